What follows belongs to an exercise in optimizing a design on an open flow for small area, a short achievable clock period and few clock cycles; a production flow would make more cautious choices.
RTL that was checked went through simulation tests only; none was proved equivalent to the original.
Runs are listed by start time; runs that overlapped did not see each other's results, and the first one shown may already differ from the original design.
The series may have gaps, and a smaller design here may also do less where the tests do not look.
Only the layout flow was run in runs 2, 4, 5, 8 to 10, 13, 14, 17, 21 and 22; the RTL was not checked for function there.

==> design.v <==
module montpow32 (
    input  wire        clk,
    input  wire        rst,       
    input  wire        start,     
    input  wire [1:0]  variant,
    input  wire [31:0] n,
    input  wire [31:0] ninv,
    input  wire [31:0] rmodn,
    input  wire [31:0] base,
    input  wire [31:0] exp,
    output wire        ready,
    output reg         done,
    output wire [31:0] result
);
    localparam integer K  = 4;
    localparam integer NC = 32 / K;
    localparam integer CW = (NC > 16) ? 5 : (NC > 8) ? 4 : (NC > 4) ? 3 : (NC > 2) ? 2 : 1;
    localparam [1:0] S_IDLE = 2'd0,
                     S_MUL  = 2'd1,    
                     S_SQ   = 2'd2,    
                     S_FIN  = 2'd3;    
    reg [1:0]    state;
    reg [CW-1:0] cnt;
    reg          pendm;     
    reg          fin_mul;   
    reg          first;     
    reg          qany;      
    reg [1:0]  var_q;
    reg [31:0] n_q;
    reg [31:0] res_q;
    reg [31:0] base_q;
    reg [31:0] k_q;
    reg [32:0] s_q;
    reg [32:0] c_q;
    wire          init = (cnt == {CW{1'b0}});
    wire [31:0]   xw   = (state == S_SQ) ? base_q : res_q;
    wire [K-1:0]  xd   = xw[cnt*K +: K];
    wire [32:0] ss [0:K];
    wire [32:0] cc [0:K];
    wire [K-1:0] qv;
    assign ss[0] = init ? 33'd0 : s_q;
    assign cc[0] = init ? 33'd0 : c_q;
    genvar gi;
    generate
        for (gi = 0; gi < K; gi = gi + 1) begin : g_step
            wire [33:0] s0 = {1'b0, ss[gi]};
            wire [33:0] c0 = {1'b0, cc[gi]};
            wire [33:0] a  = xd[gi] ? {2'b00, base_q} : 34'd0;
            wire [33:0] s1 = s0 ^ c0 ^ a;
            wire [33:0] m1 = (s0 & c0) | (s0 & a) | (c0 & a);
            wire [33:0] c1 = {m1[32:0], 1'b0};
            wire        q  = s1[0];
            wire [33:0] b  = q ? {2'b00, n_q} : 34'd0;
            wire [33:0] s2 = s1 ^ c1 ^ b;
            wire [33:0] m2 = (s1 & c1) | (s1 & b) | (c1 & b);
            wire [33:0] c2 = {m2[32:0], 1'b0};
            assign qv[gi]    = q;
            assign ss[gi+1]  = s2[33:1];
            assign cc[gi+1]  = c2[33:1];
        end
    endgenerate
    wire [33:0] t  = {1'b0, s_q} + {1'b0, c_q};
    wire        e  = t[33];
    wire [33:0] o  = var_q[1] ? (qany ? 34'd0 : {2'b00, n_q}) : ~{2'b00, n_q};
    wire [33:0] us = {1'b0, s_q} ^ {1'b0, c_q} ^ o;
    wire [33:0] um = ({1'b0, s_q} & {1'b0, c_q}) | ({1'b0, s_q} & o) | ({1'b0, c_q} & o);
    wire [33:0] uc = {um[32:0], ~var_q[1]};
    wire [33:0] u  = us + uc;
    wire        use_u   = var_q[1] | ~(u[33] ^ e);
    wire [31:0] fin_res = use_u ? u[31:0] : t[31:0];
    assign ready  = (state == S_IDLE);
    assign result = res_q;
    always @(posedge clk) begin
        s_q  <= ss[K];
        c_q  <= cc[K];
        qany <= (init ? 1'b0 : qany) | (|qv);
        if (rst) begin
            state <= S_IDLE;
            done  <= 1'b0;
            pendm <= 1'b0;
            cnt   <= {CW{1'b0}};
        end else begin
            done <= 1'b0;
            case (state)
                S_IDLE: begin
                    if (start) begin
                        var_q <= variant;
                        n_q   <= n;
                        base_q <= base;
                        first <= 1'b1;
                        pendm <= 1'b0;
                        cnt   <= {CW{1'b0}};
                        if (exp == 32'd0) begin
                            res_q <= rmodn;
                            done  <= 1'b1;
                        end else if (exp[0] & ~variant[1]) begin
                            res_q <= base;
                            first <= 1'b0;
                            if (exp[31:1] == 31'd0)
                                done <= 1'b1;
                            else begin
                                state <= S_SQ;
                                k_q   <= {1'b0, exp[31:1]};
                            end
                        end else begin
                            res_q <= rmodn;
                            if (exp[0]) begin
                                state <= S_MUL;
                                k_q   <= exp;
                            end else begin
                                state <= S_SQ;
                                k_q   <= {1'b0, exp[31:1]};
                            end
                        end
                    end
                end
                S_MUL: begin
                    cnt <= cnt + 1'b1;
                    if (cnt == NC - 1) begin
                        cnt   <= {CW{1'b0}};
                        first <= 1'b0;
                        if (k_q[31:1] != 31'd0) begin
                            state <= S_SQ;
                            k_q   <= {1'b0, k_q[31:1]};
                            pendm <= 1'b1;
                        end else begin
                            state   <= S_FIN;
                            fin_mul <= 1'b1;
                        end
                    end
                end
                S_SQ: begin
                    if (pendm) begin
                        res_q <= fin_res;
                        pendm <= 1'b0;
                    end
                    cnt <= cnt + 1'b1;
                    if (cnt == NC - 1) begin
                        cnt     <= {CW{1'b0}};
                        state   <= S_FIN;
                        fin_mul <= 1'b0;
                    end
                end
                S_FIN: begin
                    if (fin_mul) begin
                        res_q <= fin_res;
                        done  <= 1'b1;
                        state <= S_IDLE;
                    end else begin
                        base_q <= fin_res;
                        if (k_q[0] & ~(first & ~var_q[1])) begin
                            state <= S_MUL;
                        end else begin
                            if (k_q[0]) begin
                                res_q <= fin_res;
                                first <= 1'b0;
                            end
                            if (k_q[31:1] != 31'd0) begin
                                state <= S_SQ;
                                k_q   <= {1'b0, k_q[31:1]};
                            end else begin
                                done  <= 1'b1;
                                state <= S_IDLE;
                            end
                        end
                    end
                end
            endcase
        end
    end
endmodule
==> run.sh <==
#!/bin/bash
# synth_recipe.tcl (not shown) runs the flow's synth.tcl, then flattens the netlist and writes it again
# the make line also repeats each setting of config.mk as NAME=value (left out here)
make -C /OpenROAD-flow-scripts/flow DESIGN_CONFIG=/design/flow/config.mk WORK_HOME=/design/flow/orfs CLKGATE_MAP_FILE= SYNTH_SCRIPT=/design/flow/synth_recipe.tcl finish
==> config.mk <==
export PLATFORM = sky130hd
export DESIGN_NAME = montpow32
export DESIGN_NICKNAME = montpow32
export VERILOG_FILES = /design/flow/design.v
export SDC_FILE = /design/flow/constraint.sdc
export NUM_CORES = 4
export LEC_CHECK = 0
export CAP_MARGIN = 20
export CORE_MARGIN = 2
export CORE_UTILIZATION = 40
export SLEW_MARGIN = 20
==> constraint.sdc <==
create_clock -name core_clock -period 15.0 [get_ports {clk}]
set_input_delay 3.0000 -clock core_clock [delete_from_list [all_inputs] [get_ports {clk}]]
set_output_delay 3.0000 -clock core_clock [all_outputs]
set_load 0.01 [all_outputs]
==> results of run 1 <==
-- kinds of logic (layout without fill, tap and decap cells) --
family,Yosys count,after routing,share of synthesized area [%]
and+or+nand+nor,702,702,16.2
adders and majority gates,371,371,33.1
AOI/OAI and AO/OA,347,347,10.4
buffers and inverters,343,484,6.35
DFF,205,205,26.3
muxes,82,82,5.32
xor gates and xnor gates,54,54,2.33
-- metrics by stage --
step	cells	utilization, %	hold WS, ns	area (um^2)
after floorplan	2104	-	0.427	20600
after global placement	2874	44.8	0.454	22900
after detailed placement	2874	44.8	0.466	22900
after CTS	2924	46.6	0.482	23800
after global routing	2925	46.7	0.507	23900
final	2925	46.7	0.487	23900
-- final timing paths --
check / slack [ns] / end / from
max: 5.16 / s_q[17] / state[0]
min: 0.49 / qany / qany
max reg2reg: 5.16 / s_q[17] / state[0]
min reg2reg: 0.49 / qany / qany
-- sequential cells by signal (all words and copies together) (netlist names) --
signal	cells
c_q	33
s_q	33
cnt	3
done	1
pendm	1
fin_mul	1
first	1
res_q	32
var_q	1
n_q	32
base_q	32
state	2
qany	1
k_q	32
-- cell usage in the layout, fill, tap and decap left out, types with 8 or more instances in the layout --
cell | Yosys | layout
nand2_1 | 321 | 320
fa_1 | 290 | 288
inv_1 | 253 | 253
clkdlybuf4s50_1 | 0 | 165
a21oi_1 | 144 | 144
edfxtp_1 | 131 | 131
nand2b_1 | 99 | 97
nor2_1 | 99 | 96
ha_1 | 81 | 80
dfxtp_1 | 74 | 74
o21ai_0 | 67 | 67
mux2i_1 | 55 | 55
nor2b_1 | 49 | 47
xnor2_1 | 43 | 43
a21o_1 | 36 | 36
and3_1 | 32 | 32
clkbuf_16 | 0 | 27
mux4_2 | 20 | 20
nor3_1 | 19 | 19
nor4_1 | 19 | 18
and2_1 | 17 | 17
a31oi_1 | 17 | 17
buf_4 | 2 | 15
nand3_1 | 12 | 12
nand4_1 | 12 | 12
a211oi_1 | 11 | 10
xor2_1 | 10 | 10
o21bai_1 | 9 | 9
o21a_1 | 8 | 8
-- layer usage --
layer / global-route usage [%] / share of wire [%] / up-vias
met2: 37.8 / 47 / 480
li1: - / - / 7208
met4: 6.07 / 2.9 / 2
met5: 0 / 0.023 / -
met3: 4.59 / 7.3 / 98
met1: 30.5 / 43 / 7949
-- worst register-to-register path, delay by kind of cell, from the launching register on --
family                     cells  cell delay [ns]
adders and majority gates      9             6.27
buffers and inverters          5             1.02
DFF                            1             0.34
muxes                          2             1.26
and+or+nand+nor                5             0.80
-- final cells by class --
type / instances / area, um^2
timing repair buffer: 181 / 1790
clock buffer: 36 / 749
inverter: 253 / 950
clock inverter: 14 / 170
sequential: 205 / 5420
tap: 680 / 851
multi-input combinational: 1556 / 13900
fill: 4874 / 27200
==> results.toml, run 1 <==
[routing]
dr_total_vias = 15737
wl_per_cell_um = 20.4
totalWireLength_mm = 59.7
drtAntennaViolNets = 0
drt_pass1_iterations = 5
first_iter_violations = 1091
viasPerCell = 5.38
post-route-drc-count = 0

[timing]
max_freq_mhz = 102
finalHoldViolCount = 0
worst_slack_ns = 5.16
final-setup-viol-count = 0
slew_headroom_pct = 30.7
period_minus_slack_ns = 9.84
final_max_slew_viol_count = 0
tns_ns = 0
period_share_pct = 65.6
finClkSkew_ns = 0.0420
rsz0062_at_grt = "no"
tightest_slew_ns = 1.03

[clocking]
clk_latency_ns = 0.60
postCtsSetupBuffers = 0
numCtsBuffers = 27
cts_tree = "built"
cts_max_path_buffers = 3
clock-sinks = 205
htreeDepth = 1
cts_resized = 0
clkTransAtPathRegs_ns = 0.06
clockRootBuffer = "clkbuf_16"
holdBufCountCts = 0

[yosys]
syn_area_per_cell_um2 = 9.78
yosysMostFrequentCell = "nand2_1"
synth_common_cells = "321 x nand2_1, 290 x fa_1, 253 x inv_1"
yosysTopAreaCellShare_pct = 28.2
ys_seq_elements = 205
synthTopCellsByArea = "fa_1 28%, edfxtp_1 19%, dfxtp_1 7.2%"
yosysSeqAreaShare_pct = 26.3
synth_top_area_cell = "fa_1"
ys.flop_type = "edfxtp_1"
synth_nets = 2640
yosysWarningCount = 1
async_reset_ff_share_pct = 0
synth_edf_count = 131
syn_inst = 2104
synth.distinct_cells = 77
synth_area_mm2 = 0.0206

[min_path]
hp-class = "reg2reg"
whs_path_depth = 1

[final_layout]
antenna_cells = 0
syn_to_final_growth_pct = 15.9
fin_nets = 2760
drive_above_1_share_pct = 5.17

[critical_path]
worst-path-buf-inv = 5
r2r_cells = 21
path_cells = "inv_1 -> ha_1 -> buf_4 -> mux4_2 -> mux4_2 -> nand2_1 -> fa_1 -> nor2b_1 -> fa_1 -> inv_1 -> fa_2 -> nor2b_1 -> fa_1 -> inv_1 -> fa_2 -> nand2b_1 -> fa_1 -> fa_1 -> buf_4 -> nor2b_1 -> fa_1"
slowest_stage = "fa_2"
crit_path_end_kind = "register"
critPathMaxFanout = 33
path_delay_family = "adder cells"
cp-start-kind = "register"
crit_cells = 21
cp_slowest_stage_delay_ns = 1.13
worstPathRequired_ns = 15.44
cp_common_cell = "fa_1"
path_class = "reg2reg"
arrival_ns = 10.28

[floorplan]
start_util_pct = 40.3
fp.dieH_um = 231
ios = 199
die-area_mm2 = 0.0533
coreArea_mm2 = 0.0511
fp.dieW_um = 231
core.rowCount = 83

[status]
status = "complete, no violations"

[place]
dp_slack_ns = 5.17
finalWeightedCongestion = 0.900
dp_hpwl_mm = 45.1
portBuffers = 165

[global_route]
grt_pass1_wl_mm = 93.8
overflow = 0
antenna_found_initial = 3
grt_max_degree = 69
grtUsageTotal_pct = 22.8
grt_pass1_vias = 16673

[flow_run]
drv_cap = 0
Testbench counts, summed over its fixed seeds: cycles 316,342.
Power of run 1 is not shown: default switching activity piles up to over one toggle a cycle in this logic, so the estimate is an artifact.
==> run 2: changes to the inputs <==
--- a/design.v
+++ b/design.v
@@ -14,3 +14,3 @@
 );
-    localparam integer K  = 4;
+    localparam integer K  = 8;
     localparam integer NC = 32 / K;
==> run 2 against run 1 <==
Routed wire length rose by 29%. Clock skew fell by 0.018 ns. Utilization fell by 1.3 points. Count of clock-buffer cells in the layout fell by 6. Register-to-register slack got worse by 3.8 ns. Synthesized area rose by 34%. Highest routed layer is now met4. Critical path type unchanged. Cell count rose by 27%. Fmax fell by 28%. Flip-flop and latch count fell by 1. First-iteration DRC count rose by 27%. Via count rose by 25%. Critical endpoint is now s_q[14].
==> results.toml, run 2 <==
[status]
status = "complete, no violations"

[clocking]
numCtsBuffers = 28
clkTransAtPathRegs_ns = 0.06
clk_latency_ns = 0.60
cts_max_path_buffers = 3
clock-sinks = 204
htreeDepth = 1
holdBufCountCts = 0
cts_tree = "built"
postCtsSetupBuffers = 0
clockRootBuffer = "clkbuf_16"
cts_resized = 0

[place]
finalWeightedCongestion = 0.921
dp_slack_ns = 1.40
portBuffers = 165
dpl.cell_count = 3662
dp_hpwl_mm = 61.2

[routing]
viasPerCell = 5.31
wl_met1_mm = 31.9
dr_total_vias = 19739
met2_length_mm = 37.5
drtAntennaViolNets = 0
first_iter_violations = 1388
post-route-drc-count = 0
totalWireLength_mm = 77.1
dr_wl_met3_mm = 5.16
wl_per_cell_um = 20.8
top_layer = "met4"
drt_pass1_iterations = 5

[yosys]
yosysTopAreaCellShare_pct = 39.6
async_reset_ff_share_pct = 0
ys.flop_type = "edfxtp_1"
ys_seq_elements = 204
synth_edf_count = 131
syn_inst = 2730
synthTopCellsByArea = "fa_1 40%, edfxtp_1 14%, dfxtp_1 5.3%"
synth_nets = 3529
synth_area_mm2 = 0.0276
yosysSeqAreaShare_pct = 19.5
synth.distinct_cells = 76
synth_common_cells = "546 x fa_1, 350 x nand2_1, 315 x inv_1"
yosysMostFrequentCell = "fa_1"
synth_top_area_cell = "fa_1"
syn_area_per_cell_um2 = 10.1
yosysWarningCount = 1

[critical_path]
rrSetupSlack_ns = 1.35
cp_slowest_stage_delay_ns = 0.59
r2r_cells = 37
r2r-end = "s_q[14]"
r2r_start = "cnt[1]"
slowest_stage = "ha_1"
path_class = "reg2reg"
worstPathRequired_ns = 15.45
crit_path_end_kind = "register"
cp-start-kind = "register"
cp_common_cell = "fa_1"
critPathMaxFanout = 51
arrival_ns = 14.10

[global_route]
antenna_found_initial = 4
grt_max_degree = 66
grt_pass1_vias = 21713
grt_pass1_wl_mm = 124
overflow = 0
grtUsageTotal_pct = 22.6

[timing]
tightest_slew_ns = 0.958
slew_headroom_pct = 36.1
final_max_slew_viol_count = 0
finClkSkew_ns = 0.0237
period_share_pct = 91.0
period_minus_slack_ns = 13.65
finalHoldViolCount = 0
worst_slack_ns = 1.35
fin_hold_ws_ns = 0.491
tns_ns = 0
final-setup-viol-count = 0
max_freq_mhz = 73.3
rsz0062_at_grt = "no"

[min_path]
min_from = "qany"
hold_end = "qany"
hp-class = "reg2reg"
whs_path_depth = 1

[final_layout]
drive_above_1_share_pct = 4.41
syn_to_final_growth_pct = 12.5
layout_commonest_cell = "fa_1"
fin_nets = 3609
instances_no_fill = 3715
layout_top_registers = "c_q x33, s_q x33"
layout_common_cells = "546 x fa_1, 348 x nand2_1, 315 x inv_1"

[floorplan]
fp.dieH_um = 267
core.rowCount = 96
start_util_pct = 40.3
coreArea_mm2 = 0.0685
fp.dieW_um = 267
die-area_mm2 = 0.0711
ios = 199

[flow_run]
drv_cap = 0
run 2: cell count changes in the layout (fill, tap and decap cells not counted), moves of 31 or more:
| cell | change |
|---|---|
| fa_1 | +258 |
| nand2b_1 | +116 |
| inv_1 | +62 |
| nor2b_1 | +49 |
| and2_1 | +48 |
| a211oi_1 | +31 |
run 2: routing by layer:
layer / vias up / GRT usage, %
li1: 8892 / -
met1: 10218 / 30.1
met2: 528 / 38.3
met3: 101 / 3.30
met4: 0 / 6.59
met5: - / 0
run 2: worst max-delay path, delay by kind of cell (launching register included):
family        cells  cell delay (ns)
simple gates      7             1.07
fa+ha+maj        17             8.45
flops             1             0.52
buf+inv          13             3.40
run 2: layout make-up:
cell class	count	area (um^2)
clock buffers	30	708
diodes	1	2.50
flip-flops and latches	204	5400
fillers	6524	37400
clock inverters	22	298
well taps	882	1100
repair buffers	195	1880
multi-input cells	2063	20500
inverters	318	1190
run 2: through the flow:
step | utilization, % | cell area (um^2)
after floorplan | - | 27600
after global placement | 43.9 | 30000
after detailed placement | 43.9 | 30000
after CTS | 45.3 | 31000
after global routing | 45.3 | 31000
final | 45.4 | 31100
run 2: cell families (layout without fill, tap and decap cells):
family | Yosys count | count (layout) | synth area share (%)
compound gates | 372 | 372 | 8.23
xor+xnor | 55 | 55 | 1.80
buf+inv | 463 | 565 | 6.47
mux | 78 | 78 | 3.59
other cells | 0 | 1 | 0
simple gates | 924 | 924 | 16.8
flops | 204 | 204 | 19.5
fa+ha+maj | 634 | 634 | 43.6
run 2: worst max-delay path by stage:
stage	start	endpoint	slack [ns]
6_report	cnt[1]	s_q[14]	1.35
3_3_place_gp	cnt[1]	s_q[3]	1.62
2_1_floorplan	cnt[0]	s_q[3]	2.32
4_1_cts	cnt[1]	s_q[7]	1.33
5_1_grt	cnt[1]	s_q[9]	0.71
3_5_place_dp	cnt[1]	s_q[14]	1.40
Power of run 2 is left out for the same reason.
==> run 3: changes to the inputs <==
--- a/design.v
+++ b/design.v
@@ -14,3 +14,3 @@
 );
-    localparam integer K  = 8;
+    localparam integer K  = 4;
     localparam integer NC = 32 / K;
==> flow/run.sh (new file) <==
#!/bin/bash
# Standard ORFS layout, with repair_timing aiming for extra setup slack.
set -euo pipefail
MARGIN=$(cat flow/margin.txt)
bash standard.sh SETUP_SLACK_MARGIN=$MARGIN finish > make_finish.log 2>&1
==> flow/margin.txt (new file) <==
10
==> standard.sh (new file) <==
#!/bin/bash
# synth_recipe.tcl (not shown) runs the flow's synth.tcl, then flattens the netlist and writes it again
# the make line also repeats each setting of config.mk as NAME=value (left out here)
make -C /OpenROAD-flow-scripts/flow DESIGN_CONFIG=/design/flow/config.mk WORK_HOME=/design/flow/orfs CLKGATE_MAP_FILE= SYNTH_SCRIPT=/design/flow/synth_recipe.tcl "${@:-finish}"
removed: run.sh
==> run 3 against run 2 <==
Still clean. Sequential share of layout area up 4.1 points. Via count decreased by 18%. Critical path depth fell by 17. Hold slack better by 0.015 ns. Clock skew shrank 0.0013 ns. Fmax is 98% higher. Global-route usage rose by 1.6 points. Synthesized cell count down 23%. Largest cell class unchanged.
==> results.toml, run 3 <==
[clocking]
numCtsBuffers = 27
holdBufCountCts = 0
clock-sinks = 205
clockRootBuffer = "clkbuf_16"
clkTransAtPathRegs_ns = 0.06
clk_latency_ns = 0.59
cts_max_path_buffers = 3
cts_tree = "built"
htreeDepth = 1

[critical_path]
r2r_start = "cnt[0]"
slowest_stage = "mux4_4"
critPathMaxFanout = 7
path_cells = "buf_12 -> mux4_2 -> mux4_4 -> nand2_2 -> fa_2 -> nor2b_4 -> fa_1 -> inv_2 -> fa_2 -> nor2b_2 -> fa_1 -> inv_1 -> fa_2 -> nand2b_4 -> fa_1 -> fa_2 -> buf_12 -> buf_12 -> nor2b_4 -> fa_1"
cp-start-kind = "register"
crit_path_end_kind = "register"
path_delay_family = "adder cells"
startpoint = "cnt[0]"
path_class = "reg2reg"
arrival_ns = 7.35
cp_slowest_stage_delay_ns = 0.68
worstPathRequired_ns = 15.44
worst-path-buf-inv = 5

[yosys]
synth_compound_area_share_pct = 10.4
synth_xor_area_share_pct = 2.33
synth_edf_count = 131
synth_top_area_cell = "fa_1"
yosysWarningCount = 1
synthMuxAreaShare_pct = 5.32
synth_comb_area_leader = "adder cells"
synth_area_mm2 = 0.0206
synth_nets = 2640
async_reset_ff_share_pct = 0
synth_common_cells = "321 x nand2_1, 290 x fa_1, 253 x inv_1"
ys.flop_type = "edfxtp_1"
yosysTopAreaCellShare_pct = 28.2
synthTopCellsByArea = "fa_1 28%, edfxtp_1 19%, dfxtp_1 7.2%"
synth.distinct_cells = 77
synth-simple-area-share_pct = 16.2
yosysMostFrequentCell = "nand2_1"
yosysSeqAreaShare_pct = 26.3
syn_inst = 2104
syn_area_per_cell_um2 = 9.78
synthAdderAreaFrac_pct = 33.1
ys_seq_elements = 205

[routing]
dr_total_vias = 16256
drtAntennaViolNets = 0
totalWireLength_mm = 64.5
viasPerCell = 5.45
first_iter_violations = 1157
wl_per_cell_um = 21.6
drt_pass1_iterations = 5
post-route-drc-count = 0

[timing]
finalHoldViolCount = 0
tns_ns = 0
rsz0062_at_grt = "yes"
final_max_slew_viol_count = 0
final-setup-viol-count = 0
worst_slack_ns = 8.10
period_share_pct = 46.0
period_minus_slack_ns = 6.90
finClkSkew_ns = 0.0225
tightest_slew_ns = 1.01
slew_headroom_pct = 32.7
max_freq_mhz = 145

[status]
status = "complete, no violations"

[place]
portBuffers = 165
dp_slack_ns = 5.46
dp_hpwl_mm = 45.6
finalWeightedCongestion = 0.899

[global_route]
grt_pass1_vias = 17033
antenna_found_initial = 4
overflow = 0
grt_max_degree = 70
grt_pass1_wl_mm = 98.8
grtUsageTotal_pct = 24.2

[final_layout]
layout_common_cells = "318 x nand2_1, 266 x fa_1, 247 x inv_1"
fin_nets = 2817
antenna_cells = 0
syn_to_final_growth_pct = 22.9
layout_top_registers = "c_q x33, s_q x33"
drive_above_1_share_pct = 12.1
layout_commonest_cell = "nand2_1"

[floorplan]
die-area_mm2 = 0.0533
fp.dieH_um = 231
start_util_pct = 40.3
fp.dieW_um = 231
coreArea_mm2 = 0.0511
core.rowCount = 83
ios = 199

[min_path]
min_from = "state[1]"
hp-class = "reg2reg"

[flow_run]
drv_cap = 0
run 3: changes by cell type after synthesis, moves of 29 or more:
cell      delta
inv_1       -62
nor2b_1     -48
nand2b_1   -114
a211oi_1    -31
nand2_1     -29
and2_1      -48
fa_1       -256
run 3: repair_timing:
action | in CTS | in global routing
setup endpoints to repair | 132 | 132
setup buffers | 38 | 8
cloned | 6 | 4
resized for setup | 125 | 61
pin swaps | 52 | 27
run 3: routing by layer:
metal / GRT usage (%) / up-vias / wire length (um)
met5: 0 / - / 13
met1: 32.4 / 8247 / 27200
met3: 3.59 / 96 / 4550
met4: 6.47 / 2 / 1980
li1: - / 7323 / -
met2: 40.8 / 588 / 30800
run 3: path summary, 6_finish.rpt:
| kind | endpoint | slack (ns) | cells after the start |
|---|---|---|---|
| setup / recovery | s_q[13] | 8.10 | 20 |
| hold reg to reg | state[1] | 0.51 | 2 |
| setup reg to reg | s_q[13] | 8.10 | 20 |
| hold / removal | state[1] | 0.51 | 2 |
run 3: logic make-up (layout without fill, tap and decap cells):
group	Yosys count	count (layout)
AO/OA/AOI/OAI	347	347
XOR/XNOR	54	54
adder cells (fa/ha/maj)	371	371
buffers and inverters	343	540
flip-flops	205	205
multiplexers	82	83
AND/OR/NAND/NOR	702	702
run 3: metrics by stage:
stage	utilization, %	cell area [um^2]	hold slack (ns)	cells
finish	49.5	25300	0.507	2982
global route	49.5	25300	0.539	2982
global placement	44.9	22900	0.456	2875
detailed placement	44.9	22900	0.470	2875
floorplan	-	20700	0.427	2104
CTS	48.7	24900	0.484	2969
run 3: area by class of cell:
cell class	instances	area (um^2)
Clock inverter	15	196
Sequential cell	205	5420
Multi-Input combinational cell	1557	14500
Tap cell	680	851
Fill cell	4758	25800
Inverter	253	953
Timing Repair Buffer	237	2640
Clock buffer	35	706
run 3: worst register-to-register path, stage by stage (launching register included):
cell and delay, ns:
dfxtp_4 0.38, buf_12 0.16, mux4_2 0.60, mux4_4 0.68, nand2_2 0.10, fa_2 0.49, nor2b_4 0.15, fa_1 0.45
inv_2 0.08, fa_2 0.47, nor2b_2 0.15, fa_1 0.43, inv_1 0.08, fa_2 0.44, nand2b_4 0.16, fa_1 0.50
fa_2 0.59, buf_12 0.16, buf_12 0.18, nor2b_4 0.08, fa_1 0.44
Testbench counts for the RTL of run 3, summed over its fixed seeds: cycles 316,342.
Power of run 3 is left out for the same reason.
==> run 4: changes to the inputs <==
--- a/design.v
+++ b/design.v
@@ -34,5 +34,7 @@
     reg [32:0] c_q;
-    wire          init = (cnt == {CW{1'b0}});
+    reg           init;      
+    reg  [K-1:0]  xd;        
     wire [31:0]   xw   = (state == S_SQ) ? base_q : res_q;
-    wire [K-1:0]  xd   = xw[cnt*K +: K];
+    wire [CW-1:0] cnt1 = cnt + 1'b1;
+    wire [K-1:0]  xd_cont = xw[cnt1*K +: K];    
     wire [32:0] ss [0:K];
@@ -76,2 +78,4 @@
         qany <= (init ? 1'b0 : qany) | (|qv);
+        init <= 1'b0;
+        xd   <= xd_cont;
         if (rst) begin
@@ -103,2 +107,4 @@
                                 k_q   <= {1'b0, exp[31:1]};
+                                init  <= 1'b1;
+                                xd    <= base[K-1:0];
                             end
@@ -106,2 +112,3 @@
                             res_q <= rmodn;
+                            init  <= 1'b1;
                             if (exp[0]) begin
@@ -109,2 +116,3 @@
                                 k_q   <= exp;
+                                xd    <= rmodn[K-1:0];
                             end else begin
@@ -112,2 +120,3 @@
                                 k_q   <= {1'b0, exp[31:1]};
+                                xd    <= base[K-1:0];
                             end
@@ -125,2 +134,4 @@
                             pendm <= 1'b1;
+                            init  <= 1'b1;
+                            xd    <= base_q[K-1:0];
                         end else begin
@@ -152,2 +163,4 @@
                             state <= S_MUL;
+                            init  <= 1'b1;
+                            xd    <= res_q[K-1:0];
                         end else begin
@@ -160,2 +173,4 @@
                                 k_q   <= {1'b0, k_q[31:1]};
+                                init  <= 1'b1;
+                                xd    <= fin_res[K-1:0];
                             end else begin
==> run 4 against run 3 <==
Hold slack worse by 0.0059 ns. Routed wire length is 4.2% higher. Clock skew hardly changed. Via count is 4.4% higher. Synthesized area is 3.7% higher. Register-to-register slack better by 0.66 ns. Flip-flop and latch count is 5 higher. Global-route usage is 0.27 points higher. Fmax is 11% higher. Still clean on timing, DRC and antenna. Die area is 3.7% higher. Count of clock-buffer cells in the layout is 2 lower. Largest cell class unchanged.
==> results.toml, run 4 <==
[final_layout]
fin_nets = 2962
layout_commonest_cell = "inv_1"
syn_to_final_growth_pct = 21.4
layout_top_registers = "c_q x33, s_q x33"
layout_common_cells = "295 x inv_1, 272 x fa_1, 232 x nand2_1"
drive_above_1_share_pct = 10.0
fin_util_pct = 49.2
antenna_cells = 0

[routing]
drt_pass1_iterations = 5
wl_per_cell_um = 21.4
viasPerCell = 5.41
totalWireLength_mm = 67.2
dr_total_vias = 16969
first_iter_violations = 1351
drtAntennaViolNets = 0
post-route-drc-count = 0

[yosys]
async_reset_ff_share_pct = 0
ys_seq_elements = 210
yosysWarningCount = 1
yosysTopAreaCellShare_pct = 27.2
synth_edf_count = 131
synth.distinct_cells = 70
synth_area_mm2 = 0.0214
syn_inst = 2255
yosysMostFrequentCell = "inv_1"
ys.flop_type = "edfxtp_1"
yosysSeqAreaShare_pct = 25.8
syn_area_per_cell_um2 = 9.47
synthTopCellsByArea = "fa_1 27%, edfxtp_1 18%, dfxtp_1 7.4%"
synth_top_area_cell = "fa_1"
synth_nets = 2790
synth_common_cells = "297 x inv_1, 290 x fa_1, 235 x nand2_1"

[critical_path]
cp-start-kind = "register"
r2r_cells = 17
crit_path_end_kind = "register"
startpoint = "xd[0]"
r2r-end = "s_q[0]"
worstPathRequired_ns = 15.48
arrival_ns = 6.72
r2r_start = "xd[0]"
endpoint = "s_q[0]"
critPathMaxFanout = 8
path_class = "reg2reg"
rrSetupSlack_ns = 8.76

[timing]
slew_headroom_pct = 28.3
finalHoldViolCount = 0
final-setup-viol-count = 0
final_max_slew_viol_count = 0
finClkSkew_ns = 0.0227
rsz0062_at_grt = "yes"
tightest_slew_ns = 1.07
tns_ns = 0
period_share_pct = 41.6
worst_slack_ns = 8.76
period_minus_slack_ns = 6.24
max_freq_mhz = 160

[place]
dp_hpwl_mm = 48.1
portBuffers = 165
dp_slack_ns = 6.52
finalWeightedCongestion = 0.916

[floorplan]
fp.dieH_um = 235
ios = 199
coreArea_mm2 = 0.0527
fp.dieW_um = 235
die-area_mm2 = 0.0552
core.rowCount = 84
start_util_pct = 40.5

[global_route]
grt_pass1_wl_mm = 105
grt_pass1_vias = 17880
grtUsageTotal_pct = 24.4
grt_max_degree = 66
antenna_found_initial = 2
overflow = 0

[min_path]
hp-class = "reg2reg"

[status]
status = "complete, no violations"

[clocking]
cts_max_path_buffers = 3
clockRootBuffer = "clkbuf_16"
clkTransAtPathRegs_ns = 0.06
clk_latency_ns = 0.60
numCtsBuffers = 29
htreeDepth = 1
holdBufCountCts = 0
cts_tree = "built"
clock-sinks = 210

[flow_run]
drv_cap = 0
[run 4: changes by cell type after synthesis, sizes merged, moves of 10 or more]
cell,delta
nor2,+76
and2,+47
o21ai,+40
o22ai,+10
xor2,+12
inv,+44
xnor2,-13
a21oi,+32
nand2b,+14
nand2,-86
[run 4: per-layer routing]
metal  up-vias  part of all wire, %  GRT usage, %
met4         0                  2.9          5.75
met1      8490                   44          34.1
li1       7772                    -             -
met5         -                    0             0
met2       617                   46          40.0
met3        90                  7.3          3.89
[run 4: cells by family after synthesis]
| kind of cell | share of synthesized area (%) |
|---|---|
| AO/OA/AOI/OAI | 11.4 |
| XOR/XNOR | 2.21 |
| adder cells (fa/ha/maj) | 31.9 |
| buffers and inverters | 6.99 |
| flip-flops | 25.8 |
| multiplexers | 4.41 |
| AND/OR/NAND/NOR | 17.3 |
[run 4: layout make-up]
class	instances	area, um^2
Clock buffer	33	741
Clock inverter	20	244
Fill cell	4862	26700
Inverter	297	1120
Multi-Input combinational cell	1657	14900
Sequential cell	210	5520
Tap cell	688	861
Timing Repair Buffer	232	2520
[run 4: worst max-delay path, cell delays in order, from the launching register on]
cell and delay (ns):
dfxtp_4 0.36, buf_12 0.11, nand2_4 0.05, fa_4 0.86, nor2b_2 0.05, fa_1 0.47, inv_1 0.05, fa_4 0.76
nand2b_4 0.13, fa_1 0.43, fa_4 0.81, nand2b_4 0.13, fa_1 0.45, fa_2 0.58, buf_12 0.15, buf_16 0.17
nor2b_1 0.08, fa_1 0.46
[run 4: worst min path at each step]
stage	cells after the start	startpoint	to	slack, ns
after floorplan	2	qany	qany	0.43
after global placement	2	qany	qany	0.46
after detailed placement	2	qany	qany	0.47
after CTS	2	qany	qany	0.51
after global routing	2	qany	qany	0.52
final	2	qany	qany	0.50
[run 4: repair_timing]
item / in CTS / in global routing
setup buffers: 25 / 16
setup endpoints to repair: 170 / 191
pin swaps: 17 / 11
gates resized for setup: 76 / 58
cloned: 5 / 2
[run 4: metrics by stage]
stage               hold slack (ns)  instances  area [um^2]
global route                  0.521       3137        25900
floorplan                     0.430       2255        21500
global placement              0.457       3035        23800
finish                        0.501       3137        25900
CTS                           0.508       3119        25500
detailed placement            0.466       3036        23800
Power of run 4 is left out for the same reason.
==> run 5: changes to the inputs <==
==> flow/margin.txt (replaced) <==
11
==> run 5 against run 4 <==
Still clean on timing, DRC and antenna. Flip-flop and latch count unchanged. Cell count rose by 1.9%. Die area unchanged. Routed wire length grew 4.9%. Fmax grew 3.3%. Register-to-register slack gained 0.20 ns. Final area grew 3.9%. Critical path type unchanged. Critical endpoint is now s_q[5].
==> results.toml, run 5 <==
[final_layout]
num-fill-cells = 4803
drive_above_1_share_pct = 17.2
final_cell_area_mm2 = 0.0269
layout_commonest_cell = "inv_1"
layout_top_registers = "c_q x33, s_q x33"
multi_input_area_mm2 = 0.0156
layout.area.seq_mm2 = 0.00553
fin_nets = 3020
syn_to_final_growth_pct = 26.0
fin_util_pct = 51.1
layout_common_cells = "291 x inv_1, 265 x fa_1, 227 x nand2_1"

[clocking]
clock-sinks = 210
htreeDepth = 1
numCtsBuffers = 29
cts_max_path_buffers = 3
holdBufCountCts = 0
clockRootBuffer = "clkbuf_16"
clkTransAtPathRegs_ns = 0.07
cts_tree = "built"
clk_latency_ns = 0.60

[global_route]
antenna_found_initial = 3
grt_pass1_vias = 18390
grtUsageTotal_pct = 25.7
grt_pass1_wl_mm = 110
overflow = 0
grt_max_degree = 66

[yosys]
synthTopCellsByArea = "fa_1 27%, edfxtp_1 18%, dfxtp_1 7.4%"
ys.flop_type = "edfxtp_1"
yosysSeqAreaShare_pct = 25.8
synth_compound_area_share_pct = 11.4
yosysTopAreaCellShare_pct = 27.2
synth_top_area_cell = "fa_1"
synth_area_mm2 = 0.0214
synthAdderAreaFrac_pct = 31.9
synth-simple-area-share_pct = 17.3
yosysWarningCount = 1
synth_comb_area_leader = "adder cells"
ys_seq_elements = 210
synth_xor_area_share_pct = 2.21
synthMuxAreaShare_pct = 4.41
syn_inst = 2255
async_reset_ff_share_pct = 0
synth_edf_count = 131
synth.distinct_cells = 70
yosysMostFrequentCell = "inv_1"
synth_nets = 2790
synth_common_cells = "297 x inv_1, 290 x fa_1, 235 x nand2_1"
syn_area_per_cell_um2 = 9.47

[timing]
finalHoldViolCount = 0
rsz0062_at_grt = "yes"
slew_headroom_pct = 33.9
final-setup-viol-count = 0
max_freq_mhz = 165
period_minus_slack_ns = 6.04
final_max_slew_viol_count = 0
tightest_slew_ns = 0.988
period_share_pct = 40.3
finClkSkew_ns = 0.0236
tns_ns = 0

[critical_path]
path_class = "reg2reg"
arrival_ns = 6.58
crit_path_end_kind = "register"
worstPathRequired_ns = 15.54
critPathMaxFanout = 6
cp-start-kind = "register"

[floorplan]
die-area_mm2 = 0.0552
fp.dieW_um = 235
fp.dieH_um = 235
start_util_pct = 40.5
coreArea_mm2 = 0.0527
ios = 199
core.rowCount = 84

[routing]
first_iter_violations = 1471
totalWireLength_mm = 70.5
drt_pass1_iterations = 5
viasPerCell = 5.41
dr_total_vias = 17307
post-route-drc-count = 0
wl_per_cell_um = 22.1
drtAntennaViolNets = 0

[place]
portBuffers = 165
dp_hpwl_mm = 48.5
post_dp_cell_area_mm2 = 0.0241
finalWeightedCongestion = 0.889

[flow_run]
drv_cap = 0

[min_path]
hp-class = "reg2reg"

[status]
status = "complete, no violations"
## run 5: repair_timing
item | CTS | global route
setup buffers | 80 | 15
pin swaps | 37 | 5
gates cloned | 11 | 1
setup endpoints to repair | 335 | 237
hold endpoints to repair | 0 | 0
resized for setup | 444 | 40
## run 5: cell type report
type | instances | share of cell area (%)
Inverter | 297 | 4.16
Tap cell | 688 | 3.20
Clock buffer | 39 | 3.02
Antenna cell | 1 | 0.00930
Clock inverter | 15 | 0.772
Sequential cell | 210 | 20.5
Multi-Input combinational cell | 1663 | 57.8
Timing Repair Buffer | 284 | 10.5
## run 5: cells by family (layout without fill, tap and decap cells)
| family | Yosys count | in the layout |
|---|---|---|
| muxes | 69 | 69 |
| xor gates and xnor gates | 53 | 53 |
| buffers and inverters | 388 | 635 |
| DFF | 210 | 210 |
| AOI/OAI and AO/OA | 411 | 411 |
| other | 0 | 1 |
| adders and majority gates | 370 | 370 |
| and+or+nand+nor | 754 | 760 |
## run 5: routing by layer
| metal | global-route usage [%] | up-vias | part of all wire, % |
|---|---|---|---|
| met1 | 35.8 | 8664 | 43 |
| met5 | 0 | - | 0 |
| met4 | 6.81 | 0 | 2.6 |
| met3 | 4.30 | 97 | 7.4 |
| li1 | - | 7896 | - |
| met2 | 41.7 | 650 | 46 |
## run 5: worst paths after layout
path	from	to	slack (ns)	cells past startpoint
worst min-delay path	qany	qany	0.51	2
worst max-delay path	init	s_q[5]	8.96	16
worst min register to register	qany	qany	0.51	2
worst max register to register	init	s_q[5]	8.96	16
## run 5: metrics by stage
step / worst slack (ns) / cells / hold WS, ns
floorplan: 9.21 / 2255 / 0.442
global placement: 6.34 / 3035 / 0.451
detailed placement: 6.27 / 3035 / 0.471
CTS: 9.06 / 3180 / 0.487
global route: 8.87 / 3196 / 0.531
finish: 8.96 / 3197 / 0.508
## run 5: critical path, stage by stage, from the launching register on
cell and delay [ns]:
dfxtp_4 0.37, nand2b_4 0.15, fa_2 0.61, nor2b_2 0.06, fa_1 0.51, inv_2 0.04, fa_4 0.76, nand2b_4 0.12
fa_1 0.42, fa_4 0.80, nand2b_4 0.13, fa_1 0.44, fa_2 0.63, buf_12 0.16, buf_12 0.15, nor2b_4 0.05
fa_2 0.55
Power of run 5 is left out for the same reason.
==> run 6: changes to the inputs <==
--- a/design.v
+++ b/design.v
@@ -24,2 +24,5 @@
     reg          pendm;     
+    reg          pendc;     
+    reg          fin_cp;    
+    reg          ready_q;
     reg          fin_mul;   
@@ -42,2 +45,4 @@
     wire [K-1:0] qv;
+    wire [K-1:0] qc;    
+    assign qc[0] = 1'b0;
     assign ss[0] = init ? 33'd0 : s_q;
@@ -53,3 +58,6 @@
             wire [33:0] c1 = {m1[32:0], 1'b0};
-            wire        q  = s1[0];
+            wire        q  = (gi == 0) ? s1[0] : qc[gi];
+            if (gi + 1 < K) begin : g_qn
+                assign qc[gi+1] = (s1[1] ^ m1[0] ^ (xd[gi+1] & base_q[0])) ^ (q & ~n_q[1]);
+            end
             wire [33:0] b  = q ? {2'b00, n_q} : 34'd0;
@@ -72,3 +80,3 @@
     wire [31:0] fin_res = use_u ? u[31:0] : t[31:0];
-    assign ready  = (state == S_IDLE);
+    assign ready  = ready_q;
     assign result = res_q;
@@ -81,6 +89,8 @@
         if (rst) begin
-            state <= S_IDLE;
-            done  <= 1'b0;
-            pendm <= 1'b0;
-            cnt   <= {CW{1'b0}};
+            state   <= S_IDLE;
+            ready_q <= 1'b1;
+            done    <= 1'b0;
+            pendm   <= 1'b0;
+            pendc   <= 1'b0;
+            cnt     <= {CW{1'b0}};
         end else begin
@@ -89,34 +99,32 @@
                 S_IDLE: begin
+                    var_q  <= variant;
+                    n_q    <= n;
+                    base_q <= base;
+                    res_q  <= rmodn;
+                    k_q    <= exp;
+                    first  <= 1'b1;
+                    pendm  <= 1'b0;
+                    pendc  <= 1'b0;
+                    cnt    <= {CW{1'b0}};
+                    init   <= 1'b1;
+                    xd     <= (exp[0] & variant[1]) ? rmodn[K-1:0] : base[K-1:0];
                     if (start) begin
-                        var_q <= variant;
-                        n_q   <= n;
-                        base_q <= base;
-                        first <= 1'b1;
-                        pendm <= 1'b0;
-                        cnt   <= {CW{1'b0}};
                         if (exp == 32'd0) begin
-                            res_q <= rmodn;
-                            done  <= 1'b1;
-                        end else if (exp[0] & ~variant[1]) begin
-                            res_q <= base;
-                            first <= 1'b0;
-                            if (exp[31:1] == 31'd0)
-                                done <= 1'b1;
-                            else begin
-                                state <= S_SQ;
-                                k_q   <= {1'b0, exp[31:1]};
-                                init  <= 1'b1;
-                                xd    <= base[K-1:0];
-                            end
+                            done <= 1'b1;
                         end else begin
-                            res_q <= rmodn;
-                            init  <= 1'b1;
-                            if (exp[0]) begin
+                            ready_q <= 1'b0;
+                            if (exp[0] & variant[1]) begin
                                 state <= S_MUL;
-                                k_q   <= exp;
-                                xd    <= rmodn[K-1:0];
                             end else begin
-                                state <= S_SQ;
-                                k_q   <= {1'b0, exp[31:1]};
-                                xd    <= base[K-1:0];
+                                if (exp[0]) begin
+                                    first <= 1'b0;
+                                    pendc <= 1'b1;
+                                end
+                                if (exp[31:1] != 31'd0) begin
+                                    state <= S_SQ;
+                                end else begin
+                                    state   <= S_FIN;
+                                    fin_mul <= 1'b1;
+                                    fin_cp  <= 1'b1;
+                                end
                             end
@@ -132,3 +140,2 @@
                             state <= S_SQ;
-                            k_q   <= {1'b0, k_q[31:1]};
                             pendm <= 1'b1;
@@ -139,2 +146,3 @@
                             fin_mul <= 1'b1;
+                            fin_cp  <= 1'b0;
                         end
@@ -143,6 +151,6 @@
                 S_SQ: begin
-                    if (pendm) begin
-                        res_q <= fin_res;
-                        pendm <= 1'b0;
-                    end
+                    if (pendm | pendc)
+                        res_q <= pendc ? base_q : fin_res;
+                    pendm <= 1'b0;
+                    pendc <= 1'b0;
                     cnt <= cnt + 1'b1;
@@ -156,8 +164,10 @@
                     if (fin_mul) begin
-                        res_q <= fin_res;
-                        done  <= 1'b1;
-                        state <= S_IDLE;
+                        res_q   <= fin_cp ? base_q : fin_res;
+                        done    <= 1'b1;
+                        ready_q <= 1'b1;
+                        state   <= S_IDLE;
                     end else begin
                         base_q <= fin_res;
-                        if (k_q[0] & ~(first & ~var_q[1])) begin
+                        k_q    <= {1'b0, k_q[31:1]};
+                        if (k_q[1] & ~(first & ~var_q[1])) begin
                             state <= S_MUL;
@@ -166,3 +176,3 @@
                         end else begin
-                            if (k_q[0]) begin
+                            if (k_q[1]) begin
                                 res_q <= fin_res;
@@ -170,5 +180,4 @@
                             end
-                            if (k_q[31:1] != 31'd0) begin
+                            if (k_q[31:2] != 30'd0) begin
                                 state <= S_SQ;
-                                k_q   <= {1'b0, k_q[31:1]};
                                 init  <= 1'b1;
@@ -176,4 +185,5 @@
                             end else begin
-                                done  <= 1'b1;
-                                state <= S_IDLE;
+                                done    <= 1'b1;
+                                ready_q <= 1'b1;
+                                state   <= S_IDLE;
                             end
==> run 6 against run 5 <==
Utilization is 1.4 points higher. Hold slack worse by 0.015 ns. Worst setup slack better by 0.65 ns. Non-clock buffer count is 9 higher. Via count is 7.3% higher. Highest routed layer is now met5. Routed wire length is 10% higher.
==> results.toml, run 6 <==
[status]
status = "complete, no violations"

[routing]
wl_per_cell_um = 24.0
first_iter_violations = 1299
totalWireLength_mm = 77.6
drt_pass1_iterations = 5
post-route-drc-count = 0
drtAntennaViolNets = 0
dr_total_vias = 18564
viasPerCell = 5.75

[yosys]
yosysTopAreaCellShare_pct = 26.6
synth_nets = 2817
synth_edf_count = 131
synth.distinct_cells = 84
async_reset_ff_share_pct = 0
yosysWarningCount = 1
yosysSeqAreaShare_pct = 25.5
ys_seq_elements = 212
syn_area_per_cell_um2 = 9.57
synth_common_cells = "291 x inv_1, 290 x fa_1, 206 x nor2_1"
yosysMostFrequentCell = "inv_1"
ys.flop_type = "edfxtp_1"
synth_top_area_cell = "fa_1"
synth_area_mm2 = 0.0218
syn_inst = 2277
synthTopCellsByArea = "fa_1 27%, edfxtp_1 18%, dfxtp_1 7.4%"

[timing]
period_share_pct = 35.9
fin_hold_ws_ns = 0.493
slew_headroom_pct = 18.0
finalHoldViolCount = 0
final-setup-viol-count = 0
final_max_slew_viol_count = 0
tightest_slew_ns = 1.22
period_minus_slack_ns = 5.39
rsz0062_at_grt = "yes"
finClkSkew_ns = 0.0300
max_freq_mhz = 186
tns_ns = 0

[final_layout]
layout.area.seq_mm2 = 0.00556
layout_top_registers = "c_q x33, s_q x33"
layout_commonest_cell = "inv_1"
layout_common_cells = "279 x inv_1, 214 x fa_1, 190 x nor2_1"
fin_util_pct = 52.5
drive_above_1_share_pct = 24.1
multi_input_area_mm2 = 0.0166
syn_to_final_growth_pct = 29.8
fin_nets = 3047
num-fill-cells = 4866

[clocking]
clockRootBuffer = "clkbuf_16"
htreeDepth = 1
cts_tree = "built"
clock-sinks = 212
clkTransAtPathRegs_ns = 0.06
cts_max_path_buffers = 3
clk_latency_ns = 0.59
numCtsBuffers = 29
holdBufCountCts = 0

[critical_path]
critPathMaxFanout = 7
crit_path_end_kind = "register"
rrSetupSlack_ns = 9.61
worstPathRequired_ns = 15.47
arrival_ns = 5.86
slowest_stage = "fa_2"
cp_slowest_stage_delay_ns = 0.58
cp-start-kind = "register"
r2r_cells = 15
path_cells = "buf_12 -> nand2b_4 -> fa_2 -> buf_12 -> buf_12 -> buf_4 -> nand2b_4 -> fa_2 -> fa_1 -> fa_1 -> fa_1 -> fa_1 -> inv_1 -> fa_2 -> fa_2"
r2r_start = "init"
path_class = "reg2reg"
r2r-end = "s_q[22]"

[flow_run]
drv_cap = 0

[global_route]
grt_pass1_vias = 19550
antenna_found_initial = 2
grt_pass1_wl_mm = 118
grtUsageTotal_pct = 27.7
overflow = 0
grt_max_degree = 69

[floorplan]
ios = 199
coreArea_mm2 = 0.0538
fp.dieH_um = 237
core.rowCount = 85
die-area_mm2 = 0.0563
fp.dieW_um = 237
start_util_pct = 40.5

[place]
portBuffers = 165
finalWeightedCongestion = 0.926
dp_hpwl_mm = 51.6

[min_path]
min_from = "ready_q"
hp-class = "reg2reg"
whs_path_depth = 2
hold_end = "ready_q"
run 6: final cells by class:
class	instances	share of cell area, %
sequential	212	19.7
inverter	292	3.97
clock inverter	20	0.589
tap	696	3.08
timing repair buffer	293	11.2
timing repair inverter	1	0.0575
clock buffer	34	2.70
multi-input combinational	1678	58.7
antenna	1	0.00885
run 6: kinds of logic after synthesis:
| group | Yosys count | synth area share, % |
|---|---|---|
| AO/OA/AOI/OAI | 458 | 13.3 |
| XOR/XNOR | 58 | 2.50 |
| adder cells (fa/ha/maj) | 375 | 31.5 |
| buffers and inverters | 388 | 6.77 |
| flip-flops | 212 | 25.5 |
| multiplexers | 72 | 4.66 |
| AND/OR/NAND/NOR | 714 | 15.8 |
run 6: metrics by stage:
stage / std cells / cell area [um^2] / worst slack (ns)
after global placement: 3063 / 24900 / 8.29
after global routing: 3226 / 28300 / 9.54
after CTS: 3204 / 27700 / 9.67
final: 3227 / 28300 / 9.61
after floorplan: 2277 / 22700 / 9.76
after detailed placement: 3063 / 24900 / 8.20
run 6: how the worst max path moves through the flow:
| stage | startpoint | cells after the start | to |
|---|---|---|---|
| after CTS | init | 14 | s_q[25] |
| final | init | 15 | s_q[22] |
| after detailed placement | init | 17 | s_q[29] |
| after floorplan | rst | 2 | base_q[0] |
| after global routing | init | 16 | s_q[28] |
| after global placement | init | 17 | s_q[29] |
run 6: worst max-delay path, delay by kind of cell (launching register included):
family	cells	cell delay [ns]
flip-flops	1	0.35
AND/OR/NAND/NOR	2	0.28
adder cells (fa/ha/maj)	8	3.99
buffers and inverters	5	0.65
run 6: repair_timing:
item,in CTS,in global routing
pin swaps,111,78
setup endpoints to repair,303,202
setup buffers,72,21
cloned,15,1
resized for setup,417,133
run 6: per-layer routing:
| metal | global-route usage [%] | vias up | share of wire, % |
|---|---|---|---|
| met5 | 0 | - | 0.015 |
| met4 | 9.91 | 2 | 4.3 |
| met3 | 5.32 | 200 | 7.9 |
| met2 | 46.1 | 758 | 47 |
| met1 | 36.1 | 9493 | 40 |
| li1 | - | 8111 | - |
Testbench counts for the RTL of run 6, summed over its fixed seeds: cycles 316,342.
Power of run 6 is left out for the same reason.
==> run 7: changes to the inputs <==
==> flow/margin.txt (replaced) <==
10
==> run 7 against run 6 <==
Critical path depth is 1 lower. Non-clock buffer count is 36 lower. Flip-flop and latch count stayed put. Die area stayed put. Count of clock-buffer cells in the layout is 4 higher. Register-to-register slack better by 0.11 ns. Synthesized area stayed put. Hold slack worse by 0.0081 ns. Worst setup slack better by 0.11 ns. Critical path type unchanged. Largest cell class unchanged.
==> results.toml, run 7 <==
[status]
status = "complete, no violations"

[critical_path]
critPathMaxFanout = 8
crit_path_end_kind = "register"
arrival_ns = 5.76
cp-start-kind = "register"
worstPathRequired_ns = 15.48
path_class = "reg2reg"

[global_route]
grtUsageTotal_pct = 26.5
antenna_found_initial = 8
grt_pass1_vias = 19004
grt_pass1_wl_mm = 113
overflow = 0
grt_max_degree = 71

[floorplan]
fp.dieH_um = 237
fp.dieW_um = 237
coreArea_mm2 = 0.0538
ios = 199
die-area_mm2 = 0.0563
start_util_pct = 40.5
core.rowCount = 85

[clocking]
cts_tree = "built"
clk_latency_ns = 0.61
clkTransAtPathRegs_ns = 0.06
htreeDepth = 1
clock-sinks = 212
numCtsBuffers = 30
clockRootBuffer = "clkbuf_16"
holdBufCountCts = 0
cts_max_path_buffers = 3

[yosys]
synth_nets = 2817
synth_top_area_cell = "fa_1"
ys_seq_elements = 212
yosysSeqAreaShare_pct = 25.5
async_reset_ff_share_pct = 0
yosysMostFrequentCell = "inv_1"
syn_inst = 2277
synth_edf_count = 131
synth.distinct_cells = 84
synth_common_cells = "291 x inv_1, 290 x fa_1, 206 x nor2_1"
yosysTopAreaCellShare_pct = 26.6
syn_area_per_cell_um2 = 9.57
yosysWarningCount = 1
ys.flop_type = "edfxtp_1"
synthTopCellsByArea = "fa_1 27%, edfxtp_1 18%, dfxtp_1 7.4%"
synth_area_mm2 = 0.0218

[routing]
first_iter_violations = 1598
viasPerCell = 5.75
totalWireLength_mm = 77.6
post-route-drc-count = 0
dr_total_vias = 18366
wl_per_cell_um = 24.3
drtAntennaViolNets = 0
drt_pass1_iterations = 8

[timing]
final_max_slew_viol_count = 0
max_freq_mhz = 189
finalHoldViolCount = 0
finClkSkew_ns = 0.0145
final-setup-viol-count = 0
slew_headroom_pct = 25.1
period_minus_slack_ns = 5.28
rsz0062_at_grt = "yes"
tns_ns = 0
tightest_slew_ns = 1.12
period_share_pct = 35.2

[final_layout]
drive_above_1_share_pct = 16.6
num-fill-cells = 4883
layout_commonest_cell = "inv_1"
layout_top_registers = "c_q x33, s_q x33"
syn_to_final_growth_pct = 25.4
multi_input_area_mm2 = 0.0158
fin_nets = 3011
layout.area.seq_mm2 = 0.00556
layout_common_cells = "279 x inv_1, 238 x fa_1, 197 x nand2_1"

[place]
dp_hpwl_mm = 51.5
finalWeightedCongestion = 0.918
portBuffers = 165

[flow_run]
drv_cap = 0

[min_path]
hp-class = "reg2reg"
## run 7: cell counts after synthesis
No cell type changed its count.
## run 7: final timing paths
| check | cells past startpoint | to | from | slack, ns |
|---|---|---|---|---|
| setup / recovery | 14 | s_q[16] | init | 9.72 |
| hold / removal | 2 | ready_q | ready_q | 0.49 |
| setup reg to reg | 14 | s_q[16] | init | 9.72 |
| hold reg to reg | 2 | ready_q | ready_q | 0.49 |
## run 7: repair_timing
action                                  4_1_cts  5_1_grt
hold endpoints to repair                      0        0
pin swaps                                    51       76
endpoints found under the setup margin      134      128
setup buffers                                30       21
cloned                                        9       11
gates resized for setup                     135      132
## run 7: through the flow
stage	cells	utilization (%)	hold WS, ns	setup slack, ns	instance area, um^2
floorplan	2277	-	0.458	9.76	21900
global placement	3064	45.0	0.474	7.77	24200
detailed placement	3064	45.0	0.479	7.49	24200
CTS	3159	48.9	0.491	9.77	26300
global route	3191	50.8	0.519	9.63	27300
finish	3193	50.8	0.485	9.72	27300
## run 7: critical path: stages, from the launching register on
cell and delay (ns):
dfxtp_4 0.37, nand2b_4 0.15, fa_2 0.52, buf_6 0.15, buf_12 0.14, buf_16 0.16, nand2b_1 0.18, fa_2 0.58
fa_1 0.42, fa_1 0.52, fa_2 0.45, fa_1 0.49, inv_1 0.05, fa_2 0.53, fa_2 0.42
## run 7: area by class of cell
class / count / area share [%]
repair buffers: 257 / 11.0
multi-input cells: 1678 / 57.8
clock inverters: 18 / 0.728
well taps: 696 / 3.19
inverters: 292 / 4.02
flip-flops and latches: 212 / 20.4
diodes: 2 / 0.0183
clock buffers: 38 / 2.93
## run 7: per-layer routing
| metal | track usage, % | vias up | part of all wire (%) |
|---|---|---|---|
| li1 | - | 8032 | - |
| met1 | 33.9 | 9342 | 39 |
| met2 | 44.0 | 787 | 47 |
| met3 | 5.52 | 203 | 9.0 |
| met4 | 10.3 | 2 | 5.3 |
| met5 | 0.952 | - | 0.017 |
## run 7: kinds of logic after synthesis
family / synth area share (%)
adders and majority gates: 31.5
muxes: 4.66
DFF: 25.5
and+or+nand+nor: 15.8
AOI/OAI and AO/OA: 13.3
xor gates and xnor gates: 2.50
buffers and inverters: 6.77
Power of run 7 is left out for the same reason.
==> run 8: changes to the inputs <==
==> design.v (replaced) <==
module montpow32 (
    input  wire        clk,
    input  wire        rst,       
    input  wire        start,     
    input  wire [1:0]  variant,
    input  wire [31:0] n,
    input  wire [31:0] ninv,
    input  wire [31:0] rmodn,
    input  wire [31:0] base,
    input  wire [31:0] exp,
    output wire        ready,
    output reg         done,
    output wire [31:0] result
);
    localparam integer K  = 4;
    localparam integer NC = 32 / K;
    localparam integer CW = (NC > 16) ? 5 : (NC > 8) ? 4 : (NC > 4) ? 3 : (NC > 2) ? 2 : 1;
    localparam [2:0] S_IDLE = 3'd0,
                     S_PREP = 3'd1,    
                     S_MUL  = 3'd2,    
                     S_SQ   = 3'd3,    
                     S_FIN  = 3'd4;    
    reg [2:0]    state;
    reg [CW-1:0] cnt;
    reg          ready_q;
    reg          pendm;     
    reg          fin_mul;   
    reg          first;     
    reg          qany;      
    reg [1:0]  var_q;
    reg [31:0] n_q;
    reg [31:0] res_q;
    reg [31:0] base_q;
    reg [32:0] yn_q;        
    reg [31:0] k_q;
    reg [31:0] s_q;
    reg [32:0] c_q;
    reg           init;      
    reg  [K-1:0]  xd;        
    wire [31:0]   xw   = (state == S_SQ) ? base_q : res_q;
    wire [CW-1:0] cnt1 = cnt + 1'b1;
    wire [K-1:0]  xd_cont = xw[cnt1*K +: K];    
    wire [32:0] y33 = {1'b0, base_q};
    wire [32:0] n33 = {1'b0, n_q};
    wire [32:0] ss [0:K];
    wire [32:0] cc [0:K];
    wire [K:0]  qq;
    assign ss[0] = init ? 33'd0 : {1'b0, s_q};
    assign cc[0] = init ? 33'd0 : c_q;
    assign qq[0] = ss[0][0] ^ cc[0][0] ^ (xd[0] & base_q[0]);
    genvar gi;
    generate
        for (gi = 0; gi < K; gi = gi + 1) begin : g_step
            wire        x = xd[gi];
            wire        q = qq[gi];
            wire [32:0] d = x ? (q ? yn_q : y33) : (q ? n33 : 33'd0);
            wire [32:0] s = ss[gi] ^ cc[gi] ^ d;
            wire [32:0] m = (ss[gi] & cc[gi]) | (ss[gi] & d) | (cc[gi] & d);
            assign ss[gi+1] = {1'b0, s[32:1]};
            assign cc[gi+1] = m;
            if (gi + 1 < K) begin : g_q
                wire p = ss[gi][1] ^ cc[gi][1] ^ (x & base_q[1]) ^ (ss[gi][0] | cc[gi][0])
                         ^ (xd[gi+1] & base_q[0]);
                assign qq[gi+1] = p ^ (q & (n_q[1] ^ (x & base_q[0])));
            end else begin : g_qlast
                assign qq[gi+1] = 1'b0;
            end
        end
    endgenerate
    wire        prep = (state == S_PREP);
    wire [33:0] fs = prep ? {2'b00, base_q} : {2'b00, s_q};
    wire [33:0] fc = prep ? 34'd0 : {1'b0, c_q};
    wire        qz = ~qany & ~prep & var_q[1];    
    wire [33:0] nn = {2'b00, n_q};
    wire [33:0] o0 = ~nn;
    wire [33:0] o1 = qz ? nn : 34'd0;
    wire [33:0] o2 = qz ? {nn[32:0], 1'b0} : nn;
    wire [33:0] a0 = fs ^ fc ^ o0;
    wire [33:0] b0 = {((fs & fc) | (fs & o0) | (fc & o0)), 1'b1};
    wire [33:0] a1 = fs ^ fc ^ o1;
    wire [33:0] b1 = {((fs & fc) | (fs & o1) | (fc & o1)), 1'b0};
    wire [33:0] a2 = fs ^ fc ^ o2;
    wire [33:0] b2 = {((fs & fc) | (fs & o2) | (fc & o2)), 1'b0};
    wire [33:0] x0 = a0 + b0;
    wire [33:0] x1 = a1 + b1;
    wire [33:0] x2 = a2 + b2;
    wire        ge      = ~var_q[1] & ~x0[33];
    wire [31:0] fin_res = ge ? x0[31:0] : x1[31:0];
    wire [32:0] fin_yn  = ge ? x1[32:0] : x2[32:0];
    assign ready  = ready_q;
    assign result = res_q;
    always @(posedge clk) begin
        s_q  <= ss[K][31:0];
        c_q  <= cc[K];
        qany <= (init ? 1'b0 : qany) | (|qq[K-1:0]);
        init <= 1'b0;
        xd   <= xd_cont;
        if (rst) begin
            state   <= S_IDLE;
            ready_q <= 1'b1;
            done    <= 1'b0;
            pendm   <= 1'b0;
            cnt     <= {CW{1'b0}};
        end else begin
            done <= 1'b0;
            case (state)
                S_IDLE: begin
                    var_q  <= variant;
                    n_q    <= n;
                    base_q <= base;
                    res_q  <= rmodn;
                    k_q    <= exp;
                    first  <= 1'b1;
                    pendm  <= 1'b0;
                    cnt    <= {CW{1'b0}};
                    if (start) begin
                        ready_q <= 1'b0;
                        state   <= S_PREP;
                    end
                end
                S_PREP: begin
                    yn_q <= fin_yn;
                    init <= 1'b1;
                    if (k_q == 32'd0) begin
                        done    <= 1'b1;
                        ready_q <= 1'b1;
                        state   <= S_IDLE;
                    end else if (k_q[0] & var_q[1]) begin
                        state <= S_MUL;
                        xd    <= res_q[K-1:0];
                    end else begin
                        if (k_q[0]) begin
                            res_q <= base_q;
                            first <= 1'b0;
                        end
                        if (k_q[31:1] != 31'd0) begin
                            state <= S_SQ;
                            xd    <= base_q[K-1:0];
                        end else begin
                            done    <= 1'b1;
                            ready_q <= 1'b1;
                            state   <= S_IDLE;
                        end
                    end
                end
                S_MUL: begin
                    cnt <= cnt + 1'b1;
                    if (cnt == NC - 1) begin
                        cnt   <= {CW{1'b0}};
                        first <= 1'b0;
                        if (k_q[31:1] != 31'd0) begin
                            state <= S_SQ;
                            pendm <= 1'b1;
                            init  <= 1'b1;
                            xd    <= base_q[K-1:0];
                        end else begin
                            state   <= S_FIN;
                            fin_mul <= 1'b1;
                        end
                    end
                end
                S_SQ: begin
                    if (pendm)
                        res_q <= fin_res;
                    pendm <= 1'b0;
                    cnt <= cnt + 1'b1;
                    if (cnt == NC - 1) begin
                        cnt     <= {CW{1'b0}};
                        state   <= S_FIN;
                        fin_mul <= 1'b0;
                    end
                end
                default: begin    
                    if (fin_mul) begin
                        res_q   <= fin_res;
                        done    <= 1'b1;
                        ready_q <= 1'b1;
                        state   <= S_IDLE;
                    end else begin
                        base_q <= fin_res;
                        yn_q   <= fin_yn;
                        k_q    <= {1'b0, k_q[31:1]};
                        if (k_q[1] & ~(first & ~var_q[1])) begin
                            state <= S_MUL;
                            init  <= 1'b1;
                            xd    <= res_q[K-1:0];
                        end else begin
                            if (k_q[1]) begin
                                res_q <= fin_res;
                                first <= 1'b0;
                            end
                            if (k_q[31:2] != 30'd0) begin
                                state <= S_SQ;
                                init  <= 1'b1;
                                xd    <= fin_res[K-1:0];
                            end else begin
                                done    <= 1'b1;
                                ready_q <= 1'b1;
                                state   <= S_IDLE;
                            end
                        end
                    end
                end
            endcase
        end
    end
endmodule
==> run 8 against run 7 <==
Synthesized area increased by 14%. Non-clock buffer count increased by 103. Largest cell class unchanged. Routed wire length increased by 29%.
==> results.toml, run 8 <==
[status]
status = "complete, no violations"

[yosys]
synth_nets = 3276
synth_common_cells = "429 x nand2_1, 329 x inv_1, 219 x a21oi_1"
yosysWarningCount = 1
ys_seq_elements = 244
synthTopCellsByArea = "edfxtp_1 20%, fa_1 17%, nand2_1 6.5%"
syn_inst = 2790
ys.flop_type = "edfxtp_1"
synth_area_mm2 = 0.0248
yosysSeqAreaShare_pct = 26.4
syn_area_per_cell_um2 = 8.88
yosysTopAreaCellShare_pct = 19.9
synth_edf_count = 164
synth.distinct_cells = 82
synth_top_area_cell = "edfxtp_1"
async_reset_ff_share_pct = 0
yosysMostFrequentCell = "nand2_1"

[final_layout]
drive_above_1_share_pct = 21.1
layout_top_registers = "c_q x33, yn_q x33"
antenna_cells = 0
final_cell_area_mm2 = 0.0324
syn_to_final_growth_pct = 31.0
num-fill-cells = 5490
layout_common_cells = "391 x nand2_1, 322 x inv_1, 182 x a21oi_1"
layout_commonest_cell = "nand2_1"
fin_nets = 3543

[critical_path]
r2r_start = "init"
critPathMaxFanout = 8
r2r_cells = 25
arrival_ns = 6.49
r2r-end = "s_q[4]"
crit_path_end_kind = "register"
cp-start-kind = "register"
path_class = "reg2reg"
rrSetupSlack_ns = 9.01
worstPathRequired_ns = 15.50

[clocking]
clk_latency_ns = 0.57
clockRootBuffer = "clkbuf_16"
holdBufCountCts = 0
htreeDepth = 2
cts_max_path_buffers = 3
clock-sinks = 244
cts_tree = "built"
clkTransAtPathRegs_ns = 0.06
numCtsBuffers = 36

[min_path]
hold_end = "pendm"
whs_path_depth = 2
hp-class = "reg2reg"
min_from = "pendm"

[global_route]
grtUsageTotal_pct = 30.4
grt_pass1_vias = 22987
antenna_found_initial = 2
overflow = 0
grt_max_degree = 54
grt_pass1_wl_mm = 144

[floorplan]
start_util_pct = 40.3
core.rowCount = 91
die-area_mm2 = 0.0639
fp.dieW_um = 253
coreArea_mm2 = 0.0615
ios = 199
fp.dieH_um = 253

[routing]
post-route-drc-count = 0
first_iter_violations = 2169
viasPerCell = 5.96
wl_per_cell_um = 25.8
drt_pass1_iterations = 5
totalWireLength_mm = 100
drtAntennaViolNets = 0
dr_total_vias = 23086

[timing]
period_share_pct = 39.9
slew_headroom_pct = 30.6
final-setup-viol-count = 0
tightest_slew_ns = 1.04
tns_ns = 0
final_max_slew_viol_count = 0
finalHoldViolCount = 0
rsz0062_at_grt = "yes"
max_freq_mhz = 167
finClkSkew_ns = 0.0248
period_minus_slack_ns = 5.99

[place]
finalWeightedCongestion = 0.984
portBuffers = 165
post_dp_cell_area_mm2 = 0.0275
dp_hpwl_mm = 65.3

[flow_run]
drv_cap = 0
==> run 8: changes by cell type after synthesis, sizes merged, moves of 33 or more <==
cell,delta
a21oi,+78
a22o,+41
and2,-81
edfxtp,+33
fa,-75
inv,+38
mux2,+47
mux2i,+33
nand2,+228
nor2,-42
nor2b,+88
==> run 8: per-layer routing <==
| layer | wire length [um] | track usage, % | vias to the layer above |
|---|---|---|---|
| li1 | - | - | 10063 |
| met1 | 40600 | 39.9 | 11507 |
| met2 | 44900 | 48.6 | 1211 |
| met3 | 8540 | 5.38 | 301 |
| met4 | 5970 | 14.3 | 4 |
| met5 | 30 | 0 | - |
==> run 8: layout make-up <==
cell class              count  area, um^2  share of cell area (%)
clock inverters            27         468                    1.44
clock buffers              39         933                    2.88
inverters                 331        1250                    3.87
flip-flops and latches    244        6540                    20.2
well taps                 790         988                    3.05
repair buffers            360        3980                    12.3
multi-input cells        2084       18300                    56.3
==> run 8: cells by family after synthesis <==
logic type / after synthesis / share of synthesized area (%)
AND/OR/NAND/NOR: 862 / 15.6
AO/OA/AOI/OAI: 641 / 16.5
buffers and inverters: 464 / 7.16
adder cells (fa/ha/maj): 328 / 23.0
flip-flops: 244 / 26.4
multiplexers: 152 / 7.57
XOR/XNOR: 99 / 3.74
==> run 8: repair_timing <==
| action | CTS | global route |
|---|---|---|
| cloned | 19 | 5 |
| pin swaps | 56 | 98 |
| hold endpoints to repair | 0 | 0 |
| endpoints found under the setup margin | 206 | 151 |
| setup buffers | 83 | 53 |
| resized for setup | 206 | 204 |
==> run 8: stage by stage <==
step	setup WS (ns)	util (%)	hold slack, ns	cells
floorplan	9.44	-	0.446	2790
global placement	7.11	44.7	0.467	3649
detailed placement	7.03	44.7	0.489	3649
CTS	8.96	50.6	0.500	3817
global route	8.91	52.8	0.548	3875
finish	9.01	52.8	0.497	3875
==> run 8: worst max-delay path by stage <==
stage	slack, ns	from	cells after the start	end
global placement	7.11	init	25	s_q[27]
global route	8.91	init	27	s_q[27]
CTS	8.96	init	25	s_q[29]
floorplan	9.44	init	25	s_q[11]
finish	9.01	init	25	s_q[4]
detailed placement	7.03	init	25	s_q[27]
==> run 8: critical path: stages, from the launching register on <==
cell and delay, ns:
dfxtp_4 0.35, buf_12 0.13, clkinv_8 0.05, nand2_4 0.05, ha_4 0.35, xor2_4 0.29, buf_12 0.16, mux2_4 0.30
nand2_2 0.07, o21ai_2 0.07, fa_1 0.51, inv_2 0.05, fa_1 0.54, inv_2 0.06, ha_4 0.27, xor3_2 0.32
o21ai_4 0.11, a2111o_1 0.15, o21ai_1 0.10, nor3_4 0.34, xor2_4 0.19, buf_12 0.19, buf_16 0.18, mux2_4 0.32
a22o_1 0.21, fa_2 0.52
Power of run 8 is left out for the same reason.
==> run 9: changes to the inputs <==
==> design.v (replaced) <==
module montpow32 (
    input  wire        clk,
    input  wire        rst,       
    input  wire        start,     
    input  wire [1:0]  variant,
    input  wire [31:0] n,
    input  wire [31:0] ninv,
    input  wire [31:0] rmodn,
    input  wire [31:0] base,
    input  wire [31:0] exp,
    output wire        ready,
    output reg         done,
    output wire [31:0] result
);
    localparam integer K  = 4;
    localparam integer NC = 32 / K;
    localparam integer CW = (NC > 16) ? 5 : (NC > 8) ? 4 : (NC > 4) ? 3 : (NC > 2) ? 2 : 1;
    localparam [1:0] S_IDLE = 2'd0,
                     S_MUL  = 2'd1,    
                     S_SQ   = 2'd2,    
                     S_FIN  = 2'd3;    
    reg [1:0]    state;
    reg [CW-1:0] cnt;
    reg          pendm;     
    reg          pendc;     
    reg          fin_cp;    
    reg          ready_q;
    reg          fin_mul;   
    reg          first;     
    reg          qany;      
    reg [1:0]  var_q;
    reg [31:0] n_q;
    reg [31:0] res_q;
    reg [31:0] base_q;
    reg [31:0] k_q;
    reg [32:0] s_q;
    reg [32:0] c_q;
    reg           init;      
    reg  [K-1:0]  xd;        
    reg           q0;        
    wire [31:0]   xw   = (state == S_SQ) ? base_q : res_q;
    wire [CW-1:0] cnt1 = cnt + 1'b1;
    wire [K-1:0]  xd_cont = xw[cnt1*K +: K];    
    wire [32:0] ss [0:K];
    wire [32:0] cc [0:K];
    wire [K-1:0] qv;
    wire [K:0]   qc;    
    assign qc[0] = 1'b0;
    assign ss[0] = init ? 33'd0 : s_q;
    assign cc[0] = init ? 33'd0 : c_q;
    genvar gi;
    generate
        for (gi = 0; gi < K; gi = gi + 1) begin : g_step
            wire [33:0] s0 = {1'b0, ss[gi]};
            wire [33:0] c0 = {1'b0, cc[gi]};
            wire [33:0] a  = xd[gi] ? {2'b00, base_q} : 34'd0;
            wire [33:0] s1 = s0 ^ c0 ^ a;
            wire [33:0] m1 = (s0 & c0) | (s0 & a) | (c0 & a);
            wire [33:0] c1 = {m1[32:0], 1'b0};
            wire        q  = (gi == 0) ? q0 : qc[gi];
            if (gi + 1 < K) begin : g_qn
                assign qc[gi+1] = (s1[1] ^ m1[0] ^ (xd[gi+1] & base_q[0])) ^ (q & ~n_q[1]);
            end else begin : g_qk
                assign qc[gi+1] = s1[1] ^ m1[0] ^ (q & ~n_q[1]);
            end
            wire [33:0] b  = q ? {2'b00, n_q} : 34'd0;
            wire [33:0] s2 = s1 ^ c1 ^ b;
            wire [33:0] m2 = (s1 & c1) | (s1 & b) | (c1 & b);
            wire [33:0] c2 = {m2[32:0], 1'b0};
            assign qv[gi]    = q;
            assign ss[gi+1]  = s2[33:1];
            assign cc[gi+1]  = c2[33:1];
        end
    endgenerate
    wire [33:0] t  = {1'b0, s_q} + {1'b0, c_q};
    wire        e  = t[33];
    wire [33:0] o  = var_q[1] ? (qany ? 34'd0 : {2'b00, n_q}) : ~{2'b00, n_q};
    wire [33:0] us = {1'b0, s_q} ^ {1'b0, c_q} ^ o;
    wire [33:0] um = ({1'b0, s_q} & {1'b0, c_q}) | ({1'b0, s_q} & o) | ({1'b0, c_q} & o);
    wire [33:0] uc = {um[32:0], ~var_q[1]};
    wire [33:0] u  = us + uc;
    wire        use_u   = var_q[1] | ~(u[33] ^ e);
    wire [31:0] fin_res = use_u ? u[31:0] : t[31:0];
    assign ready  = ready_q;
    assign result = res_q;
    always @(posedge clk) begin
        s_q  <= ss[K];
        c_q  <= cc[K];
        qany <= (init ? 1'b0 : qany) | (|qv);
        init <= 1'b0;
        xd   <= xd_cont;
        q0   <= qc[K] ^ (xd_cont[0] & base_q[0]);
        if (rst) begin
            state   <= S_IDLE;
            ready_q <= 1'b1;
            done    <= 1'b0;
            pendm   <= 1'b0;
            pendc   <= 1'b0;
            cnt     <= {CW{1'b0}};
        end else begin
            done <= 1'b0;
            case (state)
                S_IDLE: begin
                    var_q  <= variant;
                    n_q    <= n;
                    base_q <= base;
                    res_q  <= rmodn;
                    k_q    <= exp;
                    first  <= 1'b1;
                    pendm  <= 1'b0;
                    pendc  <= 1'b0;
                    cnt    <= {CW{1'b0}};
                    init   <= 1'b1;
                    xd     <= (exp[0] & variant[1]) ? rmodn[K-1:0] : base[K-1:0];
                    q0     <= ((exp[0] & variant[1]) ? rmodn[0] : base[0]) & base[0];
                    if (start) begin
                        if (exp == 32'd0) begin
                            done <= 1'b1;
                        end else begin
                            ready_q <= 1'b0;
                            if (exp[0] & variant[1]) begin
                                state <= S_MUL;
                            end else begin
                                if (exp[0]) begin
                                    first <= 1'b0;
                                    pendc <= 1'b1;
                                end
                                if (exp[31:1] != 31'd0) begin
                                    state <= S_SQ;
                                end else begin
                                    state   <= S_FIN;
                                    fin_mul <= 1'b1;
                                    fin_cp  <= 1'b1;
                                end
                            end
                        end
                    end
                end
                S_MUL: begin
                    cnt <= cnt + 1'b1;
                    if (cnt == NC - 1) begin
                        cnt   <= {CW{1'b0}};
                        first <= 1'b0;
                        if (k_q[31:1] != 31'd0) begin
                            state <= S_SQ;
                            pendm <= 1'b1;
                            init  <= 1'b1;
                            xd    <= base_q[K-1:0];
                            q0    <= base_q[0];
                        end else begin
                            state   <= S_FIN;
                            fin_mul <= 1'b1;
                            fin_cp  <= 1'b0;
                        end
                    end
                end
                S_SQ: begin
                    if (pendm | pendc)
                        res_q <= pendc ? base_q : fin_res;
                    pendm <= 1'b0;
                    pendc <= 1'b0;
                    cnt <= cnt + 1'b1;
                    if (cnt == NC - 1) begin
                        cnt     <= {CW{1'b0}};
                        state   <= S_FIN;
                        fin_mul <= 1'b0;
                    end
                end
                S_FIN: begin
                    if (fin_mul) begin
                        res_q   <= fin_cp ? base_q : fin_res;
                        done    <= 1'b1;
                        ready_q <= 1'b1;
                        state   <= S_IDLE;
                    end else begin
                        base_q <= fin_res;
                        k_q    <= {1'b0, k_q[31:1]};
                        if (k_q[1] & ~(first & ~var_q[1])) begin
                            state <= S_MUL;
                            init  <= 1'b1;
                            xd    <= res_q[K-1:0];
                            q0    <= res_q[0] & fin_res[0];
                        end else begin
                            if (k_q[1]) begin
                                res_q <= fin_res;
                                first <= 1'b0;
                            end
                            if (k_q[31:2] != 30'd0) begin
                                state <= S_SQ;
                                init  <= 1'b1;
                                xd    <= fin_res[K-1:0];
                                q0    <= fin_res[0];
                            end else begin
                                done    <= 1'b1;
                                ready_q <= 1'b1;
                                state   <= S_IDLE;
                            end
                        end
                    end
                end
            endcase
        end
    end
endmodule
==> run 9 against run 8 <==
Non-clock buffer count shrank 78. Synthesized area shrank 13%. Still clean. Utilization shrank 1.1 points. Critical path type unchanged.
==> results.toml, run 9 <==
[global_route]
grt_pass1_wl_mm = 112
grt_use_met2_pct = 43.9
overflow = 0
antenna_found_initial = 4
use_met1_pct = 35.5
grt_max_degree = 67
busiest_layer = "met2"
grt_pass1_vias = 18501
grtUsageTotal_pct = 26.6
use_met3_pct = 4.07

[final_layout]
layout_top_registers = "c_q x33, s_q x33"
drive_above_1_share_pct = 19.5
layout_common_cells = "274 x inv_1, 230 x fa_1, 198 x nand2_1"
fin_nets = 3004
fin_util_pct = 51.7
layout_commonest_cell = "inv_1"
syn_to_final_growth_pct = 28.5

[timing]
period_minus_slack_ns = 5.28
finalHoldViolCount = 0
rsz0062_at_grt = "yes"
tightest_slew_ns = 1.06
tns_ns = 0
worst_slack_ns = 9.72
final_max_slew_viol_count = 0
slew_headroom_pct = 29.2
finClkSkew_ns = 0.0234
period_share_pct = 35.2
max_freq_mhz = 190
final-setup-viol-count = 0

[yosys]
synth_nets = 2787
synth_area_mm2 = 0.0216
synth_top_area_cell = "fa_1"
synth.distinct_cells = 79
yosysMostFrequentCell = "inv_1"
ys.flop_type = "edfxtp_1"
yosysTopAreaCellShare_pct = 26.9
yosysSeqAreaShare_pct = 25.9
syn_inst = 2246
synth-simple-area-share_pct = 13.8
synth_comb_area_leader = "adder cells"
synthAdderAreaFrac_pct = 31.9
synth_compound_area_share_pct = 13.1
synth_xor_area_share_pct = 2.40
ys_seq_elements = 213
yosysWarningCount = 1
async_reset_ff_share_pct = 0
syn_area_per_cell_um2 = 9.60
synth_common_cells = "303 x inv_1, 290 x fa_1, 241 x nand2_1"
synthTopCellsByArea = "fa_1 27%, edfxtp_1 18%, dfxtp_1 7.6%"
synthMuxAreaShare_pct = 5.73
synth_edf_count = 131

[critical_path]
crit_path_end_kind = "register"
r2r_cells = 22
cp-start-kind = "register"
startpoint = "init"
path_class = "reg2reg"
r2r_start = "init"
worstPathRequired_ns = 15.46
arrival_ns = 5.73
critPathMaxFanout = 8

[flow_run]
drv_cap = 0

[min_path]
hp-class = "reg2reg"
whs_path_depth = 2
min_from = "cnt[2]"

[floorplan]
ios = 199
core.rowCount = 85
die-area_mm2 = 0.0558
start_util_pct = 40.2
fp.dieH_um = 236
coreArea_mm2 = 0.0536
fp.dieW_um = 236

[place]
portBuffers = 165
dp_hpwl_mm = 51.1
finalWeightedCongestion = 0.933
dp_slack_ns = 8.20

[status]
status = "complete, no violations"

[routing]
viasPerCell = 5.66
post-route-drc-count = 0
totalWireLength_mm = 75.9
dr_total_vias = 18030
drtAntennaViolNets = 0
wl_per_cell_um = 23.8
first_iter_violations = 1423
drt_pass1_iterations = 7

[clocking]
clock-sinks = 213
clkTransAtPathRegs_ns = 0.06
numCtsBuffers = 29
htreeDepth = 1
cts_tree = "built"
holdBufCountCts = 0
cts_max_path_buffers = 3
clk_latency_ns = 0.60
clockRootBuffer = "clkbuf_16"
==> run 9: cell count changes in the layout (fill, tap and decap cells not counted), moves of 36 or more <==
cell,before,now
nor2b_1,103,19
a22o_1,44,1
buf_4,129,55
mux2_4,37,1
inv_1,322,274
fa_1,180,230
and2_1,21,93
a21oi_1,182,136
nand2_1,391,198
==> run 9: critical path, cell delays in order (launching register included) <==
cell and delay (ns):
dfxtp_4 0.35, buf_12 0.15, inv_12 0.07, nand2_2 0.06, fa_1 0.52, buf_4 0.13
buf_6 0.08, fa_2 0.44, fa_2 0.44, inv_2 0.08, ha_4 0.21, xor2_4 0.20
xnor2_4 0.19, buf_12 0.13, buf_6 0.08, buf_8 0.12, buf_12 0.17, buf_6 0.13
nand2_4 0.04, fa_1 0.50, inv_2 0.04, fa_2 0.54, fa_2 0.43
==> run 9: cell type report <==
class	count	area [um^2]
fill	4932	25900
multi-input combinational	1633	15900
sequential	213	5580
timing repair buffer	282	3240
inverter	303	1150
tap	696	871
clock buffer	38	779
clock inverter	16	208
timing repair inverter	1	16.3
antenna	3	7.51
==> run 9: worst paths after layout <==
kind / to / slack, ns
max: s_q[16] / 9.72
max reg2reg: s_q[16] / 9.72
min: cnt[2] / 0.50
min reg2reg: cnt[2] / 0.50
==> run 9: kinds of logic after synthesis <==
family,after synthesis
AND/OR/NAND/NOR,646
flip-flops,213
XOR/XNOR,59
adder cells (fa/ha/maj),376
multiplexers,94
AO/OA/AOI/OAI,458
buffers and inverters,400
==> run 9: layer usage <==
layer  wire length [um]  vias up
li1                   -     7929
met1              30400     9142
met2              35700      790
met3               6080      169
met4               3670        0
met5                  0        -
==> run 9: repair_timing <==
item	CTS	global route
setup buffers	40	40
pin swaps	22	103
gates resized for setup	120	284
gates cloned	11	7
endpoints found under the setup margin	185	114
==> run 9: per-stage QoR <==
| step | cell area [um^2] | hold slack, ns | instances |
|---|---|---|---|
| floorplan | 21700 | 0.458 | 2246 |
| global placement | 24000 | 0.475 | 3030 |
| detailed placement | 24000 | 0.484 | 3030 |
| CTS | 26100 | 0.498 | 3135 |
| global route | 27700 | 0.521 | 3184 |
| finish | 27700 | 0.496 | 3185 |
Power of run 9 is left out for the same reason.
==> run 10: changes to the inputs <==
==> flow/margin.txt (replaced) <==
11
==> run 10 against run 9 <==
Cell count increased by 2.4%. Still clean. Die area did not move. Count of clock-buffer cells in the layout up 6. Via count is 2.5% higher.
==> results.toml, run 10 <==
[timing]
max_freq_mhz = 191
final-setup-viol-count = 0
tightest_slew_ns = 1.05
rsz0062_at_grt = "yes"
finClkSkew_ns = 0.0225
worst_slack_ns = 9.76
slew_headroom_pct = 29.9
period_minus_slack_ns = 5.24
tns_ns = 0
period_share_pct = 34.9
final_max_slew_viol_count = 0
finalHoldViolCount = 0

[final_layout]
layout_top_registers = "c_q x33, s_q x33"
drive_above_1_share_pct = 30.4
syn_to_final_growth_pct = 35.4
layout_commonest_cell = "inv_1"
layout_common_cells = "266 x inv_1, 202 x fa_1, 180 x nand2_1"
fin_nets = 3082
num-fill-cells = 4772

[min_path]
hp-class = "reg2reg"
whs_path_depth = 2
hold_end = "pendm"
min_from = "pendm"

[place]
portBuffers = 165
dp_slack_ns = 8.32
dp_hpwl_mm = 51.4
finalWeightedCongestion = 0.904

[routing]
met2_length_mm = 37.4
dr_total_vias = 18486
wl_per_cell_um = 24.3
top_layer = "met4"
drt_pass1_iterations = 5
post-route-drc-count = 0
dr_wl_met3_mm = 5.78
viasPerCell = 5.67
drtAntennaViolNets = 0
first_iter_violations = 1742
wl_met1_mm = 32.6
totalWireLength_mm = 79.4

[yosys]
async_reset_ff_share_pct = 0
synth_edf_count = 131
synth.distinct_cells = 79
syn_inst = 2246
synth_top_area_cell = "fa_1"
yosysTopAreaCellShare_pct = 26.9
synth_nets = 2787
synthTopCellsByArea = "fa_1 27%, edfxtp_1 18%, dfxtp_1 7.6%"
yosysSeqAreaShare_pct = 25.9
ys.flop_type = "edfxtp_1"
synth_common_cells = "303 x inv_1, 290 x fa_1, 241 x nand2_1"
yosysMostFrequentCell = "inv_1"
synth_area_mm2 = 0.0216
yosysWarningCount = 1
syn_area_per_cell_um2 = 9.60
ys_seq_elements = 213

[clocking]
clk_latency_ns = 0.61
clkTransAtPathRegs_ns = 0.06
cts_tree = "built"
numCtsBuffers = 29
clock-sinks = 213
clockRootBuffer = "clkbuf_16"
htreeDepth = 1
cts_max_path_buffers = 3

[critical_path]
r2r_cells = 17
rrSetupSlack_ns = 9.76
arrival_ns = 5.76
cp-start-kind = "register"
path_class = "reg2reg"
crit_path_end_kind = "register"
critPathMaxFanout = 8
startpoint = "init"
r2r_start = "init"
r2r-end = "q0"
worstPathRequired_ns = 15.53

[floorplan]
coreArea_mm2 = 0.0536
fp.dieH_um = 236
core.rowCount = 85
die-area_mm2 = 0.0558
fp.dieW_um = 236
start_util_pct = 40.2
ios = 199

[global_route]
antenna_found_initial = 4
grt_pass1_vias = 19102
grtUsageTotal_pct = 27.6
grt_max_degree = 72
overflow = 0
grt_pass1_wl_mm = 116

[status]
status = "complete, no violations"

[flow_run]
drv_cap = 0
run 10: how the worst max path moves through the flow:
stage / cells past startpoint / slack, ns / end
after floorplan: 2 / 9.76 / base_q[0]
after global placement: 18 / 8.40 / res_q[26]
after detailed placement: 18 / 8.32 / res_q[26]
after CTS: 18 / 9.81 / q0
after global routing: 17 / 9.59 / q0
final: 17 / 9.76 / q0
run 10: critical path, cell delays in order, from the launching register on:
cell and delay [ns]:
dfxtp_4 0.35, buf_12 0.14, inv_16 0.08, buf_8 0.12
nand2_2 0.05, fa_1 0.53, fa_1 0.45, fa_1 0.55
fa_1 0.45, fa_1 0.56, fa_1 0.45, fa_1 0.51
inv_2 0.06, ha_4 0.22, xnor2_2 0.14, xnor2_2 0.15
a21o_1 0.17, a32oi_2 0.17
run 10: layer usage:
metal,GRT usage (%),vias to the layer above
met1,36.7,9464
met3,4.45,164
met5,0,-
li1,-,8095
met4,11.1,0
met2,45.0,763
run 10: cell families (layout without fill, tap and decap cells):
logic type               after synthesis  in the layout  synth area share, %
AND/OR/NAND/NOR                      646            647                 13.8
AO/OA/AOI/OAI                        458            458                 13.1
buffers and inverters                400            717                 7.17
adder cells (fa/ha/maj)              376            376                 31.9
flip-flops                           213            213                 25.9
multiplexers                          94             94                 5.73
XOR/XNOR                              59             59                 2.40
other                                  0              2                    0
run 10: final cells by class:
cell class                      instances  area (um^2)  share of cell area (%)
Antenna cell                            2         5.00                  0.0171
Clock buffer                           44          832                    2.85
Clock inverter                         10         80.1                   0.274
Inverter                              303         1170                    4.01
Multi-Input combinational cell       1634        16600                    56.9
Sequential cell                       213         5590                    19.1
Tap cell                              696          871                    2.98
Timing Repair Buffer                  360         4060                    13.9
run 10: repair_timing:
item / CTS / global route
pin swaps: 117 / 130
setup buffers: 98 / 58
resized for setup: 518 / 257
hold buffers: 0 / 0
endpoints found under the setup margin: 305 / 205
cloned: 15 / 7
run 10: through the flow:
| step | hold slack [ns] | utilization [%] | instance area (um^2) | instances |
|---|---|---|---|---|
| 3_5_place_dp | 0.484 | 45.9 | 24600 | 3028 |
| 3_3_place_gp | 0.469 | 45.9 | 24600 | 3028 |
| 2_1_floorplan | 0.458 | - | 22500 | 2246 |
| 4_1_cts | 0.498 | 51.8 | 27800 | 3195 |
| 6_report | 0.496 | 54.5 | 29200 | 3262 |
| 5_1_grt | 0.546 | 54.5 | 29200 | 3262 |
Power of run 10 is left out for the same reason.
==> run 11: changes to the inputs <==
--- a/design.v
+++ b/design.v
@@ -39,3 +39,2 @@
     reg  [K-1:0]  xd;        
-    reg           q0;        
     wire [31:0]   xw   = (state == S_SQ) ? base_q : res_q;
@@ -46,3 +45,3 @@
     wire [K-1:0] qv;
-    wire [K:0]   qc;    
+    wire [K-1:0] qc;    
     assign qc[0] = 1'b0;
@@ -59,7 +58,5 @@
             wire [33:0] c1 = {m1[32:0], 1'b0};
-            wire        q  = (gi == 0) ? q0 : qc[gi];
+            wire        q  = (gi == 0) ? s1[0] : qc[gi];
             if (gi + 1 < K) begin : g_qn
                 assign qc[gi+1] = (s1[1] ^ m1[0] ^ (xd[gi+1] & base_q[0])) ^ (q & ~n_q[1]);
-            end else begin : g_qk
-                assign qc[gi+1] = s1[1] ^ m1[0] ^ (q & ~n_q[1]);
             end
@@ -91,3 +88,2 @@
         xd   <= xd_cont;
-        q0   <= qc[K] ^ (xd_cont[0] & base_q[0]);
         if (rst) begin
@@ -114,3 +110,2 @@
                     xd     <= (exp[0] & variant[1]) ? rmodn[K-1:0] : base[K-1:0];
-                    q0     <= ((exp[0] & variant[1]) ? rmodn[0] : base[0]) & base[0];
                     if (start) begin
@@ -148,3 +143,2 @@
                             xd    <= base_q[K-1:0];
-                            q0    <= base_q[0];
                         end else begin
@@ -181,3 +175,2 @@
                             xd    <= res_q[K-1:0];
-                            q0    <= res_q[0] & fin_res[0];
                         end else begin
@@ -191,3 +184,2 @@
                                 xd    <= fin_res[K-1:0];
-                                q0    <= fin_res[0];
                             end else begin
==> flow/margin.txt (replaced) <==
10
--- a/config.mk
+++ b/config.mk
@@ -9,3 +9,4 @@
 export CORE_MARGIN = 2
-export CORE_UTILIZATION = 40
+export CORE_UTILIZATION = 60
+export PLACE_DENSITY = 0.7
 export SLEW_MARGIN = 20
==> run 11 against run 10 <==
Cell count down 10%. Die area decreased by 32%. Synthesized cell count increased by 1.4%. Critical endpoint is now s_q[22]. Largest cell class unchanged. Highest routed layer is now met5.
==> results.toml, run 11 <==
[critical_path]
cp_slowest_stage_delay_ns = 0.89
path_cells = "nand2b_4 -> fa_4 -> buf_6 -> clkbuf_16 -> nand2b_4 -> fa_1 -> fa_1 -> fa_1 -> fa_1 -> fa_1 -> inv_1 -> fa_2 -> fa_1"
worstPathRequired_ns = 15.43
path_delay_family = "adder cells"
critPathMaxFanout = 8
cp-start-kind = "register"
crit_path_end_kind = "register"
arrival_ns = 5.83
path_class = "reg2reg"
worst-path-buf-inv = 3
slowest_stage = "fa_4"
cp_common_cell = "fa_1"

[routing]
wl_per_cell_um = 23.5
totalWireLength_mm = 68.9
viasPerCell = 6.16
drtAntennaViolNets = 0
drt_pass1_iterations = 7
dr_total_vias = 18037
post-route-drc-count = 0
first_iter_violations = 1632

[yosys]
ys_seq_elements = 212
yosysMostFrequentCell = "inv_1"
synth_nets = 2817
yosysWarningCount = 1
synth_common_cells = "291 x inv_1, 290 x fa_1, 206 x nor2_1"
ys.flop_type = "edfxtp_1"
synth_edf_count = 131
synth_top_area_cell = "fa_1"
syn_area_per_cell_um2 = 9.57
synth.distinct_cells = 84
synth_area_mm2 = 0.0218
async_reset_ff_share_pct = 0
yosysSeqAreaShare_pct = 25.5
yosysTopAreaCellShare_pct = 26.6
syn_inst = 2277
synthTopCellsByArea = "fa_1 27%, edfxtp_1 18%, dfxtp_1 7.4%"

[final_layout]
layout_common_cells = "289 x inv_1, 283 x fa_1, 205 x nor2_1"
fin_nets = 2985
layout_top_registers = "c_q x33, s_q x33"
layout_commonest_cell = "inv_1"
drive_above_1_share_pct = 10.9
syn_to_final_growth_pct = 19.0
final_cell_area_mm2 = 0.0259

[timing]
final_max_slew_viol_count = 0
finClkSkew_ns = 0.0260
slew_headroom_pct = 13.1
period_share_pct = 36.0
tightest_slew_ns = 1.30
rsz0062_at_grt = "yes"
max_freq_mhz = 185
finalHoldViolCount = 0
period_minus_slack_ns = 5.40
final-setup-viol-count = 0
tns_ns = 0

[global_route]
grt_max_degree = 76
grt_pass1_vias = 18812
antenna_found_initial = 2
overflow = 0
grtUsageTotal_pct = 36.2
grt_pass1_wl_mm = 105

[place]
post_dp_cell_area_mm2 = 0.0240
finalWeightedCongestion = 0.962
portBuffers = 165
dp_hpwl_mm = 48.0

[floorplan]
fp.dieH_um = 195
ios = 199
die-area_mm2 = 0.0378
fp.dieW_um = 195
start_util_pct = 61.1
core.rowCount = 69
coreArea_mm2 = 0.0357

[clocking]
clock-sinks = 212
clkTransAtPathRegs_ns = 0.06
cts_max_path_buffers = 3
cts_tree = "built"
holdBufCountCts = 0
htreeDepth = 1
clk_latency_ns = 0.57
numCtsBuffers = 25
clockRootBuffer = "clkbuf_16"

[flow_run]
drv_cap = 0

[min_path]
hp-class = "reg2reg"

[status]
status = "complete, no violations"
run 11: cell families after synthesis:
family                     after synthesis  share of synthesized area (%)
muxes                                   72                           4.66
and+or+nand+nor                        714                           15.8
adders and majority gates              375                           31.5
buffers and inverters                  388                           6.77
DFF                                    212                           25.5
AOI/OAI and AO/OA                      458                           13.3
xor gates and xnor gates                58                           2.50
run 11: final timing paths:
kind / start / end / slack, ns / cells after the start
max: init / s_q[22] / 9.60 / 13
min reg2reg: ready_q / ready_q / 0.48 / 2
min: ready_q / ready_q / 0.48 / 2
max reg2reg: init / s_q[22] / 9.60 / 13
run 11: per-layer routing:
metal | track usage (%) | up-vias | wire length (um)
met3 | 5.59 | 203 | 6370
met4 | 14.8 | 4 | 3400
met1 | 48.5 | 8977 | 26600
li1 | - | 7963 | -
met5 | 0 | - | 25
met2 | 59.4 | 890 | 32400
run 11: layout make-up:
type / instances / area [um^2]
Antenna cell: 1 / 2.50
Clock buffer: 30 / 684
Clock inverter: 16 / 140
Fill cell: 2670 / 9730
Inverter: 292 / 1100
Multi-Input combinational cell: 1680 / 15400
Sequential cell: 212 / 5560
Tap cell: 461 / 577
Timing Repair Buffer: 234 / 2450
run 11: metrics by stage:
step | util, % | setup slack (ns) | cells | hold slack (ns)
3_3_place_gp | 67.1 | 8.28 | 2827 | 0.468
2_1_floorplan | - | 9.76 | 2277 | 0.458
6_report | 72.7 | 9.60 | 2926 | 0.485
4_1_cts | 71.1 | 9.68 | 2906 | 0.489
5_1_grt | 72.7 | 9.50 | 2925 | 0.520
3_5_place_dp | 67.2 | 8.17 | 2829 | 0.475
run 11: worst min-delay path: cells and delay by family (launching register included):
kind / cells / cell delay [ns]
AO/OA/AOI/OAI: 1 / 0.07
flip-flops: 1 / 0.31
AND/OR/NAND/NOR: 1 / 0.05
run 11: what timing repair did:
item	4_1_cts	5_1_grt
cloned	2	5
setup buffers	29	14
resized for setup	52	68
endpoints found under the setup margin	186	188
pin swaps	14	29
Testbench counts for the RTL of run 11, summed over its fixed seeds: cycles 316,342.
Power of run 11 is left out for the same reason.
==> run 12: changes to the inputs <==
==> flow/margin.txt (replaced) <==
9
--- a/config.mk
+++ b/config.mk
@@ -9,4 +9,3 @@
 export CORE_MARGIN = 2
-export CORE_UTILIZATION = 60
-export PLACE_DENSITY = 0.7
+export CORE_UTILIZATION = 40
 export SLEW_MARGIN = 20
==> run 12 against run 11 <==
First-iteration DRC count is 25% lower. Still clean. Critical endpoint is now res_q[20]. Count of clock-buffer cells in the layout up 3. Flip-flop and latch count is the same. Via count fell by 3.3%. Synthesized cell count did not move. Hold slack gained 0.0061 ns. Clock skew is 0.0069 ns lower. Global-route usage decreased by 11 points.
==> results.toml, run 12 <==
[final_layout]
antenna_cells = 0
drive_above_1_share_pct = 7.07
fin_nets = 2950
layout_common_cells = "291 x inv_1, 289 x fa_1, 204 x nor2_1"
syn_to_final_growth_pct = 16.1
layout_top_registers = "c_q x33, s_q x33"
layout_commonest_cell = "inv_1"

[routing]
post-route-drc-count = 0
dr_total_vias = 17450
drt_pass1_iterations = 5
first_iter_violations = 1222
drtAntennaViolNets = 0
wl_per_cell_um = 22.1
viasPerCell = 5.58
totalWireLength_mm = 69.3

[global_route]
grt_pass1_vias = 18806
grt_pass1_wl_mm = 109
grtUsageTotal_pct = 25.2
overflow = 0
grt_max_degree = 73
antenna_found_initial = 2

[floorplan]
die-area_mm2 = 0.0563
core.rowCount = 85
start_util_pct = 40.5
coreArea_mm2 = 0.0538
ios = 199
fp.dieH_um = 237
fp.dieW_um = 237

[timing]
tns_ns = 0
finClkSkew_ns = 0.0191
rsz0062_at_grt = "no"
max_freq_mhz = 175
final-setup-viol-count = 0
tightest_slew_ns = 1.25
finalHoldViolCount = 0
fin_hold_ws_ns = 0.491
period_share_pct = 38.1
slew_headroom_pct = 16.5
period_minus_slack_ns = 5.71
final_max_slew_viol_count = 0

[critical_path]
path_class = "reg2reg"
worstPathRequired_ns = 15.31
path_cells = "buf_12 -> clkinv_1 -> nor2_4 -> buf_4 -> a21oi_1 -> fa_1 -> inv_1 -> ha_1 -> a211oi_1 -> o211ai_1 -> a2111oi_4 -> o21ai_2 -> a211oi_2 -> o2bb2ai_4 -> xor2_4 -> nand2_2 -> mux2i_1 -> o21ai_0"
crit_path_end_kind = "register"
arrival_ns = 6.02
cp_slowest_stage_delay_ns = 0.55
critPathMaxFanout = 56
slowest_stage = "a2111oi_4"
cp-start-kind = "register"

[yosys]
synth.distinct_cells = 84
synthAdderAreaFrac_pct = 31.5
synth_nets = 2817
async_reset_ff_share_pct = 0
synthTopCellsByArea = "fa_1 27%, edfxtp_1 18%, dfxtp_1 7.4%"
syn_area_per_cell_um2 = 9.57
synth_area_mm2 = 0.0218
synth_compound_area_share_pct = 13.3
synthMuxAreaShare_pct = 4.66
synth_top_area_cell = "fa_1"
yosysWarningCount = 1
yosysMostFrequentCell = "inv_1"
ys.flop_type = "edfxtp_1"
synth_comb_area_leader = "adder cells"
synth_xor_area_share_pct = 2.50
ys_seq_elements = 212
syn_inst = 2277
yosysSeqAreaShare_pct = 25.5
yosysTopAreaCellShare_pct = 26.6
synth_common_cells = "291 x inv_1, 290 x fa_1, 206 x nor2_1"
synth_edf_count = 131
synth-simple-area-share_pct = 15.8

[clocking]
numCtsBuffers = 28
clkTransAtPathRegs_ns = 0.06
clk_latency_ns = 0.58
clockRootBuffer = "clkbuf_16"
cts_max_path_buffers = 3
cts_tree = "built"
htreeDepth = 1
clock-sinks = 212

[flow_run]
drv_cap = 0

[min_path]
hp-class = "reg2reg"

[place]
finalWeightedCongestion = 0.933
dp_hpwl_mm = 51.6
portBuffers = 165

[status]
status = "complete, no violations"
==> run 12: path summary, 6_finish.rpt <==
| path | start | endpoint | slack (ns) | cells past startpoint |
|---|---|---|---|---|
| max | var_q[1] | res_q[20] | 9.29 | 18 |
| min | ready_q | ready_q | 0.49 | 2 |
| max reg2reg | var_q[1] | res_q[20] | 9.29 | 18 |
| min reg2reg | ready_q | ready_q | 0.49 | 2 |
==> run 12: per-layer routing <==
metal  vias to the layer above  GRT usage [%]  part of all wire [%]
li1                       7880              -                     -
met4                         0           9.19                   4.1
met2                       556           42.2                    48
met5                         -              0                     0
met1                      8878           33.4                    42
met3                       136           3.18                   6.0
==> run 12: cells by family (layout without fill, tap and decap cells) <==
family / Yosys count / count (layout)
multiplexers: 72 / 72
adder cells (fa/ha/maj): 375 / 375
AO/OA/AOI/OAI: 458 / 458
buffers and inverters: 388 / 543
AND/OR/NAND/NOR: 714 / 714
XOR/XNOR: 58 / 58
flip-flops: 212 / 212
==> run 12: stage by stage <==
step | instances | worst slack, ns | utilization (%) | cell area [um^2]
after detailed placement | 3067 | 7.95 | 45.0 | 24200
final | 3128 | 9.29 | 47.0 | 25300
after global routing | 3128 | 8.99 | 47.0 | 25300
after CTS | 3128 | 9.10 | 47.0 | 25300
after global placement | 3067 | 8.02 | 45.0 | 24200
after floorplan | 2277 | 9.49 | - | 21800
==> run 12: final cells by class <==
class	instances	area [um^2]
clock buffers	33	741
clock inverters	19	233
multi-input cells	1677	14800
repair buffers	199	1950
flip-flops and latches	212	5560
well taps	696	871
fillers	5177	28500
inverters	292	1100
==> run 12: critical path, delay by kind of cell (launching register included) <==
kind	cells	cell delay (ns)
fa+ha+maj	2	0.79
buf+inv	4	0.90
flops	1	0.37
xor+xnor	1	0.21
simple gates	2	0.50
compound gates	8	2.15
mux	1	0.48
==> run 12: timing repair <==
action                     CTS  global route
setup buffers                9             0
setup endpoints to repair  130           112
resized for setup            5             7
hold buffers                 0             0
pin swaps                    3             0
Power of run 12 is left out for the same reason.
==> run 13: changes to the inputs <==
--- a/design.v
+++ b/design.v
@@ -39,2 +39,3 @@
     reg  [K-1:0]  xd;        
+    reg           q0;        
     wire [31:0]   xw   = (state == S_SQ) ? base_q : res_q;
@@ -45,3 +46,3 @@
     wire [K-1:0] qv;
-    wire [K-1:0] qc;    
+    wire [K:0]   qc;    
     assign qc[0] = 1'b0;
@@ -55,12 +56,18 @@
             wire [33:0] a  = xd[gi] ? {2'b00, base_q} : 34'd0;
-            wire [33:0] s1 = s0 ^ c0 ^ a;
-            wire [33:0] m1 = (s0 & c0) | (s0 & a) | (c0 & a);
+            wire [33:0] m1;
             wire [33:0] c1 = {m1[32:0], 1'b0};
-            wire        q  = (gi == 0) ? s1[0] : qc[gi];
+            wire        q;
+            wire [33:0] b  = q ? {2'b00, n_q} : 34'd0;
+            wire [33:0] s1, s2, m2;
+            genvar gj;
+            for (gj = 0; gj < 34; gj = gj + 1) begin : g_fa
+                assign {m1[gj], s1[gj]} = {1'b0, s0[gj]} + {1'b0, c0[gj]} + {1'b0, a[gj]};
+                assign {m2[gj], s2[gj]} = {1'b0, s1[gj]} + {1'b0, c1[gj]} + {1'b0, b[gj]};
+            end
+            assign      q  = (gi == 0) ? q0 : qc[gi];
             if (gi + 1 < K) begin : g_qn
                 assign qc[gi+1] = (s1[1] ^ m1[0] ^ (xd[gi+1] & base_q[0])) ^ (q & ~n_q[1]);
+            end else begin : g_qk
+                assign qc[gi+1] = s1[1] ^ m1[0] ^ (q & ~n_q[1]);
             end
-            wire [33:0] b  = q ? {2'b00, n_q} : 34'd0;
-            wire [33:0] s2 = s1 ^ c1 ^ b;
-            wire [33:0] m2 = (s1 & c1) | (s1 & b) | (c1 & b);
             wire [33:0] c2 = {m2[32:0], 1'b0};
@@ -88,2 +95,3 @@
         xd   <= xd_cont;
+        q0   <= qc[K] ^ (xd_cont[0] & base_q[0]);
         if (rst) begin
@@ -110,2 +118,3 @@
                     xd     <= (exp[0] & variant[1]) ? rmodn[K-1:0] : base[K-1:0];
+                    q0     <= ((exp[0] & variant[1]) ? rmodn[0] : base[0]) & base[0];
                     if (start) begin
@@ -143,2 +152,3 @@
                             xd    <= base_q[K-1:0];
+                            q0    <= base_q[0];
                         end else begin
@@ -175,2 +185,3 @@
                             xd    <= res_q[K-1:0];
+                            q0    <= res_q[0] & fin_res[0];
                         end else begin
@@ -184,2 +195,3 @@
                                 xd    <= fin_res[K-1:0];
+                                q0    <= fin_res[0];
                             end else begin
==> flow/margin.txt (replaced) <==
10
==> run 13 against run 12 <==
Hold slack worse by 0.0066 ns. Still clean. Critical path type unchanged. Cell count down 5.3%. Via count down 3.8%. First-iteration DRC count up 13%. Global-route usage up 0.49 points.
==> results.toml, run 13 <==
[floorplan]
die-area_mm2 = 0.0544
start_util_pct = 40.7
ios = 199
fp.dieW_um = 233
fp.dieH_um = 233
core.rowCount = 83
coreArea_mm2 = 0.0516

[flow_run]
drv_cap = 0

[clocking]
cts_max_path_buffers = 3
cts_tree = "built"
htreeDepth = 1
clock-sinks = 213
holdBufCountCts = 0
clockRootBuffer = "clkbuf_16"
clkTransAtPathRegs_ns = 0.06
numCtsBuffers = 29
clk_latency_ns = 0.58

[yosys]
ys.flop_type = "edfxtp_1"
yosysSeqAreaShare_pct = 26.5
synth_edf_count = 131
yosysTopAreaCellShare_pct = 27.6
synth_top_area_cell = "fa_1"
synth_common_cells = "290 x fa_1, 238 x and2_1, 178 x inv_1"
syn_area_per_cell_um2 = 10.4
synth_area_mm2 = 0.0210
async_reset_ff_share_pct = 0
synthTopCellsByArea = "fa_1 28%, edfxtp_1 19%, dfxtp_1 7.8%"
yosysWarningCount = 1
yosysMostFrequentCell = "fa_1"
ys_seq_elements = 213
synth_nets = 2559
synth.distinct_cells = 69
syn_inst = 2022

[timing]
rsz0062_at_grt = "yes"
tightest_slew_ns = 0.939
max_freq_mhz = 195
final-setup-viol-count = 0
final_max_slew_viol_count = 0
finalHoldViolCount = 0
period_share_pct = 34.2
finClkSkew_ns = 0.0147
period_minus_slack_ns = 5.12
fin_hold_ws_ns = 0.484
slew_headroom_pct = 37.4
tns_ns = 0

[critical_path]
critPathMaxFanout = 7
cp-start-kind = "register"
rrSetupSlack_ns = 9.88
path_class = "reg2reg"
arrival_ns = 5.58
r2r_start = "init"
r2r_cells = 12
crit_path_end_kind = "register"
worstPathRequired_ns = 15.45
r2r-end = "s_q[5]"

[status]
status = "complete, no violations"

[global_route]
grtUsageTotal_pct = 25.6
grt_max_degree = 69
grt_pass1_wl_mm = 104
antenna_found_initial = 5
grt_pass1_vias = 17587
overflow = 0

[routing]
first_iter_violations = 1375
wl_per_cell_um = 24.0
dr_total_vias = 16781
totalWireLength_mm = 71.0
viasPerCell = 5.67
drt_pass1_iterations = 6
post-route-drc-count = 0
drtAntennaViolNets = 0

[final_layout]
layout_commonest_cell = "fa_1"
final_cell_area_mm2 = 0.0274
fin_nets = 2796
layout_top_registers = "c_q x33, s_q x33"
syn_to_final_growth_pct = 30.5
layout_common_cells = "208 x fa_1, 200 x and2_1, 166 x inv_1"
drive_above_1_share_pct = 23.9
num-fill-cells = 4468

[place]
portBuffers = 165
post_dp_cell_area_mm2 = 0.0234
dp_hpwl_mm = 47.4
finalWeightedCongestion = 0.940

[min_path]
hp-class = "reg2reg"
min_from = "ready_q"
whs_path_depth = 2
hold_end = "ready_q"
==> run 13: metal layers <==
| metal | routed length [um] | track usage, % | vias up |
|---|---|---|---|
| met5 | 15 | 0 | - |
| met4 | 3040 | 9.75 | 2 |
| met3 | 6370 | 6.67 | 145 |
| met2 | 33900 | 42.2 | 678 |
| met1 | 27700 | 32.3 | 8579 |
| li1 | - | - | 7377 |
==> run 13: critical path, stage by stage (launching register included) <==
cell,delay (ns)
dfxtp_4,0.42
buf_12,0.17
buf_6,0.12
clkbuf_16,0.16
nor2_2,0.05
fa_2,0.52
fa_1,0.42
fa_2,0.55
fa_2,0.47
fa_2,0.60
fa_2,0.47
fa_2,0.61
fa_2,0.43
==> run 13: per-stage QoR <==
step / worst slack, ns / util, % / std cells
after CTS: 9.96 / 50.5 / 2913
final: 9.88 / 53.1 / 2961
after global routing: 9.79 / 53.1 / 2961
after detailed placement: 8.57 / 45.3 / 2797
after floorplan: 9.76 / - / 2022
after global placement: 8.66 / 45.3 / 2797
==> run 13: final cells by class <==
cell class,instances,area [um^2],area share (%)
tap,680,851,3.10
clock buffer,42,835,3.04
inverter,179,688,2.51
clock inverter,10,97.6,0.356
multi-input combinational,1542,15900,58.2
timing repair buffer,294,3410,12.4
antenna,1,2.50,0.00913
sequential,213,5590,20.4
==> run 13: worst max path at each step <==
stage | startpoint | end | slack [ns]
after detailed placement | var_q[1] | res_q[7] | 8.57
final | init | s_q[5] | 9.88
after global routing | var_q[1] | res_q[22] | 9.79
after CTS | init | s_q[14] | 9.96
after global placement | var_q[1] | res_q[22] | 8.66
after floorplan | rst | base_q[0] | 9.76
==> run 13: logic make-up (layout without fill, tap and decap cells) <==
logic type	Yosys count	after routing	share of synthesized area, %
simple gates	612	612	15.2
compound gates	394	394	11.9
fa+ha+maj	372	372	32.5
buf+inv	267	525	4.84
flops	213	213	26.5
mux	100	100	6.32
xor+xnor	64	64	2.67
other cells	0	1	0
==> run 13: repair_timing <==
item                       in CTS  in global routing
gates resized for setup       202                219
setup endpoints to repair     134                130
setup buffers                  50                 39
pin swaps                     115                194
gates cloned                   14                  8
Power of run 13 is left out for the same reason.
==> run 14: changes to the inputs <==
==> design.v (replaced) <==
module montpow32 (
    input  wire        clk,
    input  wire        rst,       
    input  wire        start,     
    input  wire [1:0]  variant,
    input  wire [31:0] n,
    input  wire [31:0] ninv,
    input  wire [31:0] rmodn,
    input  wire [31:0] base,
    input  wire [31:0] exp,
    output wire        ready,
    output reg         done,
    output wire [31:0] result
);
    localparam integer K  = 4;
    localparam integer NC = 32 / K;
    localparam integer CW = (NC > 16) ? 5 : (NC > 8) ? 4 : (NC > 4) ? 3 : (NC > 2) ? 2 : 1;
    localparam [2:0] S_IDLE = 3'd0,
                     S_PREP = 3'd1,    
                     S_MUL  = 3'd2,    
                     S_SQ   = 3'd3,    
                     S_FIN  = 3'd4;    
    reg [2:0]    state;
    reg [CW-1:0] cnt;
    reg          ready_q;
    reg          pendm;     
    reg          fin_mul;   
    reg          first;     
    reg          qany;      
    reg [1:0]  var_q;
    reg [31:0] n_q;
    reg [31:0] res_q;
    reg [31:0] base_q;
    reg [32:0] yn_q;        
    reg [31:0] k_q;
    reg [31:0] s_q;
    reg [32:0] c_q;
    reg           init;      
    reg  [K-1:0]  xd;        
    reg           q0;        
    wire [31:0]   xw   = (state == S_SQ) ? base_q : res_q;
    wire [CW-1:0] cnt1 = cnt + 1'b1;
    wire [K-1:0]  xd_cont = xw[cnt1*K +: K];    
    wire [32:0] y33 = {1'b0, base_q};
    wire [32:0] n33 = {1'b0, n_q};
    wire [32:0] ss [0:K];
    wire [32:0] cc [0:K];
    wire [K:0]  qq;
    assign ss[0] = init ? 33'd0 : {1'b0, s_q};
    assign cc[0] = init ? 33'd0 : c_q;
    assign qq[0] = q0;
    genvar gi;
    generate
        for (gi = 0; gi < K; gi = gi + 1) begin : g_step
            wire        x = xd[gi];
            wire        q = qq[gi];
            wire [32:0] d1 = x ? yn_q : n33;
            wire [32:0] d0 = x ? y33 : 33'd0;
            wire [32:0] d  = q ? d1 : d0;
            wire [32:0] s, m;
            genvar gj;
            for (gj = 0; gj < 33; gj = gj + 1) begin : g_fa
                assign {m[gj], s[gj]} = {1'b0, ss[gi][gj]} + {1'b0, cc[gi][gj]} + {1'b0, d[gj]};
            end
            assign ss[gi+1] = {1'b0, s[32:1]};
            assign cc[gi+1] = m;
            wire p = ss[gi][1] ^ cc[gi][1] ^ (x & base_q[1]) ^ (ss[gi][0] | cc[gi][0])
                     ^ ((gi + 1 < K) ? (xd[(gi+1) % K] & base_q[0]) : 1'b0);
            assign qq[gi+1] = p ^ (q & (n_q[1] ^ (x & base_q[0])));
        end
    endgenerate
    wire        prep = (state == S_PREP);
    wire [32:0] t  = prep ? {1'b0, base_q} : ({1'b0, s_q} + c_q);
    wire        qz = ~qany & ~prep & var_q[1];    
    wire [33:0] nn = {2'b00, n_q};
    wire [33:0] o1 = var_q[1] ? (qz ? nn : 34'd0) : ~nn;
    wire [33:0] o2 = qz ? {nn[32:0], 1'b0} : nn;
    wire [33:0] u  = {1'b0, t} + o1 + {33'd0, ~var_q[1]};
    wire [33:0] w  = {1'b0, t} + o2;
    wire        ge      = ~var_q[1] & ~u[33];
    wire [31:0] fin_res = (var_q[1] | ge) ? u[31:0] : t[31:0];
    wire [32:0] fin_yn  = ge ? t : w[32:0];
    assign ready  = ready_q;
    assign result = res_q;
    always @(posedge clk) begin
        s_q  <= ss[K][31:0];
        c_q  <= cc[K];
        qany <= (init ? 1'b0 : qany) | (|qq[K-1:0]);
        init <= 1'b0;
        xd   <= xd_cont;
        q0   <= qq[K] ^ (xd_cont[0] & base_q[0]);
        if (rst) begin
            state   <= S_IDLE;
            ready_q <= 1'b1;
            done    <= 1'b0;
            pendm   <= 1'b0;
            cnt     <= {CW{1'b0}};
        end else begin
            done <= 1'b0;
            case (state)
                S_IDLE: begin
                    var_q  <= variant;
                    n_q    <= n;
                    base_q <= base;
                    res_q  <= rmodn;
                    k_q    <= exp;
                    first  <= 1'b1;
                    pendm  <= 1'b0;
                    cnt    <= {CW{1'b0}};
                    if (start) begin
                        ready_q <= 1'b0;
                        state   <= S_PREP;
                    end
                end
                S_PREP: begin
                    yn_q <= fin_yn;
                    init <= 1'b1;
                    if (k_q == 32'd0) begin
                        done    <= 1'b1;
                        ready_q <= 1'b1;
                        state   <= S_IDLE;
                    end else if (k_q[0] & var_q[1]) begin
                        state <= S_MUL;
                        xd    <= res_q[K-1:0];
                        q0    <= res_q[0] & base_q[0];
                    end else begin
                        if (k_q[0]) begin
                            res_q <= base_q;
                            first <= 1'b0;
                        end
                        if (k_q[31:1] != 31'd0) begin
                            state <= S_SQ;
                            xd    <= base_q[K-1:0];
                            q0    <= base_q[0];
                        end else begin
                            done    <= 1'b1;
                            ready_q <= 1'b1;
                            state   <= S_IDLE;
                        end
                    end
                end
                S_MUL: begin
                    cnt <= cnt + 1'b1;
                    if (cnt == NC - 1) begin
                        cnt   <= {CW{1'b0}};
                        first <= 1'b0;
                        if (k_q[31:1] != 31'd0) begin
                            state <= S_SQ;
                            pendm <= 1'b1;
                            init  <= 1'b1;
                            xd    <= base_q[K-1:0];
                            q0    <= base_q[0];
                        end else begin
                            state   <= S_FIN;
                            fin_mul <= 1'b1;
                        end
                    end
                end
                S_SQ: begin
                    if (pendm)
                        res_q <= fin_res;
                    pendm <= 1'b0;
                    cnt <= cnt + 1'b1;
                    if (cnt == NC - 1) begin
                        cnt     <= {CW{1'b0}};
                        state   <= S_FIN;
                        fin_mul <= 1'b0;
                    end
                end
                default: begin    
                    if (fin_mul) begin
                        res_q   <= fin_res;
                        done    <= 1'b1;
                        ready_q <= 1'b1;
                        state   <= S_IDLE;
                    end else begin
                        base_q <= fin_res;
                        yn_q   <= fin_yn;
                        k_q    <= {1'b0, k_q[31:1]};
                        if (k_q[1] & ~(first & ~var_q[1])) begin
                            state <= S_MUL;
                            init  <= 1'b1;
                            xd    <= res_q[K-1:0];
                            q0    <= res_q[0] & fin_res[0];
                        end else begin
                            if (k_q[1]) begin
                                res_q <= fin_res;
                                first <= 1'b0;
                            end
                            if (k_q[31:2] != 30'd0) begin
                                state <= S_SQ;
                                init  <= 1'b1;
                                xd    <= fin_res[K-1:0];
                                q0    <= fin_res[0];
                            end else begin
                                done    <= 1'b1;
                                ready_q <= 1'b1;
                                state   <= S_IDLE;
                            end
                        end
                    end
                end
            endcase
        end
    end
endmodule
==> flow/margin.txt (replaced) <==
11
--- a/config.mk
+++ b/config.mk
@@ -9,3 +9,4 @@
 export CORE_MARGIN = 2
-export CORE_UTILIZATION = 40
+export CORE_UTILIZATION = 60
+export PLACE_DENSITY = 0.7
 export SLEW_MARGIN = 20
==> run 14 against run 13 <==
Final area increased by 12%. Still clean on timing, DRC and antenna. Routed wire length increased by 28%. Cell count grew 17%. Critical endpoint is now yn_q[32]. First-iteration DRC count rose by 110%. Hold slack better by 0.062 ns. Utilization grew 29 points. Worst setup slack got worse by 0.20 ns.
==> results.toml, run 14 <==
[final_layout]
num-fill-cells = 2320
layout_common_cells = "382 x nand2_1, 166 x a21oi_1, 164 x edfxtp_1"
fin_nets = 3314
layout_commonest_cell = "nand2_1"
drive_above_1_share_pct = 28.9
syn_to_final_growth_pct = 33.7
layout_top_registers = "c_q x33, yn_q x33"

[yosys]
synthTopCellsByArea = "edfxtp_1 21%, fa_1 11%, nand2_1 7.1%"
synth_edf_count = 164
ys.flop_type = "edfxtp_1"
syn_area_per_cell_um2 = 8.69
syn_inst = 2651
yosysSeqAreaShare_pct = 28.4
synth_top_area_cell = "edfxtp_1"
synth_area_mm2 = 0.0230
async_reset_ff_share_pct = 0
synth.distinct_cells = 89
synth_nets = 3050
ys_seq_elements = 245
synth_common_cells = "435 x nand2_1, 251 x a21oi_1, 164 x edfxtp_1"
yosysWarningCount = 1
yosysMostFrequentCell = "nand2_1"
yosysTopAreaCellShare_pct = 21.4

[routing]
totalWireLength_mm = 90.8
dr_total_vias = 23236
drt_pass1_iterations = 8
post-route-drc-count = 0
first_iter_violations = 2827
viasPerCell = 6.73
wl_per_cell_um = 26.3
drtAntennaViolNets = 0

[critical_path]
worstPathRequired_ns = 15.32
critPathMaxFanout = 4
r2r-end = "yn_q[32]"
rrSetupSlack_ns = 9.68
cp_slowest_stage_delay_ns = 0.40
r2r_cells = 21
arrival_ns = 5.64
crit_path_end_kind = "register"
path_class = "reg2reg"
cp-start-kind = "register"
slowest_stage = "fa_2"
path_cells = "ha_4 -> fa_2 -> a211oi_4 -> o21ai_4 -> a32o_2 -> a2bb2oi_2 -> a21o_1 -> a21oi_2 -> xnor2_2 -> o21ai_4 -> buf_12 -> ha_4 -> nand4_1 -> buf_4 -> a2111oi_4 -> o311ai_4 -> a21boi_2 -> o2111a_2 -> o2111a_1 -> nor3_2 -> xnor2_1"
r2r_start = "s_q[0]"

[floorplan]
fp.dieH_um = 200
core.rowCount = 71
ios = 199
coreArea_mm2 = 0.0378
start_util_pct = 61.0
fp.dieW_um = 200
die-area_mm2 = 0.0400

[timing]
period_minus_slack_ns = 5.32
final-setup-viol-count = 0
worst_slack_ns = 9.68
final_max_slew_viol_count = 0
rsz0062_at_grt = "yes"
max_freq_mhz = 188
slew_headroom_pct = 14.5
finalHoldViolCount = 0
period_share_pct = 35.5
tns_ns = 0
finClkSkew_ns = 0.0276
tightest_slew_ns = 1.28

[min_path]
hp-class = "reg2reg"
hold_end = "k_q[9]"
min_from = "k_q[10]"
whs_path_depth = 2

[global_route]
grt_pass1_wl_mm = 129
overflow = 0
antenna_found_initial = 2
grt_pass1_vias = 21897
grtUsageTotal_pct = 42.8
grt_max_degree = 69

[clocking]
cts_max_path_buffers = 3
htreeDepth = 1
clock-sinks = 245
numCtsBuffers = 30
clk_latency_ns = 0.61
cts_tree = "built"
clockRootBuffer = "clkbuf_16"
clkTransAtPathRegs_ns = 0.06

[status]
status = "complete, no violations"

[place]
dp_slack_ns = 7.66
portBuffers = 165
dp_hpwl_mm = 54.9
finalWeightedCongestion = 1.06

[flow_run]
drv_cap = 0
-- run 14: changes by cell type in the layout (fill, tap and decap cells not counted), sizes merged, moves of 33 or more --
cell / delta
o21ai: +66
a31oi: +40
edfxtp: +33
nor3b: +36
and2: -229
buf: +113
clkdlybuf4s50: -34
mux2: +50
fa: -162
nand2: +352
a21oi: +128
nor2b: +87
-- run 14: area by class of cell --
cell class,instances,area [um^2],area share [%]
multi-input combinational,2096,17900,58.2
clock inverter,21,228,0.739
inverter,165,624,2.03
antenna,2,5.00,0.0162
timing repair buffer,377,4030,13.1
tap,511,639,2.07
sequential,245,6570,21.3
clock buffer,35,801,2.60
-- run 14: metal layers --
metal | global-route usage [%] | part of all wire (%) | vias to the layer above | routed length (um)
li1 | - | - | 9983 | -
met1 | 53.4 | 35 | 11164 | 31600
met2 | 65.9 | 44 | 1627 | 40200
met3 | 9.04 | 12 | 458 | 10900
met4 | 31.6 | 8.9 | 4 | 8060
met5 | 0 | 0.029 | - | 26
-- run 14: stage by stage --
stage / util [%] / hold WS [ns] / area, um^2 / instances
global route: 81.6 / 0.575 / 30800 / 3450
global placement: 67.8 / 0.489 / 25600 / 3216
detailed placement: 67.8 / 0.520 / 25600 / 3216
floorplan: - / 0.472 / 23800 / 2651
CTS: 77.6 / 0.534 / 29300 / 3396
finish: 81.6 / 0.546 / 30800 / 3452
-- run 14: critical path: cells and delay by family (launching register included) --
family                     cells  cell delay, ns
adders and majority gates      3            0.85
and+or+nand+nor                2            0.29
buffers and inverters          2            0.39
AOI/OAI and AO/OA             12            2.76
xor gates and xnor gates       2            0.42
DFF                            1            0.37
-- run 14: kinds of logic (layout without fill, tap and decap cells) --
logic type	count (synthesis)	after routing	share of synthesized area, %
AOI/OAI and AO/OA	720	720	19.6
DFF	245	245	28.4
adders and majority gates	234	234	16.9
buffers and inverters	313	598	5.27
other	0	2	0
xor gates and xnor gates	85	86	3.29
muxes	149	149	8.18
and+or+nand+nor	905	907	18.4
-- run 14: how the worst max path moves through the flow --
stage / start / end / slack (ns)
after floorplan: rst / base_q[0] / 10.10
after global placement: init / s_q[20] / 7.82
after detailed placement: init / s_q[17] / 7.66
after CTS: init / s_q[26] / 9.85
after global routing: base_q[1] / s_q[29] / 9.56
final: s_q[0] / yn_q[32] / 9.68
-- run 14: what timing repair did --
action | CTS | global route
setup buffers | 107 | 48
setup endpoints to repair | 364 | 285
gates resized for setup | 454 | 238
pin swaps | 83 | 110
cloned | 17 | 6
hold buffers | 0 | 0
Power of run 14 is left out for the same reason.
==> run 15: changes to the inputs <==
==> design.v (replaced) <==
module montpow32 (
    input  wire        clk,
    input  wire        rst,       
    input  wire        start,     
    input  wire [1:0]  variant,
    input  wire [31:0] n,
    input  wire [31:0] ninv,
    input  wire [31:0] rmodn,
    input  wire [31:0] base,
    input  wire [31:0] exp,
    output wire        ready,
    output reg         done,
    output wire [31:0] result
);
    localparam integer K  = 4;
    localparam integer NC = 32 / K;
    localparam integer CW = (NC > 16) ? 5 : (NC > 8) ? 4 : (NC > 4) ? 3 : (NC > 2) ? 2 : 1;
    localparam [1:0] S_IDLE = 2'd0,
                     S_MUL  = 2'd1,    
                     S_SQ   = 2'd2,    
                     S_FIN  = 2'd3;    
    reg [1:0]    state;
    reg [CW-1:0] cnt;
    reg          pendm;     
    reg          pendc;     
    reg          fin_cp;    
    reg          ready_q;
    reg          fin_mul;   
    reg          first;     
    reg          qany;      
    reg [1:0]  var_q;
    reg [31:0] n_q;
    reg [31:0] res_q;
    reg [31:0] base_q;
    reg [31:0] k_q;
    reg [32:0] s_q;
    reg [32:0] c_q;
    reg           init;      
    reg  [K-1:0]  xd;        
    reg           q0;        
    wire [31:0]   xw   = (state == S_SQ) ? base_q : res_q;
    wire [CW-1:0] cnt1 = cnt + 1'b1;
    wire [K-1:0]  xd_cont = xw[cnt1*K +: K];    
    wire [32:0] ss [0:K];
    wire [32:0] cc [0:K];
    wire [K-1:0] qv;
    wire [K:0]   qc;    
    assign qc[0] = 1'b0;
    assign ss[0] = init ? 33'd0 : s_q;
    assign cc[0] = init ? 33'd0 : c_q;
    genvar gi;
    generate
        for (gi = 0; gi < K; gi = gi + 1) begin : g_step
            wire [33:0] s0 = {1'b0, ss[gi]};
            wire [33:0] c0 = {1'b0, cc[gi]};
            wire [33:0] a  = xd[gi] ? {2'b00, base_q} : 34'd0;
            wire [33:0] m1;
            wire [33:0] c1 = {m1[32:0], 1'b0};
            wire        q;
            wire [33:0] b  = q ? {2'b00, n_q} : 34'd0;
            wire [33:0] s1, s2, m2;
            genvar gj;
            for (gj = 0; gj < 34; gj = gj + 1) begin : g_fa
                assign {m1[gj], s1[gj]} = {1'b0, s0[gj]} + {1'b0, c0[gj]} + {1'b0, a[gj]};
                assign {m2[gj], s2[gj]} = {1'b0, s1[gj]} + {1'b0, c1[gj]} + {1'b0, b[gj]};
            end
            assign      q  = (gi == 0) ? q0 : qc[gi];
            if (gi + 1 < K) begin : g_qn
                assign qc[gi+1] = (s1[1] ^ m1[0] ^ (xd[gi+1] & base_q[0])) ^ (q & ~n_q[1]);
            end else begin : g_qk
                assign qc[gi+1] = s1[1] ^ m1[0] ^ (q & ~n_q[1]);
            end
            wire [33:0] c2 = {m2[32:0], 1'b0};
            assign qv[gi]    = q;
            assign ss[gi+1]  = s2[33:1];
            assign cc[gi+1]  = c2[33:1];
        end
    endgenerate
    wire [32:0] t  = s_q + c_q;
    wire [33:0] o  = var_q[1] ? (qany ? 34'd0 : {2'b00, n_q}) : ~{2'b00, n_q};
    wire [33:0] u  = {1'b0, t} + o + {33'd0, ~var_q[1]};
    wire        use_u   = var_q[1] | ~u[33];
    wire [31:0] fin_res = use_u ? u[31:0] : t[31:0];
    assign ready  = ready_q;
    assign result = res_q;
    always @(posedge clk) begin
        s_q  <= ss[K];
        c_q  <= cc[K];
        qany <= (init ? 1'b0 : qany) | (|qv);
        init <= 1'b0;
        xd   <= xd_cont;
        q0   <= qc[K] ^ (xd_cont[0] & base_q[0]);
        if (rst) begin
            state   <= S_IDLE;
            ready_q <= 1'b1;
            done    <= 1'b0;
            pendm   <= 1'b0;
            pendc   <= 1'b0;
            cnt     <= {CW{1'b0}};
        end else begin
            done <= 1'b0;
            case (state)
                S_IDLE: begin
                    var_q  <= variant;
                    n_q    <= n;
                    base_q <= base;
                    res_q  <= rmodn;
                    k_q    <= exp;
                    first  <= 1'b1;
                    pendm  <= 1'b0;
                    pendc  <= 1'b0;
                    cnt    <= {CW{1'b0}};
                    init   <= 1'b1;
                    xd     <= (exp[0] & variant[1]) ? rmodn[K-1:0] : base[K-1:0];
                    q0     <= ((exp[0] & variant[1]) ? rmodn[0] : base[0]) & base[0];
                    if (start) begin
                        if (exp == 32'd0) begin
                            done <= 1'b1;
                        end else begin
                            ready_q <= 1'b0;
                            if (exp[0] & variant[1]) begin
                                state <= S_MUL;
                            end else begin
                                if (exp[0]) begin
                                    first <= 1'b0;
                                    pendc <= 1'b1;
                                end
                                if (exp[31:1] != 31'd0) begin
                                    state <= S_SQ;
                                end else begin
                                    state   <= S_FIN;
                                    fin_mul <= 1'b1;
                                    fin_cp  <= 1'b1;
                                end
                            end
                        end
                    end
                end
                S_MUL: begin
                    cnt <= cnt + 1'b1;
                    if (cnt == NC - 1) begin
                        cnt   <= {CW{1'b0}};
                        first <= 1'b0;
                        if (k_q[31:1] != 31'd0) begin
                            state <= S_SQ;
                            pendm <= 1'b1;
                            init  <= 1'b1;
                            xd    <= base_q[K-1:0];
                            q0    <= base_q[0];
                        end else begin
                            state   <= S_FIN;
                            fin_mul <= 1'b1;
                            fin_cp  <= 1'b0;
                        end
                    end
                end
                S_SQ: begin
                    if (pendm | pendc)
                        res_q <= pendc ? base_q : fin_res;
                    pendm <= 1'b0;
                    pendc <= 1'b0;
                    cnt <= cnt + 1'b1;
                    if (cnt == NC - 1) begin
                        cnt     <= {CW{1'b0}};
                        state   <= S_FIN;
                        fin_mul <= 1'b0;
                    end
                end
                S_FIN: begin
                    if (fin_mul) begin
                        res_q   <= fin_cp ? base_q : fin_res;
                        done    <= 1'b1;
                        ready_q <= 1'b1;
                        state   <= S_IDLE;
                    end else begin
                        base_q <= fin_res;
                        k_q    <= {1'b0, k_q[31:1]};
                        if (k_q[1] & ~(first & ~var_q[1])) begin
                            state <= S_MUL;
                            init  <= 1'b1;
                            xd    <= res_q[K-1:0];
                            q0    <= res_q[0] & fin_res[0];
                        end else begin
                            if (k_q[1]) begin
                                res_q <= fin_res;
                                first <= 1'b0;
                            end
                            if (k_q[31:2] != 30'd0) begin
                                state <= S_SQ;
                                init  <= 1'b1;
                                xd    <= fin_res[K-1:0];
                                q0    <= fin_res[0];
                            end else begin
                                done    <= 1'b1;
                                ready_q <= 1'b1;
                                state   <= S_IDLE;
                            end
                        end
                    end
                end
            endcase
        end
    end
endmodule
==> flow/margin.txt (replaced) <==
10
==> run 15 against run 14 <==
Synthesized cell count fell by 26%. Register-to-register slack improved by 0.22 ns. Final area fell by 17%. Routed wire length fell by 27%. Count of clock-buffer cells in the layout did not move. Critical endpoint is now q0. Highest routed layer is now met4.
==> results.toml, run 15 <==
[final_layout]
fin_nets = 2692
multi_input_area_mm2 = 0.0152
syn_to_final_growth_pct = 24.8
num-fill-cells = 2234
layout.area.seq_mm2 = 0.00559
layout_commonest_cell = "and2_1"
drive_above_1_share_pct = 18.4
layout_common_cells = "250 x and2_1, 237 x fa_1, 165 x clkdlybuf4s50_1"
layout_top_registers = "c_q x33, s_q x33"

[global_route]
grt_pass1_wl_mm = 98.3
antenna_found_initial = 2
grtUsageTotal_pct = 36.5
grt_pass1_vias = 17159
overflow = 0
grt_max_degree = 80

[clocking]
holdBufCountCts = 0
cts_max_path_buffers = 3
clockRootBuffer = "clkbuf_16"
cts_tree = "built"
htreeDepth = 1
clkTransAtPathRegs_ns = 0.06
clock-sinks = 213
clk_latency_ns = 0.57
numCtsBuffers = 27

[place]
portBuffers = 165
finalWeightedCongestion = 0.986
dp_hpwl_mm = 45.4
dp_slack_ns = 8.21

[routing]
totalWireLength_mm = 66.6
viasPerCell = 6.44
post-route-drc-count = 0
drtAntennaViolNets = 0
wl_per_cell_um = 25.0
drt_pass1_iterations = 6
dr_total_vias = 17128
first_iter_violations = 1689

[yosys]
yosysTopAreaCellShare_pct = 25.3
yosysMostFrequentCell = "fa_1"
synthTopCellsByArea = "fa_1 25%, edfxtp_1 19%, dfxtp_1 8.0%"
synth_edf_count = 131
synth.distinct_cells = 80
yosysWarningCount = 1
ys_seq_elements = 213
synth_top_area_cell = "fa_1"
synth_common_cells = "258 x fa_1, 250 x and2_1, 131 x edfxtp_1"
ys.flop_type = "edfxtp_1"
synth_nets = 2467
syn_area_per_cell_um2 = 10.4
syn_inst = 1964
async_reset_ff_share_pct = 0
synth_area_mm2 = 0.0204
yosysSeqAreaShare_pct = 27.3

[timing]
finClkSkew_ns = 0.0164
rsz0062_at_grt = "yes"
worst_slack_ns = 9.90
period_share_pct = 34.0
period_minus_slack_ns = 5.10
final-setup-viol-count = 0
max_freq_mhz = 196
slew_headroom_pct = 28.5
tns_ns = 0
final_max_slew_viol_count = 0
finalHoldViolCount = 0
tightest_slew_ns = 1.07

[flow_run]
drv_cap = 0

[floorplan]
die-area_mm2 = 0.0355
coreArea_mm2 = 0.0335
fp.dieH_um = 188
core.rowCount = 67
start_util_pct = 60.8
fp.dieW_um = 188
ios = 199

[critical_path]
worstPathRequired_ns = 15.45
crit_path_end_kind = "register"
critPathMaxFanout = 33
arrival_ns = 5.55
path_delay_family = "adder cells"
path_class = "reg2reg"
cp-start-kind = "register"
slowest_stage = "fa_2"
path_cells = "buf_12 -> nor2b_1 -> fa_1 -> fa_2 -> fa_2 -> xnor2_2 -> xnor2_2 -> xnor2_2 -> buf_12 -> and2_1 -> fa_1 -> fa_2 -> xnor2_2 -> xnor2_1 -> xnor2_1 -> nand2_1 -> o2bb2ai_1"
worst-path-buf-inv = 2
cp_common_cell = "xnor2_2"
cp_slowest_stage_delay_ns = 0.56

[status]
status = "complete, no violations"

[min_path]
hp-class = "reg2reg"
==> run 15: cell type report <==
class	count	area share (%)
Inverter	60	0.900
Multi-Input combinational cell	1601	59.8
Clock buffer	35	3.05
Tap cell	448	2.20
Antenna cell	2	0.0197
Timing Repair Buffer	286	11.4
Sequential cell	213	22.0
Clock inverter	15	0.718
==> run 15: logic make-up (layout without fill, tap and decap cells) <==
family,Yosys count,after routing,share of synthesized area (%)
compound gates,424,424,13.3
buf+inv,150,396,2.86
fa+ha+maj,338,338,30.2
xor+xnor,62,62,2.73
mux,79,79,5.35
other cells,0,2,0
simple gates,698,698,18.2
flops,213,213,27.3
==> run 15: layer usage <==
metal	track usage [%]	part of all wire (%)
met3	6.30	11
met2	59.2	46
met5	0	0
met4	16.1	6.1
met1	48.7	37
==> run 15: repair_timing <==
action,in CTS,in global routing
resized for setup,116,132
setup endpoints to repair,185,127
pin swaps,70,100
setup buffers,45,42
endpoints found under the hold margin,0,0
gates cloned,4,5
==> run 15: worst paths after layout <==
kind,startpoint,end,slack [ns],cells after the start
worst max-delay path,init,q0,9.90,17
worst min-delay path,cnt[1],cnt[1],0.51,2
worst max register to register,init,q0,9.90,17
worst min register to register,cnt[1],cnt[1],0.51,2
==> run 15: metrics by stage <==
stage	instance area, um^2	std cells	hold WS, ns	util, %
after global routing	25400	2658	0.564	75.9
after CTS	24400	2611	0.513	72.8
final	25500	2660	0.514	75.9
after detailed placement	22500	2512	0.498	67.2
after floorplan	20500	1964	0.454	-
after global placement	22500	2512	0.476	67.2
==> run 15: worst reg2reg max path: cells and delay by family (launching register included) <==
family	cells	cell delay (ns)
AO/OA/AOI/OAI	1	0.12
XOR/XNOR	6	1.08
adder cells (fa/ha/maj)	5	2.56
buffers and inverters	2	0.34
flip-flops	1	0.39
AND/OR/NAND/NOR	3	0.48
Testbench counts for the RTL of run 15, summed over its fixed seeds: cycles 316,342.
Power of run 15 is left out for the same reason.
==> run 16: changes to the inputs <==
==> flow/margin.txt (replaced) <==
10.5
==> run 16 against run 15 <==
First-iteration DRC count is 11% higher. Sequential share of layout area is 1.3 points lower. Still clean on timing, DRC and antenna. Highest routed layer unchanged. Utilization is 4.9 points higher. Global-route usage is 1.1 points higher. Via count is 2.3% higher. Critical path type unchanged. Count of clock-buffer cells in the layout is 3 lower. Critical endpoint is now s_q[28].
==> results.toml, run 16 <==
[critical_path]
path_class = "reg2reg"
r2r_cells = 19
rrSetupSlack_ns = 9.74
worstPathRequired_ns = 15.50
arrival_ns = 5.76
r2r-end = "s_q[28]"
slowest_stage = "fa_2"
critPathMaxFanout = 8
cp-start-kind = "register"
path_cells = "buf_12 -> buf_4 -> nor2b_4 -> fa_1 -> fa_2 -> fa_2 -> xnor2_2 -> xnor2_2 -> xnor2_4 -> buf_4 -> buf_8 -> clkbuf_16 -> buf_4 -> nor2b_4 -> xnor2_4 -> buf_12 -> clkbuf_16 -> and2_4 -> fa_2"
cp_slowest_stage_delay_ns = 0.56
crit_path_end_kind = "register"
r2r_start = "init"

[final_layout]
syn_to_final_growth_pct = 32.9
fin_util_pct = 80.8
final_cell_area_mm2 = 0.0271
drive_above_1_share_pct = 30.6
fin_nets = 2736
layout_top_registers = "c_q x33, s_q x33"
layout_commonest_cell = "and2_1"
layout_common_cells = "178 x and2_1, 159 x fa_1, 131 x edfxtp_1"
instances_no_fill = 2704

[yosys]
synth_compound_area_share_pct = 13.3
syn_area_per_cell_um2 = 10.4
synth-simple-area-share_pct = 18.2
synth_nets = 2467
synthAdderAreaFrac_pct = 30.2
synthMuxAreaShare_pct = 5.35
yosysMostFrequentCell = "fa_1"
synth_xor_area_share_pct = 2.73
yosysSeqAreaShare_pct = 27.3
yosysTopAreaCellShare_pct = 25.3
ys.flop_type = "edfxtp_1"
synthTopCellsByArea = "fa_1 25%, edfxtp_1 19%, dfxtp_1 8.0%"
synth_comb_area_leader = "adder cells"
synth_common_cells = "258 x fa_1, 250 x and2_1, 131 x edfxtp_1"
synth_top_area_cell = "fa_1"
synth_edf_count = 131
async_reset_ff_share_pct = 0
synth_area_mm2 = 0.0204
ys_seq_elements = 213
yosysWarningCount = 1
syn_inst = 1964
synth.distinct_cells = 80

[place]
post_dp_cell_area_mm2 = 0.0229
finalWeightedCongestion = 0.976
dpl.cell_count = 2507
dp_hpwl_mm = 45.2
portBuffers = 165

[global_route]
grt_use_met2_pct = 61.4
busiest_layer = "met2"
grt_max_degree = 99
grt_pass1_vias = 17613
antenna_found_initial = 6
overflow = 0
use_met3_pct = 7.13
use_met1_pct = 49.0
grtUsageTotal_pct = 37.6
grt_pass1_wl_mm = 102

[routing]
viasPerCell = 6.48
post-route-drc-count = 0
drtAntennaViolNets = 0
wl_per_cell_um = 26.1
dr_total_vias = 17524
first_iter_violations = 1873
drt_pass1_iterations = 6
totalWireLength_mm = 70.7

[timing]
rsz0062_at_grt = "yes"
tns_ns = 0
tightest_slew_ns = 1.24
period_share_pct = 35.1
finClkSkew_ns = 0.0139
final-setup-viol-count = 0
period_minus_slack_ns = 5.26
max_freq_mhz = 190
finalHoldViolCount = 0
final_max_slew_viol_count = 0
slew_headroom_pct = 17.5

[status]
status = "complete, no violations"

[flow_run]
drv_cap = 0

[clocking]
htreeDepth = 1
cts_max_path_buffers = 3
clock-sinks = 213
clkTransAtPathRegs_ns = 0.06
numCtsBuffers = 28
clk_latency_ns = 0.57
cts_tree = "built"
clockRootBuffer = "clkbuf_16"

[min_path]
whs_path_depth = 2
hp-class = "reg2reg"
hold_end = "pendm"
min_from = "pendm"

[floorplan]
fp.dieW_um = 188
start_util_pct = 60.8
core.rowCount = 67
coreArea_mm2 = 0.0335
ios = 199
die-area_mm2 = 0.0355
fp.dieH_um = 188
-- run 16: cell counts after synthesis --
Identical to the previous run, type by type.
-- run 16: layout make-up --
cell class,instances,area (um^2)
Timing Repair Buffer,328,3410
Inverter,60,229
Clock inverter,19,206
Tap cell,448,561
Sequential cell,213,5600
Fill cell,1986,6430
Antenna cell,2,5.00
Multi-Input combinational cell,1602,16400
Clock buffer,32,737
-- run 16: metrics by stage --
stage	worst slack, ns	hold slack [ns]
detailed placement	8.68	0.495
finish	9.74	0.515
global placement	8.85	0.470
global route	9.68	0.541
CTS	9.94	0.511
floorplan	9.76	0.454
-- run 16: logic make-up after synthesis --
family,after synthesis
multiplexers,79
adder cells (fa/ha/maj),338
AND/OR/NAND/NOR,698
buffers and inverters,150
XOR/XNOR,62
flip-flops,213
AO/OA/AOI/OAI,424
-- run 16: repair_timing --
action,4_1_cts,5_1_grt
setup buffers,78,56
pin swaps,44,147
cloned,3,7
resized for setup,198,335
endpoints found under the setup margin,253,138
hold buffers,0,0
endpoints found under the hold margin,0,0
-- run 16: worst max-delay path by stage --
stage	endpoint	start	slack (ns)
2_1_floorplan	base_q[0]	rst	9.76
3_3_place_gp	q0	init	8.85
3_5_place_dp	q0	init	8.68
4_1_cts	q0	init	9.94
5_1_grt	q0	init	9.68
6_report	s_q[28]	init	9.74
-- run 16: per-layer routing --
| layer | vias to the layer above | share of wire (%) |
|---|---|---|
| li1 | 7442 | - |
| met1 | 8678 | 37 |
| met2 | 1104 | 46 |
| met3 | 300 | 10 |
| met4 | 0 | 6.5 |
| met5 | - | 0 |
-- run 16: worst max-delay path: cells and delay by family (launching register included) --
family	cells	cell delay (ns)
XOR/XNOR	4	0.81
adder cells (fa/ha/maj)	4	2.06
AND/OR/NAND/NOR	3	0.65
buffers and inverters	8	1.28
flip-flops	1	0.37
Power of run 16 is left out for the same reason.
==> run 17: changes to the inputs <==
--- a/design.v
+++ b/design.v
@@ -37,5 +37,5 @@
     reg [32:0] c_q;
+    reg           e_q;       
     reg           init;      
     reg  [K-1:0]  xd;        
-    reg           q0;        
     wire [31:0]   xw   = (state == S_SQ) ? base_q : res_q;
@@ -43,38 +43,52 @@
     wire [K-1:0]  xd_cont = xw[cnt1*K +: K];    
-    wire [32:0] ss [0:K];
-    wire [32:0] cc [0:K];
-    wire [K-1:0] qv;
-    wire [K:0]   qc;    
-    assign qc[0] = 1'b0;
-    assign ss[0] = init ? 33'd0 : s_q;
-    assign cc[0] = init ? 33'd0 : c_q;
-    genvar gi;
-    generate
-        for (gi = 0; gi < K; gi = gi + 1) begin : g_step
-            wire [33:0] s0 = {1'b0, ss[gi]};
-            wire [33:0] c0 = {1'b0, cc[gi]};
-            wire [33:0] a  = xd[gi] ? {2'b00, base_q} : 34'd0;
-            wire [33:0] m1;
-            wire [33:0] c1 = {m1[32:0], 1'b0};
-            wire        q;
-            wire [33:0] b  = q ? {2'b00, n_q} : 34'd0;
-            wire [33:0] s1, s2, m2;
-            genvar gj;
-            for (gj = 0; gj < 34; gj = gj + 1) begin : g_fa
-                assign {m1[gj], s1[gj]} = {1'b0, s0[gj]} + {1'b0, c0[gj]} + {1'b0, a[gj]};
-                assign {m2[gj], s2[gj]} = {1'b0, s1[gj]} + {1'b0, c1[gj]} + {1'b0, b[gj]};
-            end
-            assign      q  = (gi == 0) ? q0 : qc[gi];
-            if (gi + 1 < K) begin : g_qn
-                assign qc[gi+1] = (s1[1] ^ m1[0] ^ (xd[gi+1] & base_q[0])) ^ (q & ~n_q[1]);
-            end else begin : g_qk
-                assign qc[gi+1] = s1[1] ^ m1[0] ^ (q & ~n_q[1]);
-            end
-            wire [33:0] c2 = {m2[32:0], 1'b0};
-            assign qv[gi]    = q;
-            assign ss[gi+1]  = s2[33:1];
-            assign cc[gi+1]  = c2[33:1];
+    wire [32:0] sg = init ? 33'd0 : s_q;
+    wire [32:0] cg = init ? 33'd0 : c_q;
+    wire        eg = ~init & e_q;
+    reg  [3:0] np;
+    always @(*) begin
+        case (n_q[3:1])
+            3'd0: np = 4'd15;    
+            3'd1: np = 4'd5;     
+            3'd2: np = 4'd3;     
+            3'd3: np = 4'd9;     
+            3'd4: np = 4'd7;     
+            3'd5: np = 4'd13;    
+            3'd6: np = 4'd11;    
+            default: np = 4'd1;  
+        endcase
+    end
+    wire [36:0] a0 = xd[0] ? {5'd0, base_q}       : 37'd0;
+    wire [36:0] a1 = xd[1] ? {4'd0, base_q, 1'b0} : 37'd0;
+    wire [36:0] a2 = xd[2] ? {3'd0, base_q, 2'b0} : 37'd0;
+    wire [36:0] a3 = xd[3] ? {2'd0, base_q, 3'b0} : 37'd0;
+    wire [3:0]  zl = sg[3:0] + cg[3:0] + {3'd0, eg} + a0[3:0] + a1[3:0] + a2[3:0] + a3[3:0];
+    wire [7:0]  qp = zl * np;
+    wire [3:0]  qd = qp[3:0];
+    wire [36:0] b0 = qd[0] ? {5'd0, n_q}       : 37'd0;
+    wire [36:0] b1 = qd[1] ? {4'd0, n_q, 1'b0} : 37'd0;
+    wire [36:0] b2 = qd[2] ? {3'd0, n_q, 2'b0} : 37'd0;
+    wire [36:0] b3 = qd[3] ? {2'd0, n_q, 3'b0} : 37'd0;
+    function automatic [73:0] csa;
+        input [36:0] x, y, z;
+        reg   [36:0] sm, cy;
+        integer i;
+        begin
+            for (i = 0; i < 37; i = i + 1)
+                {cy[i], sm[i]} = {1'b0, x[i]} + {1'b0, y[i]} + {1'b0, z[i]};
+            csa = {cy[35:0], 1'b0, sm};
         end
-    endgenerate
-    wire [32:0] t  = s_q + c_q;
+    endfunction
+    wire [73:0] t1 = csa({4'd0, sg}, {4'd0, cg}, a0);
+    wire [73:0] t2 = csa(a1, a2, a3);
+    wire [36:0] t1c = {t1[73:38], eg};
+    wire [73:0] t3 = csa(t1[36:0], t1c, t2[36:0]);
+    wire [73:0] t4 = csa(t3[36:0], t3[73:37], t2[73:37]);
+    wire [73:0] t5 = csa(t4[36:0], t4[73:37], b0);
+    wire [73:0] t6 = csa(b1, b2, b3);
+    wire [73:0] t7 = csa(t5[36:0], t5[73:37], t6[36:0]);
+    wire [73:0] t8 = csa(t7[36:0], t7[73:37], t6[73:37]);
+    wire [36:0] vs = t8[36:0];
+    wire [36:0] vc = t8[73:37];
+    wire        e_nx = |{vs[3:0], vc[3:0]};
+    wire [32:0] t  = s_q + c_q + {32'd0, e_q};
     wire [33:0] o  = var_q[1] ? (qany ? 34'd0 : {2'b00, n_q}) : ~{2'b00, n_q};
@@ -86,8 +100,8 @@
     always @(posedge clk) begin
-        s_q  <= ss[K];
-        c_q  <= cc[K];
-        qany <= (init ? 1'b0 : qany) | (|qv);
+        s_q  <= vs[36:4];
+        c_q  <= vc[36:4];
+        e_q  <= e_nx;
+        qany <= (init ? 1'b0 : qany) | (|qd);
         init <= 1'b0;
         xd   <= xd_cont;
-        q0   <= qc[K] ^ (xd_cont[0] & base_q[0]);
         if (rst) begin
@@ -114,3 +128,2 @@
                     xd     <= (exp[0] & variant[1]) ? rmodn[K-1:0] : base[K-1:0];
-                    q0     <= ((exp[0] & variant[1]) ? rmodn[0] : base[0]) & base[0];
                     if (start) begin
@@ -148,3 +161,2 @@
                             xd    <= base_q[K-1:0];
-                            q0    <= base_q[0];
                         end else begin
@@ -181,3 +193,2 @@
                             xd    <= res_q[K-1:0];
-                            q0    <= res_q[0] & fin_res[0];
                         end else begin
@@ -191,3 +202,2 @@
                                 xd    <= fin_res[K-1:0];
-                                q0    <= fin_res[0];
                             end else begin
==> flow/margin.txt (replaced) <==
10
==> run 17 against run 16 <==
Sequential share of layout area increased by 0.17 points. Worst setup slack got worse by 0.50 ns. Final area fell by 0.90%. Critical path depth grew 3. Count of clock-buffer cells in the layout is 1 higher. First-iteration DRC count grew 0.27%. Critical endpoint is now s_q[22]. Still clean. Routed wire length down 6.7%. Register-to-register slack got worse by 0.50 ns. Hold slack worse by 0.022 ns. Clock skew is 0.00077 ns lower. Via count up 0.41%. Utilization down 3.3 points.
==> results.toml, run 17 <==
[status]
status = "complete, no violations"

[critical_path]
path_class = "reg2reg"
cp_slowest_stage_delay_ns = 0.55
path_cells = "buf_12 -> and2_4 -> fa_2 -> fa_1 -> ha_4 -> nor2b_4 -> ha_4 -> ha_4 -> ha_4 -> xnor2_4 -> xnor2_2 -> xnor2_1 -> xnor2_1 -> xor2_2 -> buf_6 -> buf_12 -> buf_16 -> nand2_4 -> fa_1 -> fa_1 -> inv_2 -> fa_2"
slowest_stage = "fa_2"
critPathMaxFanout = 8
crit_path_end_kind = "register"
cp_common_cell = "ha_4"
worstPathRequired_ns = 15.52
cp-start-kind = "register"
arrival_ns = 6.27

[flow_run]
drv_cap = 0

[yosys]
yosysSeqAreaShare_pct = 26.3
synth_top_area_cell = "fa_1"
synth_nets = 2675
synth_common_cells = "259 x fa_1, 250 x inv_1, 222 x nand2_1"
synth_area_mm2 = 0.0212
yosysWarningCount = 1
synth.distinct_cells = 82
ys.flop_type = "edfxtp_1"
synth_edf_count = 131
yosysTopAreaCellShare_pct = 24.5
async_reset_ff_share_pct = 0
ys_seq_elements = 213
yosysMostFrequentCell = "fa_1"
synthMuxAreaShare_pct = 5.64
synthTopCellsByArea = "fa_1 25%, edfxtp_1 19%, dfxtp_1 7.8%"
synth_xor_area_share_pct = 2.69
synth_compound_area_share_pct = 12.9
synthAdderAreaFrac_pct = 30.2
syn_area_per_cell_um2 = 9.82
synth-simple-area-share_pct = 15.9
syn_inst = 2155
synth_comb_area_leader = "adder cells"

[global_route]
grt_pass1_wl_mm = 101
grtUsageTotal_pct = 36.4
grt_pass1_vias = 18088
antenna_found_initial = 1
overflow = 0
grt_max_degree = 85

[routing]
viasPerCell = 6.17
totalWireLength_mm = 66.0
drtAntennaViolNets = 0
first_iter_violations = 1878
post-route-drc-count = 0
wl_per_cell_um = 23.2
drt_pass1_iterations = 6
dr_total_vias = 17595

[floorplan]
coreArea_mm2 = 0.0346
fp.dieW_um = 192
core.rowCount = 68
start_util_pct = 61.1
fp.dieH_um = 192
die-area_mm2 = 0.0368
ios = 199

[final_layout]
layout_top_registers = "c_q x33, s_q x33"
drive_above_1_share_pct = 20.3
layout_commonest_cell = "inv_1"
final_cell_area_mm2 = 0.0269
fin_util_pct = 77.6
syn_to_final_growth_pct = 26.9
layout_common_cells = "225 x inv_1, 223 x fa_1, 187 x nand2_1"
fin_nets = 2894
antenna_cells = 0

[clocking]
cts_max_path_buffers = 3
clkTransAtPathRegs_ns = 0.06
holdBufCountCts = 0
cts_tree = "built"
clock-sinks = 213
clk_latency_ns = 0.58
clockRootBuffer = "clkbuf_16"
numCtsBuffers = 27
htreeDepth = 1

[timing]
tns_ns = 0
max_freq_mhz = 174
final-setup-viol-count = 0
finalHoldViolCount = 0
finClkSkew_ns = 0.0131
rsz0062_at_grt = "yes"
period_minus_slack_ns = 5.75
period_share_pct = 38.4
final_max_slew_viol_count = 0
fin_hold_ws_ns = 0.492
tightest_slew_ns = 1.12
slew_headroom_pct = 25.5

[place]
post_dp_cell_area_mm2 = 0.0233
finalWeightedCongestion = 0.953
dp_hpwl_mm = 45.1
portBuffers = 165

[min_path]
hp-class = "reg2reg"
## run 17: cell types whose count changed in the layout (fill, tap and decap cells not counted), moves of 23 or more
cell,previous run,this run
clkdlybuf4s50_1,114,165
inv_1,49,225
and2_1,178,131
and2_4,72,4
ha_1,58,81
nand2_1,124,187
dlygate4sd2_1,31,0
nor2b_4,37,5
fa_2,99,36
nand2_4,3,32
nor2b_1,12,70
buf_4,99,62
fa_1,159,223
## run 17: timing repair
item | in CTS | in global routing
pin swaps | 130 | 68
setup buffers | 59 | 29
hold endpoints to repair | 0 | 0
gates cloned | 11 | 0
setup endpoints to repair | 135 | 134
resized for setup | 290 | 100
## run 17: stage by stage
stage / setup WS (ns) / std cells
after global placement: 8.41 / 2701
after CTS: 9.20 / 2821
after global routing: 9.09 / 2850
after floorplan: 9.50 / 2155
final: 9.25 / 2850
after detailed placement: 8.24 / 2701
## run 17: per-layer routing
metal / routed length [um] / vias to the layer above / track usage (%)
li1: - / 7731 / -
met1: 25100 / 8846 / 47.4
met2: 32100 / 841 / 61.1
met3: 5770 / 177 / 5.54
met4: 2950 / 0 / 14.8
met5: 0 / - / 0
## run 17: area by class of cell
| class | count | area [um^2] |
|---|---|---|
| Clock buffer | 33 | 718 |
| Clock inverter | 17 | 255 |
| Fill cell | 2332 | 7770 |
| Inverter | 251 | 942 |
| Multi-Input combinational cell | 1598 | 15800 |
| Sequential cell | 213 | 5590 |
| Tap cell | 455 | 569 |
| Timing Repair Buffer | 283 | 3030 |
## run 17: final timing paths
| kind | endpoint | depth (start not counted) | start | slack, ns |
|---|---|---|---|---|
| max | s_q[22] | 22 | xd[0] | 9.25 |
| max reg2reg | s_q[22] | 22 | xd[0] | 9.25 |
| min reg2reg | ready_q | 2 | ready_q | 0.49 |
| min | ready_q | 2 | ready_q | 0.49 |
## run 17: worst max-delay path, delay by kind of cell (launching register included)
family	cells	cell delay (ns)
DFF	1	0.35
and+or+nand+nor	3	0.36
adders and majority gates	9	3.48
buffers and inverters	5	0.66
xor gates and xnor gates	5	0.84
## run 17: cells by family (layout without fill, tap and decap cells)
logic type                 Yosys count  count (layout)
AOI/OAI and AO/OA                  420             420
and+or+nand+nor                    668             670
DFF                                213             213
muxes                               88              88
buffers and inverters              346             584
xor gates and xnor gates            65              65
adders and majority gates          355             355
Power of run 17 is left out for the same reason.
==> run 18: changes to the inputs <==
==> design.v: back to that of run 15 <==
==> flow/margin.txt (replaced) <==
9
==> run 18 against run 17 <==
Worst setup slack worse by 0.0095 ns. Cell count down 10%. Synthesized cell count down 8.9%. Sequential share of layout area up 2.9 points. Global-route usage down 1.3 points. First-iteration DRC count down 18%. Non-clock buffer count down 92. Critical path depth down 2. Fmax down 0.17%. Via count down 7.7%. Register-to-register slack about the same. Critical endpoint is now res_q[21]. Largest cell class unchanged.
==> results.toml, run 18 <==
[yosys]
ys.flop_type = "edfxtp_1"
synth_area_mm2 = 0.0204
ys_seq_elements = 213
async_reset_ff_share_pct = 0
synth_top_area_cell = "fa_1"
synth_edf_count = 131
syn_area_per_cell_um2 = 10.4
synthTopCellsByArea = "fa_1 25%, edfxtp_1 19%, dfxtp_1 8.0%"
synth.distinct_cells = 80
syn_inst = 1964
yosysSeqAreaShare_pct = 27.3
yosysTopAreaCellShare_pct = 25.3
synth_nets = 2467
yosysWarningCount = 1
synth_common_cells = "258 x fa_1, 250 x and2_1, 131 x edfxtp_1"
yosysMostFrequentCell = "fa_1"

[timing]
period_share_pct = 38.4
finClkSkew_ns = 0.0321
max_freq_mhz = 173
final_max_slew_viol_count = 0
finalHoldViolCount = 0
period_minus_slack_ns = 5.76
tns_ns = 0
worst_slack_ns = 9.24
tightest_slew_ns = 1.00
final-setup-viol-count = 0
rsz0062_at_grt = "yes"
slew_headroom_pct = 33.0
fin_hold_ws_ns = 0.509

[floorplan]
die-area_mm2 = 0.0355
fp.dieW_um = 188
fp.dieH_um = 188
ios = 199
coreArea_mm2 = 0.0335
core.rowCount = 67
start_util_pct = 60.8

[global_route]
grtUsageTotal_pct = 35.0
overflow = 0
use_met3_pct = 5.89
use_met1_pct = 47.3
grt_max_degree = 65
grt_use_met2_pct = 58.2
busiest_layer = "met2"
grt_pass1_vias = 16771
grt_pass1_wl_mm = 95.3
antenna_found_initial = 2

[flow_run]
drv_cap = 0

[final_layout]
num-fill-cells = 2568
drive_above_1_share_pct = 8.05
layout_top_registers = "c_q x33, s_q x33"
layout.area.seq_mm2 = 0.00558
syn_to_final_growth_pct = 15.3
layout_commonest_cell = "fa_1"
multi_input_area_mm2 = 0.0144
layout_common_cells = "258 x fa_1, 250 x and2_1, 165 x clkdlybuf4s50_1"
fin_nets = 2596

[clocking]
clockRootBuffer = "clkbuf_16"
numCtsBuffers = 26
holdBufCountCts = 0
cts_tree = "built"
cts_max_path_buffers = 3
clk_latency_ns = 0.56
clkTransAtPathRegs_ns = 0.06
clock-sinks = 213
htreeDepth = 1

[routing]
wl_per_cell_um = 23.7
drt_pass1_iterations = 7
totalWireLength_mm = 60.6
drtAntennaViolNets = 0
first_iter_violations = 1544
post-route-drc-count = 0
dr_total_vias = 16241
viasPerCell = 6.34

[place]
portBuffers = 165
dp_slack_ns = 8.18
dp_hpwl_mm = 46.2
finalWeightedCongestion = 0.978

[critical_path]
arrival_ns = 6.06
rrSetupSlack_ns = 9.24
crit_path_end_kind = "register"
critPathMaxFanout = 22
path_class = "reg2reg"
cp-start-kind = "register"
worstPathRequired_ns = 15.30

[status]
status = "complete, no violations"

[min_path]
hp-class = "reg2reg"
run 18: changes by cell type in the layout (fill, tap and decap cells not counted), sizes merged, moves of 10 or more:
| cell | delta |
|---|---|
| inv | -192 |
| nand2 | -96 |
| buf | -88 |
| a21o | -11 |
| a22o | -10 |
| ha | -16 |
| and2 | +107 |
| mux2 | -13 |
| nor2 | +20 |
run 18: area by class of cell:
| cell class | instances | area share [%] |
|---|---|---|
| Antenna cell | 1 | 0.0106 |
| Tap cell | 448 | 2.38 |
| Sequential cell | 213 | 23.7 |
| Inverter | 60 | 0.958 |
| Multi-Input combinational cell | 1601 | 61.3 |
| Timing Repair Buffer | 191 | 7.90 |
| Clock inverter | 13 | 0.559 |
| Clock buffer | 35 | 3.13 |
run 18: cell families (layout without fill, tap and decap cells):
family | count (synthesis) | in the layout | synth area share, %
AOI/OAI and AO/OA | 424 | 424 | 13.3
DFF | 213 | 213 | 27.3
other | 0 | 1 | 0
muxes | 79 | 79 | 5.35
xor gates and xnor gates | 62 | 62 | 2.73
and+or+nand+nor | 698 | 698 | 18.2
buffers and inverters | 150 | 299 | 2.86
adders and majority gates | 338 | 338 | 30.2
run 18: critical path: stages, from the launching register on:
cell	delay, ns
dfxtp_1	0.31
ha_1	0.25
inv_1	0.08
fa_1	0.20
nor2b_1	0.07
o31a_1	0.30
o21ai_1	0.46
o2111ai_2	0.28
a41oi_2	0.46
mux2i_1	0.29
nor2_1	0.08
ha_1	0.36
a21o_1	0.20
a21o_1	0.21
a211oi_4	0.36
nand2_2	0.23
o21a_1	0.27
buf_4	0.27
mux2i_2	0.35
a21oi_1	0.14
a221o_1	0.32
run 18: metal layers:
metal  share of wire [%]  vias up
li1                    -     7154
met1                  40     8148
met2                  48      789
met3                 9.0      150
met4                 3.4        0
met5                   0        -
run 18: metrics by stage:
| step | std cells | cell area (um^2) | util, % |
|---|---|---|---|
| floorplan | 1964 | 20400 | - |
| global placement | 2511 | 22500 | 67.1 |
| detailed placement | 2511 | 22500 | 67.2 |
| CTS | 2561 | 23400 | 69.9 |
| global route | 2561 | 23500 | 70.1 |
| finish | 2562 | 23500 | 70.1 |
run 18: path summary, 6_finish.rpt:
| check | end | cells past startpoint | startpoint |
|---|---|---|---|
| setup / recovery | res_q[21] | 20 | s_q[0] |
| hold reg to reg | cnt[1] | 2 | cnt[1] |
| hold / removal | cnt[1] | 2 | cnt[1] |
| setup reg to reg | res_q[21] | 20 | s_q[0] |
run 18: repair_timing:
action	4_1_cts	5_1_grt
setup buffers	2	0
gates resized for setup	9	16
pin swaps	2	0
cloned	0	0
endpoints found under the setup margin	57	70
Testbench counts for the RTL of run 18, summed over its fixed seeds: cycles 316,342.
Power of run 18 is left out for the same reason.
==> run 19: changes to the inputs <==
==> flow/margin.txt (replaced) <==
10
--- a/config.mk
+++ b/config.mk
@@ -9,4 +9,4 @@
 export CORE_MARGIN = 2
-export CORE_UTILIZATION = 60
-export PLACE_DENSITY = 0.7
+export CORE_UTILIZATION = 50
+export PLACE_DENSITY = 0.6
 export SLEW_MARGIN = 20
==> run 19 against run 18 <==
Still clean. Critical path depth unchanged. Non-clock buffer count increased by 99. Global-route usage shrank 2.4 points. Synthesized area stayed put. Fmax increased by 11%. Synthesized cell count unchanged. Utilization shrank 5.3 points. First-iteration DRC count down 0.13%. Worst setup slack improved by 0.58 ns. Critical endpoint is now s_q[3].
==> results.toml, run 19 <==
[timing]
tightest_slew_ns = 0.945
slew_headroom_pct = 37.0
period_minus_slack_ns = 5.19
tns_ns = 0
final-setup-viol-count = 0
finalHoldViolCount = 0
final_max_slew_viol_count = 0
max_freq_mhz = 193
period_share_pct = 34.6
rsz0062_at_grt = "yes"
finClkSkew_ns = 0.0220

[final_layout]
syn_to_final_growth_pct = 27.2
layout.area.seq_mm2 = 0.00560
layout_commonest_cell = "and2_1"
layout_top_registers = "c_q x33, s_q x33"
drive_above_1_share_pct = 21.4
layout_common_cells = "218 x and2_1, 207 x fa_1, 165 x clkdlybuf4s50_1"
num-fill-cells = 3220
antenna_cells = 0
fin_nets = 2697
multi_input_area_mm2 = 0.0155

[status]
status = "complete, no violations"

[global_route]
grt_pass1_vias = 17072
grtUsageTotal_pct = 32.6
grt_pass1_wl_mm = 103
antenna_found_initial = 3
grt_max_degree = 81
overflow = 0

[critical_path]
crit_cells = 20
cp_common_cell = "fa_2"
critPathMaxFanout = 8
cp_slowest_stage_delay_ns = 0.54
r2r_cells = 20
path_class = "reg2reg"
path_delay_family = "adder cells"
r2r_start = "init"
cp-start-kind = "register"
path_cells = "clkinvlp_4 -> buf_4 -> nand2_1 -> fa_1 -> fa_2 -> inv_2 -> fa_2 -> buf_4 -> fa_1 -> inv_2 -> fa_2 -> buf_6 -> xnor2_4 -> xnor2_4 -> buf_12 -> xnor2_4 -> buf_12 -> clkbuf_16 -> and2_4 -> fa_2"
arrival_ns = 5.69
r2r-end = "s_q[3]"
crit_path_end_kind = "register"
worstPathRequired_ns = 15.50
worst-path-buf-inv = 9
slowest_stage = "fa_2"
rrSetupSlack_ns = 9.81

[yosys]
synth_top_area_cell = "fa_1"
syn_inst = 1964
async_reset_ff_share_pct = 0
synth_nets = 2467
yosysWarningCount = 1
yosysTopAreaCellShare_pct = 25.3
synth_edf_count = 131
synth-simple-area-share_pct = 18.2
synth_compound_area_share_pct = 13.3
ys_seq_elements = 213
synth.distinct_cells = 80
ys.flop_type = "edfxtp_1"
synth_common_cells = "258 x fa_1, 250 x and2_1, 131 x edfxtp_1"
syn_area_per_cell_um2 = 10.4
synth_area_mm2 = 0.0204
synthAdderAreaFrac_pct = 30.2
yosysMostFrequentCell = "fa_1"
yosysSeqAreaShare_pct = 27.3
synthMuxAreaShare_pct = 5.35
synth_comb_area_leader = "adder cells"
synth_xor_area_share_pct = 2.73
synthTopCellsByArea = "fa_1 25%, edfxtp_1 19%, dfxtp_1 8.0%"

[min_path]
whs_path_depth = 2
hold_end = "ready_q"
hp-class = "reg2reg"
min_from = "ready_q"

[floorplan]
die-area_mm2 = 0.0424
ios = 199
fp.dieW_um = 206
coreArea_mm2 = 0.0400
start_util_pct = 51.0
fp.dieH_um = 206
core.rowCount = 73

[clocking]
htreeDepth = 1
clock-sinks = 213
clockRootBuffer = "clkbuf_16"
cts_max_path_buffers = 3
clk_latency_ns = 0.57
cts_tree = "built"
numCtsBuffers = 27
clkTransAtPathRegs_ns = 0.06

[routing]
dr_total_vias = 16759
drt_pass1_iterations = 6
totalWireLength_mm = 70.1
post-route-drc-count = 0
drtAntennaViolNets = 0
viasPerCell = 6.12
first_iter_violations = 1542
wl_per_cell_um = 25.6

[place]
finalWeightedCongestion = 0.925
dp_hpwl_mm = 48.2
portBuffers = 165

[flow_run]
drv_cap = 0
[run 19: cell counts after synthesis]
No cell type changed its count.
[run 19: metrics by stage]
stage / hold WS (ns) / util, % / instances / instance area [um^2] / setup WS [ns]
4_1_cts: 0.516 / 61.9 / 2692 / 24800 / 9.95
6_report: 0.515 / 64.9 / 2740 / 25900 / 9.81
5_1_grt: 0.546 / 64.9 / 2740 / 25900 / 9.68
2_1_floorplan: 0.454 / - / 1964 / 20500 / 9.76
3_3_place_gp: 0.477 / 56.6 / 2588 / 22600 / 8.21
3_5_place_dp: 0.503 / 56.6 / 2588 / 22600 / 8.17
[run 19: worst min-delay path, stage by stage (launching register included)]
cell	delay, ns
dfxtp_1	0.33
a21oi_1	0.04
o21bai_1	0.11
[run 19: kinds of logic (layout without fill, tap and decap cells)]
kind of cell	count (synthesis)	count (layout)
AO/OA/AOI/OAI	424	424
buffers and inverters	150	400
adder cells (fa/ha/maj)	338	338
flip-flops	213	213
AND/OR/NAND/NOR	698	698
multiplexers	79	79
XOR/XNOR	62	63
[run 19: cell type report]
class | instances | share of cell area, %
Tap cell | 525 | 2.53
Timing Repair Buffer | 290 | 12.1
Multi-Input combinational cell | 1602 | 59.6
Clock buffer | 34 | 2.78
Sequential cell | 213 | 21.6
Clock inverter | 16 | 0.511
Inverter | 60 | 0.882
[run 19: routing by layer]
metal / global-route usage, % / routed length (um) / vias to the layer above
met5: 0 / 0 / -
met4: 10.6 / 2860 / 0
met3: 4.59 / 5370 / 140
met2: 53.3 / 33100 / 713
met1: 44.9 / 28800 / 8549
li1: - / - / 7357
[run 19: worst max path at each step]
stage / start / slack, ns / endpoint
finish: init / 9.81 / s_q[3]
global placement: s_q[0] / 8.21 / res_q[24]
detailed placement: s_q[0] / 8.17 / res_q[24]
CTS: xd[0] / 9.95 / q0
global route: xd[0] / 9.68 / q0
floorplan: rst / 9.76 / base_q[0]
[run 19: what timing repair did]
action / in CTS / in global routing
setup buffers: 46 / 43
pin swaps: 176 / 151
hold buffers: 0 / 0
resized for setup: 151 / 183
cloned: 8 / 5
endpoints found under the setup margin: 135 / 129
Power of run 19 is left out for the same reason.
==> run 20: changes to the inputs <==
--- a/config.mk
+++ b/config.mk
@@ -9,3 +9,3 @@
 export CORE_MARGIN = 2
-export CORE_UTILIZATION = 50
+export CORE_UTILIZATION = 60
 export PLACE_DENSITY = 0.6
==> run 20 against run 19 <==
Non-clock buffer count is 8 higher. Synthesized cell count stayed put. Hold slack worse by 0.011 ns. Via count is 3.3% higher. Final area is 1.0% higher. Global-route usage is 4.6 points higher. Cell count is 2.3% lower. Die area is 16% lower. Clock skew is 0.0037 ns lower. Register-to-register slack worse by 0.14 ns. Synthesized area stayed put. Largest cell class unchanged. Highest routed layer unchanged.
==> results.toml, run 20 <==
[status]
status = "complete, no violations"

[routing]
first_iter_violations = 1766
wl_met1_mm = 26.1
viasPerCell = 6.47
met2_length_mm = 33.6
dr_wl_met3_mm = 7.35
drt_pass1_iterations = 5
post-route-drc-count = 0
totalWireLength_mm = 70.5
drtAntennaViolNets = 0
dr_total_vias = 17311
top_layer = "met4"
wl_per_cell_um = 26.4

[timing]
worst_slack_ns = 9.68
finalHoldViolCount = 0
slew_headroom_pct = 37.5
finClkSkew_ns = 0.0183
tightest_slew_ns = 0.938
tns_ns = 0
rsz0062_at_grt = "yes"
max_freq_mhz = 188
final-setup-viol-count = 0
final_max_slew_viol_count = 0
period_minus_slack_ns = 5.32
period_share_pct = 35.5

[critical_path]
crit_path_end_kind = "register"
r2r_cells = 18
rrSetupSlack_ns = 9.68
worstPathRequired_ns = 15.50
critPathMaxFanout = 8
path_class = "reg2reg"
r2r-end = "s_q[17]"
cp-start-kind = "register"
arrival_ns = 5.82
r2r_start = "init"

[global_route]
grt_max_degree = 83
grt_pass1_wl_mm = 99.6
grtUsageTotal_pct = 37.2
antenna_found_initial = 3
overflow = 0
grt_pass1_vias = 16929

[final_layout]
multi_input_area_mm2 = 0.0157
syn_to_final_growth_pct = 28.5
layout_commonest_cell = "fa_1"
layout.area.seq_mm2 = 0.00559
layout_common_cells = "199 x fa_1, 187 x and2_1, 165 x clkdlybuf4s50_1"
fin_nets = 2706
drive_above_1_share_pct = 24.0
num-fill-cells = 2117
layout_top_registers = "c_q x33, s_q x33"
final_cell_area_mm2 = 0.0262

[place]
portBuffers = 165
post_dp_cell_area_mm2 = 0.0225
dp_hpwl_mm = 45.1
dp_slack_ns = 8.35
finalWeightedCongestion = 0.958

[yosys]
synth_top_area_cell = "fa_1"
synth_common_cells = "258 x fa_1, 250 x and2_1, 131 x edfxtp_1"
synth.distinct_cells = 80
syn_inst = 1964
yosysWarningCount = 1
syn_area_per_cell_um2 = 10.4
synthTopCellsByArea = "fa_1 25%, edfxtp_1 19%, dfxtp_1 8.0%"
yosysSeqAreaShare_pct = 27.3
ys.flop_type = "edfxtp_1"
synth_area_mm2 = 0.0204
synth_edf_count = 131
synth_nets = 2467
yosysMostFrequentCell = "fa_1"
ys_seq_elements = 213
async_reset_ff_share_pct = 0
yosysTopAreaCellShare_pct = 25.3

[floorplan]
fp.dieH_um = 188
die-area_mm2 = 0.0355
core.rowCount = 67
coreArea_mm2 = 0.0335
ios = 199
start_util_pct = 60.8
fp.dieW_um = 188

[clocking]
numCtsBuffers = 28
holdBufCountCts = 0
htreeDepth = 1
clk_latency_ns = 0.56
cts_tree = "built"
clkTransAtPathRegs_ns = 0.06
clockRootBuffer = "clkbuf_16"
clock-sinks = 213
cts_max_path_buffers = 3

[min_path]
hp-class = "reg2reg"
whs_path_depth = 2
min_from = "pendm"
hold_end = "pendm"

[flow_run]
drv_cap = 0
-- run 20: cell counts after synthesis --
No cell type changed its count.
-- run 20: final cells by class --
cell class              count  area share [%]
well taps                 448            2.14
diodes                      3          0.0286
clock buffers              32            2.89
repair buffers            298            12.0
flip-flops and latches    213            21.3
clock inverters            20            1.03
multi-input cells        1602            59.7
inverters                  60           0.873
-- run 20: stage by stage --
step / hold WS, ns / utilization, % / std cells
floorplan: 0.454 / - / 1964
global route: 0.534 / 78.2 / 2673
global placement: 0.474 / 67.1 / 2509
finish: 0.503 / 78.2 / 2676
CTS: 0.501 / 74.2 / 2615
detailed placement: 0.486 / 67.1 / 2509
-- run 20: kinds of logic (layout without fill, tap and decap cells) --
logic type                 after synthesis  after routing  share of synthesized area [%]
AOI/OAI and AO/OA                      424            424                           13.3
xor gates and xnor gates                62             63                           2.73
adders and majority gates              338            338                           30.2
buffers and inverters                  150            410                           2.86
DFF                                    213            213                           27.3
muxes                                   79             79                           5.35
other                                    0              3                              0
and+or+nand+nor                        698            698                           18.2
-- run 20: worst max path at each step --
stage | startpoint | endpoint | slack [ns]
detailed placement | s_q[0] | res_q[24] | 8.35
floorplan | rst | base_q[0] | 9.76
finish | init | s_q[17] | 9.68
global route | init | s_q[17] | 9.60
global placement | s_q[0] | res_q[24] | 8.41
CTS | init | q0 | 9.87
-- run 20: worst max-delay path, stage by stage (launching register included) --
cell	delay, ns
dfxtp_4	0.36
buf_12	0.14
buf_4	0.16
nor2b_4	0.05
fa_1	0.57
fa_1	0.48
fa_2	0.68
xnor2_4	0.15
xnor2_2	0.10
buf_6	0.14
xnor2_4	0.15
buf_4	0.14
buf_6	0.11
buf_12	0.14
buf_16	0.16
and2_4	0.17
fa_2	0.56
fa_1	0.46
fa_2	0.55
-- run 20: timing repair --
| action | in CTS | in global routing |
|---|---|---|
| resized for setup | 175 | 206 |
| pin swaps | 163 | 128 |
| cloned | 7 | 6 |
| setup endpoints to repair | 184 | 128 |
| setup buffers | 47 | 52 |
-- run 20: per-layer routing --
layer	vias to the layer above	global-route usage (%)
met2	1044	61.3
met1	8653	49.6
met4	0	13.8
met5	-	0
met3	229	6.71
li1	7385	-
Power of run 20 is left out for the same reason.
==> run 21: changes to the inputs <==
--- a/design.v
+++ b/design.v
@@ -78,5 +78,32 @@
     endgenerate
-    wire [32:0] t  = s_q + c_q;
+    function automatic [33:0] bk_add;
+        input [33:0] x, y;
+        input        ci;
+        reg   [33:0] p, g, pp, gg;
+        reg   [34:0] cy;
+        integer i, d;
+        begin
+            p = x ^ y;
+            g = x & y;
+            gg = g; pp = p;
+            for (d = 1; d < 34; d = d * 2)
+                for (i = 2 * d - 1; i < 34; i = i + 2 * d) begin
+                    gg[i] = gg[i] | (pp[i] & gg[i - d]);
+                    pp[i] = pp[i] & pp[i - d];
+                end
+            for (d = 16; d >= 1; d = d / 2)
+                for (i = 3 * d - 1; i < 34; i = i + 2 * d) begin
+                    gg[i] = gg[i] | (pp[i] & gg[i - d]);
+                    pp[i] = pp[i] & pp[i - d];
+                end
+            cy[0] = ci;
+            for (i = 0; i < 34; i = i + 1)
+                cy[i + 1] = gg[i] | (pp[i] & ci);
+            bk_add = p ^ cy[33:0];
+        end
+    endfunction
+    wire [33:0] tt = bk_add({1'b0, s_q}, {1'b0, c_q}, 1'b0);
+    wire [32:0] t  = tt[32:0];
     wire [33:0] o  = var_q[1] ? (qany ? 34'd0 : {2'b00, n_q}) : ~{2'b00, n_q};
-    wire [33:0] u  = {1'b0, t} + o + {33'd0, ~var_q[1]};
+    wire [33:0] u  = bk_add({1'b0, t}, o, ~var_q[1]);
     wire        use_u   = var_q[1] | ~u[33];
--- a/config.mk
+++ b/config.mk
@@ -10,3 +10,3 @@
 export CORE_UTILIZATION = 60
-export PLACE_DENSITY = 0.6
+export PLACE_DENSITY = 0.7
 export SLEW_MARGIN = 20
==> run 21 against run 20 <==
Still clean on timing, DRC and antenna. Non-clock buffer count up 25. Routed wire length shrank 11%. Register-to-register slack worse by 0.25 ns. Via count is 8.7% lower. Count of clock-buffer cells in the layout rose by 7. Utilization decreased by 0.12 points. Clock skew about the same. Fmax is 4.4% lower. Synthesized area down 3.6%. Worst setup slack got worse by 0.25 ns. Highest routed layer unchanged.
==> results.toml, run 21 <==
[status]
status = "complete, no violations"

[routing]
dr_total_vias = 15808
drtAntennaViolNets = 0
viasPerCell = 6.24
drt_pass1_iterations = 6
wl_per_cell_um = 24.7
first_iter_violations = 1556
totalWireLength_mm = 62.6
post-route-drc-count = 0

[floorplan]
start_util_pct = 60.7
coreArea_mm2 = 0.0324
fp.dieW_um = 185
ios = 199
die-area_mm2 = 0.0342
core.rowCount = 66
fp.dieH_um = 185

[yosys]
synth_nets = 2314
ys.flop_type = "edfxtp_1"
synth.distinct_cells = 78
yosysWarningCount = 1
synthTopCellsByArea = "fa_1 28%, edfxtp_1 20%, dfxtp_1 8.3%"
synth_area_mm2 = 0.0197
yosysMostFrequentCell = "fa_1"
yosysSeqAreaShare_pct = 28.4
synth_common_cells = "272 x fa_1, 257 x and2_1, 131 x edfxtp_1"
async_reset_ff_share_pct = 0
synth_top_area_cell = "fa_1"
syn_inst = 1798
syn_area_per_cell_um2 = 10.9
ys_seq_elements = 213
yosysTopAreaCellShare_pct = 27.7
synth_edf_count = 131

[global_route]
grt_max_degree = 91
antenna_found_initial = 6
grtUsageTotal_pct = 35.8
overflow = 0
grt_pass1_vias = 16220
grt_pass1_wl_mm = 91.7

[timing]
slew_headroom_pct = 21.2
finClkSkew_ns = 0.0179
rsz0062_at_grt = "yes"
final_max_slew_viol_count = 0
final-setup-viol-count = 0
period_minus_slack_ns = 5.57
tightest_slew_ns = 1.18
max_freq_mhz = 180
tns_ns = 0
period_share_pct = 37.1
finalHoldViolCount = 0

[clocking]
numCtsBuffers = 27
cts_max_path_buffers = 3
holdBufCountCts = 0
clk_latency_ns = 0.56
htreeDepth = 1
clockRootBuffer = "clkbuf_16"
clkTransAtPathRegs_ns = 0.06
clock-sinks = 213
cts_tree = "built"

[critical_path]
cp_slowest_stage_delay_ns = 0.57
path_class = "reg2reg"
cp-start-kind = "register"
arrival_ns = 5.87
crit_path_end_kind = "register"
critPathMaxFanout = 5
path_delay_family = "compound AO/OA/AOI/OAI gates"
cp_common_cell = "a21oi_2"
worst-path-buf-inv = 4
worstPathRequired_ns = 15.30
slowest_stage = "or4_4"

[place]
portBuffers = 165
finalWeightedCongestion = 0.939
dp_hpwl_mm = 41.3

[final_layout]
layout.area.seq_mm2 = 0.00559
layout_commonest_cell = "and2_1"
layout_common_cells = "249 x and2_1, 237 x fa_1, 165 x clkdlybuf4s50_1"
num-fill-cells = 2160
layout_top_registers = "c_q x33, s_q x33"
multi_input_area_mm2 = 0.0147
syn_to_final_growth_pct = 28.5
drive_above_1_share_pct = 23.6
fin_nets = 2584

[flow_run]
drv_cap = 0

[min_path]
hp-class = "reg2reg"
run 21: cell count changes in the layout (fill, tap and decap cells not counted), sizes merged, moves of 10 or more:
cell,before,now
o21ai,132,97
nand2,130,97
inv,59,85
buf,128,152
nor2b,68,46
nand3,25,6
fa,258,272
a211oi,17,6
a21oi,102,91
mux2i,25,15
run 21: routing by layer:
metal  up-vias  wire, um  share of wire, %  global-route usage, %
met5         -         0                 0                      0
met4         0      3650               5.8                   15.3
met3       219      5590               8.9                   4.90
met2       858     29900                48                   59.7
met1      7994     23500                38                   47.1
li1       6737         -                 -                      -
run 21: final cells by class:
class                      instances  share of cell area [%]
antenna                            2                  0.0198
sequential                       213                    22.1
timing repair buffer             323                    13.0
tap                              442                    2.19
clock buffer                      39                    2.97
clock inverter                    11                   0.411
multi-input combinational       1419                    58.0
inverter                          84                    1.25
run 21: cells by family after synthesis:
group	share of synthesized area [%]
AND/OR/NAND/NOR	16.8
multiplexers	5.58
flip-flops	28.4
AO/OA/AOI/OAI	11.0
XOR/XNOR	2.27
adder cells (fa/ha/maj)	32.7
buffers and inverters	3.32
run 21: per-stage QoR:
step                instances  cell area (um^2)  hold slack (ns)  utilization, %  worst slack [ns]
finish                   2533             25300            0.488            78.1              9.43
global route             2533             25300            0.524            78.1              9.35
CTS                      2479             24300            0.486            75.1              9.53
detailed placement       2342             21800            0.474            67.4              8.31
global placement         2341             21800            0.467            67.3              8.33
floorplan                1798             19800            0.430               -              9.81
run 21: tightest hold or removal path, stage by stage (launching register included):
cell and delay [ns]:
dfxtp_1 0.34, a21oi_1 0.07, nand2_1 0.05
run 21: repair_timing:
item                       in CTS  in global routing
setup buffers                  84                 45
setup endpoints to repair     134                155
pin swaps                     101                133
gates cloned                    3                  7
gates resized for setup       185                121
run 21: path summary, 6_finish.rpt:
kind	from	end	slack, ns	depth (start not counted)
max	c_q[0]	res_q[7]	9.43	26
min	qany	qany	0.49	2
max reg2reg	c_q[0]	res_q[7]	9.43	26
min reg2reg	qany	qany	0.49	2
Power of run 21 is left out for the same reason.
==> run 22: changes to the inputs <==
--- a/design.v
+++ b/design.v
@@ -104,4 +104,3 @@
     endfunction
-    wire [33:0] tt = bk_add({1'b0, s_q}, {1'b0, c_q}, 1'b0);
-    wire [32:0] t  = tt[32:0];
+    wire [32:0] t  = s_q + c_q;
     wire [33:0] o  = var_q[1] ? (qany ? 34'd0 : {2'b00, n_q}) : ~{2'b00, n_q};
==> run 22 against run 21 <==
Via count rose by 5.4%. Routed wire length rose by 5.3%. Synthesized cell count rose by 6.9%. Hold slack improved by 0.019 ns. Non-clock buffer count fell by 28. Final area rose by 2.1%. First-iteration DRC count rose by 1.8%. Register-to-register slack improved by 0.29 ns. Synthesized area rose by 2.3%. Count of clock-buffer cells in the layout fell by 3.
==> results.toml, run 22 <==
[critical_path]
arrival_ns = 5.58
path_cells = "ha_4 -> fa_2 -> a21oi_4 -> nor2_4 -> o32ai_4 -> a211oi_4 -> buf_4 -> o31ai_4 -> xnor2_1 -> ha_1 -> a21o_1 -> a221o_1 -> a221oi_4 -> or2b_4 -> nand2_4 -> a21oi_4 -> buf_12 -> mux2_4 -> mux2_4 -> a22oi_2 -> o21ai_1"
cp_slowest_stage_delay_ns = 0.39
cp-start-kind = "register"
path_delay_family = "compound AO/OA/AOI/OAI gates"
worst-path-buf-inv = 2
path_class = "reg2reg"
worstPathRequired_ns = 15.30
crit_path_end_kind = "register"
slowest_stage = "a221o_1"
critPathMaxFanout = 6

[timing]
rsz0062_at_grt = "yes"
slew_headroom_pct = 35.0
period_minus_slack_ns = 5.28
finalHoldViolCount = 0
period_share_pct = 35.2
max_freq_mhz = 189
final_max_slew_viol_count = 0
finClkSkew_ns = 0.0191
tightest_slew_ns = 0.975
tns_ns = 0
final-setup-viol-count = 0

[yosys]
synth_area_mm2 = 0.0201
syn_area_per_cell_um2 = 10.5
syn_inst = 1922
yosysMostFrequentCell = "fa_1"
ys.flop_type = "edfxtp_1"
yosysTopAreaCellShare_pct = 25.6
async_reset_ff_share_pct = 0
synth_nets = 2425
yosysSeqAreaShare_pct = 27.7
synth_common_cells = "257 x fa_1, 255 x and2_1, 136 x nor2_1"
yosysWarningCount = 1
synth.distinct_cells = 73
synth_edf_count = 131
synthTopCellsByArea = "fa_1 26%, edfxtp_1 20%, dfxtp_1 8.2%"
ys_seq_elements = 213
synth_top_area_cell = "fa_1"

[routing]
drtAntennaViolNets = 0
dr_total_vias = 16667
totalWireLength_mm = 65.9
wl_per_cell_um = 25.1
first_iter_violations = 1584
drt_pass1_iterations = 6
viasPerCell = 6.33
post-route-drc-count = 0

[global_route]
grt_pass1_wl_mm = 99.0
grtUsageTotal_pct = 37.3
grt_max_degree = 80
antenna_found_initial = 7
grt_pass1_vias = 16976
overflow = 0

[clocking]
clockRootBuffer = "clkbuf_16"
htreeDepth = 1
clock-sinks = 213
numCtsBuffers = 27
clk_latency_ns = 0.56
clkTransAtPathRegs_ns = 0.06
cts_tree = "built"
cts_max_path_buffers = 3
holdBufCountCts = 0

[final_layout]
num-fill-cells = 2132
layout_commonest_cell = "and2_1"
fin_nets = 2660
layout_top_registers = "c_q x33, s_q x33"
final_cell_area_mm2 = 0.0258
fin_util_pct = 77.6
syn_to_final_growth_pct = 28.4
layout_common_cells = "209 x and2_1, 176 x fa_1, 165 x clkdlybuf4s50_1"
drive_above_1_share_pct = 23.4

[min_path]
hp-class = "reg2reg"

[place]
dp_hpwl_mm = 42.7
post_dp_cell_area_mm2 = 0.0222
portBuffers = 165
finalWeightedCongestion = 0.950

[floorplan]
die-area_mm2 = 0.0350
ios = 199
core.rowCount = 67
fp.dieH_um = 187
coreArea_mm2 = 0.0333
start_util_pct = 60.4
fp.dieW_um = 187

[flow_run]
drv_cap = 0

[status]
status = "complete, no violations"
-- run 22: changes by cell type after synthesis, moves of 8 or more --
cell,before,now
inv_1,84,50
o21ai_0,84,115
nor2b_1,46,76
nor2_1,111,136
a21oi_1,87,110
nand2_1,95,113
nand3_1,6,23
o211ai_1,9,26
fa_1,272,257
clkbuf_1,66,79
nor3_1,15,24
xor2_1,10,19
mux2i_1,14,22
-- run 22: path summary, 6_finish.rpt --
| path | end | slack, ns | cells after the start | startpoint |
|---|---|---|---|---|
| worst max-delay path | res_q[8] | 9.72 | 21 | s_q[0] |
| worst min register to register | cnt[2] | 0.51 | 2 | cnt[2] |
| worst min-delay path | cnt[2] | 0.51 | 2 | cnt[2] |
| worst max register to register | res_q[8] | 9.72 | 21 | s_q[0] |
-- run 22: per-layer routing --
layer | vias to the layer above | share of wire (%) | track usage, %
li1 | 7178 | - | -
met5 | - | 0 | 0
met2 | 922 | 48 | 61.2
met4 | 0 | 5.9 | 18.6
met3 | 225 | 9.3 | 6.75
met1 | 8342 | 37 | 47.9
-- run 22: repair_timing --
item                       in CTS  in global routing
gates cloned                   14                  1
pin swaps                     178                171
gates resized for setup       241                152
setup buffers                  68                 25
setup endpoints to repair     178                133
-- run 22: area by class of cell --
cell class              instances  area [um^2]  area share (%)
repair buffers                295         3260            12.6
flip-flops and latches        213         5590            21.7
well taps                     448          561            2.17
diodes                          6         15.0          0.0582
inverters                      52          195           0.756
clock inverters                13         92.6           0.359
multi-input cells            1568        15400            59.6
clock buffers                  36          719            2.79
-- run 22: worst reg2reg max path, delay by kind of cell (launching register included) --
family,cells,cell delay (ns)
buf+inv,2,0.39
fa+ha+maj,3,0.85
simple gates,3,0.32
flops,1,0.34
compound gates,10,2.33
xor+xnor,1,0.18
mux,2,0.61
-- run 22: cells by family (layout without fill, tap and decap cells) --
logic type	Yosys count	after routing	share of synthesized area, %
AOI/OAI and AO/OA	392	392	12.3
xor gates and xnor gates	59	60	2.57
adders and majority gates	338	338	30.6
buffers and inverters	142	396	2.82
DFF	213	213	27.7
muxes	83	83	5.57
other	0	6	0
and+or+nand+nor	695	695	18.4
-- run 22: through the flow --
step / std cells / setup WS, ns / hold slack, ns
floorplan: 1922 / 9.96 / 0.454
global placement: 2467 / 8.87 / 0.472
detailed placement: 2468 / 8.82 / 0.482
CTS: 2599 / 9.81 / 0.497
global route: 2630 / 9.63 / 0.545
finish: 2631 / 9.72 / 0.508
Power of run 22 is left out for the same reason.
==> run 23: changes to the inputs <==
--- a/design.v
+++ b/design.v
@@ -78,31 +78,5 @@
     endgenerate
-    function automatic [33:0] bk_add;
-        input [33:0] x, y;
-        input        ci;
-        reg   [33:0] p, g, pp, gg;
-        reg   [34:0] cy;
-        integer i, d;
-        begin
-            p = x ^ y;
-            g = x & y;
-            gg = g; pp = p;
-            for (d = 1; d < 34; d = d * 2)
-                for (i = 2 * d - 1; i < 34; i = i + 2 * d) begin
-                    gg[i] = gg[i] | (pp[i] & gg[i - d]);
-                    pp[i] = pp[i] & pp[i - d];
-                end
-            for (d = 16; d >= 1; d = d / 2)
-                for (i = 3 * d - 1; i < 34; i = i + 2 * d) begin
-                    gg[i] = gg[i] | (pp[i] & gg[i - d]);
-                    pp[i] = pp[i] & pp[i - d];
-                end
-            cy[0] = ci;
-            for (i = 0; i < 34; i = i + 1)
-                cy[i + 1] = gg[i] | (pp[i] & ci);
-            bk_add = p ^ cy[33:0];
-        end
-    endfunction
     wire [32:0] t  = s_q + c_q;
     wire [33:0] o  = var_q[1] ? (qany ? 34'd0 : {2'b00, n_q}) : ~{2'b00, n_q};
-    wire [33:0] u  = bk_add({1'b0, t}, o, ~var_q[1]);
+    wire [33:0] u  = {1'b0, t} + o + {33'd0, ~var_q[1]};
     wire        use_u   = var_q[1] | ~u[33];
--- a/config.mk
+++ b/config.mk
@@ -9,3 +9,3 @@
 export CORE_MARGIN = 2
-export CORE_UTILIZATION = 60
+export CORE_UTILIZATION = 55
 export PLACE_DENSITY = 0.7
==> run 23 against run 22 <==
Fmax increased by 3.1%. Flip-flop and latch count stayed put. Synthesized area rose by 1.4%. Global-route usage fell by 4.0 points. Cell count grew 1.8%. Hold slack got worse by 0.0047 ns. Utilization is 7.7 points lower. Critical path type unchanged. Clock skew decreased by 0.0059 ns. Synthesized cell count increased by 2.2%.
==> results.toml, run 23 <==
[status]
status = "complete, no violations"

[global_route]
grt_pass1_wl_mm = 97.2
grt_pass1_vias = 16881
antenna_found_initial = 2
use_met3_pct = 6.71
busiest_layer = "met2"
grt_max_degree = 68
overflow = 0
use_met1_pct = 43.4
grt_use_met2_pct = 54.7
grtUsageTotal_pct = 33.3

[clocking]
holdBufCountCts = 0
cts_tree = "built"
cts_max_path_buffers = 3
numCtsBuffers = 28
clk_latency_ns = 0.56
htreeDepth = 1
clock-sinks = 213
clkTransAtPathRegs_ns = 0.06
clockRootBuffer = "clkbuf_16"

[yosys]
synth_area_mm2 = 0.0204
synth_nets = 2467
synthTopCellsByArea = "fa_1 25%, edfxtp_1 19%, dfxtp_1 8.0%"
synth_common_cells = "258 x fa_1, 250 x and2_1, 131 x edfxtp_1"
syn_inst = 1964
synth.distinct_cells = 80
async_reset_ff_share_pct = 0
ys.flop_type = "edfxtp_1"
ys_seq_elements = 213
synth_top_area_cell = "fa_1"
synth_edf_count = 131
yosysWarningCount = 1
syn_area_per_cell_um2 = 10.4
yosysTopAreaCellShare_pct = 25.3
yosysSeqAreaShare_pct = 27.3
yosysMostFrequentCell = "fa_1"

[critical_path]
critPathMaxFanout = 6
r2r_cells = 15
path_class = "reg2reg"
cp-start-kind = "register"
rrSetupSlack_ns = 9.88
crit_path_end_kind = "register"
arrival_ns = 5.61
worstPathRequired_ns = 15.49

[final_layout]
layout_top_registers = "c_q x33, s_q x33"
layout_commonest_cell = "and2_1"
final_cell_area_mm2 = 0.0256
drive_above_1_share_pct = 20.4
syn_to_final_growth_pct = 25.4
fin_nets = 2691
layout_common_cells = "240 x and2_1, 203 x fa_1, 165 x clkdlybuf4s50_1"
fin_util_pct = 69.9

[routing]
drtAntennaViolNets = 0
first_iter_violations = 1538
drt_pass1_iterations = 5
totalWireLength_mm = 65.7
viasPerCell = 6.22
post-route-drc-count = 0
wl_per_cell_um = 24.5
dr_total_vias = 16657

[timing]
slew_headroom_pct = 33.6
max_freq_mhz = 195
finClkSkew_ns = 0.0132
final-setup-viol-count = 0
rsz0062_at_grt = "yes"
finalHoldViolCount = 0
tightest_slew_ns = 0.995
final_max_slew_viol_count = 0
period_minus_slack_ns = 5.12
period_share_pct = 34.1
tns_ns = 0

[flow_run]
drv_cap = 0

[floorplan]
ios = 199
fp.dieW_um = 197
die-area_mm2 = 0.0386
fp.dieH_um = 197
start_util_pct = 55.7
coreArea_mm2 = 0.0366
core.rowCount = 70

[min_path]
whs_path_depth = 2
hp-class = "reg2reg"

[place]
dp_hpwl_mm = 45.4
post_dp_cell_area_mm2 = 0.0225
portBuffers = 165
finalWeightedCongestion = 0.963
-- run 23: layer usage --
layer,up-vias,wire length (um)
met2,811,31100
li1,7333,-
met5,-,0
met4,0,3310
met1,8366,25000
met3,147,6280
-- run 23: area by class of cell --
class                      count  area [um^2]
antenna                        1         2.50
tap                          468          586
timing repair buffer         284         2880
fill                        2717        11000
clock inverter                12          110
clock buffer                  40          787
sequential                   213         5600
multi-input combinational   1601        15400
inverter                      60          229
-- run 23: final timing paths --
| kind | from | to |
|---|---|---|
| hold reg to reg | pendm | pendm |
| setup reg to reg | init | s_q[22] |
| setup / recovery | init | s_q[22] |
| hold / removal | pendm | pendm |
-- run 23: logic make-up after synthesis --
logic type                 share of synthesized area (%)
and+or+nand+nor                                     18.2
AOI/OAI and AO/OA                                   13.3
adders and majority gates                           30.2
DFF                                                 27.3
buffers and inverters                               2.86
muxes                                               5.35
xor gates and xnor gates                            2.73
-- run 23: worst max-delay path: stages (launching register included) --
cell	delay, ns
dfxtp_4	0.37
buf_12	0.14
clkinvlp_4	0.18
nand2_2	0.08
fa_2	0.62
xor2_2	0.16
xnor3_2	0.32
buf_12	0.17
buf_12	0.14
buf_12	0.13
and2_4	0.15
fa_2	0.54
fa_1	0.46
fa_2	0.61
fa_1	0.43
fa_2	0.52
-- run 23: what timing repair did --
item	in CTS	in global routing
endpoints found under the setup margin	135	131
gates resized for setup	138	164
cloned	3	4
setup buffers	34	53
pin swaps	116	116
hold endpoints to repair	0	0
-- run 23: stage by stage --
stage	hold slack, ns	worst slack, ns	std cells
6_report	0.503	9.88	2679
5_1_grt	0.542	9.80	2678
4_1_cts	0.494	9.90	2621
3_5_place_dp	0.480	8.23	2532
3_3_place_gp	0.474	8.37	2532
2_1_floorplan	0.454	9.76	1964
Testbench counts for the RTL of run 23, summed over its fixed seeds: cycles 316,342.
Power of run 23 is left out for the same reason.
==> run 24: changes to the inputs <==
--- a/config.mk
+++ b/config.mk
@@ -9,4 +9,4 @@
 export CORE_MARGIN = 2
-export CORE_UTILIZATION = 55
-export PLACE_DENSITY = 0.7
+export CORE_UTILIZATION = 60
+export PLACE_DENSITY = 0.75
 export SLEW_MARGIN = 20
==> run 24 against run 23 <==
Die area is 8.2% lower. First-iteration DRC count is 18% higher. Utilization is 7.4 points higher. Sequential share of layout area is 0.30 points lower. Global-route usage is 3.3 points higher. Via count is 2.3% higher. Routed wire length is 1.2% higher. Flip-flop and latch count stayed put.
==> results.toml, run 24 <==
[status]
status = "complete, no violations"

[floorplan]
start_util_pct = 60.8
die-area_mm2 = 0.0355
ios = 199
fp.dieW_um = 188
coreArea_mm2 = 0.0335
core.rowCount = 67
fp.dieH_um = 188

[timing]
finClkSkew_ns = 0.0106
period_minus_slack_ns = 5.15
tns_ns = 0
period_share_pct = 34.3
final_max_slew_viol_count = 0
tightest_slew_ns = 1.08
final-setup-viol-count = 0
finalHoldViolCount = 0
max_freq_mhz = 194
slew_headroom_pct = 27.8
rsz0062_at_grt = "yes"

[critical_path]
path_cells = "buf_12 -> clkinvlp_4 -> nand2_2 -> fa_2 -> fa_2 -> inv_2 -> fa_2 -> xnor2_2 -> xnor2_2 -> buf_6 -> xnor2_4 -> buf_12 -> and2_1 -> fa_1 -> fa_2 -> xnor2_2 -> xnor2_1 -> xnor2_1 -> buf_4 -> o2bb2ai_1"
arrival_ns = 5.59
critPathMaxFanout = 4
worstPathRequired_ns = 15.44
slowest_stage = "fa_1"
cp-start-kind = "register"
cp_slowest_stage_delay_ns = 0.58
cp_common_cell = "fa_2"
path_class = "reg2reg"
crit_path_end_kind = "register"

[routing]
totalWireLength_mm = 66.4
post-route-drc-count = 0
wl_per_cell_um = 24.8
viasPerCell = 6.37
drt_pass1_iterations = 7
first_iter_violations = 1820
dr_total_vias = 17040
drtAntennaViolNets = 0

[yosys]
synth_nets = 2467
synth_common_cells = "258 x fa_1, 250 x and2_1, 131 x edfxtp_1"
synthTopCellsByArea = "fa_1 25%, edfxtp_1 19%, dfxtp_1 8.0%"
synth.distinct_cells = 80
syn_inst = 1964
synth_top_area_cell = "fa_1"
yosysWarningCount = 1
yosysMostFrequentCell = "fa_1"
async_reset_ff_share_pct = 0
yosysTopAreaCellShare_pct = 25.3
yosysSeqAreaShare_pct = 27.3
synth_area_mm2 = 0.0204
synth_edf_count = 131
ys_seq_elements = 213
syn_area_per_cell_um2 = 10.4
ys.flop_type = "edfxtp_1"

[clocking]
clockRootBuffer = "clkbuf_16"
clk_latency_ns = 0.56
clkTransAtPathRegs_ns = 0.06
cts_tree = "built"
numCtsBuffers = 27
htreeDepth = 1
clock-sinks = 213
holdBufCountCts = 0
cts_max_path_buffers = 3

[global_route]
grt_max_degree = 85
grt_pass1_wl_mm = 99.2
grt_pass1_vias = 17296
overflow = 0
grtUsageTotal_pct = 36.6
antenna_found_initial = 2

[final_layout]
layout_top_registers = "c_q x33, s_q x33"
layout_common_cells = "234 x and2_1, 198 x fa_1, 165 x clkdlybuf4s50_1"
fin_nets = 2707
layout_commonest_cell = "and2_1"
instances_no_fill = 2675
syn_to_final_growth_pct = 27.1
drive_above_1_share_pct = 22.0

[flow_run]
drv_cap = 0

[place]
finalWeightedCongestion = 0.956
portBuffers = 165
dpl.cell_count = 2514
dp_hpwl_mm = 45.6

[min_path]
hp-class = "reg2reg"
==> run 24: per-stage QoR <==
step / hold slack, ns / setup slack [ns] / area (um^2) / utilization (%)
2_1_floorplan: 0.454 / 9.76 / 20500 / -
3_3_place_gp: 0.474 / 8.29 / 22500 / 67.2
3_5_place_dp: 0.487 / 8.19 / 22500 / 67.2
4_1_cts: 0.527 / 9.91 / 24700 / 73.6
5_1_grt: 0.556 / 9.74 / 25900 / 77.3
6_report: 0.525 / 9.85 / 25900 / 77.3
==> run 24: layer usage <==
layer,global-route usage [%],vias to the layer above,routed length (um)
li1,-,7375,-
met1,49.0,8509,25000
met2,61.5,935,31500
met3,4.56,221,6310
met4,14.2,0,3610
met5,0,-,0
==> run 24: worst paths after layout <==
path                start  endpoint  slack (ns)  cells past startpoint
hold reg to reg   ready_q   ready_q        0.52                      2
hold / removal    ready_q   ready_q        0.52                      2
setup reg to reg     init        q0        9.85                     20
setup / recovery     init        q0        9.85                     20
==> run 24: critical path: cells and delay by family (launching register included) <==
| kind | cells | cell delay (ns) |
|---|---|---|
| and+or+nand+nor | 2 | 0.34 |
| AOI/OAI and AO/OA | 1 | 0.06 |
| DFF | 1 | 0.37 |
| adders and majority gates | 5 | 2.40 |
| xor gates and xnor gates | 6 | 0.98 |
| buffers and inverters | 6 | 0.85 |
==> run 24: kinds of logic after synthesis <==
kind of cell | after synthesis | synth area share, %
XOR/XNOR | 62 | 2.73
adder cells (fa/ha/maj) | 338 | 30.2
flip-flops | 213 | 27.3
buffers and inverters | 150 | 2.86
AO/OA/AOI/OAI | 424 | 13.3
AND/OR/NAND/NOR | 698 | 18.2
multiplexers | 79 | 5.35
==> run 24: final cells by class <==
| cell class | instances | area [um^2] |
|---|---|---|
| sequential | 213 | 5600 |
| antenna | 2 | 5.00 |
| timing repair buffer | 301 | 3110 |
| clock buffer | 29 | 693 |
| fill | 2182 | 7610 |
| inverter | 60 | 229 |
| clock inverter | 21 | 353 |
| multi-input combinational | 1601 | 15400 |
| tap | 448 | 561 |
==> run 24: what timing repair did <==
item | in CTS | in global routing
pin swaps | 135 | 163
endpoints found under the hold margin | 0 | 0
endpoints found under the setup margin | 180 | 125
setup buffers | 35 | 62
gates cloned | 6 | 6
resized for setup | 162 | 157
Power of run 24 is left out for the same reason.
==> run 25: changes to the inputs <==
--- a/config.mk
+++ b/config.mk
@@ -9,4 +9,4 @@
 export CORE_MARGIN = 2
-export CORE_UTILIZATION = 60
-export PLACE_DENSITY = 0.75
+export CORE_UTILIZATION = 65
+export PLACE_DENSITY = 0.7
 export SLEW_MARGIN = 20
==> run 25 against run 24 <==
First-iteration DRC count is 45% higher. Sequential share of layout area is 0.13 points lower. Critical endpoint unchanged. Clock skew is 0.0084 ns higher. Worst setup slack worse by 0.027 ns. Via count is 5.5% higher. Synthesized cell count stayed put. Global-route usage is 4.3 points higher. Utilization is 7.4 points higher. Flip-flop and latch count stayed put. Die area is 7.5% lower. Fmax is 0.52% lower.
==> results.toml, run 25 <==
[yosys]
synth_area_mm2 = 0.0204
synth_edf_count = 131
async_reset_ff_share_pct = 0
ys_seq_elements = 213
synth_top_area_cell = "fa_1"
synthTopCellsByArea = "fa_1 25%, edfxtp_1 19%, dfxtp_1 8.0%"
synth_nets = 2467
syn_area_per_cell_um2 = 10.4
synth.distinct_cells = 80
yosysTopAreaCellShare_pct = 25.3
yosysMostFrequentCell = "fa_1"
ys.flop_type = "edfxtp_1"
yosysWarningCount = 1
synth_common_cells = "258 x fa_1, 250 x and2_1, 131 x edfxtp_1"
yosysSeqAreaShare_pct = 27.3
syn_inst = 1964

[floorplan]
die-area_mm2 = 0.0328
fp.dieH_um = 181
fp.dieW_um = 181
core.rowCount = 64
start_util_pct = 66.3
coreArea_mm2 = 0.0307
ios = 199

[place]
dp_hpwl_mm = 45.2
dpl.cell_count = 2458
finalWeightedCongestion = 0.950
dp_slack_ns = 8.57
portBuffers = 165

[timing]
period_minus_slack_ns = 5.18
finClkSkew_ns = 0.0190
worst_slack_ns = 9.82
period_share_pct = 34.5
slew_headroom_pct = 28.1
max_freq_mhz = 193
tightest_slew_ns = 1.08
tns_ns = 0
rsz0062_at_grt = "yes"
final-setup-viol-count = 0
final_max_slew_viol_count = 0
finalHoldViolCount = 0

[routing]
drtAntennaViolNets = 0
wl_per_cell_um = 28.3
post-route-drc-count = 0
viasPerCell = 6.89
first_iter_violations = 2643
dr_total_vias = 17969
drt_pass1_iterations = 6
totalWireLength_mm = 73.7

[clocking]
numCtsBuffers = 27
clockRootBuffer = "clkbuf_16"
cts_tree = "built"
holdBufCountCts = 0
clk_latency_ns = 0.56
htreeDepth = 1
clock-sinks = 213
clkTransAtPathRegs_ns = 0.06
cts_max_path_buffers = 3

[global_route]
overflow = 0
grtUsageTotal_pct = 41.0
grt_pass1_wl_mm = 102
antenna_found_initial = 4
grt_pass1_vias = 17851
grt_max_degree = 93

[final_layout]
layout.area.seq_mm2 = 0.00559
layout_common_cells = "225 x and2_1, 165 x clkdlybuf4s50_1, 149 x fa_1"
instances_no_fill = 2607
multi_input_area_mm2 = 0.0157
layout_commonest_cell = "and2_1"
num-fill-cells = 1585
syn_to_final_growth_pct = 27.7
fin_util_pct = 84.7
layout_top_registers = "c_q x33, s_q x33"
fin_nets = 2694
drive_above_1_share_pct = 24.4

[critical_path]
rrSetupSlack_ns = 9.82
worstPathRequired_ns = 15.44
path_class = "reg2reg"
critPathMaxFanout = 34
arrival_ns = 5.61
cp-start-kind = "register"
crit_path_end_kind = "register"

[min_path]
hp-class = "reg2reg"

[flow_run]
drv_cap = 0

[status]
status = "complete, no violations"
-- run 25: cell counts after synthesis --
Identical to the previous run, type by type.
-- run 25: path summary, 6_finish.rpt --
path / start / cells after the start / endpoint
setup / recovery: init / 17 / q0
hold / removal: cnt[2] / 2 / cnt[2]
setup reg to reg: init / 17 / q0
hold reg to reg: cnt[2] / 2 / cnt[2]
-- run 25: repair_timing --
action	4_1_cts	5_1_grt
gates cloned	6	9
hold endpoints to repair	0	0
gates resized for setup	189	227
pin swaps	157	189
endpoints found under the setup margin	182	132
setup buffers	46	39
-- run 25: kinds of logic (layout without fill, tap and decap cells) --
kind of cell / count (synthesis) / after routing / share of synthesized area [%]
AOI/OAI and AO/OA: 424 / 424 / 13.3
buffers and inverters: 150 / 396 / 2.86
adders and majority gates: 338 / 338 / 30.2
other: 0 / 1 / 0
muxes: 79 / 79 / 5.35
xor gates and xnor gates: 62 / 62 / 2.73
DFF: 213 / 213 / 27.3
and+or+nand+nor: 698 / 698 / 18.2
-- run 25: final cells by class --
| class | instances | area share [%] |
|---|---|---|
| multi-input cells | 1601 | 60.3 |
| flip-flops and latches | 213 | 21.5 |
| repair buffers | 288 | 11.9 |
| well taps | 396 | 1.90 |
| inverters | 60 | 0.879 |
| diodes | 1 | 0.00961 |
| clock buffers | 36 | 2.92 |
| clock inverters | 12 | 0.648 |
-- run 25: worst max-delay path, cell delays in order (launching register included) --
cell	delay [ns]
dfxtp_4	0.37
buf_4	0.14
clkinvlp_4	0.16
nand2_2	0.09
fa_2	0.59
xor2_2	0.15
xnor3_1	0.28
buf_12	0.20
and2_1	0.20
fa_1	0.57
fa_1	0.46
fa_2	0.58
fa_2	0.47
xnor2_2	0.27
xnor2_2	0.17
xnor2_2	0.16
nand2_1	0.07
o2bb2ai_1	0.12
-- run 25: per-layer routing --
layer	up-vias	track usage, %	wire (um)
met1	8823	53.9	25400
met3	389	6.01	8540
met5	-	0	17
met4	2	22.3	5810
met2	1404	66.0	34000
li1	7351	-	-
-- run 25: stage by stage --
stage | instance area, um^2 | hold WS (ns)
2_1_floorplan | 20500 | 0.454
3_3_place_gp | 22400 | 0.472
3_5_place_dp | 22400 | 0.486
4_1_cts | 24700 | 0.501
5_1_grt | 26000 | 0.529
6_report | 26100 | 0.500
Power of run 25 is left out for the same reason.
==> run 26: changes to the inputs <==
--- a/config.mk
+++ b/config.mk
@@ -7,6 +7,6 @@
 export LEC_CHECK = 0
-export CAP_MARGIN = 20
+export CAP_MARGIN = 0
 export CORE_MARGIN = 2
-export CORE_UTILIZATION = 65
+export CORE_UTILIZATION = 60
 export PLACE_DENSITY = 0.7
-export SLEW_MARGIN = 20
+export SLEW_MARGIN = 0
==> run 26 against run 25 <==
First-iteration DRC count decreased by 36%. Cell count increased by 2.0%. Routed wire length decreased by 9.7%. Utilization decreased by 8.8 points. Hold slack improved by 0.014 ns. Fmax increased by 1.5%. Non-clock buffer count decreased by 2.
==> results.toml, run 26 <==
[status]
status = "complete, no violations"

[yosys]
yosysSeqAreaShare_pct = 27.3
synthTopCellsByArea = "fa_1 25%, edfxtp_1 19%, dfxtp_1 8.0%"
ys_seq_elements = 213
synth_common_cells = "258 x fa_1, 250 x and2_1, 131 x edfxtp_1"
yosysWarningCount = 1
synth_nets = 2467
synth.distinct_cells = 80
yosysTopAreaCellShare_pct = 25.3
ys.flop_type = "edfxtp_1"
synth_edf_count = 131
async_reset_ff_share_pct = 0
synth_top_area_cell = "fa_1"
syn_inst = 1964
synth_area_mm2 = 0.0204
syn_area_per_cell_um2 = 10.4
yosysMostFrequentCell = "fa_1"

[critical_path]
arrival_ns = 5.55
crit_path_end_kind = "register"
worstPathRequired_ns = 15.45
path_class = "reg2reg"
critPathMaxFanout = 33
cp-start-kind = "register"

[min_path]
hp-class = "reg2reg"

[final_layout]
final_cell_area_mm2 = 0.0255
num-fill-cells = 2234
layout_common_cells = "250 x and2_1, 237 x fa_1, 165 x clkdlybuf4s50_1"
syn_to_final_growth_pct = 24.8
instances_no_fill = 2660
layout_top_registers = "c_q x33, s_q x33"
drive_above_1_share_pct = 18.4
fin_util_pct = 75.9
fin_nets = 2692
layout_commonest_cell = "and2_1"

[routing]
first_iter_violations = 1689
post-route-drc-count = 0
dr_total_vias = 17128
totalWireLength_mm = 66.6
drtAntennaViolNets = 0
viasPerCell = 6.44
wl_per_cell_um = 25.0
drt_pass1_iterations = 6

[global_route]
grt_max_degree = 80
antenna_found_initial = 2
grt_pass1_wl_mm = 98.3
overflow = 0
grt_pass1_vias = 17159
grtUsageTotal_pct = 36.5

[clocking]
clkTransAtPathRegs_ns = 0.06
htreeDepth = 1
numCtsBuffers = 27
clock-sinks = 213
cts_max_path_buffers = 3
clk_latency_ns = 0.57
cts_tree = "built"
holdBufCountCts = 0
clockRootBuffer = "clkbuf_16"

[floorplan]
ios = 199
start_util_pct = 60.8
die-area_mm2 = 0.0355
fp.dieH_um = 188
fp.dieW_um = 188
coreArea_mm2 = 0.0335
core.rowCount = 67

[timing]
final_max_slew_viol_count = 0
rsz0062_at_grt = "yes"
finClkSkew_ns = 0.0164
period_minus_slack_ns = 5.10
finalHoldViolCount = 0
slew_headroom_pct = 28.5
tns_ns = 0
period_share_pct = 34.0
tightest_slew_ns = 1.07
max_freq_mhz = 196
final-setup-viol-count = 0

[place]
dpl.cell_count = 2512
portBuffers = 165
finalWeightedCongestion = 0.986
dp_hpwl_mm = 45.4
post_dp_cell_area_mm2 = 0.0225

[flow_run]
drv_cap = 0
run 26: final timing paths:
check           end  slack, ns   start  depth (start not counted)
max reg2reg      q0       9.90    init                         17
max              q0       9.90    init                         17
min          cnt[1]       0.51  cnt[1]                          2
min reg2reg  cnt[1]       0.51  cnt[1]                          2
run 26: layout make-up:
type	instances	area, um^2	share of cell area, %
multi-input combinational	1601	15200	59.8
sequential	213	5590	22.0
timing repair buffer	286	2900	11.4
clock buffer	35	776	3.05
tap	448	561	2.20
inverter	60	229	0.900
clock inverter	15	183	0.718
antenna	2	5.00	0.0197
run 26: timing repair:
| action | 4_1_cts | 5_1_grt |
|---|---|---|
| pin swaps | 70 | 100 |
| setup endpoints to repair | 185 | 127 |
| gates cloned | 4 | 5 |
| setup buffers | 45 | 42 |
| gates resized for setup | 116 | 132 |
run 26: metal layers:
metal	vias to the layer above	part of all wire (%)	track usage [%]
met5	-	0	0
met4	0	6.1	16.1
met3	245	11	6.30
met2	1026	46	59.2
met1	8505	37	48.7
li1	7352	-	-
run 26: per-stage QoR:
stage	setup slack (ns)	hold WS, ns
6_report	9.90	0.514
5_1_grt	9.76	0.564
4_1_cts	9.89	0.513
3_5_place_dp	8.21	0.498
3_3_place_gp	8.24	0.476
2_1_floorplan	9.76	0.454
run 26: worst max-delay path, stage by stage (launching register included):
cell       delay [ns]
dfxtp_4          0.39
buf_12           0.17
nor2b_1          0.18
fa_1             0.48
fa_2             0.56
fa_2             0.48
xnor2_2          0.17
xnor2_2          0.26
xnor2_2          0.12
buf_12           0.17
and2_1           0.20
fa_1             0.56
fa_2             0.48
xnor2_2          0.16
xnor2_1          0.14
xnor2_1          0.23
nand2_1          0.09
o2bb2ai_1        0.12
run 26: kinds of logic after synthesis:
kind of cell	count (synthesis)	synth area share, %
xor+xnor	62	2.73
mux	79	5.35
flops	213	27.3
fa+ha+maj	338	30.2
buf+inv	150	2.86
simple gates	698	18.2
compound gates	424	13.3
Power of run 26 is left out for the same reason.
==> run 27: changes to the inputs <==
--- a/config.mk
+++ b/config.mk
@@ -7,3 +7,3 @@
 export LEC_CHECK = 0
-export CAP_MARGIN = 0
+export CAP_MARGIN = 10
 export CORE_MARGIN = 2
@@ -11,2 +11,2 @@
 export PLACE_DENSITY = 0.7
-export SLEW_MARGIN = 0
+export SLEW_MARGIN = 10
==> run 27 against run 26 <==
Synthesized area stayed put. Still clean. Global-route usage unchanged. Routed wire length unchanged. Utilization is the same. Die area unchanged. Clock skew stayed put. Highest routed layer unchanged. Register-to-register slack about the same. Worst setup slack unchanged.
==> results.toml, run 27 <==
[yosys]
synthTopCellsByArea = "fa_1 25%, edfxtp_1 19%, dfxtp_1 8.0%"
synth.distinct_cells = 80
synth_top_area_cell = "fa_1"
synth_common_cells = "258 x fa_1, 250 x and2_1, 131 x edfxtp_1"
synth_nets = 2467
synth_edf_count = 131
ys.flop_type = "edfxtp_1"
yosysTopAreaCellShare_pct = 25.3
syn_inst = 1964
synth_area_mm2 = 0.0204
syn_area_per_cell_um2 = 10.4
ys_seq_elements = 213
yosysMostFrequentCell = "fa_1"
async_reset_ff_share_pct = 0
yosysSeqAreaShare_pct = 27.3
yosysWarningCount = 1

[critical_path]
cp-start-kind = "register"
arrival_ns = 5.55
crit_path_end_kind = "register"
path_class = "reg2reg"
worstPathRequired_ns = 15.45
critPathMaxFanout = 33

[routing]
drtAntennaViolNets = 0
wl_per_cell_um = 25.0
first_iter_violations = 1689
drt_pass1_iterations = 6
post-route-drc-count = 0
viasPerCell = 6.44
dr_total_vias = 17128
totalWireLength_mm = 66.6

[final_layout]
layout.area.seq_mm2 = 0.00559
syn_to_final_growth_pct = 24.8
layout_top_registers = "c_q x33, s_q x33"
fin_nets = 2692
drive_above_1_share_pct = 18.4
layout_commonest_cell = "and2_1"
multi_input_area_mm2 = 0.0152
num-fill-cells = 2234
layout_common_cells = "250 x and2_1, 237 x fa_1, 165 x clkdlybuf4s50_1"

[clocking]
clkTransAtPathRegs_ns = 0.06
numCtsBuffers = 27
cts_tree = "built"
holdBufCountCts = 0
clockRootBuffer = "clkbuf_16"
cts_max_path_buffers = 3
clock-sinks = 213
htreeDepth = 1
clk_latency_ns = 0.57

[flow_run]
drv_cap = 0

[floorplan]
ios = 199
die-area_mm2 = 0.0355
fp.dieW_um = 188
start_util_pct = 60.8
coreArea_mm2 = 0.0335
core.rowCount = 67
fp.dieH_um = 188

[place]
finalWeightedCongestion = 0.986
portBuffers = 165
dp_hpwl_mm = 45.4

[global_route]
grtUsageTotal_pct = 36.5
antenna_found_initial = 2
grt_max_degree = 80
grt_pass1_vias = 17159
overflow = 0
grt_pass1_wl_mm = 98.3

[timing]
final-setup-viol-count = 0
slew_headroom_pct = 28.5
final_max_slew_viol_count = 0
finalHoldViolCount = 0
tns_ns = 0
max_freq_mhz = 196
period_share_pct = 34.0
tightest_slew_ns = 1.07
finClkSkew_ns = 0.0164
period_minus_slack_ns = 5.10
rsz0062_at_grt = "yes"

[min_path]
hp-class = "reg2reg"

[status]
status = "complete, no violations"
[run 27: cell counts in the layout (fill, tap and decap cells not counted)]
Identical to the previous run, type by type.
[run 27: repair_timing]
| item | CTS | global route |
|---|---|---|
| setup endpoints to repair | 185 | 127 |
| setup buffers | 45 | 42 |
| pin swaps | 70 | 100 |
| gates cloned | 4 | 5 |
| resized for setup | 116 | 132 |
| endpoints found under the hold margin | 0 | 0 |
[run 27: per-layer routing]
layer | vias up | GRT usage (%) | wire length [um]
li1 | 7352 | - | -
met1 | 8505 | 48.7 | 24700
met2 | 1026 | 59.2 | 30600
met3 | 245 | 6.30 | 7240
met4 | 0 | 16.1 | 4040
met5 | - | 0 | 0
[run 27: per-stage QoR]
step / hold WS (ns) / util, % / instance area [um^2] / setup slack, ns / instances
floorplan: 0.454 / - / 20500 / 9.76 / 1964
global placement: 0.476 / 67.2 / 22500 / 8.24 / 2512
detailed placement: 0.498 / 67.2 / 22500 / 8.21 / 2512
CTS: 0.513 / 72.8 / 24400 / 9.89 / 2611
global route: 0.564 / 75.9 / 25400 / 9.76 / 2658
finish: 0.514 / 75.9 / 25500 / 9.90 / 2660
[run 27: path summary, 6_finish.rpt]
check	startpoint	end	slack, ns	cells after the start
min	cnt[1]	cnt[1]	0.51	2
max reg2reg	init	q0	9.90	17
min reg2reg	cnt[1]	cnt[1]	0.51	2
max	init	q0	9.90	17
[run 27: critical path, stage by stage (launching register included)]
cell,delay (ns)
dfxtp_4,0.39
buf_12,0.17
nor2b_1,0.18
fa_1,0.48
fa_2,0.56
fa_2,0.48
xnor2_2,0.17
xnor2_2,0.26
xnor2_2,0.12
buf_12,0.17
and2_1,0.20
fa_1,0.56
fa_2,0.48
xnor2_2,0.16
xnor2_1,0.14
xnor2_1,0.23
nand2_1,0.09
o2bb2ai_1,0.12
[run 27: area by class of cell]
cell class,count,share of cell area [%]
Timing Repair Buffer,286,11.4
Inverter,60,0.900
Antenna cell,2,0.0197
Clock buffer,35,3.05
Multi-Input combinational cell,1601,59.8
Tap cell,448,2.20
Clock inverter,15,0.718
Sequential cell,213,22.0
[run 27: kinds of logic after synthesis]
| group | synth area share, % |
|---|---|
| simple gates | 18.2 |
| mux | 5.35 |
| xor+xnor | 2.73 |
| buf+inv | 2.86 |
| flops | 27.3 |
| fa+ha+maj | 30.2 |
| compound gates | 13.3 |
Power of run 27 is left out for the same reason.
==> run 28: changes to the inputs <==
==> flow/run.sh (replaced) <==
#!/bin/bash
# Standard ORFS layout, with repair_timing aiming for extra setup slack and
# full adders left to ABC instead of the adder cells.
set -euo pipefail
MARGIN=$(cat flow/margin.txt)
bash standard.sh SETUP_SLACK_MARGIN=$MARGIN ADDER_MAP_FILE= finish > make_finish.log 2>&1
--- a/config.mk
+++ b/config.mk
@@ -7,3 +7,3 @@
 export LEC_CHECK = 0
-export CAP_MARGIN = 10
+export CAP_MARGIN = 20
 export CORE_MARGIN = 2
@@ -11,2 +11,2 @@
 export PLACE_DENSITY = 0.7
-export SLEW_MARGIN = 10
+export SLEW_MARGIN = 20
==> run 28 against run 27 <==
Still clean. Critical path depth is 4 higher. Clock skew increased by 0.0012 ns. Register-to-register slack worse by 0.08 ns. Hold slack got worse by 0.032 ns. Routed wire length is 10% higher. Global-route usage decreased by 0.20 points. Non-clock buffer count fell by 34. Fmax down 1.6%. Worst setup slack worse by 0.084 ns.
==> results.toml, run 28 <==
[critical_path]
r2r-end = "q0"
rrSetupSlack_ns = 9.82
path_class = "reg2reg"
endpoint = "q0"
cp-start-kind = "register"
r2r_cells = 21
crit_path_end_kind = "register"
critPathMaxFanout = 6
worstPathRequired_ns = 15.42
r2r_start = "s_q[1]"
arrival_ns = 5.60
startpoint = "s_q[1]"

[place]
dp_slack_ns = 8.63
dp_hpwl_mm = 50.1
finalWeightedCongestion = 0.943
portBuffers = 165

[timing]
final_max_slew_viol_count = 0
period_share_pct = 34.6
slew_headroom_pct = 30.4
final-setup-viol-count = 0
finClkSkew_ns = 0.0176
tns_ns = 0
worst_slack_ns = 9.82
finalHoldViolCount = 0
max_freq_mhz = 193
rsz0062_at_grt = "yes"
period_minus_slack_ns = 5.18
tightest_slew_ns = 1.04

[floorplan]
fp.dieH_um = 199
ios = 199
die-area_mm2 = 0.0398
start_util_pct = 60.8
fp.dieW_um = 199
coreArea_mm2 = 0.0377
core.rowCount = 71

[final_layout]
antenna_cells = 0
syn_to_final_growth_pct = 20.7
layout_common_cells = "417 x xnor2_1, 408 x nand2_1, 244 x nor2_1"
layout_top_registers = "c_q x33, s_q x33"
drive_above_1_share_pct = 13.6
layout_commonest_cell = "xnor2_1"
fin_nets = 3129

[routing]
post-route-drc-count = 0
drtAntennaViolNets = 0
dr_total_vias = 21603
first_iter_violations = 1997
viasPerCell = 6.18
totalWireLength_mm = 73.6
wl_per_cell_um = 21.1
drt_pass1_iterations = 8

[clocking]
holdBufCountCts = 0
clock-sinks = 213
clockRootBuffer = "clkbuf_16"
clkTransAtPathRegs_ns = 0.06
cts_tree = "built"
cts_max_path_buffers = 3
numCtsBuffers = 27
htreeDepth = 1
clk_latency_ns = 0.58

[yosys]
yosysMostFrequentCell = "xnor2_1"
synth_edf_count = 131
synth.distinct_cells = 88
yosysWarningCount = 1
synth_top_area_cell = "xnor2_1"
yosysTopAreaCellShare_pct = 17.8
synthTopCellsByArea = "xnor2_1 18%, edfxtp_1 17%, maj3_1 9.2%"
synth_area_mm2 = 0.0229
ys_seq_elements = 213
synth_common_cells = "465 x xnor2_1, 414 x nand2_1, 249 x nor2_1"
async_reset_ff_share_pct = 0
synth_nets = 2982
syn_area_per_cell_um2 = 8.13
yosysSeqAreaShare_pct = 24.3
syn_inst = 2817
ys.flop_type = "edfxtp_1"

[min_path]
hp-class = "reg2reg"
whs_path_depth = 1

[global_route]
antenna_found_initial = 2
grtUsageTotal_pct = 36.3
grt_pass1_vias = 20657
overflow = 0
grt_max_degree = 82
grt_pass1_wl_mm = 112

[status]
status = "complete, no violations"

[flow_run]
drv_cap = 0
## run 28: changes by cell type in the layout (fill, tap and decap cells not counted), moves of 31 or more
cell,previous run,this run
buf_4,94,63
xor2_1,17,90
nor2_1,113,244
nor2b_2,33,0
nand2_1,127,408
fa_1,237,0
xnor2_1,32,417
maj3_1,0,209
a31oi_1,11,51
ha_1,58,0
xnor2_2,9,43
and2_1,250,170
## run 28: final cells by class
cell class / instances / area [um^2]
Inverter: 60 / 229
Fill cell: 2983 / 10000
Sequential cell: 213 / 5660
Timing Repair Buffer: 252 / 2610
Tap cell: 511 / 639
Clock buffer: 34 / 722
Multi-Input combinational cell: 2410 / 17600
Clock inverter: 16 / 156
## run 28: timing repair
item                       4_1_cts  5_1_grt
cloned                           6        0
resized for setup              181       79
setup endpoints to repair      132      111
pin swaps                       32       24
setup buffers                   44       15
## run 28: kinds of logic (layout without fill, tap and decap cells)
group,count (synthesis),in the layout,synth area share (%)
other,1,1,0.0164
adders and majority gates,213,213,9.32
and+or+nand+nor,1081,1081,22.0
xor gates and xnor gates,590,590,23.8
buffers and inverters,194,362,3.37
muxes,77,77,4.09
AOI/OAI and AO/OA,448,448,13.1
DFF,213,213,24.3
## run 28: per-stage QoR
stage	instances	hold WS, ns	utilization (%)	area (um^2)
2_1_floorplan	2817	0.462	-	22900
3_3_place_gp	3381	0.465	66.0	24900
3_5_place_dp	3381	0.462	66.0	24900
4_1_cts	3481	0.487	72.0	27100
5_1_grt	3496	0.516	73.4	27600
6_report	3496	0.482	73.4	27600
## run 28: worst min path at each step
stage,start,to,slack (ns)
6_report,ready_q,ready_q,0.48
5_1_grt,ready_q,ready_q,0.52
4_1_cts,ready_q,ready_q,0.49
3_5_place_dp,ready_q,ready_q,0.46
3_3_place_gp,ready_q,ready_q,0.47
2_1_floorplan,pendm,pendm,0.46
## run 28: per-layer routing
metal | up-vias | routed length (um) | track usage (%)
met2 | 991 | 33800 | 60.0
li1 | 10101 | - | -
met1 | 10309 | 29500 | 46.6
met3 | 202 | 6170 | 5.16
met5 | - | 0 | 0
met4 | 0 | 4070 | 18.1
## run 28: critical path: stages (launching register included)
cell and delay [ns]:
dfxtp_4 0.38, nand2_1 0.12, a211o_1 0.39, a2111oi_4 0.30, buf_4 0.21, o211ai_4 0.14, a2111oi_4 0.47, o31ai_4 0.10
buf_12 0.14, a31o_4 0.24, mux2_4 0.30, or4b_4 0.51, a221oi_2 0.20, a41o_2 0.18, buf_12 0.11, o2111ai_4 0.12
buf_12 0.20, and2_4 0.19, buf_6 0.15, and3_4 0.18, a2111oi_4 0.28, o31ai_1 0.11
Power of run 28 is left out for the same reason.

==> separate check: timing with driven ports <==
The flow's constraints put no driver on any port. The routed layouts listed below were extracted and timed again, unchanged, in two steps. Step 1: set_driving_cell puts a clkbuf_16 on clk and a buf_2 on each other input, an assumption about the parent block. Step 2 also shifts input and output timing later by t, the mid clock arrival at the registers, as if the neighbouring blocks saw the same clock. a / b / c = ideal / step 1 / step 2; a / b = the first two.
run | t, ns | slack for setup (ns) | latest minus earliest clock arrival (ns)
run 1 | 0.637 | 5.160 / 5.160 / 5.160 | 0.042 / 0.042
run 2 | 0.647 | 1.351 / 1.351 / 1.351 | 0.024 / 0.024
run 3 | 0.632 | 8.096 / 8.096 / 8.096 | 0.024 / 0.024
run 4 | 0.653 | 8.756 / 8.756 / 8.756 | 0.023 / 0.023
run 5 | 0.651 | 8.958 / 8.958 / 8.958 | 0.025 / 0.025
run 6 | 0.636 | 9.610 / 9.610 / 9.610 | 0.030 / 0.030
run 7 | 0.656 | 9.721 / 9.721 / 9.514 | 0.014 / 0.014
run 8 | 0.619 | 9.010 / 9.010 / 9.010 | 0.025 / 0.025
run 9 | 0.645 | 9.724 / 9.724 / 9.549 | 0.023 / 0.023
run 10 | 0.657 | 9.764 / 9.764 / 9.764 | 0.022 / 0.023
run 11 | 0.616 | 9.600 / 9.600 / 9.496 | 0.026 / 0.026
run 12 | 0.634 | 9.289 / 9.289 / 9.289 | 0.023 / 0.022
run 13 | 0.631 | 9.876 / 9.876 / 9.591 | 0.015 / 0.015
run 14 | 0.650 | 9.678 / 9.678 / 9.678 | 0.028 / 0.028
run 15 | 0.617 | 9.899 / 9.899 / 9.584 | 0.016 / 0.016
run 16 | 0.617 | 9.742 / 9.742 / 9.742 | 0.016 / 0.016
run 17 | 0.627 | 9.245 / 9.245 / 9.245 | 0.013 / 0.013
run 18 | 0.602 | 9.236 / 9.236 / 9.188 | 0.032 / 0.032
run 19 | 0.621 | 9.813 / 9.813 / 9.533 | 0.023 / 0.023
run 20 | 0.608 | 9.677 / 9.677 / 9.545 | 0.018 / 0.018
run 21 | 0.611 | 9.432 / 9.432 / 9.432 | 0.019 / 0.018
run 22 | 0.604 | 9.722 / 9.722 / 9.538 | 0.019 / 0.020
run 23 | 0.607 | 9.882 / 9.882 / 9.538 | 0.013 / 0.013
run 24 | 0.605 | 9.851 / 9.851 / 9.531 | 0.010 / 0.010
run 25 | 0.607 | 9.824 / 9.824 / 9.475 | 0.019 / 0.019
run 26 | 0.617 | 9.899 / 9.899 / 9.584 | 0.016 / 0.016
run 27 | 0.617 | 9.899 / 9.899 / 9.584 | 0.016 / 0.016
run 28 | 0.631 | 9.816 / 9.816 / 9.538 | 0.019 / 0.019
After both steps setup and hold are still met in every run listed. For run 25, which loses most, drivers alone change the setup slack by 0.000 ns; drivers and shift together by -0.349 ns.
